What follows belongs to an exercise in optimizing a design on an open flow for small area, a short achievable clock period and few clock cycles per item; a production flow would make more cautious choices.
Only simulation tests tie the RTL to the original design; equivalence was not proved.
Runs are listed by start time; runs that overlapped did not see each other's results, and the first one shown may already differ from the original design.
Not every run is shown, and edits may drop behaviour that the tests do not exercise.

### design/flow/design.v
`timescale 1ns/1ps
module s8b_encoder (
    input  wire        clk,
    input  wire        rst,
    input  wire        in_valid,
    output wire        in_ready,
    input  wire [31:0] in_data,
    output wire        out_valid,
    input  wire        out_ready,
    output wire [63:0] out_word,
    output wire        out_last
);
    localparam DEPTH = 60;
    localparam [1:0] S_DECIDE = 2'd0,
                     S_PACK   = 2'd1,
                     S_OUT    = 2'd2;
    function [6:0] s8b_n;
        input [3:0] s;
        case (s)
            4'd2:  s8b_n = 7'd60;
            4'd3:  s8b_n = 7'd30;
            4'd4:  s8b_n = 7'd20;
            4'd5:  s8b_n = 7'd15;
            4'd6:  s8b_n = 7'd12;
            4'd7:  s8b_n = 7'd10;
            4'd8:  s8b_n = 7'd8;
            4'd9:  s8b_n = 7'd7;
            4'd10: s8b_n = 7'd6;
            4'd11: s8b_n = 7'd5;
            4'd12: s8b_n = 7'd4;
            4'd13: s8b_n = 7'd3;
            4'd14: s8b_n = 7'd2;
            default: s8b_n = 7'd1;
        endcase
    endfunction
    function [6:0] s8b_b;
        input [3:0] s;
        case (s)
            4'd2:  s8b_b = 7'd1;
            4'd3:  s8b_b = 7'd2;
            4'd4:  s8b_b = 7'd3;
            4'd5:  s8b_b = 7'd4;
            4'd6:  s8b_b = 7'd5;
            4'd7:  s8b_b = 7'd6;
            4'd8:  s8b_b = 7'd7;
            4'd9:  s8b_b = 7'd8;
            4'd10: s8b_b = 7'd10;
            4'd11: s8b_b = 7'd12;
            4'd12: s8b_b = 7'd15;
            4'd13: s8b_b = 7'd20;
            4'd14: s8b_b = 7'd30;
            default: s8b_b = 7'd60;
        endcase
    endfunction
    function [5:0] bw;
        input [31:0] v;
        integer i;
        begin
            bw = 6'd0;
            for (i = 0; i < 32; i = i + 1)
                if (v[i]) bw = i + 1;
        end
    endfunction
    reg [31:0] buffer [0:DEPTH-1];
    reg [6:0]  cnt;           
    reg [6:0]  pos_in_blk;    
    reg [1:0]  state;
    reg [3:0]  sel_r;
    reg [6:0]  b_r;
    reg [6:0]  left_r;        
    reg [6:0]  bitpos;
    reg [59:0] payload;
    reg        last_r;
    wire [7:0] rem  = 8'd128 - {1'b0, pos_in_blk};
    wire [7:0] need = (rem < 8'd60) ? rem : 8'd60;
    wire       have_enough = ({1'b0, cnt} >= need);
    reg [5:0]  width [0:DEPTH-1];
    reg [15:0] fits;
    reg [3:0]  dec_sel;
    reg [6:0]  dec_n;
    reg [6:0]  dec_m;
    integer k, s;
    always @(*) begin
        for (k = 0; k < DEPTH; k = k + 1)
            width[k] = bw(buffer[k]);
        fits = 16'd0;
        for (s = 2; s < 16; s = s + 1) begin
            fits[s] = 1'b1;
            for (k = 0; k < DEPTH; k = k + 1)
                if (k < s8b_n(s) && k < rem && {1'b0, width[k]} > s8b_b(s))
                    fits[s] = 1'b0;
        end
        dec_sel = 4'd15;
        for (s = 14; s >= 2; s = s - 1)
            if (fits[s]) dec_sel = s;
        dec_n = s8b_n(dec_sel);
        dec_m = ({1'b0, dec_n} < rem) ? dec_n : rem[6:0];
    end
    wire pop  = (state == S_PACK);
    wire push = in_valid && in_ready;
    assign in_ready = (cnt < DEPTH);
    integer j;
    always @(posedge clk) begin
        for (j = 0; j < DEPTH; j = j + 1) begin
            if (pop) begin
                if (push && (j == cnt - 1))
                    buffer[j] <= in_data;
                else if (j < DEPTH - 1)
                    buffer[j] <= buffer[j + 1];
            end else if (push && (j == cnt)) begin
                buffer[j] <= in_data;
            end
        end
    end
    always @(posedge clk) begin
        if (rst)
            cnt <= 7'd0;
        else
            cnt <= cnt - {6'd0, pop} + {6'd0, push};
    end
    wire [91:0] shifted = {60'd0, buffer[0]} << bitpos;
    always @(posedge clk) begin
        if (rst) begin
            state      <= S_DECIDE;
            pos_in_blk <= 7'd0;
            sel_r      <= 4'd0;
            b_r        <= 7'd0;
            left_r     <= 7'd0;
            bitpos     <= 7'd0;
            payload    <= 60'd0;
            last_r     <= 1'b0;
        end else begin
            case (state)
                S_DECIDE: begin
                    if (have_enough) begin
                        sel_r   <= dec_sel;
                        b_r     <= s8b_b(dec_sel);
                        left_r  <= dec_m;
                        bitpos  <= 7'd0;
                        payload <= 60'd0;
                        last_r  <= ({1'b0, dec_m} == rem);
                        state   <= S_PACK;
                    end
                end
                S_PACK: begin
                    payload    <= payload | shifted[59:0];
                    bitpos     <= bitpos + b_r;
                    left_r     <= left_r - 7'd1;
                    pos_in_blk <= pos_in_blk + 7'd1;    
                    if (left_r == 7'd1)
                        state <= S_OUT;
                end
                S_OUT: begin
                    if (out_ready)
                        state <= S_DECIDE;
                end
                default: state <= S_DECIDE;
            endcase
        end
    end
    assign out_valid = (state == S_OUT);
    assign out_word  = {sel_r, payload};
    assign out_last  = last_r;
endmodule
### design/flow/run.sh
#!/bin/bash
# synth_recipe.tcl (not shown) runs the flow's synth.tcl, then flattens the netlist and writes it again
# the make line also repeats each setting of config.mk as NAME=value (left out here)
make -C /OpenROAD-flow-scripts/flow DESIGN_CONFIG=/design/flow/config.mk WORK_HOME=/design/flow/orfs CLKGATE_MAP_FILE= SYNTH_SCRIPT=/design/flow/synth_recipe.tcl finish
### design/flow/config.mk
export PLATFORM = sky130hd
export DESIGN_NAME = s8b_encoder
export DESIGN_NICKNAME = s8b_encoder
export VERILOG_FILES = /design/flow/design.v
export SDC_FILE = /design/flow/constraint.sdc
export NUM_CORES = 4
export LEC_CHECK = 0
export CAP_MARGIN = 20
export CORE_MARGIN = 2
export CORE_UTILIZATION = 40
export SLEW_MARGIN = 20
### design/flow/constraint.sdc
create_clock -name core_clock -period 8.0 [get_ports {clk}]
set_input_delay 1.6000 -clock core_clock [delete_from_list [all_inputs] [get_ports {clk}]]
set_output_delay 1.6000 -clock core_clock [all_outputs]
set_load 0.01 [all_outputs]
==> results of run 1 <==
## tightest hold or removal path, stage by stage, from the launching register on
cell                      delay, ps
sky130_fd_sc_hd__dfxtp_1        330
sky130_fd_sc_hd__a21oi_1         40
sky130_fd_sc_hd__nor2_1          70
## final timing paths
path	slack, ps	to	startpoint	cells past startpoint
max reg2reg	850	left_r[3]	buffer[9][21]	25
max	850	left_r[3]	buffer[9][21]	25
min	470	payload[31]	payload[31]	2
min reg2reg	470	payload[31]	payload[31]	2
## sequential cells by signal, summed over array words and instances (netlist names)
register,count
last_r,1
b_r,6
pos_in_blk,7
buffer,1920
bitpos,7
sel_r,4
left_r,7
cnt,7
payload,60
state,2
## stage by stage
| step | cell area [µm²] | hold WS, ps | setup WS (ps) | std cells | utilization, % |
|---|---|---|---|---|---|
| 5_1_grt | 115000 | 491 | 431 | 11300 | 45.2 |
| 3_5_place_dp | 108000 | 454 | 977 | 10900 | 42.4 |
| 3_3_place_gp | 108000 | 449 | 875 | 10900 | 42.4 |
| 2_1_floorplan | 102000 | 441 | 2030 | 7742 | - |
| 4_1_cts | 115000 | 475 | 971 | 11300 | 45.1 |
| 6_report | 115000 | 468 | 849 | 11300 | 45.2 |
## cell families (layout without fill, tap and decap cells)
family,Yosys count,after routing
xor gates and xnor gates,27,27
buffers and inverters,687,846
AOI/OAI and AO/OA,1142,1142
adders and majority gates,51,51
and+or+nand+nor,1887,1887
DFF,2021,2021
other,1,7
muxes,1926,1926
## final cells by class
cell class / count / area [µm²] / area share, %
diodes: 6 / 15.0 / 0.0131
well taps: 3366 / 4210 / 3.67
clock buffers: 260 / 5550 / 4.83
flip-flops and latches: 2021 / 59700 / 52.0
clock inverters: 136 / 1400 / 1.22
multi-input cells: 5034 / 41000 / 35.7
repair buffers: 252 / 2250 / 1.96
inverters: 198 / 744 / 0.648
## synth_stat cells (all sizes together) (17+ instances only)
| master | instances | share of area (%) |
|---|---|---|
| a2111oi | 30 | 0.27 |
| a211oi | 39 | 0.29 |
| a21o | 19 | 0.14 |
| a21oi | 325 | 1.6 |
| a221oi | 22 | 0.19 |
| a31oi | 47 | 0.29 |
| buf | 33 | 0.16 |
| clkbuf | 455 | 1.7 |
| dfxtp | 101 | 2.0 |
| edfxtp | 1920 | 56 |
| ha | 49 | 0.60 |
| inv | 193 | 0.71 |
| mux2 | 1869 | 21 |
| mux2i | 35 | 0.34 |
| mux4 | 22 | 0.49 |
| nand2 | 294 | 1.1 |
| nand2b | 59 | 0.36 |
| nand3 | 60 | 0.29 |
| nand4 | 98 | 0.60 |
| nor2 | 548 | 2.0 |
| nor2b | 37 | 0.23 |
| nor3 | 226 | 1.1 |
| nor4 | 367 | 2.3 |
| o211ai | 28 | 0.21 |
| o21a | 20 | 0.15 |
| o21ai | 297 | 1.5 |
| o21bai | 24 | 0.19 |
| o221ai | 23 | 0.20 |
| o22ai | 38 | 0.24 |
| o311ai | 21 | 0.18 |
| o31a | 20 | 0.17 |
| o31ai | 54 | 0.40 |
| o41ai | 17 | 0.15 |
| or2 | 20 | 0.12 |
| or3 | 50 | 0.32 |
| or4 | 55 | 0.42 |
| xnor2 | 22 | 0.20 |
## layer usage
layer	vias to the layer above	wire (µm)	share of wire [%]
met5	-	11	0.0034
met2	2728	149000	46
met4	2	12600	3.9
met1	34300	137000	42
met3	584	24800	7.7
li1	30300	-	-
==> impl_metrics.sql, run 1 <==
INSERT INTO impl_metrics (metric_group, metric, value, unit) VALUES
('global_routing', 'grt_util_met2', '39.2', '%'),
('die', 'floorplan.die.width', '509', 'µm'),
('drt', 'drt-pass1-iter-count', '6', ''),
('clock_tree', 'postCtsResizedCells', '0', ''),
('place', 'numPortBuffers', '102', ''),
('clock_tree', 'worst_skew_pair.late_latency', '940', 'ps'),
('setup_path', 'critPathArrivalTime', '7860', 'ps'),
('yosys', 'synth-async-reset-ratio', '0', '%'),
('setup_path', 'crit_path_start_kind', 'register', ''),
('setup_path', 'worst_path_max_delay_cell', 'sky130_fd_sc_hd__a2111oi_0', ''),
('yosys', 'synthSimpleGateAreaFrac', '9.43', '%'),
('setup_path', 'crit_path_end_kind', 'register', ''),
('yosys', 'post_synth_xor_area_fraction', '0.239', '%'),
('yosys', 'post_synth_num_cell_types', '115', ''),
('clock_tree', 'htreeDepth', '4', ''),
('yosys', 'synth_edf_count', '1920', ''),
('drt', 'via_count_of_the_routed_design', '67900', ''),
('timing', 'report.final.hold_viol_count', '0', ''),
('place', 'hpwl', '225000', 'µm'),
('die', 'die_height', '509', 'µm'),
('clock_tree', 'cts_inserted_buffers', '215', ''),
('global_routing', 'grt_first_pass_wirelength', '471000', 'µm'),
('clock_tree', 'ctsHoldBuffers', '0', ''),
('global_routing', 'grt_overflow_total', '0', ''),
('yosys', 'synthAdderAreaFrac', '0.640', '%'),
('min_path', 'hold_path.class', 'register to register', ''),
('timing', 'finalCriticalPeriod', '7150', 'ps'),
('die', 'io_pins', '103', ''),
('global_routing', 'globalRouteTotalUtil', '24.5', '%'),
('job', 'timing.max_cap.violations', '0', ''),
('final_layout', 'final_nets', '7809', ''),
('final_layout', 'mostFrequentLayoutCells', 'sky130_fd_sc_hd__edfxtp_1 (1920), sky130_fd_sc_hd__mux2_2 (1869), sky130_fd_sc_hd__nor2_1 (534)', ''),
('die', 'fp.coreArea', '254000', 'µm²'),
('setup_path', 'worst-setup-path-type', 'register to register', ''),
('drt', 'drt_drc_violations_left', '0', ''),
('timing', 'final.setup_skew', '117', 'ps'),
('clock_tree', 'clock_tree.root_cell', 'sky130_fd_sc_hd__clkbuf_16', ''),
('die', 'fp.dieArea', '259000', 'µm²'),
('yosys', 'synth_nets', '7829', ''),
('global_routing', 'antenna_violations_before_repair', '19', ''),
('yosys', 'post_synth_instance_area', '102000', 'µm²'),
('setup_path', 'cp_top_family', 'compound AO/OA/AOI/OAI gates', ''),
('drt', 'viasPerCell', '6.02', ''),
('status', 'outcome', 'timing/DRC/antenna clean', ''),
('setup_path', 'slowest_stage_delay_cp', '710', 'ps'),
('timing', 'min_period_over_period', '89.4', '%'),
('drt', 'route.final.wire_length', '324000', 'µm'),
('timing', 'grt_setup_unrepaired', 'false', ''),
('final_layout', 'final.fill_count', '22400', ''),
('drt', 'drt-wirelength-per-cell', '28.7', 'µm'),
('clock_tree', 'cts_clock_pin_slew_for_the_worst_setup_and_hold_paths', '60', 'ps'),
('setup_path', 'crit_buf_inv', '2', ''),
('drt', 'first_iter_violations', '7606', ''),
('yosys', 'postSynthCellCount', '7742', ''),
('yosys', 'compound_gate_portion_of_the_synthesized_area', '7.17', '%'),
('timing', 'setup_total_negative_slack', '0', 'ps'),
('global_routing', 'grt_max_degree', '78', ''),
('timing', 'max_freq', '0.140', 'GHz'),
('timing', 'finalMaxSlewViolations', '0', ''),
('yosys', 'yosysWarningCount', '3', ''),
('timing', 'maxSlewHeadroom', '12.7', '%'),
('yosys', 'synth-main-ff-cell', 'sky130_fd_sc_hd__edfxtp_1', ''),
('global_routing', 'grt_pass1_vias', '67800', ''),
('final_layout', 'flow.area_growth_from_synthesis', '12.4', '%'),
('clock_tree', 'clock-sinks', '2021', ''),
('yosys', 'synth.ff_latch_count', '2021', ''),
('setup_path', 'critPathRequiredTime', '8710', 'ps'),
('drt', 'final_antenna_net_count', '0', ''),
('die', 'row_count', '185', ''),
('final_layout', 'final_common_cell', 'sky130_fd_sc_hd__edfxtp_1', ''),
('global_routing', 'global_route.peak_usage_layer', 'met2', '');
Testbench counts, summed over its fixed seeds: cycles 36,324, items 24,576.
Power of run 1 is not shown: the default activity estimate is doubtful for this run.
==> inputs of run 2 (changes only) <==
==> design/flow/design.v (replaced) <==
`timescale 1ns/1ps
module s8b_encoder (
    input  wire        clk,
    input  wire        rst,
    input  wire        in_valid,
    output wire        in_ready,
    input  wire [31:0] in_data,
    output wire        out_valid,
    input  wire        out_ready,
    output wire [63:0] out_word,
    output wire        out_last
);
    reg [31:0] w0;
    reg [29:0] w1;
    reg [19:0] w2;
    reg [14:0] w3;
    reg [11:0] w4;
    reg [9:0] w5;
    reg [7:0] w6;
    reg [6:0] w7;
    reg [5:0] w8;
    reg [5:0] w9;
    reg [4:0] w10;
    reg [4:0] w11;
    reg [3:0] w12;
    reg [3:0] w13;
    reg [3:0] w14;
    reg [2:0] w15;
    reg [2:0] w16;
    reg [2:0] w17;
    reg [2:0] w18;
    reg [2:0] w19;
    reg [1:0] w20;
    reg [1:0] w21;
    reg [1:0] w22;
    reg [1:0] w23;
    reg [1:0] w24;
    reg [1:0] w25;
    reg [1:0] w26;
    reg [1:0] w27;
    reg [1:0] w28;
    reg [1:0] w29;
    reg [0:0] w30;
    reg [0:0] w31;
    reg [0:0] w32;
    reg [0:0] w33;
    reg [0:0] w34;
    reg [0:0] w35;
    reg [0:0] w36;
    reg [0:0] w37;
    reg [0:0] w38;
    reg [0:0] w39;
    reg [0:0] w40;
    reg [0:0] w41;
    reg [0:0] w42;
    reg [0:0] w43;
    reg [0:0] w44;
    reg [0:0] w45;
    reg [0:0] w46;
    reg [0:0] w47;
    reg [0:0] w48;
    reg [0:0] w49;
    reg [0:0] w50;
    reg [0:0] w51;
    reg [0:0] w52;
    reg [0:0] w53;
    reg [0:0] w54;
    reg [0:0] w55;
    reg [0:0] w56;
    reg [0:0] w57;
    reg [0:0] w58;
    reg [0:0] w59;
    reg [6:0]  fill;       
    reg [7:0]  rin;        
    reg [31:0] q0, q1;     
    reg        v0, v1;
    reg        ov, ol;
    reg [63:0] ow;
    assign in_ready  = ~v1;
    assign out_valid = ov;
    assign out_word  = ow;
    assign out_last  = ol;
    wire blk_full = (rin == 8'd0);   
    wire f0 = (fill == 7'd0);
    wire f1 = (fill == 7'd1);
    wire f2 = (fill == 7'd2);
    wire f3 = (fill == 7'd3);
    wire f4 = (fill == 7'd4);
    wire f5 = (fill == 7'd5);
    wire f6 = (fill == 7'd6);
    wire f7 = (fill == 7'd7);
    wire f8 = (fill == 7'd8);
    wire f9 = (fill == 7'd9);
    wire f10 = (fill == 7'd10);
    wire f11 = (fill == 7'd11);
    wire f12 = (fill == 7'd12);
    wire f13 = (fill == 7'd13);
    wire f14 = (fill == 7'd14);
    wire f15 = (fill == 7'd15);
    wire f16 = (fill == 7'd16);
    wire f17 = (fill == 7'd17);
    wire f18 = (fill == 7'd18);
    wire f19 = (fill == 7'd19);
    wire f20 = (fill == 7'd20);
    wire f21 = (fill == 7'd21);
    wire f22 = (fill == 7'd22);
    wire f23 = (fill == 7'd23);
    wire f24 = (fill == 7'd24);
    wire f25 = (fill == 7'd25);
    wire f26 = (fill == 7'd26);
    wire f27 = (fill == 7'd27);
    wire f28 = (fill == 7'd28);
    wire f29 = (fill == 7'd29);
    wire f30 = (fill == 7'd30);
    wire f31 = (fill == 7'd31);
    wire f32 = (fill == 7'd32);
    wire f33 = (fill == 7'd33);
    wire f34 = (fill == 7'd34);
    wire f35 = (fill == 7'd35);
    wire f36 = (fill == 7'd36);
    wire f37 = (fill == 7'd37);
    wire f38 = (fill == 7'd38);
    wire f39 = (fill == 7'd39);
    wire f40 = (fill == 7'd40);
    wire f41 = (fill == 7'd41);
    wire f42 = (fill == 7'd42);
    wire f43 = (fill == 7'd43);
    wire f44 = (fill == 7'd44);
    wire f45 = (fill == 7'd45);
    wire f46 = (fill == 7'd46);
    wire f47 = (fill == 7'd47);
    wire f48 = (fill == 7'd48);
    wire f49 = (fill == 7'd49);
    wire f50 = (fill == 7'd50);
    wire f51 = (fill == 7'd51);
    wire f52 = (fill == 7'd52);
    wire f53 = (fill == 7'd53);
    wire f54 = (fill == 7'd54);
    wire f55 = (fill == 7'd55);
    wire f56 = (fill == 7'd56);
    wire f57 = (fill == 7'd57);
    wire f58 = (fill == 7'd58);
    wire f59 = (fill == 7'd59);
    wire f60 = (fill == 7'd60);
    wire hx1 = |q0[31:1];
    wire hx2 = |q0[31:2];
    wire hx3 = |q0[31:3];
    wire hx4 = |q0[31:4];
    wire hx5 = |q0[31:5];
    wire hx6 = |q0[31:6];
    wire hx7 = |q0[31:7];
    wire hx8 = |q0[31:8];
    wire hx10 = |q0[31:10];
    wire hx12 = |q0[31:12];
    wire hx15 = |q0[31:15];
    wire hx20 = |q0[31:20];
    wire hx30 = |q0[31:30];
    wire hx32 = 1'b0;
    wire headkill = v0 & ~blk_full & ((f1 & hx30) | (f2 & hx20) | (f3 & hx15) | (f4 & hx12) | (f5 & hx10) | (f6 & hx8) | (f7 & hx7) | (f8 & hx6) | (f9 & hx6) | (f10 & hx5) | (f11 & hx5) | (f12 & hx4) | (f13 & hx4) | (f14 & hx4) | (f15 & hx3) | (f16 & hx3) | (f17 & hx3) | (f18 & hx3) | (f19 & hx3) | (f20 & hx2) | (f21 & hx2) | (f22 & hx2) | (f23 & hx2) | (f24 & hx2) | (f25 & hx2) | (f26 & hx2) | (f27 & hx2) | (f28 & hx2) | (f29 & hx2) | (f30 & hx1) | (f31 & hx1) | (f32 & hx1) | (f33 & hx1) | (f34 & hx1) | (f35 & hx1) | (f36 & hx1) | (f37 & hx1) | (f38 & hx1) | (f39 & hx1) | (f40 & hx1) | (f41 & hx1) | (f42 & hx1) | (f43 & hx1) | (f44 & hx1) | (f45 & hx1) | (f46 & hx1) | (f47 & hx1) | (f48 & hx1) | (f49 & hx1) | (f50 & hx1) | (f51 & hx1) | (f52 & hx1) | (f53 & hx1) | (f54 & hx1) | (f55 & hx1) | (f56 & hx1) | (f57 & hx1) | (f58 & hx1) | (f59 & hx1));
    wire wk1 = |{w0[30], w0[31]};
    wire wk2 = |{w0[20], w0[21], w0[22], w0[23], w0[24], w0[25], w0[26], w0[27], w0[28], w0[29], w1[20], w1[21], w1[22], w1[23], w1[24], w1[25], w1[26], w1[27], w1[28], w1[29]};
    wire wk3 = |{w0[15], w0[16], w0[17], w0[18], w0[19], w1[15], w1[16], w1[17], w1[18], w1[19], w2[15], w2[16], w2[17], w2[18], w2[19]};
    wire wk4 = |{w0[12], w0[13], w0[14], w1[12], w1[13], w1[14], w2[12], w2[13], w2[14], w3[12], w3[13], w3[14]};
    wire wk5 = |{w0[10], w0[11], w1[10], w1[11], w2[10], w2[11], w3[10], w3[11], w4[10], w4[11]};
    wire wk6 = |{w0[8], w0[9], w1[8], w1[9], w2[8], w2[9], w3[8], w3[9], w4[8], w4[9], w5[8], w5[9]};
    wire wk7 = |{w0[7], w1[7], w2[7], w3[7], w4[7], w5[7], w6[7]};
    wire wk8 = |{w0[6], w1[6], w2[6], w3[6], w4[6], w5[6], w6[6], w7[6]};
    wire wk10 = |{w0[5], w1[5], w2[5], w3[5], w4[5], w5[5], w6[5], w7[5], w8[5], w9[5]};
    wire wk12 = |{w0[4], w1[4], w2[4], w3[4], w4[4], w5[4], w6[4], w7[4], w8[4], w9[4], w10[4], w11[4]};
    wire wk15 = |{w0[3], w1[3], w2[3], w3[3], w4[3], w5[3], w6[3], w7[3], w8[3], w9[3], w10[3], w11[3], w12[3], w13[3], w14[3]};
    wire wk20 = |{w0[2], w1[2], w2[2], w3[2], w4[2], w5[2], w6[2], w7[2], w8[2], w9[2], w10[2], w11[2], w12[2], w13[2], w14[2], w15[2], w16[2], w17[2], w18[2], w19[2]};
    wire wk30 = |{w0[1], w1[1], w2[1], w3[1], w4[1], w5[1], w6[1], w7[1], w8[1], w9[1], w10[1], w11[1], w12[1], w13[1], w14[1], w15[1], w16[1], w17[1], w18[1], w19[1], w20[1], w21[1], w22[1], w23[1], w24[1], w25[1], w26[1], w27[1], w28[1], w29[1]};
    wire winkill = (f1 & wk1) | (f2 & wk2) | (f3 & wk3) | (f4 & wk4) | (f5 & wk5) | (f6 & wk6) | (f7 & wk7) | (f8 & wk8) | (f10 & wk10) | (f12 & wk12) | (f15 & wk15) | (f20 & wk20) | (f30 & wk30);
    wire ready = blk_full | f60 | headkill | winkill;
    wire can_emit = ~ov | out_ready;
    wire emit = ready & can_emit & ~rst;
    wire hold = ~emit & ~rst;
    wire mf2 = f60;
    wire mf3 = f30 | f31 | f32 | f33 | f34 | f35 | f36 | f37 | f38 | f39 | f40 | f41 | f42 | f43 | f44 | f45 | f46 | f47 | f48 | f49 | f50 | f51 | f52 | f53 | f54 | f55 | f56 | f57 | f58 | f59;
    wire mf4 = f20 | f21 | f22 | f23 | f24 | f25 | f26 | f27 | f28 | f29;
    wire mf5 = f15 | f16 | f17 | f18 | f19;
    wire mf6 = f12 | f13 | f14;
    wire mf7 = f10 | f11;
    wire mf8 = f8 | f9;
    wire mf9 = f7;
    wire mf10 = f6;
    wire mf11 = f5;
    wire mf12 = f4;
    wire mf13 = f3;
    wire mf14 = f2;
    wire mf15 = f1;
    wire pl1 = |{w0[1], w1[1], w2[1], w3[1], w4[1], w5[1], w6[1], w7[1], w8[1], w9[1], w10[1], w11[1], w12[1], w13[1], w14[1], w15[1], w16[1], w17[1], w18[1], w19[1], w20[1], w21[1], w22[1], w23[1], w24[1], w25[1], w26[1], w27[1], w28[1], w29[1]};
    wire pl2 = |{w0[2], w1[2], w2[2], w3[2], w4[2], w5[2], w6[2], w7[2], w8[2], w9[2], w10[2], w11[2], w12[2], w13[2], w14[2], w15[2], w16[2], w17[2], w18[2], w19[2]};
    wire pl3 = |{w0[3], w1[3], w2[3], w3[3], w4[3], w5[3], w6[3], w7[3], w8[3], w9[3], w10[3], w11[3], w12[3], w13[3], w14[3]};
    wire pl4 = |{w0[4], w1[4], w2[4], w3[4], w4[4], w5[4], w6[4], w7[4], w8[4], w9[4], w10[4], w11[4]};
    wire pl5 = |{w0[5], w1[5], w2[5], w3[5], w4[5], w5[5], w6[5], w7[5], w8[5], w9[5]};
    wire pl6 = |{w0[6], w1[6], w2[6], w3[6], w4[6], w5[6], w6[6], w7[6]};
    wire pl7 = |{w0[7], w1[7], w2[7], w3[7], w4[7], w5[7], w6[7]};
    wire pl8 = |{w0[8], w1[8], w2[8], w3[8], w4[8], w5[8]};
    wire pl9 = |{w0[9], w1[9], w2[9], w3[9], w4[9], w5[9]};
    wire pl10 = |{w0[10], w1[10], w2[10], w3[10], w4[10]};
    wire pl11 = |{w0[11], w1[11], w2[11], w3[11], w4[11]};
    wire pl12 = |{w0[12], w1[12], w2[12], w3[12]};
    wire pl13 = |{w0[13], w1[13], w2[13], w3[13]};
    wire pl14 = |{w0[14], w1[14], w2[14], w3[14]};
    wire pl15 = |{w0[15], w1[15], w2[15]};
    wire pl16 = |{w0[16], w1[16], w2[16]};
    wire pl17 = |{w0[17], w1[17], w2[17]};
    wire pl18 = |{w0[18], w1[18], w2[18]};
    wire pl19 = |{w0[19], w1[19], w2[19]};
    wire pl20 = |{w0[20], w1[20]};
    wire pl21 = |{w0[21], w1[21]};
    wire pl22 = |{w0[22], w1[22]};
    wire pl23 = |{w0[23], w1[23]};
    wire pl24 = |{w0[24], w1[24]};
    wire pl25 = |{w0[25], w1[25]};
    wire pl26 = |{w0[26], w1[26]};
    wire pl27 = |{w0[27], w1[27]};
    wire pl28 = |{w0[28], w1[28]};
    wire pl29 = |{w0[29], w1[29]};
    wire pl30 = |{w0[30]};
    wire pl31 = |{w0[31]};
    wire sx32 = 1'b0;
    wire sx31 = pl31 | sx32;
    wire sx30 = pl30 | sx31;
    wire sx29 = pl29 | sx30;
    wire sx28 = pl28 | sx29;
    wire sx27 = pl27 | sx28;
    wire sx26 = pl26 | sx27;
    wire sx25 = pl25 | sx26;
    wire sx24 = pl24 | sx25;
    wire sx23 = pl23 | sx24;
    wire sx22 = pl22 | sx23;
    wire sx21 = pl21 | sx22;
    wire sx20 = pl20 | sx21;
    wire sx19 = pl19 | sx20;
    wire sx18 = pl18 | sx19;
    wire sx17 = pl17 | sx18;
    wire sx16 = pl16 | sx17;
    wire sx15 = pl15 | sx16;
    wire sx14 = pl14 | sx15;
    wire sx13 = pl13 | sx14;
    wire sx12 = pl12 | sx13;
    wire sx11 = pl11 | sx12;
    wire sx10 = pl10 | sx11;
    wire sx9 = pl9 | sx10;
    wire sx8 = pl8 | sx9;
    wire sx7 = pl7 | sx8;
    wire sx6 = pl6 | sx7;
    wire sx5 = pl5 | sx6;
    wire sx4 = pl4 | sx5;
    wire sx3 = pl3 | sx4;
    wire sx2 = pl2 | sx3;
    wire sx1 = pl1 | sx2;
    wire ff2 = ~sx1;
    wire ff3 = ~sx2;
    wire ff4 = ~sx3;
    wire ff5 = ~sx4;
    wire ff6 = ~sx5;
    wire ff7 = ~sx6;
    wire ff8 = ~sx7;
    wire ff9 = ~sx8;
    wire ff10 = ~sx10;
    wire ff11 = ~sx12;
    wire ff12 = ~sx15;
    wire ff13 = ~sx20;
    wire ff14 = ~sx30;
    wire ff15 = 1'b1;
    wire lf2 = ff2;
    wire lf3 = ff3 & ~ff2;
    wire lf4 = ff4 & ~ff3;
    wire lf5 = ff5 & ~ff4;
    wire lf6 = ff6 & ~ff5;
    wire lf7 = ff7 & ~ff6;
    wire lf8 = ff8 & ~ff7;
    wire lf9 = ff9 & ~ff8;
    wire lf10 = ff10 & ~ff9;
    wire lf11 = ff11 & ~ff10;
    wire lf12 = ff12 & ~ff11;
    wire lf13 = ff13 & ~ff12;
    wire lf14 = ff14 & ~ff13;
    wire lf15 = ff15 & ~ff14;
    wire oh2 = blk_full ? lf2 : mf2;
    wire oh3 = blk_full ? lf3 : mf3;
    wire oh4 = blk_full ? lf4 : mf4;
    wire oh5 = blk_full ? lf5 : mf5;
    wire oh6 = blk_full ? lf6 : mf6;
    wire oh7 = blk_full ? lf7 : mf7;
    wire oh8 = blk_full ? lf8 : mf8;
    wire oh9 = blk_full ? lf9 : mf9;
    wire oh10 = blk_full ? lf10 : mf10;
    wire oh11 = blk_full ? lf11 : mf11;
    wire oh12 = blk_full ? lf12 : mf12;
    wire oh13 = blk_full ? lf13 : mf13;
    wire oh14 = blk_full ? lf14 : mf14;
    wire oh15 = blk_full ? lf15 : mf15;
    wire sh30 = emit & ~blk_full & mf3;
    wire sh20 = emit & ~blk_full & mf4;
    wire sh15 = emit & ~blk_full & mf5;
    wire sh12 = emit & ~blk_full & mf6;
    wire sh10 = emit & ~blk_full & mf7;
    wire sh8 = emit & ~blk_full & mf8;
    wire pop_hold = v0 & ~ready & ~rst;           
    wire af0 = f1 | f2 | f3 | f4 | f5 | f6 | f7 | f8 | f10 | f12 | f15 | f20 | f30 | f60;
    wire af1 = f9 | f11 | f13 | f16 | f21 | f31;
    wire af2 = f14 | f17 | f22 | f32;
    wire af3 = f18 | f23 | f33;
    wire af4 = f19 | f24 | f34;
    wire af5 = f25 | f35;
    wire af6 = f26 | f36;
    wire af7 = f27 | f37;
    wire af8 = f28 | f38;
    wire af9 = f29 | f39;
    wire af10 = f40;
    wire af11 = f41;
    wire af12 = f42;
    wire af13 = f43;
    wire af14 = f44;
    wire af15 = f45;
    wire af16 = f46;
    wire af17 = f47;
    wire af18 = f48;
    wire af19 = f49;
    wire af20 = f50;
    wire af21 = f51;
    wire af22 = f52;
    wire af23 = f53;
    wire af24 = f54;
    wire af25 = f55;
    wire af26 = f56;
    wire af27 = f57;
    wire af28 = f58;
    wire af29 = f59;
    wire fits_after = (af0) | (af1 & ~hx30) | (af2 & ~hx20) | (af3 & ~hx15) | (af4 & ~hx12) | (af5 & ~hx10) | (af6 & ~hx8) | (af7 & ~hx7) | (af8 & ~hx6) | (af9 & ~hx6) | (af10 & ~hx5) | (af11 & ~hx5) | (af12 & ~hx4) | (af13 & ~hx4) | (af14 & ~hx4) | (af15 & ~hx3) | (af16 & ~hx3) | (af17 & ~hx3) | (af18 & ~hx3) | (af19 & ~hx3) | (af20 & ~hx2) | (af21 & ~hx2) | (af22 & ~hx2) | (af23 & ~hx2) | (af24 & ~hx2) | (af25 & ~hx2) | (af26 & ~hx2) | (af27 & ~hx2) | (af28 & ~hx2) | (af29 & ~hx2);
    wire pop_emit = v0 & emit & (blk_full | fits_after);
    wire pop = pop_hold | pop_emit;
    wire in0 = (pop_hold & f0) | (pop_emit & ~blk_full & af0) | (pop_emit & blk_full);
    wire in1 = (pop_hold & f1) | (pop_emit & ~blk_full & af1);
    wire in2 = (pop_hold & f2) | (pop_emit & ~blk_full & af2);
    wire in3 = (pop_hold & f3) | (pop_emit & ~blk_full & af3);
    wire in4 = (pop_hold & f4) | (pop_emit & ~blk_full & af4);
    wire in5 = (pop_hold & f5) | (pop_emit & ~blk_full & af5);
    wire in6 = (pop_hold & f6) | (pop_emit & ~blk_full & af6);
    wire in7 = (pop_hold & f7) | (pop_emit & ~blk_full & af7);
    wire in8 = (pop_hold & f8) | (pop_emit & ~blk_full & af8);
    wire in9 = (pop_hold & f9) | (pop_emit & ~blk_full & af9);
    wire in10 = (pop_hold & f10) | (pop_emit & ~blk_full & af10);
    wire in11 = (pop_hold & f11) | (pop_emit & ~blk_full & af11);
    wire in12 = (pop_hold & f12) | (pop_emit & ~blk_full & af12);
    wire in13 = (pop_hold & f13) | (pop_emit & ~blk_full & af13);
    wire in14 = (pop_hold & f14) | (pop_emit & ~blk_full & af14);
    wire in15 = (pop_hold & f15) | (pop_emit & ~blk_full & af15);
    wire in16 = (pop_hold & f16) | (pop_emit & ~blk_full & af16);
    wire in17 = (pop_hold & f17) | (pop_emit & ~blk_full & af17);
    wire in18 = (pop_hold & f18) | (pop_emit & ~blk_full & af18);
    wire in19 = (pop_hold & f19) | (pop_emit & ~blk_full & af19);
    wire in20 = (pop_hold & f20) | (pop_emit & ~blk_full & af20);
    wire in21 = (pop_hold & f21) | (pop_emit & ~blk_full & af21);
    wire in22 = (pop_hold & f22) | (pop_emit & ~blk_full & af22);
    wire in23 = (pop_hold & f23) | (pop_emit & ~blk_full & af23);
    wire in24 = (pop_hold & f24) | (pop_emit & ~blk_full & af24);
    wire in25 = (pop_hold & f25) | (pop_emit & ~blk_full & af25);
    wire in26 = (pop_hold & f26) | (pop_emit & ~blk_full & af26);
    wire in27 = (pop_hold & f27) | (pop_emit & ~blk_full & af27);
    wire in28 = (pop_hold & f28) | (pop_emit & ~blk_full & af28);
    wire in29 = (pop_hold & f29) | (pop_emit & ~blk_full & af29);
    wire in30 = (pop_hold & f30);
    wire in31 = (pop_hold & f31);
    wire in32 = (pop_hold & f32);
    wire in33 = (pop_hold & f33);
    wire in34 = (pop_hold & f34);
    wire in35 = (pop_hold & f35);
    wire in36 = (pop_hold & f36);
    wire in37 = (pop_hold & f37);
    wire in38 = (pop_hold & f38);
    wire in39 = (pop_hold & f39);
    wire in40 = (pop_hold & f40);
    wire in41 = (pop_hold & f41);
    wire in42 = (pop_hold & f42);
    wire in43 = (pop_hold & f43);
    wire in44 = (pop_hold & f44);
    wire in45 = (pop_hold & f45);
    wire in46 = (pop_hold & f46);
    wire in47 = (pop_hold & f47);
    wire in48 = (pop_hold & f48);
    wire in49 = (pop_hold & f49);
    wire in50 = (pop_hold & f50);
    wire in51 = (pop_hold & f51);
    wire in52 = (pop_hold & f52);
    wire in53 = (pop_hold & f53);
    wire in54 = (pop_hold & f54);
    wire in55 = (pop_hold & f55);
    wire in56 = (pop_hold & f56);
    wire in57 = (pop_hold & f57);
    wire in58 = (pop_hold & f58);
    wire in59 = (pop_hold & f59);
    wire d0_0 = (hold & w0[0]) | (sh30 & w30[0]) | (sh20 & w20[0]) | (sh15 & w15[0]) | (sh12 & w12[0]) | (sh10 & w10[0]) | (sh8 & w8[0]) | (in0 & q0[0]);
    wire d0_1 = (hold & w0[1]) | (sh20 & w20[1]) | (sh15 & w15[1]) | (sh12 & w12[1]) | (sh10 & w10[1]) | (sh8 & w8[1]) | (in0 & q0[1]);
    wire d0_2 = (hold & w0[2]) | (sh15 & w15[2]) | (sh12 & w12[2]) | (sh10 & w10[2]) | (sh8 & w8[2]) | (in0 & q0[2]);
    wire d0_3 = (hold & w0[3]) | (sh12 & w12[3]) | (sh10 & w10[3]) | (sh8 & w8[3]) | (in0 & q0[3]);
    wire d0_4 = (hold & w0[4]) | (sh10 & w10[4]) | (sh8 & w8[4]) | (in0 & q0[4]);
    wire d0_5 = (hold & w0[5]) | (sh8 & w8[5]) | (in0 & q0[5]);
    wire d0_6 = (hold & w0[6]) | (in0 & q0[6]);
    wire d0_7 = (hold & w0[7]) | (in0 & q0[7]);
    wire d0_8 = (hold & w0[8]) | (in0 & q0[8]);
    wire d0_9 = (hold & w0[9]) | (in0 & q0[9]);
    wire d0_10 = (hold & w0[10]) | (in0 & q0[10]);
    wire d0_11 = (hold & w0[11]) | (in0 & q0[11]);
    wire d0_12 = (hold & w0[12]) | (in0 & q0[12]);
    wire d0_13 = (hold & w0[13]) | (in0 & q0[13]);
    wire d0_14 = (hold & w0[14]) | (in0 & q0[14]);
    wire d0_15 = (hold & w0[15]) | (in0 & q0[15]);
    wire d0_16 = (hold & w0[16]) | (in0 & q0[16]);
    wire d0_17 = (hold & w0[17]) | (in0 & q0[17]);
    wire d0_18 = (hold & w0[18]) | (in0 & q0[18]);
    wire d0_19 = (hold & w0[19]) | (in0 & q0[19]);
    wire d0_20 = (hold & w0[20]) | (in0 & q0[20]);
    wire d0_21 = (hold & w0[21]) | (in0 & q0[21]);
    wire d0_22 = (hold & w0[22]) | (in0 & q0[22]);
    wire d0_23 = (hold & w0[23]) | (in0 & q0[23]);
    wire d0_24 = (hold & w0[24]) | (in0 & q0[24]);
    wire d0_25 = (hold & w0[25]) | (in0 & q0[25]);
    wire d0_26 = (hold & w0[26]) | (in0 & q0[26]);
    wire d0_27 = (hold & w0[27]) | (in0 & q0[27]);
    wire d0_28 = (hold & w0[28]) | (in0 & q0[28]);
    wire d0_29 = (hold & w0[29]) | (in0 & q0[29]);
    wire d0_30 = (hold & w0[30]) | (in0 & q0[30]);
    wire d0_31 = (hold & w0[31]) | (in0 & q0[31]);
    wire d1_0 = (hold & w1[0]) | (sh30 & w31[0]) | (sh20 & w21[0]) | (sh15 & w16[0]) | (sh12 & w13[0]) | (sh10 & w11[0]) | (sh8 & w9[0]) | (in1 & q0[0]);
    wire d1_1 = (hold & w1[1]) | (sh20 & w21[1]) | (sh15 & w16[1]) | (sh12 & w13[1]) | (sh10 & w11[1]) | (sh8 & w9[1]) | (in1 & q0[1]);
    wire d1_2 = (hold & w1[2]) | (sh15 & w16[2]) | (sh12 & w13[2]) | (sh10 & w11[2]) | (sh8 & w9[2]) | (in1 & q0[2]);
    wire d1_3 = (hold & w1[3]) | (sh12 & w13[3]) | (sh10 & w11[3]) | (sh8 & w9[3]) | (in1 & q0[3]);
    wire d1_4 = (hold & w1[4]) | (sh10 & w11[4]) | (sh8 & w9[4]) | (in1 & q0[4]);
    wire d1_5 = (hold & w1[5]) | (sh8 & w9[5]) | (in1 & q0[5]);
    wire d1_6 = (hold & w1[6]) | (in1 & q0[6]);
    wire d1_7 = (hold & w1[7]) | (in1 & q0[7]);
    wire d1_8 = (hold & w1[8]) | (in1 & q0[8]);
    wire d1_9 = (hold & w1[9]) | (in1 & q0[9]);
    wire d1_10 = (hold & w1[10]) | (in1 & q0[10]);
    wire d1_11 = (hold & w1[11]) | (in1 & q0[11]);
    wire d1_12 = (hold & w1[12]) | (in1 & q0[12]);
    wire d1_13 = (hold & w1[13]) | (in1 & q0[13]);
    wire d1_14 = (hold & w1[14]) | (in1 & q0[14]);
    wire d1_15 = (hold & w1[15]) | (in1 & q0[15]);
    wire d1_16 = (hold & w1[16]) | (in1 & q0[16]);
    wire d1_17 = (hold & w1[17]) | (in1 & q0[17]);
    wire d1_18 = (hold & w1[18]) | (in1 & q0[18]);
    wire d1_19 = (hold & w1[19]) | (in1 & q0[19]);
    wire d1_20 = (hold & w1[20]) | (in1 & q0[20]);
    wire d1_21 = (hold & w1[21]) | (in1 & q0[21]);
    wire d1_22 = (hold & w1[22]) | (in1 & q0[22]);
    wire d1_23 = (hold & w1[23]) | (in1 & q0[23]);
    wire d1_24 = (hold & w1[24]) | (in1 & q0[24]);
    wire d1_25 = (hold & w1[25]) | (in1 & q0[25]);
    wire d1_26 = (hold & w1[26]) | (in1 & q0[26]);
    wire d1_27 = (hold & w1[27]) | (in1 & q0[27]);
    wire d1_28 = (hold & w1[28]) | (in1 & q0[28]);
    wire d1_29 = (hold & w1[29]) | (in1 & q0[29]);
    wire d2_0 = (hold & w2[0]) | (sh30 & w32[0]) | (sh20 & w22[0]) | (sh15 & w17[0]) | (sh12 & w14[0]) | (in2 & q0[0]);
    wire d2_1 = (hold & w2[1]) | (sh20 & w22[1]) | (sh15 & w17[1]) | (sh12 & w14[1]) | (in2 & q0[1]);
    wire d2_2 = (hold & w2[2]) | (sh15 & w17[2]) | (sh12 & w14[2]) | (in2 & q0[2]);
    wire d2_3 = (hold & w2[3]) | (sh12 & w14[3]) | (in2 & q0[3]);
    wire d2_4 = (hold & w2[4]) | (in2 & q0[4]);
    wire d2_5 = (hold & w2[5]) | (in2 & q0[5]);
    wire d2_6 = (hold & w2[6]) | (in2 & q0[6]);
    wire d2_7 = (hold & w2[7]) | (in2 & q0[7]);
    wire d2_8 = (hold & w2[8]) | (in2 & q0[8]);
    wire d2_9 = (hold & w2[9]) | (in2 & q0[9]);
    wire d2_10 = (hold & w2[10]) | (in2 & q0[10]);
    wire d2_11 = (hold & w2[11]) | (in2 & q0[11]);
    wire d2_12 = (hold & w2[12]) | (in2 & q0[12]);
    wire d2_13 = (hold & w2[13]) | (in2 & q0[13]);
    wire d2_14 = (hold & w2[14]) | (in2 & q0[14]);
    wire d2_15 = (hold & w2[15]) | (in2 & q0[15]);
    wire d2_16 = (hold & w2[16]) | (in2 & q0[16]);
    wire d2_17 = (hold & w2[17]) | (in2 & q0[17]);
    wire d2_18 = (hold & w2[18]) | (in2 & q0[18]);
    wire d2_19 = (hold & w2[19]) | (in2 & q0[19]);
    wire d3_0 = (hold & w3[0]) | (sh30 & w33[0]) | (sh20 & w23[0]) | (sh15 & w18[0]) | (in3 & q0[0]);
    wire d3_1 = (hold & w3[1]) | (sh20 & w23[1]) | (sh15 & w18[1]) | (in3 & q0[1]);
    wire d3_2 = (hold & w3[2]) | (sh15 & w18[2]) | (in3 & q0[2]);
    wire d3_3 = (hold & w3[3]) | (in3 & q0[3]);
    wire d3_4 = (hold & w3[4]) | (in3 & q0[4]);
    wire d3_5 = (hold & w3[5]) | (in3 & q0[5]);
    wire d3_6 = (hold & w3[6]) | (in3 & q0[6]);
    wire d3_7 = (hold & w3[7]) | (in3 & q0[7]);
    wire d3_8 = (hold & w3[8]) | (in3 & q0[8]);
    wire d3_9 = (hold & w3[9]) | (in3 & q0[9]);
    wire d3_10 = (hold & w3[10]) | (in3 & q0[10]);
    wire d3_11 = (hold & w3[11]) | (in3 & q0[11]);
    wire d3_12 = (hold & w3[12]) | (in3 & q0[12]);
    wire d3_13 = (hold & w3[13]) | (in3 & q0[13]);
    wire d3_14 = (hold & w3[14]) | (in3 & q0[14]);
    wire d4_0 = (hold & w4[0]) | (sh30 & w34[0]) | (sh20 & w24[0]) | (sh15 & w19[0]) | (in4 & q0[0]);
    wire d4_1 = (hold & w4[1]) | (sh20 & w24[1]) | (sh15 & w19[1]) | (in4 & q0[1]);
    wire d4_2 = (hold & w4[2]) | (sh15 & w19[2]) | (in4 & q0[2]);
    wire d4_3 = (hold & w4[3]) | (in4 & q0[3]);
    wire d4_4 = (hold & w4[4]) | (in4 & q0[4]);
    wire d4_5 = (hold & w4[5]) | (in4 & q0[5]);
    wire d4_6 = (hold & w4[6]) | (in4 & q0[6]);
    wire d4_7 = (hold & w4[7]) | (in4 & q0[7]);
    wire d4_8 = (hold & w4[8]) | (in4 & q0[8]);
    wire d4_9 = (hold & w4[9]) | (in4 & q0[9]);
    wire d4_10 = (hold & w4[10]) | (in4 & q0[10]);
    wire d4_11 = (hold & w4[11]) | (in4 & q0[11]);
    wire d5_0 = (hold & w5[0]) | (sh30 & w35[0]) | (sh20 & w25[0]) | (in5 & q0[0]);
    wire d5_1 = (hold & w5[1]) | (sh20 & w25[1]) | (in5 & q0[1]);
    wire d5_2 = (hold & w5[2]) | (in5 & q0[2]);
    wire d5_3 = (hold & w5[3]) | (in5 & q0[3]);
    wire d5_4 = (hold & w5[4]) | (in5 & q0[4]);
    wire d5_5 = (hold & w5[5]) | (in5 & q0[5]);
    wire d5_6 = (hold & w5[6]) | (in5 & q0[6]);
    wire d5_7 = (hold & w5[7]) | (in5 & q0[7]);
    wire d5_8 = (hold & w5[8]) | (in5 & q0[8]);
    wire d5_9 = (hold & w5[9]) | (in5 & q0[9]);
    wire d6_0 = (hold & w6[0]) | (sh30 & w36[0]) | (sh20 & w26[0]) | (in6 & q0[0]);
    wire d6_1 = (hold & w6[1]) | (sh20 & w26[1]) | (in6 & q0[1]);
    wire d6_2 = (hold & w6[2]) | (in6 & q0[2]);
    wire d6_3 = (hold & w6[3]) | (in6 & q0[3]);
    wire d6_4 = (hold & w6[4]) | (in6 & q0[4]);
    wire d6_5 = (hold & w6[5]) | (in6 & q0[5]);
    wire d6_6 = (hold & w6[6]) | (in6 & q0[6]);
    wire d6_7 = (hold & w6[7]) | (in6 & q0[7]);
    wire d7_0 = (hold & w7[0]) | (sh30 & w37[0]) | (sh20 & w27[0]) | (in7 & q0[0]);
    wire d7_1 = (hold & w7[1]) | (sh20 & w27[1]) | (in7 & q0[1]);
    wire d7_2 = (hold & w7[2]) | (in7 & q0[2]);
    wire d7_3 = (hold & w7[3]) | (in7 & q0[3]);
    wire d7_4 = (hold & w7[4]) | (in7 & q0[4]);
    wire d7_5 = (hold & w7[5]) | (in7 & q0[5]);
    wire d7_6 = (hold & w7[6]) | (in7 & q0[6]);
    wire d8_0 = (hold & w8[0]) | (sh30 & w38[0]) | (sh20 & w28[0]) | (in8 & q0[0]);
    wire d8_1 = (hold & w8[1]) | (sh20 & w28[1]) | (in8 & q0[1]);
    wire d8_2 = (hold & w8[2]) | (in8 & q0[2]);
    wire d8_3 = (hold & w8[3]) | (in8 & q0[3]);
    wire d8_4 = (hold & w8[4]) | (in8 & q0[4]);
    wire d8_5 = (hold & w8[5]) | (in8 & q0[5]);
    wire d9_0 = (hold & w9[0]) | (sh30 & w39[0]) | (sh20 & w29[0]) | (in9 & q0[0]);
    wire d9_1 = (hold & w9[1]) | (sh20 & w29[1]) | (in9 & q0[1]);
    wire d9_2 = (hold & w9[2]) | (in9 & q0[2]);
    wire d9_3 = (hold & w9[3]) | (in9 & q0[3]);
    wire d9_4 = (hold & w9[4]) | (in9 & q0[4]);
    wire d9_5 = (hold & w9[5]) | (in9 & q0[5]);
    wire d10_0 = (hold & w10[0]) | (sh30 & w40[0]) | (in10 & q0[0]);
    wire d10_1 = (hold & w10[1]) | (in10 & q0[1]);
    wire d10_2 = (hold & w10[2]) | (in10 & q0[2]);
    wire d10_3 = (hold & w10[3]) | (in10 & q0[3]);
    wire d10_4 = (hold & w10[4]) | (in10 & q0[4]);
    wire d11_0 = (hold & w11[0]) | (sh30 & w41[0]) | (in11 & q0[0]);
    wire d11_1 = (hold & w11[1]) | (in11 & q0[1]);
    wire d11_2 = (hold & w11[2]) | (in11 & q0[2]);
    wire d11_3 = (hold & w11[3]) | (in11 & q0[3]);
    wire d11_4 = (hold & w11[4]) | (in11 & q0[4]);
    wire d12_0 = (hold & w12[0]) | (sh30 & w42[0]) | (in12 & q0[0]);
    wire d12_1 = (hold & w12[1]) | (in12 & q0[1]);
    wire d12_2 = (hold & w12[2]) | (in12 & q0[2]);
    wire d12_3 = (hold & w12[3]) | (in12 & q0[3]);
    wire d13_0 = (hold & w13[0]) | (sh30 & w43[0]) | (in13 & q0[0]);
    wire d13_1 = (hold & w13[1]) | (in13 & q0[1]);
    wire d13_2 = (hold & w13[2]) | (in13 & q0[2]);
    wire d13_3 = (hold & w13[3]) | (in13 & q0[3]);
    wire d14_0 = (hold & w14[0]) | (sh30 & w44[0]) | (in14 & q0[0]);
    wire d14_1 = (hold & w14[1]) | (in14 & q0[1]);
    wire d14_2 = (hold & w14[2]) | (in14 & q0[2]);
    wire d14_3 = (hold & w14[3]) | (in14 & q0[3]);
    wire d15_0 = (hold & w15[0]) | (sh30 & w45[0]) | (in15 & q0[0]);
    wire d15_1 = (hold & w15[1]) | (in15 & q0[1]);
    wire d15_2 = (hold & w15[2]) | (in15 & q0[2]);
    wire d16_0 = (hold & w16[0]) | (sh30 & w46[0]) | (in16 & q0[0]);
    wire d16_1 = (hold & w16[1]) | (in16 & q0[1]);
    wire d16_2 = (hold & w16[2]) | (in16 & q0[2]);
    wire d17_0 = (hold & w17[0]) | (sh30 & w47[0]) | (in17 & q0[0]);
    wire d17_1 = (hold & w17[1]) | (in17 & q0[1]);
    wire d17_2 = (hold & w17[2]) | (in17 & q0[2]);
    wire d18_0 = (hold & w18[0]) | (sh30 & w48[0]) | (in18 & q0[0]);
    wire d18_1 = (hold & w18[1]) | (in18 & q0[1]);
    wire d18_2 = (hold & w18[2]) | (in18 & q0[2]);
    wire d19_0 = (hold & w19[0]) | (sh30 & w49[0]) | (in19 & q0[0]);
    wire d19_1 = (hold & w19[1]) | (in19 & q0[1]);
    wire d19_2 = (hold & w19[2]) | (in19 & q0[2]);
    wire d20_0 = (hold & w20[0]) | (sh30 & w50[0]) | (in20 & q0[0]);
    wire d20_1 = (hold & w20[1]) | (in20 & q0[1]);
    wire d21_0 = (hold & w21[0]) | (sh30 & w51[0]) | (in21 & q0[0]);
    wire d21_1 = (hold & w21[1]) | (in21 & q0[1]);
    wire d22_0 = (hold & w22[0]) | (sh30 & w52[0]) | (in22 & q0[0]);
    wire d22_1 = (hold & w22[1]) | (in22 & q0[1]);
    wire d23_0 = (hold & w23[0]) | (sh30 & w53[0]) | (in23 & q0[0]);
    wire d23_1 = (hold & w23[1]) | (in23 & q0[1]);
    wire d24_0 = (hold & w24[0]) | (sh30 & w54[0]) | (in24 & q0[0]);
    wire d24_1 = (hold & w24[1]) | (in24 & q0[1]);
    wire d25_0 = (hold & w25[0]) | (sh30 & w55[0]) | (in25 & q0[0]);
    wire d25_1 = (hold & w25[1]) | (in25 & q0[1]);
    wire d26_0 = (hold & w26[0]) | (sh30 & w56[0]) | (in26 & q0[0]);
    wire d26_1 = (hold & w26[1]) | (in26 & q0[1]);
    wire d27_0 = (hold & w27[0]) | (sh30 & w57[0]) | (in27 & q0[0]);
    wire d27_1 = (hold & w27[1]) | (in27 & q0[1]);
    wire d28_0 = (hold & w28[0]) | (sh30 & w58[0]) | (in28 & q0[0]);
    wire d28_1 = (hold & w28[1]) | (in28 & q0[1]);
    wire d29_0 = (hold & w29[0]) | (sh30 & w59[0]) | (in29 & q0[0]);
    wire d29_1 = (hold & w29[1]) | (in29 & q0[1]);
    wire d30_0 = (hold & w30[0]) | (in30 & q0[0]);
    wire d31_0 = (hold & w31[0]) | (in31 & q0[0]);
    wire d32_0 = (hold & w32[0]) | (in32 & q0[0]);
    wire d33_0 = (hold & w33[0]) | (in33 & q0[0]);
    wire d34_0 = (hold & w34[0]) | (in34 & q0[0]);
    wire d35_0 = (hold & w35[0]) | (in35 & q0[0]);
    wire d36_0 = (hold & w36[0]) | (in36 & q0[0]);
    wire d37_0 = (hold & w37[0]) | (in37 & q0[0]);
    wire d38_0 = (hold & w38[0]) | (in38 & q0[0]);
    wire d39_0 = (hold & w39[0]) | (in39 & q0[0]);
    wire d40_0 = (hold & w40[0]) | (in40 & q0[0]);
    wire d41_0 = (hold & w41[0]) | (in41 & q0[0]);
    wire d42_0 = (hold & w42[0]) | (in42 & q0[0]);
    wire d43_0 = (hold & w43[0]) | (in43 & q0[0]);
    wire d44_0 = (hold & w44[0]) | (in44 & q0[0]);
    wire d45_0 = (hold & w45[0]) | (in45 & q0[0]);
    wire d46_0 = (hold & w46[0]) | (in46 & q0[0]);
    wire d47_0 = (hold & w47[0]) | (in47 & q0[0]);
    wire d48_0 = (hold & w48[0]) | (in48 & q0[0]);
    wire d49_0 = (hold & w49[0]) | (in49 & q0[0]);
    wire d50_0 = (hold & w50[0]) | (in50 & q0[0]);
    wire d51_0 = (hold & w51[0]) | (in51 & q0[0]);
    wire d52_0 = (hold & w52[0]) | (in52 & q0[0]);
    wire d53_0 = (hold & w53[0]) | (in53 & q0[0]);
    wire d54_0 = (hold & w54[0]) | (in54 & q0[0]);
    wire d55_0 = (hold & w55[0]) | (in55 & q0[0]);
    wire d56_0 = (hold & w56[0]) | (in56 & q0[0]);
    wire d57_0 = (hold & w57[0]) | (in57 & q0[0]);
    wire d58_0 = (hold & w58[0]) | (in58 & q0[0]);
    wire d59_0 = (hold & w59[0]) | (in59 & q0[0]);
    always @(posedge clk) w0 <= {d0_31, d0_30, d0_29, d0_28, d0_27, d0_26, d0_25, d0_24, d0_23, d0_22, d0_21, d0_20, d0_19, d0_18, d0_17, d0_16, d0_15, d0_14, d0_13, d0_12, d0_11, d0_10, d0_9, d0_8, d0_7, d0_6, d0_5, d0_4, d0_3, d0_2, d0_1, d0_0};
    always @(posedge clk) w1 <= {d1_29, d1_28, d1_27, d1_26, d1_25, d1_24, d1_23, d1_22, d1_21, d1_20, d1_19, d1_18, d1_17, d1_16, d1_15, d1_14, d1_13, d1_12, d1_11, d1_10, d1_9, d1_8, d1_7, d1_6, d1_5, d1_4, d1_3, d1_2, d1_1, d1_0};
    always @(posedge clk) w2 <= {d2_19, d2_18, d2_17, d2_16, d2_15, d2_14, d2_13, d2_12, d2_11, d2_10, d2_9, d2_8, d2_7, d2_6, d2_5, d2_4, d2_3, d2_2, d2_1, d2_0};
    always @(posedge clk) w3 <= {d3_14, d3_13, d3_12, d3_11, d3_10, d3_9, d3_8, d3_7, d3_6, d3_5, d3_4, d3_3, d3_2, d3_1, d3_0};
    always @(posedge clk) w4 <= {d4_11, d4_10, d4_9, d4_8, d4_7, d4_6, d4_5, d4_4, d4_3, d4_2, d4_1, d4_0};
    always @(posedge clk) w5 <= {d5_9, d5_8, d5_7, d5_6, d5_5, d5_4, d5_3, d5_2, d5_1, d5_0};
    always @(posedge clk) w6 <= {d6_7, d6_6, d6_5, d6_4, d6_3, d6_2, d6_1, d6_0};
    always @(posedge clk) w7 <= {d7_6, d7_5, d7_4, d7_3, d7_2, d7_1, d7_0};
    always @(posedge clk) w8 <= {d8_5, d8_4, d8_3, d8_2, d8_1, d8_0};
    always @(posedge clk) w9 <= {d9_5, d9_4, d9_3, d9_2, d9_1, d9_0};
    always @(posedge clk) w10 <= {d10_4, d10_3, d10_2, d10_1, d10_0};
    always @(posedge clk) w11 <= {d11_4, d11_3, d11_2, d11_1, d11_0};
    always @(posedge clk) w12 <= {d12_3, d12_2, d12_1, d12_0};
    always @(posedge clk) w13 <= {d13_3, d13_2, d13_1, d13_0};
    always @(posedge clk) w14 <= {d14_3, d14_2, d14_1, d14_0};
    always @(posedge clk) w15 <= {d15_2, d15_1, d15_0};
    always @(posedge clk) w16 <= {d16_2, d16_1, d16_0};
    always @(posedge clk) w17 <= {d17_2, d17_1, d17_0};
    always @(posedge clk) w18 <= {d18_2, d18_1, d18_0};
    always @(posedge clk) w19 <= {d19_2, d19_1, d19_0};
    always @(posedge clk) w20 <= {d20_1, d20_0};
    always @(posedge clk) w21 <= {d21_1, d21_0};
    always @(posedge clk) w22 <= {d22_1, d22_0};
    always @(posedge clk) w23 <= {d23_1, d23_0};
    always @(posedge clk) w24 <= {d24_1, d24_0};
    always @(posedge clk) w25 <= {d25_1, d25_0};
    always @(posedge clk) w26 <= {d26_1, d26_0};
    always @(posedge clk) w27 <= {d27_1, d27_0};
    always @(posedge clk) w28 <= {d28_1, d28_0};
    always @(posedge clk) w29 <= {d29_1, d29_0};
    always @(posedge clk) w30 <= {d30_0};
    always @(posedge clk) w31 <= {d31_0};
    always @(posedge clk) w32 <= {d32_0};
    always @(posedge clk) w33 <= {d33_0};
    always @(posedge clk) w34 <= {d34_0};
    always @(posedge clk) w35 <= {d35_0};
    always @(posedge clk) w36 <= {d36_0};
    always @(posedge clk) w37 <= {d37_0};
    always @(posedge clk) w38 <= {d38_0};
    always @(posedge clk) w39 <= {d39_0};
    always @(posedge clk) w40 <= {d40_0};
    always @(posedge clk) w41 <= {d41_0};
    always @(posedge clk) w42 <= {d42_0};
    always @(posedge clk) w43 <= {d43_0};
    always @(posedge clk) w44 <= {d44_0};
    always @(posedge clk) w45 <= {d45_0};
    always @(posedge clk) w46 <= {d46_0};
    always @(posedge clk) w47 <= {d47_0};
    always @(posedge clk) w48 <= {d48_0};
    always @(posedge clk) w49 <= {d49_0};
    always @(posedge clk) w50 <= {d50_0};
    always @(posedge clk) w51 <= {d51_0};
    always @(posedge clk) w52 <= {d52_0};
    always @(posedge clk) w53 <= {d53_0};
    always @(posedge clk) w54 <= {d54_0};
    always @(posedge clk) w55 <= {d55_0};
    always @(posedge clk) w56 <= {d56_0};
    always @(posedge clk) w57 <= {d57_0};
    always @(posedge clk) w58 <= {d58_0};
    always @(posedge clk) w59 <= {d59_0};
    reg [6:0] base;
    always @(*) begin
        base = fill;
        if (emit) begin
            if (blk_full) base = 7'd0;
            else case (1'b1)
                mf2: base = fill - 7'd60;
                mf3: base = fill - 7'd30;
                mf4: base = fill - 7'd20;
                mf5: base = fill - 7'd15;
                mf6: base = fill - 7'd12;
                mf7: base = fill - 7'd10;
                mf8: base = fill - 7'd8;
                mf9: base = fill - 7'd7;
                mf10: base = fill - 7'd6;
                mf11: base = fill - 7'd5;
                mf12: base = fill - 7'd4;
                mf13: base = fill - 7'd3;
                mf14: base = fill - 7'd2;
                mf15: base = fill - 7'd1;
                default: base = 7'd0;
            endcase
        end
    end
    wire pb0 = (oh2 & w0[0]) | (oh3 & w0[0]) | (oh4 & w0[0]) | (oh5 & w0[0]) | (oh6 & w0[0]) | (oh7 & w0[0]) | (oh8 & w0[0]) | (oh9 & w0[0]) | (oh10 & w0[0]) | (oh11 & w0[0]) | (oh12 & w0[0]) | (oh13 & w0[0]) | (oh14 & w0[0]) | (oh15 & w0[0]);
    wire pb1 = (oh2 & w1[0]) | (oh3 & w0[1]) | (oh4 & w0[1]) | (oh5 & w0[1]) | (oh6 & w0[1]) | (oh7 & w0[1]) | (oh8 & w0[1]) | (oh9 & w0[1]) | (oh10 & w0[1]) | (oh11 & w0[1]) | (oh12 & w0[1]) | (oh13 & w0[1]) | (oh14 & w0[1]) | (oh15 & w0[1]);
    wire pb2 = (oh2 & w2[0]) | (oh3 & w1[0]) | (oh4 & w0[2]) | (oh5 & w0[2]) | (oh6 & w0[2]) | (oh7 & w0[2]) | (oh8 & w0[2]) | (oh9 & w0[2]) | (oh10 & w0[2]) | (oh11 & w0[2]) | (oh12 & w0[2]) | (oh13 & w0[2]) | (oh14 & w0[2]) | (oh15 & w0[2]);
    wire pb3 = (oh2 & w3[0]) | (oh3 & w1[1]) | (oh4 & w1[0]) | (oh5 & w0[3]) | (oh6 & w0[3]) | (oh7 & w0[3]) | (oh8 & w0[3]) | (oh9 & w0[3]) | (oh10 & w0[3]) | (oh11 & w0[3]) | (oh12 & w0[3]) | (oh13 & w0[3]) | (oh14 & w0[3]) | (oh15 & w0[3]);
    wire pb4 = (oh2 & w4[0]) | (oh3 & w2[0]) | (oh4 & w1[1]) | (oh5 & w1[0]) | (oh6 & w0[4]) | (oh7 & w0[4]) | (oh8 & w0[4]) | (oh9 & w0[4]) | (oh10 & w0[4]) | (oh11 & w0[4]) | (oh12 & w0[4]) | (oh13 & w0[4]) | (oh14 & w0[4]) | (oh15 & w0[4]);
    wire pb5 = (oh2 & w5[0]) | (oh3 & w2[1]) | (oh4 & w1[2]) | (oh5 & w1[1]) | (oh6 & w1[0]) | (oh7 & w0[5]) | (oh8 & w0[5]) | (oh9 & w0[5]) | (oh10 & w0[5]) | (oh11 & w0[5]) | (oh12 & w0[5]) | (oh13 & w0[5]) | (oh14 & w0[5]) | (oh15 & w0[5]);
    wire pb6 = (oh2 & w6[0]) | (oh3 & w3[0]) | (oh4 & w2[0]) | (oh5 & w1[2]) | (oh6 & w1[1]) | (oh7 & w1[0]) | (oh8 & w0[6]) | (oh9 & w0[6]) | (oh10 & w0[6]) | (oh11 & w0[6]) | (oh12 & w0[6]) | (oh13 & w0[6]) | (oh14 & w0[6]) | (oh15 & w0[6]);
    wire pb7 = (oh2 & w7[0]) | (oh3 & w3[1]) | (oh4 & w2[1]) | (oh5 & w1[3]) | (oh6 & w1[2]) | (oh7 & w1[1]) | (oh8 & w1[0]) | (oh9 & w0[7]) | (oh10 & w0[7]) | (oh11 & w0[7]) | (oh12 & w0[7]) | (oh13 & w0[7]) | (oh14 & w0[7]) | (oh15 & w0[7]);
    wire pb8 = (oh2 & w8[0]) | (oh3 & w4[0]) | (oh4 & w2[2]) | (oh5 & w2[0]) | (oh6 & w1[3]) | (oh7 & w1[2]) | (oh8 & w1[1]) | (oh9 & w1[0]) | (oh10 & w0[8]) | (oh11 & w0[8]) | (oh12 & w0[8]) | (oh13 & w0[8]) | (oh14 & w0[8]) | (oh15 & w0[8]);
    wire pb9 = (oh2 & w9[0]) | (oh3 & w4[1]) | (oh4 & w3[0]) | (oh5 & w2[1]) | (oh6 & w1[4]) | (oh7 & w1[3]) | (oh8 & w1[2]) | (oh9 & w1[1]) | (oh10 & w0[9]) | (oh11 & w0[9]) | (oh12 & w0[9]) | (oh13 & w0[9]) | (oh14 & w0[9]) | (oh15 & w0[9]);
    wire pb10 = (oh2 & w10[0]) | (oh3 & w5[0]) | (oh4 & w3[1]) | (oh5 & w2[2]) | (oh6 & w2[0]) | (oh7 & w1[4]) | (oh8 & w1[3]) | (oh9 & w1[2]) | (oh10 & w1[0]) | (oh11 & w0[10]) | (oh12 & w0[10]) | (oh13 & w0[10]) | (oh14 & w0[10]) | (oh15 & w0[10]);
    wire pb11 = (oh2 & w11[0]) | (oh3 & w5[1]) | (oh4 & w3[2]) | (oh5 & w2[3]) | (oh6 & w2[1]) | (oh7 & w1[5]) | (oh8 & w1[4]) | (oh9 & w1[3]) | (oh10 & w1[1]) | (oh11 & w0[11]) | (oh12 & w0[11]) | (oh13 & w0[11]) | (oh14 & w0[11]) | (oh15 & w0[11]);
    wire pb12 = (oh2 & w12[0]) | (oh3 & w6[0]) | (oh4 & w4[0]) | (oh5 & w3[0]) | (oh6 & w2[2]) | (oh7 & w2[0]) | (oh8 & w1[5]) | (oh9 & w1[4]) | (oh10 & w1[2]) | (oh11 & w1[0]) | (oh12 & w0[12]) | (oh13 & w0[12]) | (oh14 & w0[12]) | (oh15 & w0[12]);
    wire pb13 = (oh2 & w13[0]) | (oh3 & w6[1]) | (oh4 & w4[1]) | (oh5 & w3[1]) | (oh6 & w2[3]) | (oh7 & w2[1]) | (oh8 & w1[6]) | (oh9 & w1[5]) | (oh10 & w1[3]) | (oh11 & w1[1]) | (oh12 & w0[13]) | (oh13 & w0[13]) | (oh14 & w0[13]) | (oh15 & w0[13]);
    wire pb14 = (oh2 & w14[0]) | (oh3 & w7[0]) | (oh4 & w4[2]) | (oh5 & w3[2]) | (oh6 & w2[4]) | (oh7 & w2[2]) | (oh8 & w2[0]) | (oh9 & w1[6]) | (oh10 & w1[4]) | (oh11 & w1[2]) | (oh12 & w0[14]) | (oh13 & w0[14]) | (oh14 & w0[14]) | (oh15 & w0[14]);
    wire pb15 = (oh2 & w15[0]) | (oh3 & w7[1]) | (oh4 & w5[0]) | (oh5 & w3[3]) | (oh6 & w3[0]) | (oh7 & w2[3]) | (oh8 & w2[1]) | (oh9 & w1[7]) | (oh10 & w1[5]) | (oh11 & w1[3]) | (oh12 & w1[0]) | (oh13 & w0[15]) | (oh14 & w0[15]) | (oh15 & w0[15]);
    wire pb16 = (oh2 & w16[0]) | (oh3 & w8[0]) | (oh4 & w5[1]) | (oh5 & w4[0]) | (oh6 & w3[1]) | (oh7 & w2[4]) | (oh8 & w2[2]) | (oh9 & w2[0]) | (oh10 & w1[6]) | (oh11 & w1[4]) | (oh12 & w1[1]) | (oh13 & w0[16]) | (oh14 & w0[16]) | (oh15 & w0[16]);
    wire pb17 = (oh2 & w17[0]) | (oh3 & w8[1]) | (oh4 & w5[2]) | (oh5 & w4[1]) | (oh6 & w3[2]) | (oh7 & w2[5]) | (oh8 & w2[3]) | (oh9 & w2[1]) | (oh10 & w1[7]) | (oh11 & w1[5]) | (oh12 & w1[2]) | (oh13 & w0[17]) | (oh14 & w0[17]) | (oh15 & w0[17]);
    wire pb18 = (oh2 & w18[0]) | (oh3 & w9[0]) | (oh4 & w6[0]) | (oh5 & w4[2]) | (oh6 & w3[3]) | (oh7 & w3[0]) | (oh8 & w2[4]) | (oh9 & w2[2]) | (oh10 & w1[8]) | (oh11 & w1[6]) | (oh12 & w1[3]) | (oh13 & w0[18]) | (oh14 & w0[18]) | (oh15 & w0[18]);
    wire pb19 = (oh2 & w19[0]) | (oh3 & w9[1]) | (oh4 & w6[1]) | (oh5 & w4[3]) | (oh6 & w3[4]) | (oh7 & w3[1]) | (oh8 & w2[5]) | (oh9 & w2[3]) | (oh10 & w1[9]) | (oh11 & w1[7]) | (oh12 & w1[4]) | (oh13 & w0[19]) | (oh14 & w0[19]) | (oh15 & w0[19]);
    wire pb20 = (oh2 & w20[0]) | (oh3 & w10[0]) | (oh4 & w6[2]) | (oh5 & w5[0]) | (oh6 & w4[0]) | (oh7 & w3[2]) | (oh8 & w2[6]) | (oh9 & w2[4]) | (oh10 & w2[0]) | (oh11 & w1[8]) | (oh12 & w1[5]) | (oh13 & w1[0]) | (oh14 & w0[20]) | (oh15 & w0[20]);
    wire pb21 = (oh2 & w21[0]) | (oh3 & w10[1]) | (oh4 & w7[0]) | (oh5 & w5[1]) | (oh6 & w4[1]) | (oh7 & w3[3]) | (oh8 & w3[0]) | (oh9 & w2[5]) | (oh10 & w2[1]) | (oh11 & w1[9]) | (oh12 & w1[6]) | (oh13 & w1[1]) | (oh14 & w0[21]) | (oh15 & w0[21]);
    wire pb22 = (oh2 & w22[0]) | (oh3 & w11[0]) | (oh4 & w7[1]) | (oh5 & w5[2]) | (oh6 & w4[2]) | (oh7 & w3[4]) | (oh8 & w3[1]) | (oh9 & w2[6]) | (oh10 & w2[2]) | (oh11 & w1[10]) | (oh12 & w1[7]) | (oh13 & w1[2]) | (oh14 & w0[22]) | (oh15 & w0[22]);
    wire pb23 = (oh2 & w23[0]) | (oh3 & w11[1]) | (oh4 & w7[2]) | (oh5 & w5[3]) | (oh6 & w4[3]) | (oh7 & w3[5]) | (oh8 & w3[2]) | (oh9 & w2[7]) | (oh10 & w2[3]) | (oh11 & w1[11]) | (oh12 & w1[8]) | (oh13 & w1[3]) | (oh14 & w0[23]) | (oh15 & w0[23]);
    wire pb24 = (oh2 & w24[0]) | (oh3 & w12[0]) | (oh4 & w8[0]) | (oh5 & w6[0]) | (oh6 & w4[4]) | (oh7 & w4[0]) | (oh8 & w3[3]) | (oh9 & w3[0]) | (oh10 & w2[4]) | (oh11 & w2[0]) | (oh12 & w1[9]) | (oh13 & w1[4]) | (oh14 & w0[24]) | (oh15 & w0[24]);
    wire pb25 = (oh2 & w25[0]) | (oh3 & w12[1]) | (oh4 & w8[1]) | (oh5 & w6[1]) | (oh6 & w5[0]) | (oh7 & w4[1]) | (oh8 & w3[4]) | (oh9 & w3[1]) | (oh10 & w2[5]) | (oh11 & w2[1]) | (oh12 & w1[10]) | (oh13 & w1[5]) | (oh14 & w0[25]) | (oh15 & w0[25]);
    wire pb26 = (oh2 & w26[0]) | (oh3 & w13[0]) | (oh4 & w8[2]) | (oh5 & w6[2]) | (oh6 & w5[1]) | (oh7 & w4[2]) | (oh8 & w3[5]) | (oh9 & w3[2]) | (oh10 & w2[6]) | (oh11 & w2[2]) | (oh12 & w1[11]) | (oh13 & w1[6]) | (oh14 & w0[26]) | (oh15 & w0[26]);
    wire pb27 = (oh2 & w27[0]) | (oh3 & w13[1]) | (oh4 & w9[0]) | (oh5 & w6[3]) | (oh6 & w5[2]) | (oh7 & w4[3]) | (oh8 & w3[6]) | (oh9 & w3[3]) | (oh10 & w2[7]) | (oh11 & w2[3]) | (oh12 & w1[12]) | (oh13 & w1[7]) | (oh14 & w0[27]) | (oh15 & w0[27]);
    wire pb28 = (oh2 & w28[0]) | (oh3 & w14[0]) | (oh4 & w9[1]) | (oh5 & w7[0]) | (oh6 & w5[3]) | (oh7 & w4[4]) | (oh8 & w4[0]) | (oh9 & w3[4]) | (oh10 & w2[8]) | (oh11 & w2[4]) | (oh12 & w1[13]) | (oh13 & w1[8]) | (oh14 & w0[28]) | (oh15 & w0[28]);
    wire pb29 = (oh2 & w29[0]) | (oh3 & w14[1]) | (oh4 & w9[2]) | (oh5 & w7[1]) | (oh6 & w5[4]) | (oh7 & w4[5]) | (oh8 & w4[1]) | (oh9 & w3[5]) | (oh10 & w2[9]) | (oh11 & w2[5]) | (oh12 & w1[14]) | (oh13 & w1[9]) | (oh14 & w0[29]) | (oh15 & w0[29]);
    wire pb30 = (oh2 & w30[0]) | (oh3 & w15[0]) | (oh4 & w10[0]) | (oh5 & w7[2]) | (oh6 & w6[0]) | (oh7 & w5[0]) | (oh8 & w4[2]) | (oh9 & w3[6]) | (oh10 & w3[0]) | (oh11 & w2[6]) | (oh12 & w2[0]) | (oh13 & w1[10]) | (oh14 & w1[0]) | (oh15 & w0[30]);
    wire pb31 = (oh2 & w31[0]) | (oh3 & w15[1]) | (oh4 & w10[1]) | (oh5 & w7[3]) | (oh6 & w6[1]) | (oh7 & w5[1]) | (oh8 & w4[3]) | (oh9 & w3[7]) | (oh10 & w3[1]) | (oh11 & w2[7]) | (oh12 & w2[1]) | (oh13 & w1[11]) | (oh14 & w1[1]) | (oh15 & w0[31]);
    wire pb32 = (oh2 & w32[0]) | (oh3 & w16[0]) | (oh4 & w10[2]) | (oh5 & w8[0]) | (oh6 & w6[2]) | (oh7 & w5[2]) | (oh8 & w4[4]) | (oh9 & w4[0]) | (oh10 & w3[2]) | (oh11 & w2[8]) | (oh12 & w2[2]) | (oh13 & w1[12]) | (oh14 & w1[2]);
    wire pb33 = (oh2 & w33[0]) | (oh3 & w16[1]) | (oh4 & w11[0]) | (oh5 & w8[1]) | (oh6 & w6[3]) | (oh7 & w5[3]) | (oh8 & w4[5]) | (oh9 & w4[1]) | (oh10 & w3[3]) | (oh11 & w2[9]) | (oh12 & w2[3]) | (oh13 & w1[13]) | (oh14 & w1[3]);
    wire pb34 = (oh2 & w34[0]) | (oh3 & w17[0]) | (oh4 & w11[1]) | (oh5 & w8[2]) | (oh6 & w6[4]) | (oh7 & w5[4]) | (oh8 & w4[6]) | (oh9 & w4[2]) | (oh10 & w3[4]) | (oh11 & w2[10]) | (oh12 & w2[4]) | (oh13 & w1[14]) | (oh14 & w1[4]);
    wire pb35 = (oh2 & w35[0]) | (oh3 & w17[1]) | (oh4 & w11[2]) | (oh5 & w8[3]) | (oh6 & w7[0]) | (oh7 & w5[5]) | (oh8 & w5[0]) | (oh9 & w4[3]) | (oh10 & w3[5]) | (oh11 & w2[11]) | (oh12 & w2[5]) | (oh13 & w1[15]) | (oh14 & w1[5]);
    wire pb36 = (oh2 & w36[0]) | (oh3 & w18[0]) | (oh4 & w12[0]) | (oh5 & w9[0]) | (oh6 & w7[1]) | (oh7 & w6[0]) | (oh8 & w5[1]) | (oh9 & w4[4]) | (oh10 & w3[6]) | (oh11 & w3[0]) | (oh12 & w2[6]) | (oh13 & w1[16]) | (oh14 & w1[6]);
    wire pb37 = (oh2 & w37[0]) | (oh3 & w18[1]) | (oh4 & w12[1]) | (oh5 & w9[1]) | (oh6 & w7[2]) | (oh7 & w6[1]) | (oh8 & w5[2]) | (oh9 & w4[5]) | (oh10 & w3[7]) | (oh11 & w3[1]) | (oh12 & w2[7]) | (oh13 & w1[17]) | (oh14 & w1[7]);
    wire pb38 = (oh2 & w38[0]) | (oh3 & w19[0]) | (oh4 & w12[2]) | (oh5 & w9[2]) | (oh6 & w7[3]) | (oh7 & w6[2]) | (oh8 & w5[3]) | (oh9 & w4[6]) | (oh10 & w3[8]) | (oh11 & w3[2]) | (oh12 & w2[8]) | (oh13 & w1[18]) | (oh14 & w1[8]);
    wire pb39 = (oh2 & w39[0]) | (oh3 & w19[1]) | (oh4 & w13[0]) | (oh5 & w9[3]) | (oh6 & w7[4]) | (oh7 & w6[3]) | (oh8 & w5[4]) | (oh9 & w4[7]) | (oh10 & w3[9]) | (oh11 & w3[3]) | (oh12 & w2[9]) | (oh13 & w1[19]) | (oh14 & w1[9]);
    wire pb40 = (oh2 & w40[0]) | (oh3 & w20[0]) | (oh4 & w13[1]) | (oh5 & w10[0]) | (oh6 & w8[0]) | (oh7 & w6[4]) | (oh8 & w5[5]) | (oh9 & w5[0]) | (oh10 & w4[0]) | (oh11 & w3[4]) | (oh12 & w2[10]) | (oh13 & w2[0]) | (oh14 & w1[10]);
    wire pb41 = (oh2 & w41[0]) | (oh3 & w20[1]) | (oh4 & w13[2]) | (oh5 & w10[1]) | (oh6 & w8[1]) | (oh7 & w6[5]) | (oh8 & w5[6]) | (oh9 & w5[1]) | (oh10 & w4[1]) | (oh11 & w3[5]) | (oh12 & w2[11]) | (oh13 & w2[1]) | (oh14 & w1[11]);
    wire pb42 = (oh2 & w42[0]) | (oh3 & w21[0]) | (oh4 & w14[0]) | (oh5 & w10[2]) | (oh6 & w8[2]) | (oh7 & w7[0]) | (oh8 & w6[0]) | (oh9 & w5[2]) | (oh10 & w4[2]) | (oh11 & w3[6]) | (oh12 & w2[12]) | (oh13 & w2[2]) | (oh14 & w1[12]);
    wire pb43 = (oh2 & w43[0]) | (oh3 & w21[1]) | (oh4 & w14[1]) | (oh5 & w10[3]) | (oh6 & w8[3]) | (oh7 & w7[1]) | (oh8 & w6[1]) | (oh9 & w5[3]) | (oh10 & w4[3]) | (oh11 & w3[7]) | (oh12 & w2[13]) | (oh13 & w2[3]) | (oh14 & w1[13]);
    wire pb44 = (oh2 & w44[0]) | (oh3 & w22[0]) | (oh4 & w14[2]) | (oh5 & w11[0]) | (oh6 & w8[4]) | (oh7 & w7[2]) | (oh8 & w6[2]) | (oh9 & w5[4]) | (oh10 & w4[4]) | (oh11 & w3[8]) | (oh12 & w2[14]) | (oh13 & w2[4]) | (oh14 & w1[14]);
    wire pb45 = (oh2 & w45[0]) | (oh3 & w22[1]) | (oh4 & w15[0]) | (oh5 & w11[1]) | (oh6 & w9[0]) | (oh7 & w7[3]) | (oh8 & w6[3]) | (oh9 & w5[5]) | (oh10 & w4[5]) | (oh11 & w3[9]) | (oh12 & w3[0]) | (oh13 & w2[5]) | (oh14 & w1[15]);
    wire pb46 = (oh2 & w46[0]) | (oh3 & w23[0]) | (oh4 & w15[1]) | (oh5 & w11[2]) | (oh6 & w9[1]) | (oh7 & w7[4]) | (oh8 & w6[4]) | (oh9 & w5[6]) | (oh10 & w4[6]) | (oh11 & w3[10]) | (oh12 & w3[1]) | (oh13 & w2[6]) | (oh14 & w1[16]);
    wire pb47 = (oh2 & w47[0]) | (oh3 & w23[1]) | (oh4 & w15[2]) | (oh5 & w11[3]) | (oh6 & w9[2]) | (oh7 & w7[5]) | (oh8 & w6[5]) | (oh9 & w5[7]) | (oh10 & w4[7]) | (oh11 & w3[11]) | (oh12 & w3[2]) | (oh13 & w2[7]) | (oh14 & w1[17]);
    wire pb48 = (oh2 & w48[0]) | (oh3 & w24[0]) | (oh4 & w16[0]) | (oh5 & w12[0]) | (oh6 & w9[3]) | (oh7 & w8[0]) | (oh8 & w6[6]) | (oh9 & w6[0]) | (oh10 & w4[8]) | (oh11 & w4[0]) | (oh12 & w3[3]) | (oh13 & w2[8]) | (oh14 & w1[18]);
    wire pb49 = (oh2 & w49[0]) | (oh3 & w24[1]) | (oh4 & w16[1]) | (oh5 & w12[1]) | (oh6 & w9[4]) | (oh7 & w8[1]) | (oh8 & w7[0]) | (oh9 & w6[1]) | (oh10 & w4[9]) | (oh11 & w4[1]) | (oh12 & w3[4]) | (oh13 & w2[9]) | (oh14 & w1[19]);
    wire pb50 = (oh2 & w50[0]) | (oh3 & w25[0]) | (oh4 & w16[2]) | (oh5 & w12[2]) | (oh6 & w10[0]) | (oh7 & w8[2]) | (oh8 & w7[1]) | (oh9 & w6[2]) | (oh10 & w5[0]) | (oh11 & w4[2]) | (oh12 & w3[5]) | (oh13 & w2[10]) | (oh14 & w1[20]);
    wire pb51 = (oh2 & w51[0]) | (oh3 & w25[1]) | (oh4 & w17[0]) | (oh5 & w12[3]) | (oh6 & w10[1]) | (oh7 & w8[3]) | (oh8 & w7[2]) | (oh9 & w6[3]) | (oh10 & w5[1]) | (oh11 & w4[3]) | (oh12 & w3[6]) | (oh13 & w2[11]) | (oh14 & w1[21]);
    wire pb52 = (oh2 & w52[0]) | (oh3 & w26[0]) | (oh4 & w17[1]) | (oh5 & w13[0]) | (oh6 & w10[2]) | (oh7 & w8[4]) | (oh8 & w7[3]) | (oh9 & w6[4]) | (oh10 & w5[2]) | (oh11 & w4[4]) | (oh12 & w3[7]) | (oh13 & w2[12]) | (oh14 & w1[22]);
    wire pb53 = (oh2 & w53[0]) | (oh3 & w26[1]) | (oh4 & w17[2]) | (oh5 & w13[1]) | (oh6 & w10[3]) | (oh7 & w8[5]) | (oh8 & w7[4]) | (oh9 & w6[5]) | (oh10 & w5[3]) | (oh11 & w4[5]) | (oh12 & w3[8]) | (oh13 & w2[13]) | (oh14 & w1[23]);
    wire pb54 = (oh2 & w54[0]) | (oh3 & w27[0]) | (oh4 & w18[0]) | (oh5 & w13[2]) | (oh6 & w10[4]) | (oh7 & w9[0]) | (oh8 & w7[5]) | (oh9 & w6[6]) | (oh10 & w5[4]) | (oh11 & w4[6]) | (oh12 & w3[9]) | (oh13 & w2[14]) | (oh14 & w1[24]);
    wire pb55 = (oh2 & w55[0]) | (oh3 & w27[1]) | (oh4 & w18[1]) | (oh5 & w13[3]) | (oh6 & w11[0]) | (oh7 & w9[1]) | (oh8 & w7[6]) | (oh9 & w6[7]) | (oh10 & w5[5]) | (oh11 & w4[7]) | (oh12 & w3[10]) | (oh13 & w2[15]) | (oh14 & w1[25]);
    wire pb56 = (oh2 & w56[0]) | (oh3 & w28[0]) | (oh4 & w18[2]) | (oh5 & w14[0]) | (oh6 & w11[1]) | (oh7 & w9[2]) | (oh10 & w5[6]) | (oh11 & w4[8]) | (oh12 & w3[11]) | (oh13 & w2[16]) | (oh14 & w1[26]);
    wire pb57 = (oh2 & w57[0]) | (oh3 & w28[1]) | (oh4 & w19[0]) | (oh5 & w14[1]) | (oh6 & w11[2]) | (oh7 & w9[3]) | (oh10 & w5[7]) | (oh11 & w4[9]) | (oh12 & w3[12]) | (oh13 & w2[17]) | (oh14 & w1[27]);
    wire pb58 = (oh2 & w58[0]) | (oh3 & w29[0]) | (oh4 & w19[1]) | (oh5 & w14[2]) | (oh6 & w11[3]) | (oh7 & w9[4]) | (oh10 & w5[8]) | (oh11 & w4[10]) | (oh12 & w3[13]) | (oh13 & w2[18]) | (oh14 & w1[28]);
    wire pb59 = (oh2 & w59[0]) | (oh3 & w29[1]) | (oh4 & w19[2]) | (oh5 & w14[3]) | (oh6 & w11[4]) | (oh7 & w9[5]) | (oh10 & w5[9]) | (oh11 & w4[11]) | (oh12 & w3[14]) | (oh13 & w2[19]) | (oh14 & w1[29]);
    wire [3:0] selv = ({4{oh2}} & 4'd2) | ({4{oh3}} & 4'd3) | ({4{oh4}} & 4'd4) | ({4{oh5}} & 4'd5) | ({4{oh6}} & 4'd6) | ({4{oh7}} & 4'd7) | ({4{oh8}} & 4'd8) | ({4{oh9}} & 4'd9) | ({4{oh10}} & 4'd10) | ({4{oh11}} & 4'd11) | ({4{oh12}} & 4'd12) | ({4{oh13}} & 4'd13) | ({4{oh14}} & 4'd14) | ({4{oh15}} & 4'd15);
    wire [59:0] payload = {pb59, pb58, pb57, pb56, pb55, pb54, pb53, pb52, pb51, pb50, pb49, pb48, pb47, pb46, pb45, pb44, pb43, pb42, pb41, pb40, pb39, pb38, pb37, pb36, pb35, pb34, pb33, pb32, pb31, pb30, pb29, pb28, pb27, pb26, pb25, pb24, pb23, pb22, pb21, pb20, pb19, pb18, pb17, pb16, pb15, pb14, pb13, pb12, pb11, pb10, pb9, pb8, pb7, pb6, pb5, pb4, pb3, pb2, pb1, pb0};
    always @(posedge clk) begin
        if (rst) begin
            ov <= 1'b0;
        end else if (emit) begin
            ov <= 1'b1;
        end else if (out_ready) begin
            ov <= 1'b0;
        end
        if (emit) begin
            ow <= {selv, payload};
            ol <= blk_full;
        end
    end
    always @(posedge clk) begin
        if (rst) begin
            fill <= 7'd0;
            rin  <= 8'd128;
        end else begin
            fill <= base + {6'd0, pop};
            if (emit & blk_full)
                rin <= pop ? 8'd127 : 8'd128;
            else
                rin <= rin - {7'd0, pop};
        end
    end
    wire push = in_valid & ~v1;
    always @(posedge clk) begin
        if (rst) begin
            v0 <= 1'b0;
            v1 <= 1'b0;
        end else if (pop) begin
            if (v1) begin
                q0 <= q1;
                v1 <= 1'b0;
            end else begin
                if (push) q0 <= in_data;
                v0 <= push;
            end
        end else if (!v0) begin
            if (push) q0 <= in_data;
            v0 <= push;
        end else if (push) begin
            q1 <= in_data;
            v1 <= 1'b1;
        end
    end
endmodule
==> run 2 against run 1 <==
Clock skew down 80 ps. Cell count down 74%. Die area down 79%. Hold slack better by 52 ps. Wire length down 69%. Via count down 69%.
==> impl_metrics.sql, run 2 <==
INSERT INTO impl_metrics (metric_group, metric, value, unit) VALUES
('final_layout', 'layoutNonFillerInstCount', '2891', ''),
('setup_path', 'critPathRequiredTime', '8520', 'ps'),
('setup_path', 'crit-reg2reg-launch', 'fill[2]', ''),
('timing', 'report.final.hold_viol_count', '0', ''),
('timing', 'finalMaxSlewViolations', '0', ''),
('drt', 'via_count_of_the_routed_design', '21000', ''),
('die', 'fp.dieArea', '53600', 'µm²'),
('global_routing', 'globalRouteTotalUtil', '36.9', '%'),
('die', 'start_util', '40.4', '%'),
('setup_path', 'worstPathMaxFanout', '76', ''),
('setup_path', 'critPathArrivalTime', '7420', 'ps'),
('timing', 'max_slew.worst_pin.slew', '1350', 'ps'),
('yosys', 'netlist.top_cell.by_area', 'sky130_fd_sc_hd__dfxtp_1', ''),
('drt', 'drt-pass1-iter-count', '11', ''),
('timing', 'max_freq', '0.145', 'GHz'),
('place', 'gp_congestion', '1.04', ''),
('yosys', 'most_repeated_cell_in_the_gate_level_netlist_after_synthesis', 'sky130_fd_sc_hd__nand2_1', ''),
('final_layout', 'largest-register', 'ow', ''),
('timing', 'min_period_over_period', '86.2', '%'),
('setup_path', 'reg2reg_slack', '1100', 'ps'),
('clock_tree', 'cts.repair_timing.setup_buffer_count', '0', ''),
('min_path', 'hold_path.class', 'register to register', ''),
('clock_tree', 'htreeDepth', '2', ''),
('timing', 'timing.final.setup_violations', '0', ''),
('yosys', 'synth.ff_latch_count', '380', ''),
('clock_tree', 'worst_skew_pair.late_latency', '610', 'ps'),
('global_routing', 'antenna_violations_before_repair', '3', ''),
('drt', 'drt-wirelength-per-cell', '35.0', 'µm'),
('die', 'io_pins', '103', ''),
('final_layout', 'final.fill_count', '4953', ''),
('setup_path', 'r2r_end', 'w12[1]', ''),
('setup_path', 'crit_path_end_kind', 'register', ''),
('final_layout', 'flow.area_growth_from_synthesis', '13.4', '%'),
('final_layout', 'final_nets', '2236', ''),
('yosys', 'yosys.area.top_type_share', '24.3', '%'),
('setup_path', 'r2r_cells', '13', ''),
('yosys', 'post_synth_num_cell_types', '96', ''),
('clock_tree', 'clock_tree.root_cell', 'sky130_fd_sc_hd__clkbuf_16', ''),
('yosys', 'synth-async-reset-ratio', '0', '%'),
('setup_path', 'crit_path_start_kind', 'register', ''),
('yosys', 'postSynthCellCount', '2210', ''),
('yosys', 'post_synth.cell_area_avg', '9.36', 'µm²'),
('yosys', 'synth_edf_count', '129', ''),
('die', 'floorplan.die.width', '231', 'µm'),
('timing', 'finalCriticalPeriod', '6900', 'ps'),
('yosys', 'synth_seq_area_share', '43.0', '%'),
('clock_tree', 'ctsHoldBuffers', '0', ''),
('timing', 'worst_slack', '1100', 'ps'),
('setup_path', 'startpoint', 'fill[2]', ''),
('yosys', 'synth-main-ff-cell', 'sky130_fd_sc_hd__dfxtp_1', ''),
('clock_tree', 'postCtsResizedCells', '0', ''),
('global_routing', 'grt_max_degree', '234', ''),
('job', 'timing.max_cap.violations', '0', ''),
('timing', 'grt_setup_unrepaired', 'false', ''),
('global_routing', 'grt_overflow_total', '0', ''),
('timing', 'maxSlewHeadroom', '9.76', '%'),
('drt', 'viasPerCell', '7.28', ''),
('final_layout', 'mostFrequentLayoutCells', 'sky130_fd_sc_hd__nand2_1 (334), sky130_fd_sc_hd__dfxtp_1 (251), sky130_fd_sc_hd__a22o_1 (190)', ''),
('clock_tree', 'clock-sinks', '380', ''),
('clock_tree', 'cts_inserted_buffers', '42', ''),
('die', 'row_count', '83', ''),
('global_routing', 'grt_pass1_vias', '19700', ''),
('timing', 'setup_total_negative_slack', '0', 'ps'),
('yosys', 'leading_cell_types_by_total_area_after_synthesis', 'sky130_fd_sc_hd__dfxtp_1 (24%), sky130_fd_sc_hd__edfxtp_1 (19%), sky130_fd_sc_hd__a22o_1 (8.1%)', ''),
('drt', 'route.final.wire_length', '101000', 'µm'),
('yosys', 'synth_nets', '2271', ''),
('drt', 'final_antenna_net_count', '0', ''),
('place', 'numPortBuffers', '102', ''),
('final_layout', 'final_common_cell', 'sky130_fd_sc_hd__nand2_1', ''),
('clock_tree', 'cts_clock_pin_slew_for_the_worst_setup_and_hold_paths', '80', 'ps'),
('clock_tree', 'cts_tree', 'done', ''),
('place', 'hpwl', '70700', 'µm'),
('place', 'dp_cells', '2810', ''),
('clock_tree', 'max-clock-path-buffers', '3', ''),
('die', 'die_height', '231', 'µm'),
('timing', 'final.setup_skew', '36.4', 'ps'),
('status', 'outcome', 'timing/DRC/antenna clean', ''),
('die', 'fp.coreArea', '51200', 'µm²'),
('setup_path', 'worst-setup-path-type', 'register to register', ''),
('drt', 'first_iter_violations', '4317', ''),
('yosys', 'synthTopCellsByCount', 'sky130_fd_sc_hd__nand2_1 (334), sky130_fd_sc_hd__dfxtp_1 (251), sky130_fd_sc_hd__a22o_1 (191), sky130_fd_sc_hd__clkbuf_1 (152), sky130_fd_sc_hd__a222oi_1 (138)', ''),
('drt', 'drt_drc_violations_left', '0', ''),
('setup_path', 'crit_end', 'w12[1]', ''),
('final_layout', 'layout-drive-gt1-share', '9.96', '%'),
('global_routing', 'grt_first_pass_wirelength', '145000', 'µm'),
('yosys', 'post_synth_instance_area', '20700', 'µm²'),
('final_layout', 'largest_register_ff_count', '64', ''),
('yosys', 'yosysWarningCount', '1', ''),
('place', 'dp_slack', '1530', 'ps');
[run 2: cell count changes after synthesis, moves of 211 or more]
cell,change
sky130_fd_sc_hd__mux2_2,-1836
sky130_fd_sc_hd__edfxtp_1,-1791
sky130_fd_sc_hd__nor2_1,-477
sky130_fd_sc_hd__nor4_1,-308
sky130_fd_sc_hd__clkbuf_1,-297
sky130_fd_sc_hd__a21oi_1,-277
sky130_fd_sc_hd__o21ai_0,-211
[run 2: layout make-up]
cell class / count / area (µm²) / share of cell area, %
Clock buffer: 59 / 1180 / 5.02
Clock inverter: 19 / 183 / 0.778
Timing Repair Buffer: 155 / 1430 / 6.09
Tap cell: 680 / 851 / 3.62
Multi-Input combinational cell: 1561 / 10800 / 46.0
Sequential cell: 380 / 8900 / 37.9
Antenna cell: 2 / 5.00 / 0.0213
Inverter: 35 / 134 / 0.570
[run 2: logic make-up (layout without fill, tap and decap cells)]
logic type	count (synthesis)	after routing	share of synthesized area, %
compound gates	764	764	30.6
xor+xnor	22	22	0.931
fa+ha+maj	25	25	1.51
other cells	0	2	0
buf+inv	269	268	5.58
simple gates	715	715	16.5
flops	380	380	43.0
mux	35	35	1.89
[run 2: per-layer routing]
layer | wire length [µm] | global-route usage [%] | share of wire, % | vias up
met2 | 42800 | 54.6 | 42 | 1692
met5 | 13 | 0 | 0.013 | -
li1 | - | - | - | 8765
met3 | 12100 | 8.97 | 12 | 383
met4 | 7360 | 21.2 | 7.3 | 2
met1 | 38800 | 48.9 | 38 | 10200
[run 2: worst min path at each step]
stage	from	cells past startpoint	end	slack (ps)
floorplan	w56	2	w56	450
global placement	w4[10]	1	w4[10]	490
detailed placement	w4[11]	1	w4[11]	490
CTS	w4[11]	1	w4[11]	510
global route	w4[11]	1	w4[11]	530
finish	w55	2	w55	520
[run 2: stage by stage]
stage                     utilization [%]  hold WS, ps  cell area, µm²
after floorplan                         -          448           20700
after global placement               43.1          489           22100
after detailed placement             43.2          495           22100
after CTS                            45.8          514           23500
after global routing                 45.8          530           23500
final                                45.8          520           23500
[run 2: worst max-delay path: stages (launching register included)]
cell and delay, ps:
sky130_fd_sc_hd__dfxtp_1 540, sky130_fd_sc_hd__inv_1 470, sky130_fd_sc_hd__ha_1 770, sky130_fd_sc_hd__nor2b_1 740, sky130_fd_sc_hd__a32o_1 680, sky130_fd_sc_hd__nor3_1 190
sky130_fd_sc_hd__a21oi_1 300, sky130_fd_sc_hd__o31ai_2 140, sky130_fd_sc_hd__and3_1 320, sky130_fd_sc_hd__inv_4 750, sky130_fd_sc_hd__nand2_4 370, sky130_fd_sc_hd__or2_1 440
sky130_fd_sc_hd__o32ai_1 830, sky130_fd_sc_hd__a22o_1 230
Testbench counts for the RTL of run 2, summed over its fixed seeds: cycles 24,607, items 24,576.
Power of run 2 is not shown: the default activity estimate is doubtful for this run.
==> inputs of run 3 (changes only) <==
--- a/design/flow/design.v
+++ b/design/flow/design.v
@@ -72,3 +72,4 @@
     reg [0:0] w59;
-    reg [6:0]  fill;       
+    reg [60:0] fo;         
+    reg        bf;         
     reg [7:0]  rin;        
@@ -82,64 +83,64 @@
     assign out_last  = ol;
-    wire blk_full = (rin == 8'd0);   
-    wire f0 = (fill == 7'd0);
-    wire f1 = (fill == 7'd1);
-    wire f2 = (fill == 7'd2);
-    wire f3 = (fill == 7'd3);
-    wire f4 = (fill == 7'd4);
-    wire f5 = (fill == 7'd5);
-    wire f6 = (fill == 7'd6);
-    wire f7 = (fill == 7'd7);
-    wire f8 = (fill == 7'd8);
-    wire f9 = (fill == 7'd9);
-    wire f10 = (fill == 7'd10);
-    wire f11 = (fill == 7'd11);
-    wire f12 = (fill == 7'd12);
-    wire f13 = (fill == 7'd13);
-    wire f14 = (fill == 7'd14);
-    wire f15 = (fill == 7'd15);
-    wire f16 = (fill == 7'd16);
-    wire f17 = (fill == 7'd17);
-    wire f18 = (fill == 7'd18);
-    wire f19 = (fill == 7'd19);
-    wire f20 = (fill == 7'd20);
-    wire f21 = (fill == 7'd21);
-    wire f22 = (fill == 7'd22);
-    wire f23 = (fill == 7'd23);
-    wire f24 = (fill == 7'd24);
-    wire f25 = (fill == 7'd25);
-    wire f26 = (fill == 7'd26);
-    wire f27 = (fill == 7'd27);
-    wire f28 = (fill == 7'd28);
-    wire f29 = (fill == 7'd29);
-    wire f30 = (fill == 7'd30);
-    wire f31 = (fill == 7'd31);
-    wire f32 = (fill == 7'd32);
-    wire f33 = (fill == 7'd33);
-    wire f34 = (fill == 7'd34);
-    wire f35 = (fill == 7'd35);
-    wire f36 = (fill == 7'd36);
-    wire f37 = (fill == 7'd37);
-    wire f38 = (fill == 7'd38);
-    wire f39 = (fill == 7'd39);
-    wire f40 = (fill == 7'd40);
-    wire f41 = (fill == 7'd41);
-    wire f42 = (fill == 7'd42);
-    wire f43 = (fill == 7'd43);
-    wire f44 = (fill == 7'd44);
-    wire f45 = (fill == 7'd45);
-    wire f46 = (fill == 7'd46);
-    wire f47 = (fill == 7'd47);
-    wire f48 = (fill == 7'd48);
-    wire f49 = (fill == 7'd49);
-    wire f50 = (fill == 7'd50);
-    wire f51 = (fill == 7'd51);
-    wire f52 = (fill == 7'd52);
-    wire f53 = (fill == 7'd53);
-    wire f54 = (fill == 7'd54);
-    wire f55 = (fill == 7'd55);
-    wire f56 = (fill == 7'd56);
-    wire f57 = (fill == 7'd57);
-    wire f58 = (fill == 7'd58);
-    wire f59 = (fill == 7'd59);
-    wire f60 = (fill == 7'd60);
+    wire blk_full = bf;
+    wire f0 = fo[0];
+    wire f1 = fo[1];
+    wire f2 = fo[2];
+    wire f3 = fo[3];
+    wire f4 = fo[4];
+    wire f5 = fo[5];
+    wire f6 = fo[6];
+    wire f7 = fo[7];
+    wire f8 = fo[8];
+    wire f9 = fo[9];
+    wire f10 = fo[10];
+    wire f11 = fo[11];
+    wire f12 = fo[12];
+    wire f13 = fo[13];
+    wire f14 = fo[14];
+    wire f15 = fo[15];
+    wire f16 = fo[16];
+    wire f17 = fo[17];
+    wire f18 = fo[18];
+    wire f19 = fo[19];
+    wire f20 = fo[20];
+    wire f21 = fo[21];
+    wire f22 = fo[22];
+    wire f23 = fo[23];
+    wire f24 = fo[24];
+    wire f25 = fo[25];
+    wire f26 = fo[26];
+    wire f27 = fo[27];
+    wire f28 = fo[28];
+    wire f29 = fo[29];
+    wire f30 = fo[30];
+    wire f31 = fo[31];
+    wire f32 = fo[32];
+    wire f33 = fo[33];
+    wire f34 = fo[34];
+    wire f35 = fo[35];
+    wire f36 = fo[36];
+    wire f37 = fo[37];
+    wire f38 = fo[38];
+    wire f39 = fo[39];
+    wire f40 = fo[40];
+    wire f41 = fo[41];
+    wire f42 = fo[42];
+    wire f43 = fo[43];
+    wire f44 = fo[44];
+    wire f45 = fo[45];
+    wire f46 = fo[46];
+    wire f47 = fo[47];
+    wire f48 = fo[48];
+    wire f49 = fo[49];
+    wire f50 = fo[50];
+    wire f51 = fo[51];
+    wire f52 = fo[52];
+    wire f53 = fo[53];
+    wire f54 = fo[54];
+    wire f55 = fo[55];
+    wire f56 = fo[56];
+    wire f57 = fo[57];
+    wire f58 = fo[58];
+    wire f59 = fo[59];
+    wire f60 = fo[60];
     wire hx1 = |q0[31:1];
@@ -689,26 +690,64 @@
     always @(posedge clk) w59 <= {d59_0};
-    reg [6:0] base;
-    always @(*) begin
-        base = fill;
-        if (emit) begin
-            if (blk_full) base = 7'd0;
-            else case (1'b1)
-                mf2: base = fill - 7'd60;
-                mf3: base = fill - 7'd30;
-                mf4: base = fill - 7'd20;
-                mf5: base = fill - 7'd15;
-                mf6: base = fill - 7'd12;
-                mf7: base = fill - 7'd10;
-                mf8: base = fill - 7'd8;
-                mf9: base = fill - 7'd7;
-                mf10: base = fill - 7'd6;
-                mf11: base = fill - 7'd5;
-                mf12: base = fill - 7'd4;
-                mf13: base = fill - 7'd3;
-                mf14: base = fill - 7'd2;
-                mf15: base = fill - 7'd1;
-                default: base = 7'd0;
-            endcase
-        end
-    end
+    wire fn0 = (~emit & ~pop & f0) | (emit & ~blk_full & ~pop & af0) | (emit & blk_full & ~pop);
+    wire fn1 = (~emit & ~pop & f1) | (~emit & pop & f0) | (emit & ~blk_full & ~pop & af1) | (emit & ~blk_full & pop & af0) | (emit & blk_full & pop);
+    wire fn2 = (~emit & ~pop & f2) | (~emit & pop & f1) | (emit & ~blk_full & ~pop & af2) | (emit & ~blk_full & pop & af1);
+    wire fn3 = (~emit & ~pop & f3) | (~emit & pop & f2) | (emit & ~blk_full & ~pop & af3) | (emit & ~blk_full & pop & af2);
+    wire fn4 = (~emit & ~pop & f4) | (~emit & pop & f3) | (emit & ~blk_full & ~pop & af4) | (emit & ~blk_full & pop & af3);
+    wire fn5 = (~emit & ~pop & f5) | (~emit & pop & f4) | (emit & ~blk_full & ~pop & af5) | (emit & ~blk_full & pop & af4);
+    wire fn6 = (~emit & ~pop & f6) | (~emit & pop & f5) | (emit & ~blk_full & ~pop & af6) | (emit & ~blk_full & pop & af5);
+    wire fn7 = (~emit & ~pop & f7) | (~emit & pop & f6) | (emit & ~blk_full & ~pop & af7) | (emit & ~blk_full & pop & af6);
+    wire fn8 = (~emit & ~pop & f8) | (~emit & pop & f7) | (emit & ~blk_full & ~pop & af8) | (emit & ~blk_full & pop & af7);
+    wire fn9 = (~emit & ~pop & f9) | (~emit & pop & f8) | (emit & ~blk_full & ~pop & af9) | (emit & ~blk_full & pop & af8);
+    wire fn10 = (~emit & ~pop & f10) | (~emit & pop & f9) | (emit & ~blk_full & ~pop & af10) | (emit & ~blk_full & pop & af9);
+    wire fn11 = (~emit & ~pop & f11) | (~emit & pop & f10) | (emit & ~blk_full & ~pop & af11) | (emit & ~blk_full & pop & af10);
+    wire fn12 = (~emit & ~pop & f12) | (~emit & pop & f11) | (emit & ~blk_full & ~pop & af12) | (emit & ~blk_full & pop & af11);
+    wire fn13 = (~emit & ~pop & f13) | (~emit & pop & f12) | (emit & ~blk_full & ~pop & af13) | (emit & ~blk_full & pop & af12);
+    wire fn14 = (~emit & ~pop & f14) | (~emit & pop & f13) | (emit & ~blk_full & ~pop & af14) | (emit & ~blk_full & pop & af13);
+    wire fn15 = (~emit & ~pop & f15) | (~emit & pop & f14) | (emit & ~blk_full & ~pop & af15) | (emit & ~blk_full & pop & af14);
+    wire fn16 = (~emit & ~pop & f16) | (~emit & pop & f15) | (emit & ~blk_full & ~pop & af16) | (emit & ~blk_full & pop & af15);
+    wire fn17 = (~emit & ~pop & f17) | (~emit & pop & f16) | (emit & ~blk_full & ~pop & af17) | (emit & ~blk_full & pop & af16);
+    wire fn18 = (~emit & ~pop & f18) | (~emit & pop & f17) | (emit & ~blk_full & ~pop & af18) | (emit & ~blk_full & pop & af17);
+    wire fn19 = (~emit & ~pop & f19) | (~emit & pop & f18) | (emit & ~blk_full & ~pop & af19) | (emit & ~blk_full & pop & af18);
+    wire fn20 = (~emit & ~pop & f20) | (~emit & pop & f19) | (emit & ~blk_full & ~pop & af20) | (emit & ~blk_full & pop & af19);
+    wire fn21 = (~emit & ~pop & f21) | (~emit & pop & f20) | (emit & ~blk_full & ~pop & af21) | (emit & ~blk_full & pop & af20);
+    wire fn22 = (~emit & ~pop & f22) | (~emit & pop & f21) | (emit & ~blk_full & ~pop & af22) | (emit & ~blk_full & pop & af21);
+    wire fn23 = (~emit & ~pop & f23) | (~emit & pop & f22) | (emit & ~blk_full & ~pop & af23) | (emit & ~blk_full & pop & af22);
+    wire fn24 = (~emit & ~pop & f24) | (~emit & pop & f23) | (emit & ~blk_full & ~pop & af24) | (emit & ~blk_full & pop & af23);
+    wire fn25 = (~emit & ~pop & f25) | (~emit & pop & f24) | (emit & ~blk_full & ~pop & af25) | (emit & ~blk_full & pop & af24);
+    wire fn26 = (~emit & ~pop & f26) | (~emit & pop & f25) | (emit & ~blk_full & ~pop & af26) | (emit & ~blk_full & pop & af25);
+    wire fn27 = (~emit & ~pop & f27) | (~emit & pop & f26) | (emit & ~blk_full & ~pop & af27) | (emit & ~blk_full & pop & af26);
+    wire fn28 = (~emit & ~pop & f28) | (~emit & pop & f27) | (emit & ~blk_full & ~pop & af28) | (emit & ~blk_full & pop & af27);
+    wire fn29 = (~emit & ~pop & f29) | (~emit & pop & f28) | (emit & ~blk_full & ~pop & af29) | (emit & ~blk_full & pop & af28);
+    wire fn30 = (~emit & ~pop & f30) | (~emit & pop & f29) | (emit & ~blk_full & pop & af29);
+    wire fn31 = (~emit & ~pop & f31) | (~emit & pop & f30);
+    wire fn32 = (~emit & ~pop & f32) | (~emit & pop & f31);
+    wire fn33 = (~emit & ~pop & f33) | (~emit & pop & f32);
+    wire fn34 = (~emit & ~pop & f34) | (~emit & pop & f33);
+    wire fn35 = (~emit & ~pop & f35) | (~emit & pop & f34);
+    wire fn36 = (~emit & ~pop & f36) | (~emit & pop & f35);
+    wire fn37 = (~emit & ~pop & f37) | (~emit & pop & f36);
+    wire fn38 = (~emit & ~pop & f38) | (~emit & pop & f37);
+    wire fn39 = (~emit & ~pop & f39) | (~emit & pop & f38);
+    wire fn40 = (~emit & ~pop & f40) | (~emit & pop & f39);
+    wire fn41 = (~emit & ~pop & f41) | (~emit & pop & f40);
+    wire fn42 = (~emit & ~pop & f42) | (~emit & pop & f41);
+    wire fn43 = (~emit & ~pop & f43) | (~emit & pop & f42);
+    wire fn44 = (~emit & ~pop & f44) | (~emit & pop & f43);
+    wire fn45 = (~emit & ~pop & f45) | (~emit & pop & f44);
+    wire fn46 = (~emit & ~pop & f46) | (~emit & pop & f45);
+    wire fn47 = (~emit & ~pop & f47) | (~emit & pop & f46);
+    wire fn48 = (~emit & ~pop & f48) | (~emit & pop & f47);
+    wire fn49 = (~emit & ~pop & f49) | (~emit & pop & f48);
+    wire fn50 = (~emit & ~pop & f50) | (~emit & pop & f49);
+    wire fn51 = (~emit & ~pop & f51) | (~emit & pop & f50);
+    wire fn52 = (~emit & ~pop & f52) | (~emit & pop & f51);
+    wire fn53 = (~emit & ~pop & f53) | (~emit & pop & f52);
+    wire fn54 = (~emit & ~pop & f54) | (~emit & pop & f53);
+    wire fn55 = (~emit & ~pop & f55) | (~emit & pop & f54);
+    wire fn56 = (~emit & ~pop & f56) | (~emit & pop & f55);
+    wire fn57 = (~emit & ~pop & f57) | (~emit & pop & f56);
+    wire fn58 = (~emit & ~pop & f58) | (~emit & pop & f57);
+    wire fn59 = (~emit & ~pop & f59) | (~emit & pop & f58);
+    wire fn60 = (~emit & ~pop & f60) | (~emit & pop & f59);
+    wire [60:0] fo_n = {fn60, fn59, fn58, fn57, fn56, fn55, fn54, fn53, fn52, fn51, fn50, fn49, fn48, fn47, fn46, fn45, fn44, fn43, fn42, fn41, fn40, fn39, fn38, fn37, fn36, fn35, fn34, fn33, fn32, fn31, fn30, fn29, fn28, fn27, fn26, fn25, fn24, fn23, fn22, fn21, fn20, fn19, fn18, fn17, fn16, fn15, fn14, fn13, fn12, fn11, fn10, fn9, fn8, fn7, fn6, fn5, fn4, fn3, fn2, fn1, fn0};
     wire pb0 = (oh2 & w0[0]) | (oh3 & w0[0]) | (oh4 & w0[0]) | (oh5 & w0[0]) | (oh6 & w0[0]) | (oh7 & w0[0]) | (oh8 & w0[0]) | (oh9 & w0[0]) | (oh10 & w0[0]) | (oh11 & w0[0]) | (oh12 & w0[0]) | (oh13 & w0[0]) | (oh14 & w0[0]) | (oh15 & w0[0]);
@@ -790,6 +829,8 @@
         if (rst) begin
-            fill <= 7'd0;
+            fo   <= 61'd1;
             rin  <= 8'd128;
+            bf   <= 1'b0;
         end else begin
-            fill <= base + {6'd0, pop};
+            fo   <= fo_n;
+            bf   <= (emit & blk_full) ? 1'b0 : (blk_full | ((rin == 8'd1) & pop));
             if (emit & blk_full)
--- a/design/flow/config.mk
+++ b/design/flow/config.mk
@@ -10,2 +10,4 @@
 export CORE_UTILIZATION = 40
+export SETUP_SLACK_MARGIN = 5
 export SLEW_MARGIN = 20
+export TNS_END_PERCENT = 5
==> run 3 against run 2 <==
Final area rose by 8.0%. Sequential cell count rose by 55. Critical path depth fell by 2.
==> impl_metrics.sql, run 3 <==
INSERT INTO impl_metrics (metric_group, metric, value, unit) VALUES
('timing', 'max_freq', '0.278', 'GHz'),
('clock_tree', 'cts_tree', 'done', ''),
('setup_path', 'slowest_stage_delay_cp', '620', 'ps'),
('clock_tree', 'max-clock-path-buffers', '3', ''),
('timing', 'setup_total_negative_slack', '0', 'ps'),
('die', 'io_pins', '103', ''),
('timing', 'timing.final.setup_violations', '0', ''),
('timing', 'min_period_over_period', '45.0', '%'),
('job', 'timing.max_cap.violations', '0', ''),
('yosys', 'yosysWarningCount', '1', ''),
('setup_path', 'cp_cell_sequence', 'or4_4 -> nor3_4 -> nand4_1 -> a221oi_2 -> nand4_1 -> buf_6 -> buf_4 -> buf_4 -> o21a_4 -> a22o_2 -> a221o_1', ''),
('final_layout', 'flow.area_growth_from_synthesis', '23.8', '%'),
('setup_path', 'critPathArrivalTime', '4100', 'ps'),
('global_routing', 'grt_overflow_total', '0', ''),
('clock_tree', 'cts_inserted_buffers', '47', ''),
('setup_path', 'r2r_cells', '11', ''),
('yosys', 'most_repeated_cell_in_the_gate_level_netlist_after_synthesis', 'sky130_fd_sc_hd__dfxtp_1', ''),
('min_path', 'min_delay_worst_endpoint', 'w0[0]', ''),
('drt', 'final_antenna_net_count', '0', ''),
('yosys', 'leading_cell_types_by_total_area_after_synthesis', 'sky130_fd_sc_hd__dfxtp_1 (30%), sky130_fd_sc_hd__edfxtp_1 (19%), sky130_fd_sc_hd__a22o_1 (9.1%)', ''),
('clock_tree', 'htreeDepth', '2', ''),
('timing', 'final.setup_skew', '37.5', 'ps'),
('timing', 'maxSlewHeadroom', '12.4', '%'),
('final_layout', 'largestRegisters', 'ow: 64 flops, fo: 61 flops', ''),
('yosys', 'synth_edf_count', '129', ''),
('timing', 'report.final.hold_viol_count', '0', ''),
('final_layout', 'final_common_cell', 'sky130_fd_sc_hd__dfxtp_1', ''),
('final_layout', 'layout-drive-gt1-share', '19.0', '%'),
('timing', 'max_slew.worst_pin.slew', '1310', 'ps'),
('drt', 'first_iter_violations', '4372', ''),
('drt', 'drt-pass1-iter-count', '13', ''),
('min_path', 'hold_path_depth', '1', ''),
('die', 'fp.coreArea', '50400', 'µm²'),
('setup_path', 'worstPathMaxFanout', '9', ''),
('drt', 'via_count_of_the_routed_design', '20600', ''),
('yosys', 'post_synth.cell_area_avg', '10.5', 'µm²'),
('yosys', 'synth_nets', '1984', ''),
('drt', 'drt_drc_violations_left', '0', ''),
('die', 'start_util', '40.6', '%'),
('final_layout', 'largest_register_ff_count', '64', ''),
('drt', 'drt-wirelength-per-cell', '37.2', 'µm'),
('global_routing', 'grt_pass1_vias', '18400', ''),
('yosys', 'netlist.top_cell.by_area', 'sky130_fd_sc_hd__dfxtp_1', ''),
('setup_path', 'crit-reg2reg-launch', 'q0[16]', ''),
('final_layout', 'mostFrequentLayoutCells', 'sky130_fd_sc_hd__dfxtp_1 (303), sky130_fd_sc_hd__a22o_1 (198), sky130_fd_sc_hd__a222oi_1 (153)', ''),
('global_routing', 'globalRouteTotalUtil', '35.5', '%'),
('final_layout', 'largest-register', 'ow', ''),
('global_routing', 'grt_first_pass_wirelength', '138000', 'µm'),
('yosys', 'yosys.area.top_type_share', '29.9', '%'),
('min_path', 'hold_path.class', 'register to register', ''),
('yosys', 'postSynthCellCount', '1945', ''),
('yosys', 'synth_seq_area_share', '48.8', '%'),
('setup_path', 'crit_path_start_kind', 'register', ''),
('clock_tree', 'cts_clock_pin_slew_for_the_worst_setup_and_hold_paths', '70', 'ps'),
('yosys', 'post_synth_instance_area', '20500', 'µm²'),
('global_routing', 'grt_max_degree', '65', ''),
('setup_path', 'cp_top_family', 'compound AO/OA/AOI/OAI gates', ''),
('setup_path', 'r2r_end', 'w8[0]', ''),
('timing', 'finalCriticalPeriod', '3600', 'ps'),
('clock_tree', 'clock-sinks', '435', ''),
('global_routing', 'antenna_violations_before_repair', '3', ''),
('setup_path', 'startpoint', 'q0[16]', ''),
('clock_tree', 'worst_skew_pair.late_latency', '620', 'ps'),
('setup_path', 'worst-setup-path-type', 'register to register', ''),
('yosys', 'synth-main-ff-cell', 'sky130_fd_sc_hd__dfxtp_1', ''),
('clock_tree', 'clock_tree.root_cell', 'sky130_fd_sc_hd__clkbuf_16', ''),
('place', 'hpwl', '61500', 'µm'),
('drt', 'viasPerCell', '7.57', ''),
('place', 'gp_congestion', '0.997', ''),
('setup_path', 'reg2reg_slack', '4400', 'ps'),
('drt', 'route.final.wire_length', '101000', 'µm'),
('final_layout', 'final_nets', '2050', ''),
('timing', 'grt_setup_unrepaired', 'true', ''),
('setup_path', 'crit_path_end_kind', 'register', ''),
('yosys', 'synth.ff_latch_count', '435', ''),
('setup_path', 'crit_buf_inv', '3', ''),
('yosys', 'post_synth_num_cell_types', '64', ''),
('status', 'outcome', 'timing/DRC/antenna clean', ''),
('die', 'fp.dieArea', '53000', 'µm²'),
('setup_path', 'worst_path_max_delay_cell', 'sky130_fd_sc_hd__or4_4', ''),
('yosys', 'synth-async-reset-ratio', '0', '%'),
('setup_path', 'critPathRequiredTime', '8500', 'ps'),
('yosys', 'synthTopCellsByCount', 'sky130_fd_sc_hd__dfxtp_1 (306), sky130_fd_sc_hd__a22o_1 (212), sky130_fd_sc_hd__clkbuf_1 (160), sky130_fd_sc_hd__a222oi_1 (153), sky130_fd_sc_hd__edfxtp_1 (129)', ''),
('die', 'die_height', '230', 'µm'),
('timing', 'finalMaxSlewViolations', '0', ''),
('place', 'numPortBuffers', '102', ''),
('clock_tree', 'ctsHoldBuffers', '0', ''),
('die', 'row_count', '82', ''),
('die', 'floorplan.die.width', '230', 'µm'),
('min_path', 'worst_hold_startpoint', 'w0[0]', '');
[run 3: per-stage QoR]
step | cell area (µm²) | instances | util (%) | worst slack [ps] | hold WS [ps]
final | 25400 | 2723 | 50.3 | 4400 | 484
after global routing | 25400 | 2721 | 50.3 | 4360 | 510
after CTS | 24600 | 2684 | 48.9 | 4590 | 487
after detailed placement | 21900 | 2542 | 43.5 | 2630 | 471
after global placement | 21900 | 2542 | 43.5 | 2690 | 476
after floorplan | 20500 | 1945 | - | 4720 | 449
[run 3: worst max path at each step]
stage / cells after the start / end / slack (ps)
after floorplan: 4 / ol / 4720
after global placement: 9 / w2[0] / 2690
after detailed placement: 9 / w2[0] / 2630
after CTS: 16 / rin[6] / 4590
after global routing: 12 / w0[2] / 4360
final: 11 / w8[0] / 4400
[run 3: timing repair]
action                                  4_1_cts  5_1_grt
setup buffers                                41       21
endpoints found under the setup margin      598      595
resized for setup                           107       57
pin swaps                                    26       24
gates cloned                                 15       15
[run 3: layout make-up]
type | instances | area, µm²
repair buffers | 224 | 2380
well taps | 672 | 841
clock buffers | 71 | 1440
multi-input cells | 1283 | 10400
diodes | 3 | 7.51
flip-flops and latches | 435 | 10000
clock inverters | 15 | 196
inverters | 20 | 77.6
fillers | 4458 | 25000
[run 3: cell families after synthesis]
| kind of cell | synth area share (%) |
|---|---|
| compound gates | 29.7 |
| simple gates | 12.5 |
| flops | 48.8 |
| buf+inv | 4.94 |
| mux | 3.69 |
| xor+xnor | 0.214 |
| fa+ha+maj | 0.183 |
[run 3: layer usage]
metal	track usage [%]	routed length [µm]	vias to the layer above
li1	-	-	8202
met1	48.8	38000	10100
met2	50.8	41700	1905
met3	9.14	13900	395
met4	19.4	7600	0
met5	0	0	-
Testbench counts for the RTL of run 3, summed over its fixed seeds: cycles 24,607, items 24,576.
Power of run 3 is not shown: the default activity estimate is doubtful for this run.
==> inputs of run 4 (changes only) <==
--- a/design/flow/design.v
+++ b/design/flow/design.v
@@ -145,17 +145,31 @@
     wire f60 = fo[60];
-    wire hx1 = |q0[31:1];
-    wire hx2 = |q0[31:2];
-    wire hx3 = |q0[31:3];
-    wire hx4 = |q0[31:4];
-    wire hx5 = |q0[31:5];
-    wire hx6 = |q0[31:6];
-    wire hx7 = |q0[31:7];
-    wire hx8 = |q0[31:8];
-    wire hx10 = |q0[31:10];
-    wire hx12 = |q0[31:12];
-    wire hx15 = |q0[31:15];
-    wire hx20 = |q0[31:20];
-    wire hx30 = |q0[31:30];
+    reg [7:0] qg;     
+    wire hx1 = |{q0[1], q0[2], q0[3], qg[1], qg[2], qg[3], qg[4], qg[5], qg[6], qg[7]};
+    wire hx2 = |{q0[2], q0[3], qg[1], qg[2], qg[3], qg[4], qg[5], qg[6], qg[7]};
+    wire hx3 = |{q0[3], qg[1], qg[2], qg[3], qg[4], qg[5], qg[6], qg[7]};
+    wire hx4 = |{qg[1], qg[2], qg[3], qg[4], qg[5], qg[6], qg[7]};
+    wire hx5 = |{q0[5], q0[6], q0[7], qg[2], qg[3], qg[4], qg[5], qg[6], qg[7]};
+    wire hx6 = |{q0[6], q0[7], qg[2], qg[3], qg[4], qg[5], qg[6], qg[7]};
+    wire hx7 = |{q0[7], qg[2], qg[3], qg[4], qg[5], qg[6], qg[7]};
+    wire hx8 = |{qg[2], qg[3], qg[4], qg[5], qg[6], qg[7]};
+    wire hx10 = |{q0[10], q0[11], qg[3], qg[4], qg[5], qg[6], qg[7]};
+    wire hx12 = |{qg[3], qg[4], qg[5], qg[6], qg[7]};
+    wire hx15 = |{q0[15], qg[4], qg[5], qg[6], qg[7]};
+    wire hx20 = |{qg[5], qg[6], qg[7]};
+    wire hx30 = |{q0[30], q0[31]};
     wire hx32 = 1'b0;
-    wire headkill = v0 & ~blk_full & ((f1 & hx30) | (f2 & hx20) | (f3 & hx15) | (f4 & hx12) | (f5 & hx10) | (f6 & hx8) | (f7 & hx7) | (f8 & hx6) | (f9 & hx6) | (f10 & hx5) | (f11 & hx5) | (f12 & hx4) | (f13 & hx4) | (f14 & hx4) | (f15 & hx3) | (f16 & hx3) | (f17 & hx3) | (f18 & hx3) | (f19 & hx3) | (f20 & hx2) | (f21 & hx2) | (f22 & hx2) | (f23 & hx2) | (f24 & hx2) | (f25 & hx2) | (f26 & hx2) | (f27 & hx2) | (f28 & hx2) | (f29 & hx2) | (f30 & hx1) | (f31 & hx1) | (f32 & hx1) | (f33 & hx1) | (f34 & hx1) | (f35 & hx1) | (f36 & hx1) | (f37 & hx1) | (f38 & hx1) | (f39 & hx1) | (f40 & hx1) | (f41 & hx1) | (f42 & hx1) | (f43 & hx1) | (f44 & hx1) | (f45 & hx1) | (f46 & hx1) | (f47 & hx1) | (f48 & hx1) | (f49 & hx1) | (f50 & hx1) | (f51 & hx1) | (f52 & hx1) | (f53 & hx1) | (f54 & hx1) | (f55 & hx1) | (f56 & hx1) | (f57 & hx1) | (f58 & hx1) | (f59 & hx1));
+    wire cl1 = f30 | f31 | f32 | f33 | f34 | f35 | f36 | f37 | f38 | f39 | f40 | f41 | f42 | f43 | f44 | f45 | f46 | f47 | f48 | f49 | f50 | f51 | f52 | f53 | f54 | f55 | f56 | f57 | f58 | f59;
+    wire cl2 = f20 | f21 | f22 | f23 | f24 | f25 | f26 | f27 | f28 | f29;
+    wire cl3 = f15 | f16 | f17 | f18 | f19;
+    wire cl4 = f12 | f13 | f14;
+    wire cl5 = f10 | f11;
+    wire cl6 = f8 | f9;
+    wire cl7 = f7;
+    wire cl8 = f6;
+    wire cl10 = f5;
+    wire cl12 = f4;
+    wire cl15 = f3;
+    wire cl20 = f2;
+    wire cl30 = f1;
+    wire headkill = v0 & ~blk_full & ((cl1 & hx1) | (cl2 & hx2) | (cl3 & hx3) | (cl4 & hx4) | (cl5 & hx5) | (cl6 & hx6) | (cl7 & hx7) | (cl8 & hx8) | (cl10 & hx10) | (cl12 & hx12) | (cl15 & hx15) | (cl20 & hx20) | (cl30 & hx30));
     wire wk1 = |{w0[30], w0[31]};
@@ -174,6 +188,9 @@
     wire winkill = (f1 & wk1) | (f2 & wk2) | (f3 & wk3) | (f4 & wk4) | (f5 & wk5) | (f6 & wk6) | (f7 & wk7) | (f8 & wk8) | (f10 & wk10) | (f12 & wk12) | (f15 & wk15) | (f20 & wk20) | (f30 & wk30);
-    wire ready = blk_full | f60 | headkill | winkill;
+    reg bfd;
+    wire ready = blk_full ? bfd : (f60 | headkill | winkill);
     wire can_emit = ~ov | out_ready;
-    wire emit = ready & can_emit & ~rst;
-    wire hold = ~emit & ~rst;
+    wire emit = ready & can_emit;
+    reg rst_r;
+    always @(posedge clk) rst_r <= rst;
+    wire hold = ~emit & ~rst_r;
     wire mf2 = f60;
@@ -224,33 +241,33 @@
     wire sx32 = 1'b0;
-    wire sx31 = pl31 | sx32;
-    wire sx30 = pl30 | sx31;
-    wire sx29 = pl29 | sx30;
-    wire sx28 = pl28 | sx29;
-    wire sx27 = pl27 | sx28;
-    wire sx26 = pl26 | sx27;
-    wire sx25 = pl25 | sx26;
-    wire sx24 = pl24 | sx25;
-    wire sx23 = pl23 | sx24;
-    wire sx22 = pl22 | sx23;
-    wire sx21 = pl21 | sx22;
-    wire sx20 = pl20 | sx21;
-    wire sx19 = pl19 | sx20;
-    wire sx18 = pl18 | sx19;
-    wire sx17 = pl17 | sx18;
-    wire sx16 = pl16 | sx17;
-    wire sx15 = pl15 | sx16;
-    wire sx14 = pl14 | sx15;
-    wire sx13 = pl13 | sx14;
-    wire sx12 = pl12 | sx13;
-    wire sx11 = pl11 | sx12;
-    wire sx10 = pl10 | sx11;
-    wire sx9 = pl9 | sx10;
-    wire sx8 = pl8 | sx9;
-    wire sx7 = pl7 | sx8;
-    wire sx6 = pl6 | sx7;
-    wire sx5 = pl5 | sx6;
-    wire sx4 = pl4 | sx5;
-    wire sx3 = pl3 | sx4;
-    wire sx2 = pl2 | sx3;
-    wire sx1 = pl1 | sx2;
+    wire sx31 = |{pl31};
+    wire sx30 = |{pl30, pl31};
+    wire sx29 = |{pl29, pl30, pl31};
+    wire sx28 = |{pl28, pl29, pl30, pl31};
+    wire sx27 = |{pl27, pl28, pl29, pl30, pl31};
+    wire sx26 = |{pl26, pl27, pl28, pl29, pl30, pl31};
+    wire sx25 = |{pl25, pl26, pl27, pl28, pl29, pl30, pl31};
+    wire sx24 = |{pl24, pl25, pl26, pl27, pl28, pl29, pl30, pl31};
+    wire sx23 = |{pl23, pl24, pl25, pl26, pl27, pl28, pl29, pl30, pl31};
+    wire sx22 = |{pl22, pl23, pl24, pl25, pl26, pl27, pl28, pl29, pl30, pl31};
+    wire sx21 = |{pl21, pl22, pl23, pl24, pl25, pl26, pl27, pl28, pl29, pl30, pl31};
+    wire sx20 = |{pl20, pl21, pl22, pl23, pl24, pl25, pl26, pl27, pl28, pl29, pl30, pl31};
+    wire sx19 = |{pl19, pl20, pl21, pl22, pl23, pl24, pl25, pl26, pl27, pl28, pl29, pl30, pl31};
+    wire sx18 = |{pl18, pl19, pl20, pl21, pl22, pl23, pl24, pl25, pl26, pl27, pl28, pl29, pl30, pl31};
+    wire sx17 = |{pl17, pl18, pl19, pl20, pl21, pl22, pl23, pl24, pl25, pl26, pl27, pl28, pl29, pl30, pl31};
+    wire sx16 = |{pl16, pl17, pl18, pl19, pl20, pl21, pl22, pl23, pl24, pl25, pl26, pl27, pl28, pl29, pl30, pl31};
+    wire sx15 = |{pl15, pl16, pl17, pl18, pl19, pl20, pl21, pl22, pl23, pl24, pl25, pl26, pl27, pl28, pl29, pl30, pl31};
+    wire sx14 = |{pl14, pl15, pl16, pl17, pl18, pl19, pl20, pl21, pl22, pl23, pl24, pl25, pl26, pl27, pl28, pl29, pl30, pl31};
+    wire sx13 = |{pl13, pl14, pl15, pl16, pl17, pl18, pl19, pl20, pl21, pl22, pl23, pl24, pl25, pl26, pl27, pl28, pl29, pl30, pl31};
+    wire sx12 = |{pl12, pl13, pl14, pl15, pl16, pl17, pl18, pl19, pl20, pl21, pl22, pl23, pl24, pl25, pl26, pl27, pl28, pl29, pl30, pl31};
+    wire sx11 = |{pl11, pl12, pl13, pl14, pl15, pl16, pl17, pl18, pl19, pl20, pl21, pl22, pl23, pl24, pl25, pl26, pl27, pl28, pl29, pl30, pl31};
+    wire sx10 = |{pl10, pl11, pl12, pl13, pl14, pl15, pl16, pl17, pl18, pl19, pl20, pl21, pl22, pl23, pl24, pl25, pl26, pl27, pl28, pl29, pl30, pl31};
+    wire sx9 = |{pl9, pl10, pl11, pl12, pl13, pl14, pl15, pl16, pl17, pl18, pl19, pl20, pl21, pl22, pl23, pl24, pl25, pl26, pl27, pl28, pl29, pl30, pl31};
+    wire sx8 = |{pl8, pl9, pl10, pl11, pl12, pl13, pl14, pl15, pl16, pl17, pl18, pl19, pl20, pl21, pl22, pl23, pl24, pl25, pl26, pl27, pl28, pl29, pl30, pl31};
+    wire sx7 = |{pl7, pl8, pl9, pl10, pl11, pl12, pl13, pl14, pl15, pl16, pl17, pl18, pl19, pl20, pl21, pl22, pl23, pl24, pl25, pl26, pl27, pl28, pl29, pl30, pl31};
+    wire sx6 = |{pl6, pl7, pl8, pl9, pl10, pl11, pl12, pl13, pl14, pl15, pl16, pl17, pl18, pl19, pl20, pl21, pl22, pl23, pl24, pl25, pl26, pl27, pl28, pl29, pl30, pl31};
+    wire sx5 = |{pl5, pl6, pl7, pl8, pl9, pl10, pl11, pl12, pl13, pl14, pl15, pl16, pl17, pl18, pl19, pl20, pl21, pl22, pl23, pl24, pl25, pl26, pl27, pl28, pl29, pl30, pl31};
+    wire sx4 = |{pl4, pl5, pl6, pl7, pl8, pl9, pl10, pl11, pl12, pl13, pl14, pl15, pl16, pl17, pl18, pl19, pl20, pl21, pl22, pl23, pl24, pl25, pl26, pl27, pl28, pl29, pl30, pl31};
+    wire sx3 = |{pl3, pl4, pl5, pl6, pl7, pl8, pl9, pl10, pl11, pl12, pl13, pl14, pl15, pl16, pl17, pl18, pl19, pl20, pl21, pl22, pl23, pl24, pl25, pl26, pl27, pl28, pl29, pl30, pl31};
+    wire sx2 = |{pl2, pl3, pl4, pl5, pl6, pl7, pl8, pl9, pl10, pl11, pl12, pl13, pl14, pl15, pl16, pl17, pl18, pl19, pl20, pl21, pl22, pl23, pl24, pl25, pl26, pl27, pl28, pl29, pl30, pl31};
+    wire sx1 = |{pl1, pl2, pl3, pl4, pl5, pl6, pl7, pl8, pl9, pl10, pl11, pl12, pl13, pl14, pl15, pl16, pl17, pl18, pl19, pl20, pl21, pl22, pl23, pl24, pl25, pl26, pl27, pl28, pl29, pl30, pl31};
     wire ff2 = ~sx1;
@@ -269,2 +286,3 @@
     wire ff15 = 1'b1;
+    reg [15:2] lfr;
     wire lf2 = ff2;
@@ -283,16 +301,16 @@
     wire lf15 = ff15 & ~ff14;
-    wire oh2 = blk_full ? lf2 : mf2;
-    wire oh3 = blk_full ? lf3 : mf3;
-    wire oh4 = blk_full ? lf4 : mf4;
-    wire oh5 = blk_full ? lf5 : mf5;
-    wire oh6 = blk_full ? lf6 : mf6;
-    wire oh7 = blk_full ? lf7 : mf7;
-    wire oh8 = blk_full ? lf8 : mf8;
-    wire oh9 = blk_full ? lf9 : mf9;
-    wire oh10 = blk_full ? lf10 : mf10;
-    wire oh11 = blk_full ? lf11 : mf11;
-    wire oh12 = blk_full ? lf12 : mf12;
-    wire oh13 = blk_full ? lf13 : mf13;
-    wire oh14 = blk_full ? lf14 : mf14;
-    wire oh15 = blk_full ? lf15 : mf15;
+    wire oh2 = blk_full ? lfr[2] : mf2;
+    wire oh3 = blk_full ? lfr[3] : mf3;
+    wire oh4 = blk_full ? lfr[4] : mf4;
+    wire oh5 = blk_full ? lfr[5] : mf5;
+    wire oh6 = blk_full ? lfr[6] : mf6;
+    wire oh7 = blk_full ? lfr[7] : mf7;
+    wire oh8 = blk_full ? lfr[8] : mf8;
+    wire oh9 = blk_full ? lfr[9] : mf9;
+    wire oh10 = blk_full ? lfr[10] : mf10;
+    wire oh11 = blk_full ? lfr[11] : mf11;
+    wire oh12 = blk_full ? lfr[12] : mf12;
+    wire oh13 = blk_full ? lfr[13] : mf13;
+    wire oh14 = blk_full ? lfr[14] : mf14;
+    wire oh15 = blk_full ? lfr[15] : mf15;
     wire sh30 = emit & ~blk_full & mf3;
@@ -303,3 +321,7 @@
     wire sh8 = emit & ~blk_full & mf8;
-    wire pop_hold = v0 & ~ready & ~rst;           
+    wire pop_hold = v0 & ~ready & ~blk_full;    
+    always @(posedge clk) begin
+        lfr <= {lf15, lf14, lf13, lf12, lf11, lf10, lf9, lf8, lf7, lf6, lf5, lf4, lf3, lf2};
+        bfd <= blk_full & ~emit & ~rst;
+    end
     wire af0 = f1 | f2 | f3 | f4 | f5 | f6 | f7 | f8 | f10 | f12 | f15 | f20 | f30 | f60;
@@ -822,3 +844,3 @@
         end
-        if (emit) begin
+        if (can_emit) begin
             ow <= {selv, payload};
@@ -827,2 +849,3 @@
     end
+    wire [7:0] rin_dec = rin - 8'd1;
     always @(posedge clk) begin
@@ -838,3 +861,3 @@
             else
-                rin <= rin - {7'd0, pop};
+                rin <= pop ? rin_dec : rin;
         end
@@ -842,3 +865,13 @@
     wire push = in_valid & ~v1;
+    wire q0_load = (pop & v1) | (push & (pop | ~v0));
+    wire q1_load = push & v0 & ~pop;
+    wire [7:0] ig = {|in_data[31:28], |in_data[27:24], |in_data[23:20], |in_data[19:16], |in_data[15:12], |in_data[11:8], |in_data[7:4], |in_data[3:0]};
+    wire [7:0] rg = {|q1[31:28], |q1[27:24], |q1[23:20], |q1[19:16], |q1[15:12], |q1[11:8], |q1[7:4], |q1[3:0]};
     always @(posedge clk) begin
+        if (q0_load) begin
+            q0 <= v1 ? q1 : in_data;
+            qg <= v1 ? rg : ig;
+        end
+        if (q1_load)
+            q1 <= in_data;
         if (rst) begin
@@ -846,16 +879,5 @@
             v1 <= 1'b0;
-        end else if (pop) begin
-            if (v1) begin
-                q0 <= q1;
-                v1 <= 1'b0;
-            end else begin
-                if (push) q0 <= in_data;
-                v0 <= push;
-            end
-        end else if (!v0) begin
-            if (push) q0 <= in_data;
-            v0 <= push;
-        end else if (push) begin
-            q1 <= in_data;
-            v1 <= 1'b1;
+        end else begin
+            v0 <= (v0 & ~pop) | q0_load;
+            v1 <= (v1 & ~pop) | q1_load;
         end
==> run 4 against run 3 <==
Worst setup slack improved by 350 ps. Sequential share of layout area increased by 0.93 points. Clock skew increased by 0.85 ps. Final area increased by 3.6%. Highest routed layer unchanged. Register-to-register slack improved by 350 ps.
==> impl_metrics.sql, run 4 <==
INSERT INTO impl_metrics (metric_group, metric, value, unit) VALUES
('final_layout', 'flow.area_growth_from_synthesis', '23.0', '%'),
('yosys', 'synth_edf_count', '136', ''),
('place', 'numPortBuffers', '102', ''),
('timing', 'min_period_over_period', '40.7', '%'),
('clock_tree', 'ctsHoldBuffers', '0', ''),
('drt', 'first_iter_violations', '3959', ''),
('min_path', 'hold_path.class', 'register to register', ''),
('yosys', 'synthTopCellsByCount', 'sky130_fd_sc_hd__dfxtp_1 (322), sky130_fd_sc_hd__nand2_1 (218), sky130_fd_sc_hd__a22o_1 (181), sky130_fd_sc_hd__clkbuf_1 (177), sky130_fd_sc_hd__a221o_1 (154)', ''),
('final_layout', 'final_common_cell', 'sky130_fd_sc_hd__dfxtp_1', ''),
('yosys', 'post_synth.cell_area_avg', '10.1', 'µm²'),
('global_routing', 'globalRouteTotalUtil', '36.4', '%'),
('timing', 'timing.final.setup_violations', '0', ''),
('setup_path', 'worst-setup-path-type', 'register to register', ''),
('global_routing', 'grt_first_pass_wirelength', '148000', 'µm'),
('final_layout', 'final_nets', '2197', ''),
('timing', 'worst_slack', '4750', 'ps'),
('status', 'outcome', 'timing/DRC/antenna clean', ''),
('final_layout', 'layout.cell_area.non_filler', '26300', 'µm²'),
('place', 'hpwl', '66900', 'µm'),
('clock_tree', 'cts_inserted_buffers', '48', ''),
('place', 'postPlaceCellArea', '22800', 'µm²'),
('clock_tree', 'clock-sinks', '458', ''),
('setup_path', 'r2r_cells', '7', ''),
('min_path', 'worst_hold_startpoint', 'rin[5]', ''),
('final_layout', 'final.fill_count', '4717', ''),
('drt', 'route.final.wire_length', '106000', 'µm'),
('die', 'fp.dieArea', '55300', 'µm²'),
('drt', 'final_antenna_net_count', '0', ''),
('yosys', 'postSynthCellCount', '2107', ''),
('drt', 'via_count_of_the_routed_design', '21300', ''),
('yosys', 'leading_cell_types_by_total_area_after_synthesis', 'sky130_fd_sc_hd__dfxtp_1 (30%), sky130_fd_sc_hd__edfxtp_1 (19%), sky130_fd_sc_hd__a22o_1 (7.4%)', ''),
('die', 'start_util', '40.6', '%'),
('setup_path', 'critPathArrivalTime', '3590', 'ps'),
('yosys', 'synth-async-reset-ratio', '0', '%'),
('drt', 'drt-wirelength-per-cell', '36.8', 'µm'),
('setup_path', 'crit_path_start_kind', 'register', ''),
('final_layout', 'multiInputGateArea', '10600', 'µm²'),
('timing', 'max_slew.worst_pin.slew', '1110', 'ps'),
('die', 'floorplan.die.width', '235', 'µm'),
('clock_tree', 'cts_tree', 'done', ''),
('setup_path', 'startpoint', 'fo[11]', ''),
('yosys', 'synth.ff_latch_count', '458', ''),
('final_layout', 'area.sequential', '10600', 'µm²'),
('global_routing', 'grt_pass1_vias', '19300', ''),
('yosys', 'synth_nets', '2145', ''),
('clock_tree', 'max-clock-path-buffers', '3', ''),
('timing', 'grt_setup_unrepaired', 'true', ''),
('setup_path', 'r2r_end', 'ow[58]', ''),
('yosys', 'post_synth_instance_area', '21400', 'µm²'),
('timing', 'final.setup_skew', '38.4', 'ps'),
('final_layout', 'mostFrequentLayoutCells', 'sky130_fd_sc_hd__dfxtp_1 (280), sky130_fd_sc_hd__nand2_1 (213), sky130_fd_sc_hd__a22o_1 (173)', ''),
('final_layout', 'largest-register', 'ow', ''),
('clock_tree', 'cts_clock_pin_slew_for_the_worst_setup_and_hold_paths', '60', 'ps'),
('job', 'timing.max_cap.violations', '0', ''),
('yosys', 'yosys.area.top_type_share', '30.2', '%'),
('timing', 'setup_total_negative_slack', '0', 'ps'),
('min_path', 'hold_path_depth', '2', ''),
('die', 'fp.coreArea', '52700', 'µm²'),
('clock_tree', 'clock_tree.root_cell', 'sky130_fd_sc_hd__clkbuf_16', ''),
('timing', 'finalCriticalPeriod', '3250', 'ps'),
('drt', 'drt-pass1-iter-count', '15', ''),
('clock_tree', 'worst_skew_pair.late_latency', '620', 'ps'),
('global_routing', 'antenna_violations_before_repair', '4', ''),
('die', 'die_height', '235', 'µm'),
('drt', 'drt_drc_violations_left', '0', ''),
('timing', 'finalMaxSlewViolations', '0', ''),
('final_layout', 'layout-drive-gt1-share', '18.8', '%'),
('yosys', 'most_repeated_cell_in_the_gate_level_netlist_after_synthesis', 'sky130_fd_sc_hd__dfxtp_1', ''),
('place', 'dp_slack', '3240', 'ps'),
('min_path', 'min_delay_worst_endpoint', 'rin[5]', ''),
('yosys', 'netlist.top_cell.by_area', 'sky130_fd_sc_hd__dfxtp_1', ''),
('place', 'gp_congestion', '0.997', ''),
('timing', 'max_freq', '0.307', 'GHz'),
('yosys', 'synth-main-ff-cell', 'sky130_fd_sc_hd__dfxtp_1', ''),
('yosys', 'yosysWarningCount', '1', ''),
('final_layout', 'largest_register_ff_count', '64', ''),
('clock_tree', 'htreeDepth', '2', ''),
('setup_path', 'crit_path_end_kind', 'register', ''),
('setup_path', 'reg2reg_slack', '4750', 'ps'),
('die', 'io_pins', '103', ''),
('setup_path', 'worstPathMaxFanout', '60', ''),
('yosys', 'synth_seq_area_share', '49.3', '%'),
('die', 'row_count', '84', ''),
('final_layout', 'largestRegisters', 'ow: 64 flops, fo: 61 flops', ''),
('timing', 'maxSlewHeadroom', '26.1', '%'),
('global_routing', 'grt_max_degree', '63', ''),
('setup_path', 'critPathRequiredTime', '8330', 'ps'),
('global_routing', 'grt_overflow_total', '0', ''),
('setup_path', 'crit-reg2reg-launch', 'fo[11]', ''),
('timing', 'report.final.hold_viol_count', '0', ''),
('yosys', 'post_synth_num_cell_types', '71', ''),
('drt', 'viasPerCell', '7.39', '');
==> run 4: changes by cell type after synthesis, moves of 31 or more <==
| cell | previous run | this run |
|---|---|---|
| sky130_fd_sc_hd__nand2_1 | 107 | 218 |
| sky130_fd_sc_hd__a222oi_1 | 153 | 72 |
| sky130_fd_sc_hd__a221o_1 | 85 | 154 |
| sky130_fd_sc_hd__a21oi_1 | 22 | 58 |
| sky130_fd_sc_hd__nor2_1 | 98 | 57 |
| sky130_fd_sc_hd__a221oi_1 | 18 | 55 |
| sky130_fd_sc_hd__a22o_1 | 212 | 181 |
==> run 4: cell type report <==
type / count / area share, %
well taps: 688 / 3.28
multi-input cells: 1400 / 40.2
clock inverters: 21 / 0.819
diodes: 2 / 0.0190
clock buffers: 67 / 5.04
flip-flops and latches: 458 / 40.4
repair buffers: 236 / 10.1
inverters: 15 / 0.229
==> run 4: kinds of logic after synthesis <==
kind of cell	after synthesis	share of synthesized area (%)
adders and majority gates	2	0.117
muxes	47	2.47
buffers and inverters	253	4.82
and+or+nand+nor	610	14.5
AOI/OAI and AO/OA	737	28.8
DFF	458	49.3
==> run 4: repair_timing <==
| action | CTS | global route |
|---|---|---|
| pin swaps | 21 | 22 |
| gates resized for setup | 153 | 78 |
| setup buffers | 41 | 23 |
| cloned | 16 | 7 |
| endpoints found under the setup margin | 505 | 472 |
| hold endpoints to repair | 0 | 0 |
==> run 4: per-layer routing <==
layer	track usage (%)	share of wire [%]	vias to the layer above
met1	48.7	38	10500
met5	0	0	-
li1	-	-	8624
met2	52.8	41	1778
met4	22.2	8.0	0
met3	9.31	13	454
==> run 4: how the worst max path moves through the flow <==
stage | slack [ps] | endpoint
floorplan | 3420 | q1[0]
finish | 4750 | ow[58]
global route | 4760 | ow[58]
global placement | 3250 | fo[16]
CTS | 4770 | ow[48]
detailed placement | 3240 | fo[22]
==> run 4: worst max-delay path, cell delays in order (launching register included) <==
cell and delay [ps]:
sky130_fd_sc_hd__dfxtp_1 420, sky130_fd_sc_hd__or2_4 410, sky130_fd_sc_hd__mux2_2 300, sky130_fd_sc_hd__buf_4 350
sky130_fd_sc_hd__a222oi_1 530, sky130_fd_sc_hd__nand3_2 280, sky130_fd_sc_hd__a221o_1 340, sky130_fd_sc_hd__a221o_1 320
==> run 4: through the flow <==
| stage | hold WS, ps | util, % | std cells |
|---|---|---|---|
| 5_1_grt | 507 | 49.9 | 2885 |
| 2_1_floorplan | 406 | - | 2107 |
| 4_1_cts | 489 | 48.7 | 2855 |
| 3_5_place_dp | 473 | 43.3 | 2710 |
| 6_report | 481 | 49.9 | 2887 |
| 3_3_place_gp | 466 | 43.3 | 2710 |
Testbench counts for the RTL of run 4, summed over its fixed seeds: cycles 24,799, items 24,576.
Power of run 4 is not shown: the default activity estimate is doubtful for this run.
==> inputs of run 5 (changes only) <==
==> design/flow/flow/run.sh (new file) <==
#!/bin/bash
# The standard layout (standard.sh: ORFS synthesis through finish, unchanged), except
# that buffer_ports makes the input and output port buffers from sky130_fd_sc_hd__buf_4
# cells instead of the delay-cell buffer it picks by default. Every port still gets its
# own buffer. make's full output goes to standard.log in this folder; the ORFS steps
# keep their own logs under orfs/logs.
set -euo pipefail
export BUFFER_PORTS_ARGS="-buffer_cell sky130_fd_sc_hd__buf_4"
bash standard.sh "BUFFER_PORTS_ARGS=-buffer_cell sky130_fd_sc_hd__buf_4" finish > standard.log 2>&1
==> design/flow/standard.sh (new file) <==
#!/bin/bash
# synth_recipe.tcl (not shown) runs the flow's synth.tcl, then flattens the netlist and writes it again
# the make line also repeats each setting of config.mk as NAME=value (left out here)
make -C /OpenROAD-flow-scripts/flow DESIGN_CONFIG=/design/flow/config.mk WORK_HOME=/design/flow/orfs CLKGATE_MAP_FILE= SYNTH_SCRIPT=/design/flow/synth_recipe.tcl "${@:-finish}"
removed: design/flow/run.sh
==> run 5 against run 4 <==
Maximum frequency increased by 0.81%. Critical endpoint is now ow[52]. Highest routed layer is now met5. Utilization is 0.83 points lower. Clock skew fell by 7.8 ps.
==> impl_metrics.sql, run 5 <==
INSERT INTO impl_metrics (metric_group, metric, value, unit) VALUES
('status', 'outcome', 'timing/DRC/antenna clean', ''),
('die', 'floorplan.die.width', '235', 'µm'),
('setup_path', 'critPathRequiredTime', '8350', 'ps'),
('timing', 'min_period_over_period', '40.4', '%'),
('yosys', 'most_repeated_cell_in_the_gate_level_netlist_after_synthesis', 'sky130_fd_sc_hd__dfxtp_1', ''),
('timing', 'maxSlewHeadroom', '25.3', '%'),
('yosys', 'synth_seq_area_share', '49.3', '%'),
('yosys', 'synth_edf_count', '136', ''),
('die', 'io_pins', '103', ''),
('drt', 'final_antenna_net_count', '0', ''),
('global_routing', 'grt_overflow_total', '0', ''),
('place', 'hpwl', '68100', 'µm'),
('clock_tree', 'htreeDepth', '2', ''),
('setup_path', 'r2r_cells', '7', ''),
('yosys', 'yosys.area.top_type_share', '30.2', '%'),
('clock_tree', 'cts_clock_pin_slew_for_the_worst_setup_and_hold_paths', '60', 'ps'),
('die', 'die_height', '235', 'µm'),
('place', 'numPortBuffers', '102', ''),
('yosys', 'post_synth_instance_area', '21400', 'µm²'),
('yosys', 'leading_cell_types_by_total_area_after_synthesis', 'sky130_fd_sc_hd__dfxtp_1 (30%), sky130_fd_sc_hd__edfxtp_1 (19%), sky130_fd_sc_hd__a22o_1 (7.4%)', ''),
('setup_path', 'crit_path_end_kind', 'register', ''),
('die', 'start_util', '40.6', '%'),
('yosys', 'yosysWarningCount', '1', ''),
('final_layout', 'layout-drive-gt1-share', '22.8', '%'),
('yosys', 'postSynthCellCount', '2107', ''),
('clock_tree', 'clock_tree.root_cell', 'sky130_fd_sc_hd__clkbuf_16', ''),
('final_layout', 'area.sequential', '10600', 'µm²'),
('clock_tree', 'max-clock-path-buffers', '3', ''),
('timing', 'max_freq', '0.310', 'GHz'),
('clock_tree', 'ctsHoldBuffers', '0', ''),
('job', 'timing.max_cap.violations', '0', ''),
('final_layout', 'mostFrequentLayoutCells', 'sky130_fd_sc_hd__dfxtp_1 (287), sky130_fd_sc_hd__nand2_1 (213), sky130_fd_sc_hd__a22o_1 (166), sky130_fd_sc_hd__buf_4 (166), sky130_fd_sc_hd__a221o_1 (154)', ''),
('drt', 'viasPerCell', '7.52', ''),
('setup_path', 'crit_end', 'ow[52]', ''),
('global_routing', 'grt_max_degree', '68', ''),
('timing', 'final.setup_skew', '30.5', 'ps'),
('final_layout', 'multiInputGateArea', '10600', 'µm²'),
('clock_tree', 'cts_inserted_buffers', '50', ''),
('final_layout', 'largestRegisters', 'ow: 64 flops, fo: 61 flops', ''),
('setup_path', 'startpoint', 'bf', ''),
('timing', 'report.final.hold_viol_count', '0', ''),
('global_routing', 'grt_pass1_vias', '19300', ''),
('global_routing', 'grt_first_pass_wirelength', '147000', 'µm'),
('global_routing', 'globalRouteTotalUtil', '36.0', '%'),
('die', 'row_count', '84', ''),
('final_layout', 'largest-register', 'ow', ''),
('timing', 'max_slew.worst_pin.slew', '1120', 'ps'),
('die', 'fp.dieArea', '55300', 'µm²'),
('setup_path', 'worst-setup-path-type', 'register to register', ''),
('setup_path', 'reg2reg_slack', '4770', 'ps'),
('clock_tree', 'clock-sinks', '458', ''),
('yosys', 'post_synth_num_cell_types', '71', ''),
('yosys', 'post_synth.cell_area_avg', '10.1', 'µm²'),
('yosys', 'synthTopCellsByCount', 'sky130_fd_sc_hd__dfxtp_1 (322), sky130_fd_sc_hd__nand2_1 (218), sky130_fd_sc_hd__a22o_1 (181), sky130_fd_sc_hd__clkbuf_1 (177), sky130_fd_sc_hd__a221o_1 (154)', ''),
('final_layout', 'final.fill_count', '4778', ''),
('timing', 'grt_setup_unrepaired', 'true', ''),
('yosys', 'synth_nets', '2145', ''),
('setup_path', 'crit_path_start_kind', 'register', ''),
('setup_path', 'critPathArrivalTime', '3580', 'ps'),
('setup_path', 'r2r_end', 'ow[52]', ''),
('timing', 'finalMaxSlewViolations', '0', ''),
('drt', 'drt_drc_violations_left', '0', ''),
('timing', 'finalCriticalPeriod', '3230', 'ps'),
('min_path', 'hold_path.class', 'register to register', ''),
('drt', 'route.final.wire_length', '106000', 'µm'),
('timing', 'timing.final.setup_violations', '0', ''),
('die', 'fp.coreArea', '52700', 'µm²'),
('final_layout', 'final_common_cell', 'sky130_fd_sc_hd__dfxtp_1', ''),
('yosys', 'synth-main-ff-cell', 'sky130_fd_sc_hd__dfxtp_1', ''),
('final_layout', 'final_nets', '2169', ''),
('yosys', 'netlist.top_cell.by_area', 'sky130_fd_sc_hd__dfxtp_1', ''),
('drt', 'first_iter_violations', '4586', ''),
('place', 'gp_congestion', '1.03', ''),
('drt', 'drt-wirelength-per-cell', '37.1', 'µm'),
('timing', 'setup_total_negative_slack', '0', 'ps'),
('clock_tree', 'cts_tree', 'done', ''),
('drt', 'drt-pass1-iter-count', '13', ''),
('final_layout', 'largest_register_ff_count', '64', ''),
('yosys', 'synth-async-reset-ratio', '0', '%'),
('setup_path', 'crit-reg2reg-launch', 'bf', ''),
('drt', 'via_count_of_the_routed_design', '21500', ''),
('final_layout', 'flow.area_growth_from_synthesis', '20.9', '%'),
('global_routing', 'antenna_violations_before_repair', '3', ''),
('clock_tree', 'worst_skew_pair.late_latency', '630', 'ps'),
('yosys', 'synth.ff_latch_count', '458', ''),
('setup_path', 'worstPathMaxFanout', '61', '');
run 5: cell type report:
type,count,share of cell area (%)
sequential,458,41.0
antenna,2,0.0194
multi-input combinational,1397,41.0
clock inverter,16,0.905
tap,688,3.33
clock buffer,77,5.76
timing repair buffer,209,7.75
inverter,15,0.232
run 5: how the worst min path moves through the flow:
stage / from / end / slack [ps] / cells past startpoint
finish: q0[24] / w1[24] / 490 / 1
detailed placement: rin[6] / rin[6] / 480 / 2
global placement: rin[5] / rin[5] / 460 / 2
floorplan: bf / ol / 410 / 0
CTS: q0[24] / w1[24] / 490 / 1
global route: w0[0] / w0[0] / 510 / 1
run 5: layer usage:
metal	vias up	wire length, µm	track usage (%)
met2	1996	43200	51.5
met4	6	8340	21.0
met5	-	37	0
met1	10500	39800	48.3
met3	490	14700	10.5
li1	8548	-	-
run 5: timing repair:
action	in CTS	in global routing
pin swaps	15	24
endpoints found under the setup margin	437	428
gates resized for setup	114	90
gates cloned	6	12
setup buffers	22	22
run 5: stage by stage:
stage | hold WS, ps | util (%) | instances | instance area, µm² | setup WS [ps]
after floorplan | 406 | - | 2107 | 21400 | 3420
after global placement | 461 | 42.7 | 2704 | 22500 | 3820
after detailed placement | 479 | 42.8 | 2705 | 22500 | 3780
after CTS | 494 | 47.6 | 2826 | 25100 | 4890
after global routing | 510 | 49.1 | 2860 | 25800 | 4740
final | 489 | 49.1 | 2862 | 25800 | 4770
run 5: logic make-up after synthesis:
kind of cell / count (synthesis) / share of synthesized area (%)
AO/OA/AOI/OAI: 737 / 28.8
AND/OR/NAND/NOR: 610 / 14.5
flip-flops: 458 / 49.3
buffers and inverters: 253 / 4.82
multiplexers: 47 / 2.47
adder cells (fa/ha/maj): 2 / 0.117
run 5: worst max-delay path, cell delays in order (launching register included):
cell and delay [ps]:
sky130_fd_sc_hd__dfxtp_4 450, sky130_fd_sc_hd__mux2_2 350, sky130_fd_sc_hd__buf_4 360, sky130_fd_sc_hd__a22oi_1 480, sky130_fd_sc_hd__nand2_1 90, sky130_fd_sc_hd__a221oi_1 710
sky130_fd_sc_hd__nand4_1 180, sky130_fd_sc_hd__a221o_1 310
Power of run 5 is not shown: the default activity estimate is doubtful for this run.
==> inputs of run 6 (changes only) <==
==> design/flow/flow/run.sh (replaced) <==
#!/bin/bash
# The standard layout (standard.sh: ORFS synthesis through finish, unchanged), except
# that buffer_ports makes the input and output port buffers from sky130_fd_sc_hd__buf_1
# cells instead of the delay-cell buffer it picks by default. Every port still gets its
# own buffer. make's full output goes to standard.log in this folder; the ORFS steps
# keep their own logs under orfs/logs.
set -euo pipefail
export BUFFER_PORTS_ARGS="-buffer_cell sky130_fd_sc_hd__buf_1"
bash standard.sh "BUFFER_PORTS_ARGS=-buffer_cell sky130_fd_sc_hd__buf_1" finish > standard.log 2>&1
--- a/design/flow/config.mk
+++ b/design/flow/config.mk
@@ -10,2 +10,4 @@
 export CORE_UTILIZATION = 40
+export CTS_CLUSTER_DIAMETER = 100
+export CTS_CLUSTER_SIZE = 30
 export SETUP_SLACK_MARGIN = 5
==> run 6 against run 5 <==
Still clean on timing, DRC and antenna. Cell count down 1.4%. Utilization down 2.3 points. Synthesized cell count did not move. Critical path depth is 1 lower. Register-to-register slack lost 20 ps. Non-clock buffer count up 17. Worst setup slack worse by 23 ps. Maximum frequency down 0.72%. Final area shrank 4.6%.
==> impl_metrics.sql, run 6 <==
INSERT INTO impl_metrics (metric_group, metric, value, unit) VALUES
('status', 'outcome', 'timing/DRC/antenna clean', ''),
('setup_path', 'worst-setup-path-type', 'register to register', ''),
('drt', 'viasPerCell', '7.56', ''),
('setup_path', 'crit-reg2reg-launch', 'fo[8]', ''),
('global_routing', 'groute.layer.met3.usage', '11.2', '%'),
('timing', 'finalMaxSlewViolations', '0', ''),
('global_routing', 'grt_first_pass_wirelength', '145000', 'µm'),
('setup_path', 'critPathArrivalTime', '3590', 'ps'),
('global_routing', 'globalRouteTotalUtil', '35.5', '%'),
('final_layout', 'layoutNonFillerInstCount', '2823', ''),
('final_layout', 'largestRegisters', 'ow: 64 flops, fo: 61 flops', ''),
('yosys', 'synth-async-reset-ratio', '0', '%'),
('timing', 'setup_total_negative_slack', '0', 'ps'),
('global_routing', 'grt_max_degree', '70', ''),
('final_layout', 'post-route-util', '46.8', '%'),
('timing', 'maxSlewHeadroom', '24.2', '%'),
('global_routing', 'grt_overflow_total', '0', ''),
('drt', 'final_antenna_net_count', '0', ''),
('final_layout', 'flow.area_growth_from_synthesis', '15.3', '%'),
('yosys', 'synth_edf_count', '136', ''),
('drt', 'drt-wirelength-per-cell', '37.1', 'µm'),
('yosys', 'synth_seq_area_share', '49.3', '%'),
('yosys', 'post_synth_instance_area', '21400', 'µm²'),
('setup_path', 'crit_path_end_kind', 'register', ''),
('drt', 'route.final.wire_length', '105000', 'µm'),
('final_layout', 'mostFrequentLayoutCells', 'sky130_fd_sc_hd__dfxtp_1 (278), sky130_fd_sc_hd__nand2_1 (214), sky130_fd_sc_hd__a22o_1 (178)', ''),
('final_layout', 'final_common_cell', 'sky130_fd_sc_hd__dfxtp_1', ''),
('min_path', 'worst_hold_startpoint', 'q0[26]', ''),
('min_path', 'hold_path.class', 'register to register', ''),
('yosys', 'leading_cell_types_by_total_area_after_synthesis', 'sky130_fd_sc_hd__dfxtp_1 (30%), sky130_fd_sc_hd__edfxtp_1 (19%), sky130_fd_sc_hd__a22o_1 (7.4%)', ''),
('yosys', 'yosysWarningCount', '1', ''),
('die', 'fp.dieArea', '55300', 'µm²'),
('timing', 'max_freq', '0.308', 'GHz'),
('final_layout', 'final.fill_count', '4861', ''),
('final_layout', 'final_nets', '2160', ''),
('final_layout', 'insertedDiodeCount', '0', ''),
('clock_tree', 'htreeDepth', '1', ''),
('die', 'start_util', '40.6', '%'),
('place', 'gp_congestion', '1.04', ''),
('job', 'timing.max_cap.violations', '0', ''),
('final_layout', 'multiInputGateArea', '10600', 'µm²'),
('global_routing', 'global_route.peak_usage_layer', 'met2', ''),
('yosys', 'synth_nets', '2145', ''),
('timing', 'min_period_over_period', '40.7', '%'),
('die', 'row_count', '84', ''),
('die', 'floorplan.die.width', '235', 'µm'),
('yosys', 'most_repeated_cell_in_the_gate_level_netlist_after_synthesis', 'sky130_fd_sc_hd__dfxtp_1', ''),
('drt', 'via_count_of_the_routed_design', '21300', ''),
('final_layout', 'largest-register', 'ow', ''),
('timing', 'grt_setup_unrepaired', 'true', ''),
('setup_path', 'worstPathMaxFanout', '50', ''),
('yosys', 'synthTopCellsByCount', 'sky130_fd_sc_hd__dfxtp_1 (322), sky130_fd_sc_hd__nand2_1 (218), sky130_fd_sc_hd__a22o_1 (181), sky130_fd_sc_hd__clkbuf_1 (177), sky130_fd_sc_hd__a221o_1 (154)', ''),
('die', 'io_pins', '103', ''),
('yosys', 'yosys.area.top_type_share', '30.2', '%'),
('yosys', 'post_synth_num_cell_types', '71', ''),
('yosys', 'netlist.top_cell.by_area', 'sky130_fd_sc_hd__dfxtp_1', ''),
('global_routing', 'antenna_violations_before_repair', '4', ''),
('clock_tree', 'clock_tree.root_cell', 'sky130_fd_sc_hd__clkbuf_16', ''),
('final_layout', 'largest_register_ff_count', '64', ''),
('final_layout', 'area.sequential', '10600', 'µm²'),
('timing', 'timing.final.setup_violations', '0', ''),
('die', 'fp.coreArea', '52700', 'µm²'),
('global_routing', 'grt_util_met2', '50.8', '%'),
('timing', 'max_slew.worst_pin.slew', '1140', 'ps'),
('clock_tree', 'cts_inserted_buffers', '21', ''),
('setup_path', 'startpoint', 'fo[8]', ''),
('place', 'dp_cells', '2703', ''),
('final_layout', 'layout-drive-gt1-share', '17.0', '%'),
('global_routing', 'grt_pass1_vias', '19000', ''),
('drt', 'drt-pass1-iter-count', '15', ''),
('yosys', 'postSynthCellCount', '2107', ''),
('yosys', 'synth-main-ff-cell', 'sky130_fd_sc_hd__dfxtp_1', ''),
('yosys', 'synth.ff_latch_count', '458', ''),
('clock_tree', 'clock-sinks', '458', ''),
('yosys', 'post_synth.cell_area_avg', '10.1', 'µm²'),
('clock_tree', 'cts_clock_pin_slew_for_the_worst_setup_and_hold_paths', '120', 'ps'),
('setup_path', 'crit_path_start_kind', 'register', ''),
('setup_path', 'critPathRequiredTime', '8340', 'ps'),
('timing', 'final.setup_skew', '39.6', 'ps'),
('global_routing', 'use_met1', '46.9', '%'),
('die', 'die_height', '235', 'µm'),
('place', 'numPortBuffers', '102', ''),
('timing', 'finalCriticalPeriod', '3250', 'ps'),
('place', 'hpwl', '66100', 'µm'),
('drt', 'first_iter_violations', '4484', ''),
('clock_tree', 'max-clock-path-buffers', '3', ''),
('timing', 'report.final.hold_viol_count', '0', ''),
('clock_tree', 'cts_tree', 'done', ''),
('drt', 'drt_drc_violations_left', '0', ''),
('clock_tree', 'worst_skew_pair.late_latency', '600', 'ps');
## run 6: layout make-up
cell class | instances | share of cell area, %
Multi-Input combinational cell | 1400 | 42.8
Tap cell | 688 | 3.49
Sequential cell | 458 | 43.1
Clock buffer | 26 | 2.29
Inverter | 15 | 0.244
Clock inverter | 10 | 0.533
Timing Repair Buffer | 226 | 7.45
## run 6: cells by family after synthesis
logic type                 Yosys count  share of synthesized area [%]
buffers and inverters              253                           4.82
AOI/OAI and AO/OA                  737                           28.8
and+or+nand+nor                    610                           14.5
DFF                                458                           49.3
muxes                               47                           2.47
adders and majority gates            2                          0.117
## run 6: through the flow
stage	setup WS [ps]	cell area [µm²]	hold WS [ps]
CTS	4880	23800	494
finish	4750	24600	489
floorplan	3420	21400	406
global placement	3790	22100	466
detailed placement	3840	22100	474
global route	4830	24600	517
## run 6: worst paths after layout
check            to  slack, ps  cells after the start
max          ow[29]       4750                      6
max reg2reg  ow[29]       4750                      6
min reg2reg  w1[26]        490                      1
min          w1[26]        490                      1
## run 6: what timing repair did
action	in CTS	in global routing
pin swaps	17	23
setup buffers	30	35
cloned	12	7
hold buffers	0	0
resized for setup	112	113
setup endpoints to repair	433	421
## run 6: critical path, stage by stage (launching register included)
cell and delay (ps):
sky130_fd_sc_hd__dfxtp_1 500, sky130_fd_sc_hd__or2_2 560, sky130_fd_sc_hd__mux2_4 590, sky130_fd_sc_hd__a222oi_1 420
sky130_fd_sc_hd__nand4_1 280, sky130_fd_sc_hd__a221oi_1 510, sky130_fd_sc_hd__nand2_1 120
## run 6: per-layer routing
metal / vias to the layer above / part of all wire (%)
met2: 1957 / 40
met3: 505 / 14
li1: 8498 / -
met5: - / 0.027
met4: 4 / 8.1
met1: 10400 / 37
Power of run 6 is not shown: the default activity estimate is doubtful for this run.
==> inputs of run 7 (changes only) <==
--- a/design/flow/config.mk
+++ b/design/flow/config.mk
@@ -10,4 +10,4 @@
 export CORE_UTILIZATION = 40
-export CTS_CLUSTER_DIAMETER = 100
-export CTS_CLUSTER_SIZE = 30
+export CTS_CLUSTER_DIAMETER = 80
+export CTS_CLUSTER_SIZE = 24
 export SETUP_SLACK_MARGIN = 5
==> run 7 against run 6 <==
Clock skew shrank 10 ps. Area after synthesis is the same. Synthesized cell count unchanged. Wire length increased by 2.9%. Critical path depth fell by 1. Critical endpoint is now ow[41].
==> impl_metrics.sql, run 7 <==
INSERT INTO impl_metrics (metric_group, metric, value, unit) VALUES
('yosys', 'synthAdderAreaFrac', '0.117', '%'),
('timing', 'grt_setup_unrepaired', 'true', ''),
('place', 'gp_congestion', '1.04', ''),
('yosys', 'leading_cell_types_by_total_area_after_synthesis', 'sky130_fd_sc_hd__dfxtp_1 (30%), sky130_fd_sc_hd__edfxtp_1 (19%), sky130_fd_sc_hd__a22o_1 (7.4%)', ''),
('final_layout', 'final_common_cell', 'sky130_fd_sc_hd__dfxtp_1', ''),
('setup_path', 'critPathArrivalTime', '3710', 'ps'),
('yosys', 'post_synth_instance_area', '21400', 'µm²'),
('global_routing', 'grt_max_degree', '70', ''),
('yosys', 'synth_seq_area_share', '49.3', '%'),
('timing', 'final.setup_skew', '29.5', 'ps'),
('place', 'numPortBuffers', '102', ''),
('drt', 'routedLengthMet1', '39500', 'µm'),
('yosys', 'synth_edf_count', '136', ''),
('place', 'postPlaceCellArea', '22100', 'µm²'),
('die', 'die_height', '235', 'µm'),
('final_layout', 'layout.cell_area.non_filler', '25000', 'µm²'),
('clock_tree', 'clock_tree.root_cell', 'sky130_fd_sc_hd__clkbuf_16', ''),
('setup_path', 'critPathRequiredTime', '8380', 'ps'),
('min_path', 'hold_path_depth', '1', ''),
('clock_tree', 'cts_tree', 'done', ''),
('yosys', 'yosys.area.top_type_share', '30.2', '%'),
('drt', 'via_count_of_the_routed_design', '21700', ''),
('yosys', 'post_synth_num_cell_types', '71', ''),
('die', 'io_pins', '103', ''),
('final_layout', 'largest_register_ff_count', '64', ''),
('place', 'hpwl', '66100', 'µm'),
('yosys', 'yosys-mux-area-fraction', '2.47', '%'),
('die', 'start_util', '40.6', '%'),
('yosys', 'synthTopCellsByCount', 'sky130_fd_sc_hd__dfxtp_1 (322), sky130_fd_sc_hd__nand2_1 (218), sky130_fd_sc_hd__a22o_1 (181), sky130_fd_sc_hd__clkbuf_1 (177), sky130_fd_sc_hd__a221o_1 (154)', ''),
('min_path', 'hold_path.class', 'register to register', ''),
('die', 'floorplan.die.width', '235', 'µm'),
('global_routing', 'antenna_violations_before_repair', '6', ''),
('clock_tree', 'worst_skew_pair.late_latency', '640', 'ps'),
('final_layout', 'largest-register', 'ow', ''),
('global_routing', 'globalRouteTotalUtil', '35.8', '%'),
('setup_path', 'worstPathMaxFanout', '50', ''),
('drt', 'final_antenna_net_count', '0', ''),
('global_routing', 'grt_pass1_vias', '19000', ''),
('timing', 'min_period_over_period', '41.6', '%'),
('timing', 'finalMaxSlewViolations', '0', ''),
('final_layout', 'final_nets', '2161', ''),
('die', 'fp.dieArea', '55300', 'µm²'),
('clock_tree', 'htreeDepth', '1', ''),
('clock_tree', 'clock-sinks', '458', ''),
('timing', 'report.final.hold_viol_count', '0', ''),
('yosys', 'synth-main-ff-cell', 'sky130_fd_sc_hd__dfxtp_1', ''),
('yosys', 'synth.ff_latch_count', '458', ''),
('final_layout', 'flow.area_growth_from_synthesis', '17.0', '%'),
('clock_tree', 'max-clock-path-buffers', '3', ''),
('drt', 'met2_length', '42200', 'µm'),
('timing', 'max_freq', '0.301', 'GHz'),
('place', 'dp_slack', '3840', 'ps'),
('yosys', 'post_synth.cell_area_avg', '10.1', 'µm²'),
('job', 'timing.max_cap.violations', '0', ''),
('yosys', 'synth-async-reset-ratio', '0', '%'),
('drt', 'first_iter_violations', '4579', ''),
('yosys', 'yosysWarningCount', '1', ''),
('timing', 'setup_total_negative_slack', '0', 'ps'),
('yosys', 'most_repeated_cell_in_the_gate_level_netlist_after_synthesis', 'sky130_fd_sc_hd__dfxtp_1', ''),
('timing', 'finalCriticalPeriod', '3320', 'ps'),
('die', 'fp.coreArea', '52700', 'µm²'),
('yosys', 'post_synth_xor_area_fraction', '0', '%'),
('timing', 'max_slew.worst_pin.slew', '1220', 'ps'),
('drt', 'drt-pass1-iter-count', '14', ''),
('final_layout', 'layout-drive-gt1-share', '16.5', '%'),
('global_routing', 'grt_overflow_total', '0', ''),
('yosys', 'postSynthCellCount', '2107', ''),
('clock_tree', 'cts_clock_pin_slew_for_the_worst_setup_and_hold_paths', '90', 'ps'),
('drt', 'met3_wirelength', '16300', 'µm'),
('final_layout', 'mostFrequentLayoutCells', 'sky130_fd_sc_hd__dfxtp_1 (284), sky130_fd_sc_hd__nand2_1 (214), sky130_fd_sc_hd__a22o_1 (178)', ''),
('setup_path', 'worst-setup-path-type', 'register to register', ''),
('drt', 'drt-wirelength-per-cell', '38.0', 'µm'),
('drt', 'viasPerCell', '7.65', ''),
('clock_tree', 'ctsHoldBuffers', '0', ''),
('drt', 'top_layer', 'met5', ''),
('timing', 'worst_slack', '4680', 'ps'),
('setup_path', 'crit_path_end_kind', 'register', ''),
('yosys', 'combinational_family_with_the_most_area_after_synthesis', 'compound AO/OA/AOI/OAI gates', ''),
('final_layout', 'largestRegisters', 'ow: 64 flops, fo: 61 flops', ''),
('yosys', 'synthSimpleGateAreaFrac', '14.5', '%'),
('yosys', 'netlist.top_cell.by_area', 'sky130_fd_sc_hd__dfxtp_1', ''),
('timing', 'maxSlewHeadroom', '18.4', '%'),
('die', 'row_count', '84', ''),
('yosys', 'synth_nets', '2145', ''),
('clock_tree', 'cts_inserted_buffers', '30', ''),
('timing', 'timing.final.setup_violations', '0', ''),
('drt', 'route.final.wire_length', '108000', 'µm'),
('timing', 'hold_ws', '493', 'ps'),
('setup_path', 'crit_path_start_kind', 'register', ''),
('drt', 'drt_drc_violations_left', '0', ''),
('status', 'outcome', 'timing/DRC/antenna clean', ''),
('yosys', 'compound_gate_portion_of_the_synthesized_area', '28.8', '%'),
('setup_path', 'r2r_cells', '5', ''),
('global_routing', 'grt_first_pass_wirelength', '146000', 'µm');
-- run 7: routing by layer --
layer,up-vias,GRT usage [%]
met5,-,0
met3,614,11.9
met2,2092,49.9
li1,8541,-
met1,10500,47.3
met4,4,22.5
-- run 7: final timing paths --
kind / startpoint / end / slack [ps]
hold / removal: q0[24] / w1[24] / 490
setup reg to reg: fo[8] / ow[41] / 4680
setup / recovery: fo[8] / ow[41] / 4680
hold reg to reg: q0[24] / w1[24] / 490
-- run 7: kinds of logic after synthesis --
family | Yosys count
adder cells (fa/ha/maj) | 2
buffers and inverters | 253
multiplexers | 47
flip-flops | 458
AO/OA/AOI/OAI | 737
AND/OR/NAND/NOR | 610
-- run 7: cell type report --
type / instances / area (µm²)
Antenna cell: 4 / 10.0
Fill cell: 4820 / 27700
Sequential cell: 458 / 10600
Clock inverter: 17 / 240
Timing Repair Buffer: 218 / 1960
Tap cell: 688 / 861
Clock buffer: 38 / 822
Multi-Input combinational cell: 1400 / 10500
Inverter: 15 / 60.1
-- run 7: metrics by stage --
step	cells	util, %
2_1_floorplan	2107	-
3_3_place_gp	2702	42.0
3_5_place_dp	2703	42.0
4_1_cts	2794	45.7
5_1_grt	2835	47.5
6_report	2838	47.5
-- run 7: what timing repair did --
action | CTS | global route
resized for setup | 106 | 84
pin swaps | 15 | 18
setup buffers | 23 | 19
setup endpoints to repair | 431 | 420
gates cloned | 13 | 21
-- run 7: critical path: stages, from the launching register on --
cell and delay, ps:
sky130_fd_sc_hd__dfxtp_1 470, sky130_fd_sc_hd__or2_2 540, sky130_fd_sc_hd__mux2_4 610, sky130_fd_sc_hd__a221oi_1 890, sky130_fd_sc_hd__nand4_1 220, sky130_fd_sc_hd__a221o_1 320
Power of run 7 is not shown: the default activity estimate is doubtful for this run.

-- separate check: timing with driven ports --
In the flow no input, the clock included, has a driving cell. The finished layouts below were timed again as built, in two steps.
Step 1, drivers: a clkbuf_16 drives clk and a buf_2 each remaining input, both assumed.
Step 2 also shifts input and output timing later by t, the mid clock arrival at the registers, as if the neighbouring blocks saw the same clock.
Slacks: ideal ports / drivers / drivers and shift; pairs: ideal ports / drivers.
run	shift t [ns]	setup WS [ns]	worst slew at a driven data input, ns
run 1	0.969	0.849 / 0.849 / 0.849	0.06
run 2	0.649	1.102 / 1.102 / 1.102	0.04
run 3	0.652	4.397 / 4.397 / 3.860	0.07
run 4	0.657	4.745 / 4.745 / 4.459	0.04
run 5	0.675	4.771 / 4.771 / 4.356	0.04
run 6	0.643	4.748 / 4.748 / 4.450	0.04
run 7	0.687	4.676 / 4.676 / 4.448	0.04
After both steps setup and hold are still met in every run listed. For run 3, which loses most, drivers alone change the setup slack by 0.000 ns; drivers and shift together by -0.537 ns.
